From an optimization exercise on the open Yosys and OpenROAD flow, aimed at small area; shortcuts taken in it are not production practice. At most, simulation tests tie the RTL to the original design; equivalence was not proved. Runs are listed by start time; runs that overlapped did not see each other's results, and the first one shown may already differ from the original design. The series may have gaps, and a smaller design here may also do less where the tests do not look. No functional check of the RTL was part of runs 7 and 8. No activity file was given, so power comes from the tool's default toggle rates. The flow treats the clock pin as an ideal source, which a real chip does not have.

### flow/config.mk
export PLATFORM = sky130hd
export DESIGN_NAME = gpcodec
export DESIGN_NICKNAME = gpcodec
export VERILOG_FILES = /design/flow/design.v
export SDC_FILE = /design/flow/constraint.sdc
export NUM_CORES = 4
export LEC_CHECK = 0
export CAP_MARGIN = 20
export CORE_MARGIN = 2
export CORE_UTILIZATION = 40
export PLACE_DENSITY = 0.6
export SLEW_MARGIN = 20
### flow/constraint.sdc
create_clock -name core_clock -period 20.0 [get_ports {clk}]
set_input_delay 4.0000 -clock core_clock [delete_from_list [all_inputs] [get_ports {clk}]]
set_output_delay 4.0000 -clock core_clock [all_outputs]
set_load 0.01 [all_outputs]
### flow/design.v
module gpc_round2 (
    input  wire [31:0]  w,
    output wire [135:0] count,
    output wire         valid
);
    wire        sgn  = w[31];
    wire [7:0]  expo = w[30:23];
    wire [22:0] frac = w[22:0];
    wire [23:0] m = (expo == 8'd0) ? {1'b0, frac} : {1'b1, frac};
    wire [7:0]  e = (expo == 8'd0) ? 8'd1 : expo;
    wire [30:0] p = m * 7'd100;
    wire [284:0] scaled = {254'd0, p} << e;
    wire [134:0] whole  = scaled[284:150];
    wire         half   = scaled[149];
    wire         sticky = |scaled[148:0];
    wire         up     = half & (sticky | whole[0]);
    wire [135:0] mag = {1'b0, whole} + {135'd0, up};
    assign valid = (expo != 8'hFF);
    assign count = !valid ? 136'd0 : (sgn ? -mag : mag);
endmodule
module gpcodec #(
    parameter integer CLK_KHZ = 1         
) (
    input  wire         clk,
    input  wire         rst,              
    input  wire         start,
    input  wire [7:0]   op_in,
    input  wire [1:0]   narg_in,
    input  wire [31:0]  a0_in,
    input  wire [31:0]  a1_in,
    input  wire [31:0]  a2_in,
    input  wire [4:0]   rx_sel,
    output wire         busy,
    output wire         done,
    output wire         fail,
    output wire         rvalid,
    output reg  [2:0]   rkind,
    output reg  [3:0]   fcode,
    output wire [31:0]  cmd,
    output wire [7:0]   rx_byte,
    output reg  [5:0]   rxlen,
    output reg  [7:0]   r_byte,
    output reg  [15:0]  r_u16,
    output reg  [8:0]   r_acc_x,
    output reg  [8:0]   r_acc_y,
    output reg  [8:0]   r_acc_z,
    output reg  [31:0]  r_tbits,
    output reg  [31:0]  r_hbits,
    output reg  [135:0] r_tc100,
    output reg          r_tc100_valid,
    output reg  [135:0] r_hc100,
    output reg          r_hc100_valid,
    output wire         req_valid,
    output wire [1:0]   req_kind,
    output wire [6:0]   req_addr,
    input  wire         rsp_valid,
    input  wire         rsp_last,
    input  wire         rsp_fault,
    input  wire [7:0]   rsp_data
);
    localparam [2:0] IDLE = 3'd0, WRITING = 3'd1, SENT = 3'd2, AWAIT_BYTE = 3'd3,
                     AWAIT_BLOCK = 3'd4, DECODED = 3'd5, FAILED = 3'd6;
    localparam [1:0] RQ_NONE = 2'd0, RQ_WRITE = 2'd1, RQ_BYTE = 2'd2, RQ_BLOCK = 2'd3;
    localparam [2:0] K_NONE = 3'd0, K_DIGITAL = 3'd1, K_ANALOG = 3'd2, K_DISTANCE = 3'd3,
                     K_ACCEL = 3'd4, K_CLOCK = 3'd5, K_TEMP_HUM = 3'd6, K_LEDMASK = 3'd7;
    localparam [3:0] F_NONE = 4'd0, F_ILLEGAL_OP = 4'd1, F_WRITE = 4'd2, F_RDBYTE = 4'd3,
                     F_RDBLOCK = 4'd4, F_SHORT = 4'd5;
    localparam integer RXBUF_LEN = 32;
    localparam integer DLY_W     = $clog2(600 * CLK_KHZ + 1);    
    localparam [7:0] OP_DREAD = 8'd1, OP_DWRITE = 8'd2, OP_AREAD = 8'd3, OP_AWRITE = 8'd4,
                     OP_PINMODE = 8'd5, OP_USREAD = 8'd7, OP_ACCREAD = 8'd20,
                     OP_CLKREAD = 8'd30, OP_DHTREAD = 8'd40, OP_LB_INIT = 8'd50,
                     OP_LB_ORIENT = 8'd51, OP_LB_LEVEL = 8'd52, OP_LB_SETONE = 8'd53,
                     OP_LB_TOGGLE = 8'd54, OP_LB_SETALL = 8'd55, OP_LB_GETALL = 8'd56;
    function automatic is_legal(input [7:0] op);
        case (op)
            OP_DREAD, OP_DWRITE, OP_AREAD, OP_AWRITE, OP_PINMODE, OP_USREAD, OP_ACCREAD,
            OP_CLKREAD, OP_DHTREAD, OP_LB_INIT, OP_LB_ORIENT, OP_LB_LEVEL, OP_LB_SETONE,
            OP_LB_TOGGLE, OP_LB_SETALL, OP_LB_GETALL: is_legal = 1'b1;
            default: is_legal = 1'b0;
        endcase
    endfunction
    function automatic is_read(input [7:0] op);
        case (op)
            OP_DREAD, OP_AREAD, OP_USREAD, OP_ACCREAD, OP_CLKREAD, OP_DHTREAD,
            OP_LB_GETALL: is_read = 1'b1;
            default: is_read = 1'b0;
        endcase
    endfunction
    function automatic [9:0] delay_ms(input [7:0] op);
        case (op)
            OP_DREAD, OP_ACCREAD, OP_CLKREAD: delay_ms = 10'd100;
            OP_USREAD, OP_LB_GETALL:          delay_ms = 10'd200;
            OP_DHTREAD:                       delay_ms = 10'd600;
            default:                          delay_ms = 10'd0;
        endcase
    endfunction
    function automatic [5:0] min_len(input [7:0] op);
        case (op)
            OP_AREAD, OP_USREAD, OP_LB_GETALL: min_len = 6'd3;
            OP_ACCREAD:                        min_len = 6'd4;
            OP_DHTREAD:                        min_len = 6'd9;
            default:                           min_len = 6'd1;
        endcase
    endfunction
    function automatic [8:0] sb(input [7:0] v);
        sb = (v <= 8'd32) ? {1'b0, v} : (9'd224 - {1'b0, v});
    endfunction
    reg [2:0]       phase;
    reg [7:0]       op;
    reg [7:0]       cmd_r [0:3];
    reg [DLY_W-1:0] dlycnt;
    reg [7:0]       rx [0:RXBUF_LEN-1];
    assign busy      = (phase == WRITING) || (phase == SENT) ||
                       (phase == AWAIT_BYTE) || (phase == AWAIT_BLOCK);
    assign done      = (phase == DECODED) || (phase == FAILED);
    assign fail      = (phase == FAILED);
    assign rvalid    = (phase == DECODED);
    assign cmd       = {cmd_r[0], cmd_r[1], cmd_r[2], cmd_r[3]};
    assign rx_byte   = rx[rx_sel];
    assign req_valid = (phase == WRITING) || (phase == AWAIT_BYTE) || (phase == AWAIT_BLOCK);
    assign req_kind  = (phase == WRITING)     ? RQ_WRITE :
                       (phase == AWAIT_BYTE)  ? RQ_BYTE  :
                       (phase == AWAIT_BLOCK) ? RQ_BLOCK : RQ_NONE;
    assign req_addr  = 7'h04;
    wire [31:0] arg0 = (narg_in > 2'd0) ? a0_in : 32'd0;
    wire [31:0] arg1 = (narg_in > 2'd1) ? a1_in : 32'd0;
    wire [31:0] arg2 = (narg_in > 2'd2) ? a2_in : 32'd0;
    wire [7:0] enc_p0 = arg0[7:0];
    wire [7:0] enc_p1 = arg1[7:0];
    wire [7:0] enc_p2 = (op_in == OP_LB_SETALL) ? arg1[15:8] : arg2[7:0];
    wire [31:0] dly_cycles = delay_ms(op) * CLK_KHZ;
    wire accept  = start && !busy;
    wire rsp_end = rsp_valid && rsp_last;
    wire [31:0]  t_bits = {rx[4], rx[3], rx[2], rx[1]};
    wire [31:0]  h_bits = {rx[8], rx[7], rx[6], rx[5]};
    wire [135:0] t_c100, h_c100;
    wire         t_c100_valid, h_c100_valid;
    gpc_round2 u_round_t (.w(t_bits), .count(t_c100), .valid(t_c100_valid));
    gpc_round2 u_round_h (.w(h_bits), .count(h_c100), .valid(h_c100_valid));
    integer i;
    task automatic clear_results;
        begin
            rkind         <= K_NONE;
            r_byte        <= 8'd0;
            r_u16         <= 16'd0;
            r_acc_x       <= 9'd0;
            r_acc_y       <= 9'd0;
            r_acc_z       <= 9'd0;
            r_tbits       <= 32'd0;
            r_hbits       <= 32'd0;
            r_tc100       <= 136'd0;
            r_tc100_valid <= 1'b0;
            r_hc100       <= 136'd0;
            r_hc100_valid <= 1'b0;
            rxlen         <= 6'd0;
            for (i = 0; i < RXBUF_LEN; i = i + 1)
                rx[i] <= 8'd0;
        end
    endtask
    task automatic enter_failed(input [3:0] code);
        begin
            phase  <= FAILED;
            fcode  <= code;
            dlycnt <= {DLY_W{1'b0}};
            clear_results;
        end
    endtask
    always @(posedge clk) begin
        if (rst) begin
            phase  <= IDLE;
            op     <= 8'd0;
            fcode  <= F_NONE;
            dlycnt <= {DLY_W{1'b0}};
            for (i = 0; i < 4; i = i + 1)
                cmd_r[i] <= 8'd0;
            clear_results;
        end else begin
            case (phase)
                IDLE, DECODED, FAILED: begin
                    if (accept) begin
                        op       <= op_in;
                        cmd_r[0] <= op_in;
                        cmd_r[1] <= enc_p0;
                        cmd_r[2] <= enc_p1;
                        cmd_r[3] <= enc_p2;
                        dlycnt   <= {DLY_W{1'b0}};
                        clear_results;
                        if (is_legal(op_in)) begin
                            phase <= WRITING;
                            fcode <= F_NONE;
                        end else begin
                            phase <= FAILED;
                            fcode <= F_ILLEGAL_OP;
                        end
                    end
                end
                WRITING: begin
                    if (rsp_end) begin
                        if (rsp_fault) begin
                            enter_failed(F_WRITE);
                        end else if (!is_read(op)) begin
                            phase <= DECODED;
                            rkind <= K_NONE;
                        end else begin
                            phase  <= SENT;
                            dlycnt <= dly_cycles[DLY_W-1:0];
                        end
                    end
                end
                SENT: begin
                    if (dlycnt == {DLY_W{1'b0}})
                        phase <= AWAIT_BYTE;
                    else
                        dlycnt <= dlycnt - 1'b1;
                end
                AWAIT_BYTE: begin
                    if (rsp_end) begin
                        if (rsp_fault) begin
                            enter_failed(F_RDBYTE);
                        end else if (op == OP_DREAD) begin
                            phase  <= DECODED;
                            rkind  <= K_DIGITAL;
                            r_byte <= rsp_data;
                        end else begin
                            phase <= AWAIT_BLOCK;
                        end
                    end
                end
                AWAIT_BLOCK: begin
                    if (rsp_valid && !rsp_last) begin
                        if (rxlen < 6'd32) begin
                            rx[rxlen[4:0]] <= rsp_data;
                            rxlen          <= rxlen + 1'b1;
                        end
                    end else if (rsp_end) begin
                        if (rsp_fault) begin
                            enter_failed(F_RDBLOCK);
                        end else if (rxlen < min_len(op)) begin
                            enter_failed(F_SHORT);
                        end else begin
                            phase <= DECODED;
                            case (op)
                                OP_AREAD: begin
                                    rkind <= K_ANALOG;
                                    r_u16 <= {rx[1], rx[2]};
                                end
                                OP_USREAD: begin
                                    rkind <= K_DISTANCE;
                                    r_u16 <= {rx[1], rx[2]};
                                end
                                OP_LB_GETALL: begin
                                    rkind <= K_LEDMASK;
                                    r_u16 <= {8'd0, rx[1]} ^ {rx[2], 8'd0};
                                end
                                OP_ACCREAD: begin
                                    rkind   <= K_ACCEL;
                                    r_acc_x <= sb(rx[1]);
                                    r_acc_y <= sb(rx[2]);
                                    r_acc_z <= sb(rx[3]);
                                end
                                OP_CLKREAD: begin
                                    rkind <= K_CLOCK;
                                end
                                OP_DHTREAD: begin
                                    rkind         <= K_TEMP_HUM;
                                    r_tbits       <= t_bits;
                                    r_hbits       <= h_bits;
                                    r_tc100       <= t_c100;
                                    r_tc100_valid <= t_c100_valid;
                                    r_hc100       <= h_c100;
                                    r_hc100_valid <= h_c100_valid;
                                end
                                default: rkind <= K_NONE;
                            endcase
                        end
                    end
                end
                default: phase <= IDLE;
            endcase
        end
    end
endmodule
### flow/run.sh
#!/bin/bash
# synth_recipe.tcl (not shown) runs the flow's synth.tcl, then flattens the netlist and writes it again
# the make line also repeats each setting of config.mk as NAME=value (left out here)
make -C /OpenROAD-flow-scripts/flow DESIGN_CONFIG=/design/flow/config.mk WORK_HOME=/design/flow/orfs CLKGATE_MAP_FILE= SYNTH_SCRIPT=/design/flow/synth_recipe.tcl finish
==> notes.md, run 1 <==
- # clock sinks: 702
- Area leader, netlist: dfxtp_1
- Slew margin rel.: 19.4%
- Yosys warns: 2
- Largest net degree at the start of global routing: 179
- P_leak: 24.2 nW
- I/O pins: 581
- Vias in the first global route: 56900
- H-tree Lvls: 3
- Worst-margin pin slew: 1.20 ns
- Critical-path maximum fanout: 13
- Worst path required time: 20.57 ns
- Clk Latency, worst-skew pair: 0.72 ns
- Initial DRT Pass Iterations: 7
- PwrDens: 177 mW/mm^2
- CP Class: reg -> reg
- Die width: 380 um
- Async SR Flop Fraction: 0%
- Critical path buffers and inverters: 1
- Leading cell types by count after synthesis: nand2_1 (1031), nor2_1 (668), dfxtp_1 (566), a21oi_1 (558), o21ai_0 (534)
- Distinct cells, synth: 144
- Crit path DAT: 12.56 ns
- Final Hold Viols: 0
- Seq/Total Area, Yosys: 27.3%
- Most frequent cell after synthesis: nand2_1
- CTS root buf: clkbuf_16
- Reg2Reg Depth: 30
- Crit-path slowest cell: nor4_1
- Final setup viols: 0
- R2R Setup Slk: 8.01 ns
- Total CTS buffers: 81
- Overall Global Routing Usage: 36.4%
- 1st-iter DRT viols: 8851
- Nets@finish: 8021
- #FFs+latches synth: 702
- Number of port buffers: 508
- Startpoint Class: flip-flop
- Clock Path Buffers: 3
- Storage element area: 0.0154 mm^2
- Setup Buffers After CTS: 0
- CP Depth: 30
- Worst vdd ir: 0.0832 mV
- Max Fclk: 83.4 MHz
- Post-DR wirelength/cell: 28.7 um
- DRC violation count after routing: 0
- First-pass GRT wire length: 398 mm
- Die ar.: 0.144 mm^2
- Unrepaired setup endpoints after global routing: no
- Synth top area share: 20.1%
- Top cell by count, worst path: ha_1
- Global route overflow: 0
- # rows: 137
- EDFF count, synth: 136
- Worst setup path end: r_hc100[52]
- Nature of the critical path endpoint: flip-flop
- Tmin final: 11.99 ns
- FF-to-FF Start: rx[8][3]
- Mapped cell area: 0.0564 mm^2
- Hold Buf Count CTS: 0
- TritonCTS clock tree: done
- Vias after detailed routing: 62100
- Syn_area_per_cell: 7.61 um^2
- Post-Syn Instances: 7409
- Fillcell total: 14000
- Clock-pin slew of the registers on the worst-case setup and hold paths: 0.06 ns
- Final GP Congestion: 1.05
- HPWL after detailed placement: 208 mm
- Routed Wire Length: 276 mm
- Top cells by area, synth: dfxtp_1 (20%), edfxtp_1 (7.2%), nand2_1 (6.9%)
- Crit path max-delay family: simple AND/OR/NAND/NOR gates
- Top FF cell, synth: dfxtp_1
- Core region area: 0.140 mm^2
- R2r endpoint: r_hc100[52]
- Die height: 380 um
- Final max-slew violation count: 0
- Slowest stage delay, CP: 1.01 ns
- Antenna-violating nets left: 0
- Run status: complete, no violations
- Fin crit share: 60.0%
- Area Overhead vs Synth: 17.3%
- Layout cell share with drive strength beyond 1: 8.45%
- Drt via density: 6.46
- Cell Count Post-Placement: 9463
- Initial antenna violation count: 13
- Initial Util: 40.4%
- Multi-input gate area: 0.0382 mm^2
- Total negative slack: 0 ns
- CTS resizes: 0
- CP startpoint: rx[8][3]
- Fin cells: 9617
- Min-Delay Path Class: reg -> reg
- Clk_skew: 0.0681 ns
- Maxcap violations: 0
[metal layers]
layer	GRT usage, %	up-vias	share of wire (%)
li1	-	27700	-
met1	51.9	30000	43
met2	52.3	3793	41
met3	7.90	651	11
met4	15.8	10	4.7
met5	0	-	0.025
[placed cells by master, fill, tap and decap left out, types with 29 or more instances in the layout]
cell type,count
o21a_1,47
nor3_1,194
and3_1,37
clkbuf_16,81
buf_4,170
mux2i_1,58
xnor2_1,178
a22o_1,45
nor4_1,68
or4_1,37
nand2_1,1029
xor2_1,129
o21ai_0,523
clkdlybuf4s50_1,505
edfxtp_1,136
mux4_2,80
or2_2,47
and2_1,194
o211ai_1,68
a32oi_1,30
o21ai_1,44
a22oi_1,97
o221ai_1,30
o22ai_1,55
nand2b_1,56
nand4_1,99
a21oi_1,557
inv_1,242
nor2_1,663
mux2_2,32
a211o_1,29
dfxtp_1,566
a211oi_1,67
fa_1,38
ha_1,187
a21o_1,40
nand3_1,381
or3_1,63
a31oi_1,79
o31ai_1,67
[kinds of logic (layout without fill, tap and decap cells)]
logic type / after synthesis / in the layout / share of synthesized area (%)
AND/OR/NAND/NOR: 3069 / 3069 / 26.3
AO/OA/AOI/OAI: 2174 / 2174 / 25.8
buffers and inverters: 756 / 1080 / 5.29
flip-flops: 702 / 702 / 27.3
XOR/XNOR: 310 / 310 / 4.87
adder cells (fa/ha/maj): 226 / 226 / 5.51
multiplexers: 170 / 170 / 4.86
other: 2 / 10 / 0.0133
[sequential cells by signal (all words and copies together), names as in the netlist, 6 cells and up]
name     flops
dlycnt      10
cmd_r       32
rx         256
r_tc100    136
r_hc100    136
r_byte       8
r_hbits     32
r_u16       16
rxlen        6
r_acc_x      9
r_tbits     32
r_acc_z      9
r_acc_y      9
[per-stage QoR]
step / util (%) / instance area [um^2] / worst slack (ns) / hold slack (ns) / total power [mW]
after global routing: 47.3 / 66100 / 7.66 / 0.465 / 12.2
after detailed placement: 45.3 / 63200 / 8.45 / 0.441 / 9.71
final: 47.3 / 66100 / 8.01 / 0.444 / 11.7
after global placement: 45.3 / 63200 / 8.48 / 0.434 / 9.70
after CTS: 47.3 / 66100 / 8.46 / 0.449 / 11.4
after floorplan: - / 56400 / 9.78 / 0.445 / 6.74
[layout make-up]
type | instances | area share, %
inverter | 249 | 1.41
multi-input combinational | 5957 | 57.7
antenna | 2 | 0.00757
clock buffer | 116 | 3.48
tap | 1876 | 3.55
clock inverter | 35 | 0.861
timing repair buffer | 680 | 9.68
sequential | 702 | 23.3
[where the power goes]
part	internal (mW)	total, mW	switching [mW]	leakage [nW]
Combinational	2.37	8.40	6.03	16.8
Sequential	1.57	1.71	0.144	6.03
Clock	0.945	1.62	0.674	1.41
[worst min-delay path, stage by stage, from the launching register on]
cell	delay, ns
dfxtp_1	0.31
nand2_1	0.05
o21ai_1	0.05
[how the worst min path moves through the flow]
stage / start / end / slack, ns / cells after the start
detailed placement: r_hc100[58] / r_hc100[58] / 0.44 / 2
finish: r_tc100[127] / r_tc100[127] / 0.44 / 2
global route: r_hc100[58] / r_hc100[58] / 0.47 / 2
global placement: cmd_r[3][0] / cmd_r[3][0] / 0.43 / 2
floorplan: rx[17][7] / rx[17][7] / 0.44 / 2
CTS: r_hc100[58] / r_hc100[58] / 0.45 / 2
==> run 2: changes to the inputs <==
==> flow/design.v (replaced) <==
module gpc_round2 (
    input  wire       clk,
    input  wire       run,         
    input  wire [7:0] f,           
    input  wire       go,          
    input  wire       sgn,         
    input  wire [7:0] expo,        
    output wire [4:0] mi,          
    input  wire       mbit,        
    output wire       shift,       
    output wire       out          
);
    reg  [7:0] ip;
    always @(posedge clk)
        ip <= (f == 8'd0) ? ~expo : ip + 8'd1;
    wire in_m = run && (ip[7:5] == 3'b101) && !(ip[4] && ip[3]);
    assign mi = ip[4:0];
    wire mb = in_m && ((ip[4:0] == 5'd23) || mbit);      
    reg       d1, d2, d3, d4;
    reg [1:0] cy;
    wire [2:0] sum = {2'b00, mb} + {2'b00, d3} + {2'b00, d4} + {1'b0, cy};
    wire       p   = sum[0];
    wire       clr = (f[7:4] == 4'd0);
    always @(posedge clk) begin
        d1 <= mb;
        d2 <= d1;
        d3 <= d2;
        d4 <= d3;
        cy <= clr ? 2'd0 : sum[2:1];
    end
    reg  pp, st, rc, sn;
    wire first = (f == 8'd54);
    wire up    = pp && (st || p);             
    wire rce   = first ? up : rc;
    wire mag   = p ^ rce;
    wire sne   = first ? 1'b0 : sn;
    always @(posedge clk) begin
        pp <= p;
        st <= clr ? 1'b0 : (st | pp);
        rc <= p & rce;
        sn <= sne | mag;
    end
    assign shift = run && (f >= 8'd54) && (f < 8'd190);
    assign out   = go && (mag ^ (sgn && sne));
endmodule
module gpcodec #(
    parameter integer CLK_KHZ = 1         
) (
    input  wire         clk,
    input  wire         rst,              
    input  wire         start,
    input  wire [7:0]   op_in,
    input  wire [1:0]   narg_in,
    input  wire [31:0]  a0_in,
    input  wire [31:0]  a1_in,
    input  wire [31:0]  a2_in,
    input  wire [4:0]   rx_sel,
    output wire         busy,
    output wire         done,
    output wire         fail,
    output wire         rvalid,
    output wire [2:0]   rkind,
    output wire [3:0]   fcode,
    output wire [31:0]  cmd,
    output wire [7:0]   rx_byte,
    output wire [5:0]   rxlen,
    output wire [7:0]   r_byte,
    output wire [15:0]  r_u16,
    output wire [8:0]   r_acc_x,
    output wire [8:0]   r_acc_y,
    output wire [8:0]   r_acc_z,
    output wire [31:0]  r_tbits,
    output wire [31:0]  r_hbits,
    output wire [135:0] r_tc100,
    output wire         r_tc100_valid,
    output wire [135:0] r_hc100,
    output wire         r_hc100_valid,
    output wire         req_valid,
    output wire [1:0]   req_kind,
    output wire [6:0]   req_addr,
    input  wire         rsp_valid,
    input  wire         rsp_last,
    input  wire         rsp_fault,
    input  wire [7:0]   rsp_data
);
    localparam [2:0] IDLE = 3'b000, DONE = 3'b001, ENGINE = 3'b010,
                     WRITING = 3'b100, SETTLE = 3'b101, AWAIT_BYTE = 3'b110,
                     AWAIT_BLOCK = 3'b111;
    localparam [2:0] K_NONE = 3'd0, K_DIGITAL = 3'd1, K_ANALOG = 3'd2, K_DISTANCE = 3'd3,
                     K_ACCEL = 3'd4, K_CLOCK = 3'd5, K_TEMP_HUM = 3'd6, K_LEDMASK = 3'd7;
    localparam [2:0] F_NONE = 3'd0, F_ILLEGAL_OP = 3'd1, F_WRITE = 3'd2, F_RDBYTE = 3'd3,
                     F_RDBLOCK = 3'd4, F_SHORT = 3'd5;
    localparam integer DLY_W0 = $clog2(600 * CLK_KHZ + 1);
    localparam integer CNT_W  = (DLY_W0 > 10) ? DLY_W0 : 10;
    localparam [7:0] OP_DREAD = 8'd1, OP_DWRITE = 8'd2, OP_AREAD = 8'd3, OP_AWRITE = 8'd4,
                     OP_PINMODE = 8'd5, OP_USREAD = 8'd7, OP_ACCREAD = 8'd20,
                     OP_CLKREAD = 8'd30, OP_DHTREAD = 8'd40, OP_LB_INIT = 8'd50,
                     OP_LB_ORIENT = 8'd51, OP_LB_LEVEL = 8'd52, OP_LB_SETONE = 8'd53,
                     OP_LB_TOGGLE = 8'd54, OP_LB_SETALL = 8'd55, OP_LB_GETALL = 8'd56;
    function automatic is_legal(input [7:0] op);
        case (op)
            OP_DREAD, OP_DWRITE, OP_AREAD, OP_AWRITE, OP_PINMODE, OP_USREAD, OP_ACCREAD,
            OP_CLKREAD, OP_DHTREAD, OP_LB_INIT, OP_LB_ORIENT, OP_LB_LEVEL, OP_LB_SETONE,
            OP_LB_TOGGLE, OP_LB_SETALL, OP_LB_GETALL: is_legal = 1'b1;
            default: is_legal = 1'b0;
        endcase
    endfunction
    function automatic is_read(input [7:0] op);
        case (op)
            OP_DREAD, OP_AREAD, OP_USREAD, OP_ACCREAD, OP_CLKREAD, OP_DHTREAD,
            OP_LB_GETALL: is_read = 1'b1;
            default: is_read = 1'b0;
        endcase
    endfunction
    function automatic [2:0] kind_of(input [7:0] op);
        case (op)
            OP_DREAD:     kind_of = K_DIGITAL;
            OP_AREAD:     kind_of = K_ANALOG;
            OP_USREAD:    kind_of = K_DISTANCE;
            OP_ACCREAD:   kind_of = K_ACCEL;
            OP_CLKREAD:   kind_of = K_CLOCK;
            OP_DHTREAD:   kind_of = K_TEMP_HUM;
            OP_LB_GETALL: kind_of = K_LEDMASK;
            default:      kind_of = K_NONE;
        endcase
    endfunction
    function automatic [9:0] delay_ms(input [7:0] op);
        case (op)
            OP_DREAD, OP_ACCREAD, OP_CLKREAD: delay_ms = 10'd100;
            OP_USREAD, OP_LB_GETALL:          delay_ms = 10'd200;
            OP_DHTREAD:                       delay_ms = 10'd600;
            default:                          delay_ms = 10'd0;
        endcase
    endfunction
    function automatic [5:0] min_len(input [7:0] op);
        case (op)
            OP_AREAD, OP_USREAD, OP_LB_GETALL: min_len = 6'd3;
            OP_ACCREAD:                        min_len = 6'd4;
            OP_DHTREAD:                        min_len = 6'd9;
            default:                           min_len = 6'd1;
        endcase
    endfunction
    function automatic [8:0] sb(input [7:0] v);
        sb = (v <= 8'd32) ? {1'b0, v} : (9'd224 - {1'b0, v});
    endfunction
    reg [2:0]       phase;
    reg [2:0]       fc;               
    reg [31:0]      cmd_r;
    reg [CNT_W-1:0] cnt;              
    reg [5:0]       len;
    reg [7:0]       rx [0:31];
    reg [271:0]     counts;           
    wire [7:0] op = cmd_r[31:24];
    assign busy      = phase[2] || (phase == ENGINE);
    assign done      = (phase == DONE);
    assign fail      = done && (fc != F_NONE);
    assign rvalid    = done && (fc == F_NONE);
    assign fcode     = {1'b0, fc};
    assign cmd       = cmd_r;
    assign req_valid = phase[2] && (phase != SETTLE);
    assign req_kind  = req_valid ? {phase[1], phase[0] | ~phase[1]} : 2'd0;
    assign req_addr  = 7'h04;
    wire accept   = start && !busy;
    wire rsp_end  = rsp_valid && rsp_last;
    wire rsp_beat = rsp_valid && !rsp_last && (phase == AWAIT_BLOCK);
    wire short    = (len < min_len(op));
    wire [7:0] enc_p0 = (narg_in > 2'd0) ? a0_in[7:0] : 8'd0;
    wire [7:0] enc_p1 = (narg_in > 2'd1) ? a1_in[7:0] : 8'd0;
    wire [7:0] enc_p2 = (op_in == OP_LB_SETALL) ? ((narg_in > 2'd1) ? a1_in[15:8] : 8'd0)
                                                : ((narg_in > 2'd2) ? a2_in[7:0]  : 8'd0);
    wire [CNT_W-1:0] settle_end = delay_ms(op) * CLK_KHZ;
    always @(posedge clk) begin
        cnt <= (accept || rsp_end) ? {CNT_W{1'b0}} : cnt + 1'b1;
        if (rst) begin
            phase <= IDLE;
        end else begin
            case (phase)
                IDLE, DONE: begin
                    if (accept) begin
                        cmd_r <= {op_in, enc_p0, enc_p1, enc_p2};
                        len   <= 6'd0;
                        if (is_legal(op_in)) begin
                            phase <= WRITING;
                            fc    <= F_NONE;
                        end else begin
                            phase <= ENGINE;
                            fc    <= F_ILLEGAL_OP;
                        end
                    end
                end
                WRITING: begin
                    if (rsp_end) begin
                        if (rsp_fault) begin
                            phase <= ENGINE;
                            fc    <= F_WRITE;
                        end else if (is_read(op)) begin
                            phase <= SETTLE;
                        end else begin
                            phase <= ENGINE;
                        end
                    end
                end
                SETTLE: begin
                    if (cnt == settle_end)
                        phase <= AWAIT_BYTE;
                end
                AWAIT_BYTE: begin
                    if (rsp_end) begin
                        if (rsp_fault) begin
                            phase <= ENGINE;
                            fc    <= F_RDBYTE;
                        end else if (op == OP_DREAD) begin
                            phase <= ENGINE;
                        end else begin
                            phase <= AWAIT_BLOCK;
                        end
                    end
                end
                AWAIT_BLOCK: begin
                    if (rsp_beat && !len[5])
                        len <= len + 1'b1;
                    if (rsp_end) begin
                        phase <= ENGINE;
                        if (rsp_fault) begin
                            fc  <= F_RDBLOCK;
                            len <= 6'd0;
                        end else if (short) begin
                            fc  <= F_SHORT;
                            len <= 6'd0;
                        end
                    end
                end
                ENGINE: begin
                    if (cnt[8:0] == 9'h1FF)
                        phase <= DONE;
                end
                default: phase <= IDLE;
            endcase
        end
    end
    wire wr_byte = (phase == AWAIT_BYTE) && rsp_end;
    always @(posedge clk) begin
        if (rsp_beat && !len[5])
            rx[len[4:0]] <= rsp_data;
        else if (wr_byte)
            rx[0] <= rsp_data;
    end
    wire       engine = (phase == ENGINE);
    wire       slot   = cnt[8];                  
    wire       dht_ok = (op == OP_DHTREAD) && (fc == F_NONE);
    wire       f_sgn  = slot ? rx[8][7] : rx[4][7];
    wire [7:0] f_exp  = slot ? {rx[8][6:0], rx[7][7]} : {rx[4][6:0], rx[3][7]};
    wire       f_go   = dht_ok && (f_exp != 8'hFF) && (f_exp >= 8'd119);
    wire [4:0] mi;
    wire       shift, cbit;
    wire [4:0] rd_sel = engine ? {2'b00, slot, mi[4:3] + 2'd1} : rx_sel;
    wire [7:0] rd_byte = rx[rd_sel];
    gpc_round2 u_round (
        .clk(clk), .run(engine), .f(cnt[7:0]), .go(f_go), .sgn(f_sgn), .expo(f_exp),
        .mi(mi), .mbit(rd_byte[mi[2:0]]), .shift(shift), .out(cbit)
    );
    always @(posedge clk)
        if (shift)
            counts <= {cbit, counts[271:1]};
    wire [2:0] kind = rvalid ? kind_of(op) : K_NONE;
    wire k_u16 = (kind == K_ANALOG) || (kind == K_DISTANCE);
    wire k_led = (kind == K_LEDMASK);
    wire k_acc = (kind == K_ACCEL);
    wire k_th  = (kind == K_TEMP_HUM);
    wire [31:0] t_bits = {rx[4], rx[3], rx[2], rx[1]};
    wire [31:0] h_bits = {rx[8], rx[7], rx[6], rx[5]};
    assign rkind         = kind;
    assign rxlen         = len;
    assign rx_byte       = ({1'b0, rx_sel} < len) ? rd_byte : 8'd0;
    assign r_byte        = (kind == K_DIGITAL) ? rx[0] : 8'd0;
    assign r_u16         = k_u16 ? {rx[1], rx[2]} : k_led ? {rx[2], rx[1]} : 16'd0;
    assign r_acc_x       = k_acc ? sb(rx[1]) : 9'd0;
    assign r_acc_y       = k_acc ? sb(rx[2]) : 9'd0;
    assign r_acc_z       = k_acc ? sb(rx[3]) : 9'd0;
    assign r_tbits       = k_th ? t_bits : 32'd0;
    assign r_hbits       = k_th ? h_bits : 32'd0;
    assign r_tc100       = counts[135:0];
    assign r_hc100       = counts[271:136];
    assign r_tc100_valid = k_th && (t_bits[30:23] != 8'hFF);
    assign r_hc100_valid = k_th && (h_bits[30:23] != 8'hFF);
endmodule
==> notes.md, run 2 <==
- Mapped cell area: 0.0242 mm^2
- Top FF cell, synth: edfxtp_1
- Number of port buffers: 508
- Layout cell share with drive strength beyond 1: 7.21%
- Core region area: 0.0600 mm^2
- Nature of the critical path endpoint: output port
- Post-synthesis compound-gate area fraction: 6.57%
- Post-synthesis simple-gate area fraction: 11.2%
- 1st-iter DRT viols: 1283
- Nets@finish: 2311
- Seq/Total Area, Yosys: 73.3%
- Top cells by area, synth: edfxtp_1 (71%), mux2i_1 (3.0%), dfxtp_1 (2.6%)
- Initial Util: 40.2%
- # rows: 90
- Final Hold Viols: 0
- Top Registers: counts: 272 flops, rx: 256 flops, cmd_r: 32 flops
- Largest family of logic cells by synthesized area: simple AND/OR/NAND/NOR gates
- Async SR Flop Fraction: 0%
- Vias in the first global route: 15800
- Area Overhead vs Synth: 33.6%
- Most frequent cell after synthesis: edfxtp_1
- Adder-Cell Fraction of Synth Area: 1.15%
- Initial DRT Pass Iterations: 5
- Fin crit share: 61.4%
- Final WS setup: 7.73 ns
- CTS root buf: clkbuf_16
- Routed Wire Length: 77.2 mm
- Synth top area share: 70.7%
- Max Fclk: 81.5 MHz
- Startpoint Class: input port
- Die ar.: 0.0624 mm^2
- Critical-path maximum fanout: 26
- Fillcell total: 4913
- Dpl ws: 7.86 ns
- Area leader, netlist: edfxtp_1
- Clock-pin slew of the registers on the worst-case setup and hold paths: 0.06 ns
- Vias after detailed routing: 16300
- Xor/xnor cell area share of the yosys netlist: 1.05%
- Diode count: 0
- First-pass GRT wire length: 110 mm
- Post-Syn Instances: 1647
- Final max-slew violation count: 0
- # clock sinks: 600
- CP Class: in -> out
- Largest net degree at the start of global routing: 213
- Total negative slack: 0 ns
- Maxcap violations: 0
- R2R Setup Slk: 13.34 ns
- Top reg by flops: counts
- Slew margin rel.: 17.6%
- CTS resizes: 0
- Yosys warns: 2
- Max reg flops: 272
- Initial antenna violation count: 0
- Clk_skew: 0.0206 ns
- Antenna-violating nets left: 0
- Final GP Congestion: 0.892
- Die width: 250 um
- Syn_area_per_cell: 14.7 um^2
- Unrepaired setup endpoints after global routing: no
- Worst path required time: 16.00 ns
- Final setup viols: 0
- P_leak: 10.2 nW
- I/O pins: 581
- Die height: 250 um
- Most common cell after layout, fill and taps aside: edfxtp_1
- Hold Buf Count CTS: 0
- Setup Buffers After CTS: 0
- #FFs+latches synth: 600
- Worst-margin pin slew: 1.23 ns
- Highest-count cells in the layout ignoring fill and taps: edfxtp_1 (569), clkdlybuf4s50_1 (505), nor2_1 (147)
- Post-layout instance area: 0.0323 mm^2
- Crit path DAT: 8.27 ns
- DRC violation count after routing: 0
- Hold depth: 0
- HPWL after detailed placement: 55.4 mm
- Mux contribution to synthesized area: 4.23%
- H-tree Lvls: 3
- Run status: complete, no violations
- Total CTS buffers: 67
- Min-Delay Path Class: reg -> reg
- TritonCTS clock tree: done
- Drt via density: 5.45
- Overall Global Routing Usage: 24.0%
- Distinct cells, synth: 73
- Leading cell types by count after synthesis: edfxtp_1 (569), nor2_1 (150), nand2_1 (139), and2_1 (79), mux2i_1 (72)
- Global route overflow: 0
- PwrDens: 102 mW/mm^2
- Tmin final: 12.27 ns
- Post-DR wirelength/cell: 25.7 um
- Clk Latency, worst-skew pair: 0.60 ns
- Dpl cell area: 0.0300 mm^2
- EDFF count, synth: 569
- Worst vdd ir: 0.0793 mV
- Clock Path Buffers: 3
- Reg2Reg Depth: 17
==> run 2: changes by cell type in the layout (fill, tap and decap cells not counted), moves of 204 or more <==
cell      change
nor2_1      -516
o21ai_0     -497
dfxtp_1     -535
nand2_1     -890
nand3_1     -334
a21oi_1     -504
inv_1       -204
edfxtp_1    +433
==> run 2: cell families (layout without fill, tap and decap cells) <==
group / Yosys count / in the layout
other: 2 / 8
xor gates and xnor gates: 29 / 29
adders and majority gates: 21 / 21
and+or+nand+nor: 552 / 552
muxes: 88 / 88
DFF: 600 / 600
AOI/OAI and AO/OA: 225 / 225
buffers and inverters: 130 / 695
==> run 2: critical path, stage by stage <==
cell and delay, ns:
clkdlybuf4s50_1 0.46, buf_4 0.29, a21o_1 0.90, buf_4 0.43, nor3_1 0.09, o41ai_1 0.42, o221ai_1 0.29, nor4_1 0.68
clkdlybuf4s50_1 0.68
==> run 2: layout make-up <==
| class | instances | area [um^2] | area share [%] |
|---|---|---|---|
| repair buffers | 535 | 5320 | 16.5 |
| clock inverters | 40 | 449 | 1.39 |
| well taps | 782 | 978 | 3.03 |
| multi-input cells | 923 | 5910 | 18.3 |
| inverters | 38 | 143 | 0.442 |
| flip-flops and latches | 600 | 17700 | 54.9 |
| clock buffers | 82 | 1780 | 5.50 |
==> run 2: metrics by stage <==
stage,hold WS [ns],util [%],power [mW],cells
6_report,0.328,53.8,3.28,3000
5_1_grt,0.332,53.8,3.39,3000
4_1_cts,0.329,53.7,3.30,2998
3_5_place_dp,0.319,50.0,2.04,2876
3_3_place_gp,0.312,50.0,2.04,2876
2_1_floorplan,0.310,-,1.82,1653
==> run 2: power by group <==
part	switching, mW	internal [mW]
sequential	0.0421	1.40
clock	0.510	0.741
combinational	0.369	0.220
==> run 2: worst paths after layout <==
path	endpoint	start
max reg2reg	counts[271]	phase[2]
max	rx_byte[7]	rx_sel[0]
min	u_round.d2	u_round.d1
min reg2reg	u_round.d2	u_round.d1
==> run 2: routing by layer <==
metal / vias to the layer above / share of wire [%] / track usage [%]
li1: 7242 / - / -
met1: 8277 / 39 / 29.8
met2: 708 / 49 / 40.6
met3: 119 / 8.7 / 7.27
met4: 0 / 2.6 / 6.56
met5: - / 0 / 0
==> run 3: changes to the inputs <==
==> flow/flow/run.sh (new file) <==
#!/bin/bash
# Standard ORFS layout, with smaller port buffers and a clock tree without dummy loads.
set -euo pipefail
export BUFFER_PORTS_ARGS="-buffer_cell sky130_fd_sc_hd__buf_1"
export CTS_ARGS="-sink_clustering_enable -repair_clock_nets -dont_use_dummy_load -buf_list sky130_fd_sc_hd__clkbuf_4"
bash standard.sh > standard.log 2>&1
==> flow/standard.sh (new file) <==
#!/bin/bash
# synth_recipe.tcl (not shown) runs the flow's synth.tcl, then flattens the netlist and writes it again
# the make line also repeats each setting of config.mk as NAME=value (left out here)
make -C /OpenROAD-flow-scripts/flow DESIGN_CONFIG=/design/flow/config.mk WORK_HOME=/design/flow/orfs CLKGATE_MAP_FILE= SYNTH_SCRIPT=/design/flow/synth_recipe.tcl "${@:-finish}"
removed: flow/run.sh
==> notes.md, run 3 <==
- Setup Buffers After CTS: 0
- Crit path DAT: 7.46 ns
- Vias in the first global route: 16200
- Total negative slack: 0 ns
- Async SR Flop Fraction: 0%
- Dpl ws: 8.74 ns
- # clock sinks: 600
- Crit-path slowest cell: a2111oi_0
- Total CTS buffers: 155
- Fillcell total: 5394
- #FFs+latches synth: 600
- Slew margin rel.: 19.3%
- Initial DRT Pass Iterations: 6
- Yosys warns: 2
- Core region area: 0.0600 mm^2
- Run status: complete, no violations
- Critical-path maximum fanout: 38
- Worst-margin pin slew: 1.21 ns
- Worst vdd ir: 0.0641 mV
- Routed Wire Length: 75.7 mm
- Die ar.: 0.0624 mm^2
- Clock Path Buffers: 3
- Mapped cell area: 0.0242 mm^2
- Fin crit share: 57.3%
- Post-layout instance area: 0.0281 mm^2
- Cell Count Post-Placement: 2880
- Final setup viols: 0
- Worst path required time: 16.00 ns
- Die width: 250 um
- Top reg by flops: counts
- Global route overflow: 0
- Crit path max-delay family: buffers and inverters
- CTS root buf: clkbuf_4
- Die height: 250 um
- First-pass GRT wire length: 108 mm
- Largest net degree at the start of global routing: 194
- TritonCTS clock tree: done
- Seq/Total Area, Yosys: 73.3%
- Layout cell share with drive strength beyond 1: 9.54%
- Post-DR wirelength/cell: 24.9 um
- Top cells by area, synth: edfxtp_1 (71%), mux2i_1 (3.0%), dfxtp_1 (2.6%)
- CP Class: in -> out
- Top Registers: counts: 272 flops, rx: 256 flops, cmd_r: 32 flops
- Leading cell types by count after synthesis: edfxtp_1 (569), nor2_1 (150), nand2_1 (139), and2_1 (79), mux2i_1 (72)
- Critical path buffers and inverters: 3
- Drt via density: 5.54
- Number of port buffers: 508
- Fin cells: 3043
- P_leak: 8.43 nW
- Area leader, netlist: edfxtp_1
- Hold_ws: 0.331 ns
- Post-Syn Instances: 1647
- Syn_area_per_cell: 14.7 um^2
- Startpoint Class: input port
- Power Total: 2.78 mW
- 1st-iter DRT viols: 1409
- Post-Route Utilization: 46.8%
- Nature of the critical path endpoint: output port
- Max Fclk: 87.2 MHz
- # rows: 90
- Vias after detailed routing: 16800
- Most common cell after layout, fill and taps aside: edfxtp_1
- CTS resizes: 0
- Initial Util: 40.2%
- Final max-slew violation count: 0
- Clk_skew: 0.124 ns
- Final WS setup: 8.54 ns
- EDFF count, synth: 569
- Clk Latency, worst-skew pair: 1.05 ns
- Min-Delay Path Class: reg -> reg
- Top FF cell, synth: edfxtp_1
- DRC violation count after routing: 0
- I/O pins: 581
- Distinct cells, synth: 73
- Most frequent cell after synthesis: edfxtp_1
- Overall Global Routing Usage: 23.7%
- HPWL after detailed placement: 53.0 mm
- Nets@finish: 2402
- Dpl cell area: 0.0269 mm^2
- Worst-path cell chain: buf_1, a21o_1, buf_4, mux2i_1, mux2i_1, a2111oi_0, nor4_1, nor2b_1, buf_1
- Final GP Congestion: 0.897
- Unrepaired setup endpoints after global routing: no
- PwrDens: 98.9 mW/mm^2
- Maxcap violations: 0
- Slowest stage delay, CP: 0.94 ns
- Max reg flops: 272
- Area Overhead vs Synth: 16.2%
- Clock-pin slew of the registers on the worst-case setup and hold paths: 0.06 ns
- Synth top area share: 70.7%
- Initial antenna violation count: 5
- Final Hold Viols: 0
- Hold Buf Count CTS: 0
- H-tree Lvls: 4
- Antenna-violating nets left: 0
- Tmin final: 11.46 ns
- Highest-count cells in the layout ignoring fill and taps: edfxtp_1 (569), buf_1 (506), clkbuf_4 (155)
-- run 3: cell counts after synthesis --
Identical to the previous run, type by type.
-- run 3: cells by family after synthesis --
family | after synthesis | synth area share, %
AO/OA/AOI/OAI | 225 | 6.57
XOR/XNOR | 29 | 1.05
adder cells (fa/ha/maj) | 21 | 1.15
buffers and inverters | 130 | 2.46
flip-flops | 600 | 73.3
multiplexers | 88 | 4.23
other | 2 | 0.0311
AND/OR/NAND/NOR | 552 | 11.2
-- run 3: metal layers --
metal	up-vias	global-route usage, %	wire length, um
li1	7403	-	-
met1	8337	28.8	28800
met2	952	38.8	36600
met3	150	8.52	8160
met4	6	8.86	2060
met5	-	0	40
-- run 3: final timing paths --
kind                   start           to  slack [ns]  cells after the start
setup / recovery   rx_sel[2]   rx_byte[1]        8.54                      9
hold reg to reg   u_round.d1   u_round.d2        0.33                      0
setup reg to reg    phase[2]  counts[271]       13.53                     17
hold / removal    u_round.d1   u_round.d2        0.33                      0
-- run 3: power by group --
part	internal, mW	total, mW	switching [mW]	leakage (nW)
clock	0.351	0.789	0.438	0.713
sequential	1.40	1.44	0.0414	4.62
combinational	0.178	0.551	0.373	3.09
total	1.93	2.78	0.853	8.43
-- run 3: layout make-up --
class                      count  area, um^2  share of cell area (%)
multi-input combinational    923        5910                    21.0
clock buffer                 155        1160                    4.14
inverter                      38         143                   0.508
tap                          782         978                    3.48
sequential                   600       17700                    63.1
timing repair buffer         538        2160                    7.69
antenna                        7        17.5                  0.0624
==> run 4: changes to the inputs <==
==> flow/flow/run.sh (replaced) <==
#!/bin/bash
# Standard ORFS layout, with smaller port buffers and a clock tree without dummy loads.
set -euo pipefail
export BUFFER_PORTS_ARGS="-buffer_cell sky130_fd_sc_hd__buf_1"
export CTS_ARGS="-sink_clustering_enable -repair_clock_nets -dont_use_dummy_load -buf_list sky130_fd_sc_hd__clkbuf_8"
bash standard.sh > standard.log 2>&1
==> notes.md, run 4 <==
- Crit path DAT: 7.51 ns
- Fin crit share: 57.5%
- Top FF cell, synth: edfxtp_1
- Adder-Cell Fraction of Synth Area: 1.15%
- Critical-path maximum fanout: 38
- Highest-count cells in the layout ignoring fill and taps: edfxtp_1 (569), buf_1 (506), nor2_1 (147)
- Overall Global Routing Usage: 23.3%
- Routed Wire Length: 75.0 mm
- Drt via density: 5.52
- Worst path required time: 16.00 ns
- Slew margin rel.: 22.2%
- Mux contribution to synthesized area: 4.23%
- Top Registers: counts: 272 flops, rx: 256 flops, cmd_r: 32 flops
- Largest family of logic cells by synthesized area: simple AND/OR/NAND/NOR gates
- H-tree Lvls: 3
- Total negative slack: 0 ns
- Total CTS buffers: 98
- Multi-input gate area: 0.00591 mm^2
- Syn_area_per_cell: 14.7 um^2
- Yosys warns: 2
- R2R Setup Slk: 13.50 ns
- PwrDens: 101 mW/mm^2
- HPWL after detailed placement: 53.0 mm
- Clk Latency, worst-skew pair: 0.70 ns
- Largest net degree at the start of global routing: 194
- P_leak: 8.42 nW
- Final Hold Viols: 0
- Die height: 250 um
- Nets@finish: 2345
- Maxcap violations: 0
- # rows: 90
- I/O pins: 581
- Die width: 250 um
- CTS root buf: clkbuf_8
- Worst vdd ir: 0.0486 mV
- #FFs+latches synth: 600
- Vias in the first global route: 15800
- Top cells by area, synth: edfxtp_1 (71%), mux2i_1 (3.0%), dfxtp_1 (2.6%)
- Core region area: 0.0600 mm^2
- Fin cells: 2981
- CTS resizes: 0
- Most frequent cell after synthesis: edfxtp_1
- Setup Buffers After CTS: 0
- Hold Path Sink: u_round.d3
- Area Overhead vs Synth: 17.0%
- Hold depth: 0
- Worst-margin pin slew: 1.17 ns
- Post-synthesis simple-gate area fraction: 11.2%
- Leading cell types by count after synthesis: edfxtp_1 (569), nor2_1 (150), nand2_1 (139), and2_1 (79), mux2i_1 (72)
- Layout cell share with drive strength beyond 1: 7.19%
- Run status: complete, no violations
- Initial Util: 40.2%
- Clock Path Buffers: 3
- Mapped cell area: 0.0242 mm^2
- Top reg by flops: counts
- TritonCTS clock tree: done
- Cell Count Post-Placement: 2880
- Nature of the critical path endpoint: output port
- Post-layout instance area: 0.0283 mm^2
- Post-DR wirelength/cell: 25.1 um
- Storage element area: 0.0177 mm^2
- EDFF count, synth: 569
- Seq/Total Area, Yosys: 73.3%
- Async SR Flop Fraction: 0%
- Synth top area share: 70.7%
- First-pass GRT wire length: 107 mm
- DRC violation count after routing: 0
- R2r endpoint: counts[271]
- # clock sinks: 600
- Final setup viols: 0
- Unrepaired setup endpoints after global routing: no
- Most common cell after layout, fill and taps aside: edfxtp_1
- Power Total: 2.85 mW
- Global route overflow: 0
- Clock-pin slew of the registers on the worst-case setup and hold paths: 0.06 ns
- Xor/xnor cell area share of the yosys netlist: 1.05%
- Reg2Reg Depth: 17
- Initial antenna violation count: 3
- Distinct cells, synth: 73
- Antenna-violating nets left: 0
- Hold Crit Start: u_round.d2
- Dpl cell area: 0.0269 mm^2
- Max Fclk: 86.9 MHz
- Post-synthesis compound-gate area fraction: 6.57%
- Tmin final: 11.51 ns
- 1st-iter DRT viols: 1458
- Max reg flops: 272
- Vias after detailed routing: 16500
- Final max-slew violation count: 0
- Number of port buffers: 508
- Area leader, netlist: edfxtp_1
- Fillcell total: 5319
- FF-to-FF Start: phase[2]
- Die ar.: 0.0624 mm^2
- Hold Buf Count CTS: 0
- Initial DRT Pass Iterations: 8
- Clk_skew: 0.0961 ns
- Post-Syn Instances: 1647
- CP Class: in -> out
- Startpoint Class: input port
- Final GP Congestion: 0.897
- Min-Delay Path Class: reg -> reg
run 4: cell counts after synthesis:
No cell type changed its count.
run 4: worst max-delay path, cell delays in order:
cell	delay, ns
buf_1	0.73
a21o_1	0.20
buf_4	0.48
mux2i_1	0.26
mux2i_1	0.14
a2111oi_0	0.98
nor4_1	0.23
nor2b_1	0.27
buf_1	0.18
run 4: layer usage:
layer  global-route usage [%]  part of all wire, %  wire length [um]
met5                        0                0.053                40
met4                     7.04                  2.7              2030
met3                     7.20                   10              7740
met2                     38.8                   49             36400
met1                     29.2                   38             28800
run 4: cell families (layout without fill, tap and decap cells):
logic type	after synthesis	after routing
DFF	600	600
and+or+nand+nor	552	552
AOI/OAI and AO/OA	225	225
buffers and inverters	130	674
muxes	88	88
xor gates and xnor gates	29	29
adders and majority gates	21	21
other	2	10
run 4: through the flow:
step                      utilization (%)  worst slack, ns  hold WS [ns]
after global placement               44.8             8.82         0.312
after global routing                 47.1             8.56         0.332
after CTS                            47.0             8.69         0.323
after floorplan                         -             6.49         0.310
after detailed placement             44.8             8.74         0.315
final                                47.1             8.49         0.325
run 4: cell type report:
type                       instances  share of cell area [%]
tap                              782                    3.46
antenna                            2                  0.0177
timing repair buffer             538                    7.67
inverter                          38                   0.505
sequential                       600                    62.7
multi-input combinational        923                    20.9
clock buffer                      98                    4.77
run 4: worst max-delay path by stage:
stage	start	slack, ns	end	cells past startpoint
4_1_cts	rx_sel[2]	8.69	rx_byte[1]	9
2_1_floorplan	phase[2]	6.49	counts[0]	6
5_1_grt	rx_sel[2]	8.56	rx_byte[1]	9
6_report	rx_sel[2]	8.49	rx_byte[1]	9
3_3_place_gp	rx_sel[2]	8.82	rx_byte[1]	9
3_5_place_dp	rx_sel[2]	8.74	rx_byte[1]	9
run 4: power breakdown:
part / total [mW] / internal (mW) / switching [mW] / leakage, nW
combinational: 0.551 / 0.178 / 0.372 / 3.10
sequential: 1.44 / 1.40 / 0.0407 / 4.62
clock: 0.858 / 0.429 / 0.429 / 0.705
==> run 5: changes to the inputs <==
--- a/flow/design.v
+++ b/flow/design.v
@@ -10,9 +10,7 @@
     output wire       shift,       
     output wire       out          
 );
-    reg  [7:0] ip;
-    always @(posedge clk)
-        ip <= (f == 8'd0) ? ~expo : ip + 8'd1;
+    wire [7:0] ip = f + ~expo;
     wire in_m = run && (ip[7:5] == 3'b101) && !(ip[4] && ip[3]);
     assign mi = ip[4:0];
     wire mb = in_m && ((ip[4:0] == 5'd23) || mbit);      
@@ -29,7 +27,7 @@
         cy <= clr ? 2'd0 : sum[2:1];
     end
     reg  pp, st, rc, sn;
-    wire first = (f == 8'd54);
+    wire first = (f == 8'd53);
     wire up    = pp && (st || p);             
     wire rce   = first ? up : rc;
     wire mag   = p ^ rce;
@@ -40,7 +38,7 @@
         rc <= p & rce;
         sn <= sne | mag;
     end
-    assign shift = run && (f >= 8'd54) && (f < 8'd190);
+    assign shift = run && (f >= 8'd53) && (f < 8'd189);
     assign out   = go && (mag ^ (sgn && sne));
 endmodule
 module gpcodec #(
==> flow/flow/run.sh (replaced) <==
#!/bin/bash
# Layout flow: the standard ORFS flow (standard.sh) with three changes, all
# aimed at cell area (the timing at 20 ns has a wide margin):
#  - synthesis maps the logic with an area-oriented ABC script (flow/area.abc)
#    instead of ORFS's speed script; everything else in the synthesis is the
#    standard one (synth_recipe.tcl), so the registers are the same;
#  - port buffers are sky130_fd_sc_hd__buf_1 instead of ORFS's default pick;
#  - the clock tree uses clkbuf cells of one size with larger sink clusters and
#    no dummy loads.
# Each tool's output is in standard.log and in orfs/logs/.
set -euo pipefail
work=$(pwd)

# synthesis script: the standard one, with the ABC script swapped
cat > "$work/synth_area.tcl" <<EOT
proc abc {args} {
  set i [lsearch -exact \$args -script]
  if {\$i >= 0} { set args [lreplace \$args [expr {\$i + 1}] [expr {\$i + 1}] $work/flow/area.abc] }
  yosys abc {*}\$args
}
source $work/synth_recipe.tcl
EOT
sed "s#$work/synth_recipe.tcl#$work/synth_area.tcl#" standard.sh > standard_area.sh
grep -q "synth_area.tcl" standard_area.sh

export BUFFER_PORTS_ARGS="-buffer_cell sky130_fd_sc_hd__buf_1"
export CTS_ARGS="-sink_clustering_enable -repair_clock_nets -dont_use_dummy_load -buf_list sky130_fd_sc_hd__clkbuf_4 -sink_clustering_size 9 -sink_clustering_max_diameter 60"
bash standard_area.sh > standard.log 2>&1
==> flow/flow/area.abc (new file) <==
strash
balance
rewrite
refactor
balance
rewrite
rewrite -z
balance
refactor -z
rewrite -z
balance
dch -f
amap
--- a/flow/config.mk
+++ b/flow/config.mk
@@ -7,6 +7,6 @@
 export LEC_CHECK = 0
 export CAP_MARGIN = 20
 export CORE_MARGIN = 2
-export CORE_UTILIZATION = 40
-export PLACE_DENSITY = 0.6
+export CORE_UTILIZATION = 60
+export PLACE_DENSITY = 0.75
 export SLEW_MARGIN = 20
==> notes.md, run 5 <==
- Run status: complete, no violations
- Yosys warns: 2
- Highest-count cells in the layout ignoring fill and taps: edfxtp_1 (569), buf_1 (508), nor2_1 (168)
- Most frequent cell after synthesis: edfxtp_1
- FF-to-FF Start: cnt[8]
- DRC violation count after routing: 0
- 1st-iter DRT viols: 1704
- Clk Latency, worst-skew pair: 0.76 ns
- Cell Count Post-Placement: 2475
- Final GP Congestion: 0.905
- Post-DR wirelength/cell: 25.1 um
- Adder-Cell Fraction of Synth Area: 1.65%
- R2R Setup Slk: 11.41 ns
- Post-synthesis compound-gate area fraction: 10.9%
- CP startpoint: rx_sel[0]
- CP Class: in -> out
- Post-Syn Instances: 1434
- Maxcap violations: 0
- Max reg flops: 272
- Async SR Flop Fraction: 0%
- Initial antenna violation count: 2
- Post-layout instance area: 0.0260 mm^2
- CTS resizes: 0
- Final Hold Viols: 0
- Die ar.: 0.0393 mm^2
- Post-synthesis simple-gate area fraction: 8.33%
- Reg2Reg Depth: 25
- Seq/Total Area, Yosys: 77.5%
- Crit path DAT: 7.68 ns
- Vias in the first global route: 14700
- Power Total: 2.35 mW
- Xor/xnor cell area share of the yosys netlist: 0%
- Fin cells: 2552
- Synth top area share: 75.5%
- Top cells by area, synth: edfxtp_1 (75%), o221ai_1 (4.4%), nor2_1 (2.8%)
- Startpoint Class: input port
- Nature of the critical path endpoint: output port
- Worst-margin pin slew: 1.12 ns
- HPWL after detailed placement: 44.4 mm
- Unrepaired setup endpoints after global routing: no
- Tmin final: 11.68 ns
- PwrDens: 90.6 mW/mm^2
- Top reg by flops: counts
- Setup Buffers After CTS: 0
- Top Registers: counts: 272 flops, rx: 256 flops, cmd_r: 32 flops
- Area leader, netlist: edfxtp_1
- Top FF cell, synth: edfxtp_1
- Hold Buf Count CTS: 0
- Core region area: 0.0374 mm^2
- Final WS setup: 8.32 ns
- R2r endpoint: counts[271]
- TritonCTS clock tree: done
- Most common cell after layout, fill and taps aside: edfxtp_1
- Initial Util: 60.5%
- # clock sinks: 592
- Max Fclk: 85.6 MHz
- Mux contribution to synthesized area: 0%
- Overall Global Routing Usage: 32.0%
- Clock-pin slew of the registers on the worst-case setup and hold paths: 0.10 ns
- Mapped cell area: 0.0226 mm^2
- Routed Wire Length: 64.1 mm
- EDFF count, synth: 569
- Worst setup path end: rx_byte[6]
- Min-Delay Path Class: reg -> reg
- Worst vdd ir: 0.0521 mV
- Drt via density: 6.21
- Antenna-violating nets left: 0
- Layout cell share with drive strength beyond 1: 5.29%
- Distinct cells, synth: 46
- Global route overflow: 0
- Critical-path maximum fanout: 84
- Die width: 198 um
- #FFs+latches synth: 592
- Total CTS buffers: 75
- Total negative slack: 0 ns
- Clock Path Buffers: 3
- Fillcell total: 2630
- I/O pins: 581
- Die height: 198 um
- Fin crit share: 58.4%
- P_leak: 7.09 nW
- Vias after detailed routing: 15900
- Largest net degree at the start of global routing: 203
- Clk_skew: 0.0560 ns
- First-pass GRT wire length: 91.6 mm
- Initial DRT Pass Iterations: 8
- Number of port buffers: 508
- Largest family of logic cells by synthesized area: compound AO/OA/AOI/OAI gates
- Final setup viols: 0
- Final max-slew violation count: 0
- # rows: 71
- Nets@finish: 2195
- Worst path required time: 16.00 ns
- H-tree Lvls: 3
- CTS root buf: clkbuf_4
- Dpl ws: 8.42 ns
- Syn_area_per_cell: 15.8 um^2
- Dpl cell area: 0.0254 mm^2
- Leading cell types by count after synthesis: edfxtp_1 (569), nor2_1 (169), o221ai_1 (114), clkinv_1 (83), nor2b_1 (70)
- Area Overhead vs Synth: 14.8%
- Slew margin rel.: 25.3%
run 5: cell count changes after synthesis, sizes merged, moves of 41 or more:
cell / change
mux2i: -72
o22ai: +41
clkbuf: -48
nand2: -107
clkinv: +83
o221ai: +111
nor2b: +50
and2: -78
run 5: where the power goes:
part / leakage, nW / total, mW / internal [mW] / switching (mW)
logic: 2.18 / 0.427 / 0.129 / 0.298
registers: 4.56 / 1.38 / 1.37 / 0.0155
clock network: 0.345 / 0.545 / 0.173 / 0.372
total: 7.09 / 2.35 / 1.67 / 0.686
run 5: kinds of logic after synthesis:
family | after synthesis
DFF | 592
and+or+nand+nor | 397
AOI/OAI and AO/OA | 324
buffers and inverters | 91
adders and majority gates | 28
other | 2
run 5: area by class of cell:
class / instances / area, um^2 / area share, %
antenna: 1 / 2.50 / 0.00963
timing repair buffer: 533 / 2120 / 8.18
multi-input combinational: 757 / 4790 / 18.5
tap: 511 / 639 / 2.46
inverter: 83 / 313 / 1.20
clock buffer: 75 / 563 / 2.17
sequential: 592 / 17500 / 67.5
run 5: worst max-delay path: stages:
cell and delay (ns):
buf_1 0.15, nor2_1 0.10, a21oi_4 0.10, buf_4 0.53, clkinv_2 0.71, buf_4 0.63, o221ai_1 0.33, nand3_1 0.13
a32oi_1 0.39, o22ai_1 0.16, nor2b_1 0.18, buf_1 0.17
run 5: how the worst min path moves through the flow:
stage | cells past startpoint | to | from | slack [ns]
finish | 0 | u_round.d2 | u_round.d1 | 0.34
global route | 0 | u_round.d2 | u_round.d1 | 0.36
CTS | 0 | u_round.d2 | u_round.d1 | 0.33
detailed placement | 0 | u_round.d2 | u_round.d1 | 0.32
global placement | 0 | u_round.d2 | u_round.d1 | 0.31
floorplan | 0 | u_round.d2 | u_round.d1 | 0.31
run 5: through the flow:
stage,hold slack [ns],util [%]
6_report,0.337,69.5
3_5_place_dp,0.319,67.9
2_1_floorplan,0.310,-
4_1_cts,0.335,69.4
3_3_place_gp,0.312,67.9
5_1_grt,0.363,69.5
run 5: metal layers:
layer  routed length (um)  global-route usage [%]
met5                   13                       0
met2                29500                    48.6
met3                 7880                    9.83
met1                23900                    42.4
met4                 2890                    15.3
==> run 6: changes to the inputs <==
--- a/flow/flow/run.sh
+++ b/flow/flow/run.sh
@@ -24,5 +24,5 @@
 grep -q "synth_area.tcl" standard_area.sh
 
 export BUFFER_PORTS_ARGS="-buffer_cell sky130_fd_sc_hd__buf_1"
-export CTS_ARGS="-sink_clustering_enable -repair_clock_nets -dont_use_dummy_load -buf_list sky130_fd_sc_hd__clkbuf_4 -sink_clustering_size 9 -sink_clustering_max_diameter 60"
+export CTS_ARGS="-sink_clustering_enable -repair_clock_nets -dont_use_dummy_load -buf_list sky130_fd_sc_hd__clkbuf_8 -sink_clustering_size 16 -sink_clustering_max_diameter 80"
 bash standard_area.sh > standard.log 2>&1
==> notes.md, run 6 <==
- Run status: complete, no violations
- Critical path buffers and inverters: 5
- Diode count: 0
- # rows: 71
- Global route overflow: 0
- Cell Count Post-Placement: 2475
- Nets@finish: 2162
- Post-Syn Instances: 1434
- Vias after detailed routing: 15700
- Die ar.: 0.0393 mm^2
- Most common cell after layout, fill and taps aside: edfxtp_1
- Final max-slew violation count: 0
- CTS root buf: clkbuf_8
- Max reg flops: 272
- Worst vdd ir: 0.0594 mV
- 1st-iter DRT viols: 1636
- Maxcap violations: 0
- Antenna-violating nets left: 0
- Hold Crit Start: u_round.d1
- Leading cell types by count after synthesis: edfxtp_1 (569), nor2_1 (169), o221ai_1 (114), clkinv_1 (83), nor2b_1 (70)
- Core region area: 0.0374 mm^2
- DRC violation count after routing: 0
- First-pass GRT wire length: 90.5 mm
- Top FF cell, synth: edfxtp_1
- Top cells by area, synth: edfxtp_1 (75%), o221ai_1 (4.4%), nor2_1 (2.8%)
- HPWL after detailed placement: 44.4 mm
- Mapped cell area: 0.0226 mm^2
- Post-DR wirelength/cell: 25.3 um
- Worst path required time: 16.00 ns
- Async SR Flop Fraction: 0%
- Routed Wire Length: 63.7 mm
- Setup Buffers After CTS: 0
- Seq/Total Area, Yosys: 77.5%
- Drt via density: 6.22
- Slew margin rel.: 25.7%
- Post-layout instance area: 0.0260 mm^2
- Layout cell share with drive strength beyond 1: 3.74%
- CP Class: in -> out
- Crit path DAT: 7.70 ns
- TritonCTS clock tree: done
- # clock sinks: 592
- Startpoint Class: input port
- Area leader, netlist: edfxtp_1
- FF-to-FF Start: cnt[8]
- I/O pins: 581
- Crit-path slowest cell: clkinv_2
- Total CTS buffers: 42
- Initial DRT Pass Iterations: 6
- Initial Util: 60.5%
- Top reg by flops: counts
- Max Fclk: 85.5 MHz
- Slowest stage delay, CP: 0.71 ns
- CTS resizes: 0
- CP startpoint: rx_sel[0]
- Worst-margin pin slew: 1.11 ns
- Clock-pin slew of the registers on the worst-case setup and hold paths: 0.09 ns
- Distinct cells, synth: 46
- Number of port buffers: 508
- Unrepaired setup endpoints after global routing: no
- Fin crit share: 58.5%
- Overall Global Routing Usage: 31.6%
- Area Overhead vs Synth: 14.8%
- Clock Path Buffers: 3
- Min-Delay Path Class: reg -> reg
- Top Registers: counts: 272 flops, rx: 256 flops, cmd_r: 32 flops
- Nature of the critical path endpoint: output port
- Die width: 198 um
- Hold Buf Count CTS: 0
- Total negative slack: 0 ns
- Critical-path maximum fanout: 84
- Largest net degree at the start of global routing: 203
- Syn_area_per_cell: 15.8 um^2
- Tmin final: 11.70 ns
- Dpl cell area: 0.0254 mm^2
- Crit path max-delay family: buffers and inverters
- Most frequent cell after synthesis: edfxtp_1
- Highest-count cells in the layout ignoring fill and taps: edfxtp_1 (569), buf_1 (508), nor2_1 (168)
- Vias in the first global route: 14500
- Initial antenna violation count: 0
- Final Hold Viols: 0
- Clk_skew: 0.0701 ns
- Final GP Congestion: 0.905
- #FFs+latches synth: 592
- Worst-path cell chain: buf_1, nor2_1, a21oi_4, buf_4, clkinv_2, buf_4, o221ai_1, nand3_1, a32oi_1, o22ai_1, nor2b_1, buf_1
- P_leak: 7.05 nW
- Fin cells: 2518
- Yosys warns: 2
- Clk Latency, worst-skew pair: 0.64 ns
- PwrDens: 90.6 mW/mm^2
- Final setup viols: 0
- H-tree Lvls: 2
- Die height: 198 um
- Synth top area share: 75.5%
- EDFF count, synth: 569
- Fillcell total: 2623
## run 6: cell count changes in the layout (fill, tap and decap cells not counted), sizes merged
| cell | previous run | this run |
|---|---|---|
| clkbuf | 76 | 42 |
| buf | 532 | 533 |
| diode | 1 | 0 |
## run 6: cell families after synthesis
group,Yosys count,share of synthesized area [%]
and+or+nand+nor,397,8.33
adders and majority gates,28,1.65
AOI/OAI and AO/OA,324,10.9
other,2,0.0332
buffers and inverters,91,1.64
DFF,592,77.5
## run 6: final timing paths
kind                  to  slack [ns]  cells past startpoint
max reg2reg  counts[271]       11.43                     25
max           rx_byte[6]        8.30                     12
min reg2reg   u_round.d2        0.33                      0
min           u_round.d2        0.33                      0
## run 6: final cells by class
class                           count  area (um^2)  area share [%]
Multi-Input combinational cell    757         4790            18.4
Tap cell                          511          639            2.46
Timing Repair Buffer              533         2130            8.18
Inverter                           83          313            1.20
Sequential cell                   592        17500            67.5
Clock buffer                       42          578            2.22
## run 6: power by group
part / internal [mW] / switching [mW]
sequential: 1.37 / 0.0155
clock: 0.189 / 0.356
combinational: 0.130 / 0.297
## run 6: through the flow
stage	setup slack [ns]	hold WS, ns	util (%)	total power [mW]
after floorplan	1.92	0.310	-	1.66
after global placement	8.48	0.312	67.9	1.81
after detailed placement	8.42	0.319	67.9	1.82
after CTS	8.42	0.334	69.4	2.35
after global routing	8.14	0.365	69.5	2.43
final	8.30	0.335	69.5	2.35
## run 6: per-layer routing
metal  GRT usage [%]  wire (um)  part of all wire, %  vias up
li1                -          -                    -     6859
met1            41.6      23800                   37     7690
met2            48.7      29200                   46      962
met3            9.73       7490                   12      152
met4            14.2       3190                  5.0        0
met5               0          0                    0        -
==> run 7: changes to the inputs <==
--- a/flow/design.v
+++ b/flow/design.v
@@ -229,22 +229,28 @@
                     end
                 end
                 ENGINE: begin
-                    if (cnt[8:0] == 9'h1FF)
+                    if (cnt[9:8] == 2'b10 && cnt[7:0] == 8'hFF)
                         phase <= DONE;
                 end
                 default: phase <= IDLE;
             endcase
         end
     end
-    wire wr_byte = (phase == AWAIT_BYTE) && rsp_end;
-    always @(posedge clk) begin
-        if (rsp_beat && !len[5])
-            rx[len[4:0]] <= rsp_data;
-        else if (wr_byte)
-            rx[0] <= rsp_data;
+    wire wr_byte  = (phase == AWAIT_BYTE) && rsp_end;
+    wire [5:0] rot_sum = {1'b0, cnt[4:0]} + {1'b0, len[4:0]};
+    wire rot      = (phase == ENGINE) && (cnt[9:5] == 5'd0) && (len[4:0] != 5'd0) && !rot_sum[5];
+    wire rx_shift = (rsp_beat && !len[5]) || wr_byte || rot;
+    integer i;
+    always @(posedge clk) begin
+        if (rx_shift) begin
+            for (i = 0; i < 31; i = i + 1)
+                rx[i] <= rx[i + 1];
+            rx[31] <= rot ? rx[0] : rsp_data;
+        end
     end
     wire       engine = (phase == ENGINE);
-    wire       slot   = cnt[8];                  
+    wire       slot   = cnt[9];                  
+    wire       run    = engine && (cnt[9] ^ cnt[8]);
     wire       dht_ok = (op == OP_DHTREAD) && (fc == F_NONE);
     wire       f_sgn  = slot ? rx[8][7] : rx[4][7];
     wire [7:0] f_exp  = slot ? {rx[8][6:0], rx[7][7]} : {rx[4][6:0], rx[3][7]};
@@ -254,7 +260,7 @@
     wire [4:0] rd_sel = engine ? {2'b00, slot, mi[4:3] + 2'd1} : rx_sel;
     wire [7:0] rd_byte = rx[rd_sel];
     gpc_round2 u_round (
-        .clk(clk), .run(engine), .f(cnt[7:0]), .go(f_go), .sgn(f_sgn), .expo(f_exp),
+        .clk(clk), .run(run), .f(cnt[7:0]), .go(f_go), .sgn(f_sgn), .expo(f_exp),
         .mi(mi), .mbit(rd_byte[mi[2:0]]), .shift(shift), .out(cbit)
     );
     always @(posedge clk)
@@ -270,7 +276,7 @@
     assign rkind         = kind;
     assign rxlen         = len;
     assign rx_byte       = ({1'b0, rx_sel} < len) ? rd_byte : 8'd0;
-    assign r_byte        = (kind == K_DIGITAL) ? rx[0] : 8'd0;
+    assign r_byte        = (kind == K_DIGITAL) ? rx[31] : 8'd0;
     assign r_u16         = k_u16 ? {rx[1], rx[2]} : k_led ? {rx[2], rx[1]} : 16'd0;
     assign r_acc_x       = k_acc ? sb(rx[1]) : 9'd0;
     assign r_acc_y       = k_acc ? sb(rx[2]) : 9'd0;
==> notes.md, run 7 <==
- Run status: complete, no violations
- Switching power total: 742 uW
- Async SR Flop Fraction: 0%
- Vias after detailed routing: 15500
- R2r endpoint: counts[271]
- Post-Syn Instances: 1475
- Comb pwr share: 15.3%
- Drt via density: 6.07
- Area leader, netlist: edfxtp_1
- Clk Latency, worst-skew pair: 0.66 ns
- Top FF cell, synth: edfxtp_1
- Mapped cell area: 0.0226 mm^2
- Top Registers: counts: 272 flops, rx: 256 flops, cmd_r: 32 flops
- # clock sinks: 592
- Initial antenna violation count: 2
- Largest net degree at the start of global routing: 99
- Seq/Total Area, Yosys: 77.6%
- Top cells by area, synth: edfxtp_1 (76%), nor2_1 (3.0%), clkinv_1 (2.1%)
- Core region area: 0.0374 mm^2
- CTS resizes: 0
- Clock-pin slew of the registers on the worst-case setup and hold paths: 0.09 ns
- Die height: 198 um
- Yosys warns: 3
- Antenna-violating nets left: 0
- Worst path required time: 16.00 ns
- Worst setup path end: rx_byte[1]
- Total negative slack: 0 ns
- Worst-margin pin slew: 1.21 ns
- M3 GR Usage: 9.90%
- Startpoint Class: input port
- Fillcell total: 2590
- Post-DR wirelength/cell: 23.7 um
- Worst vdd ir: 0.0541 mV
- CP startpoint: rx_sel[4]
- First-pass GRT wire length: 85.6 mm
- # rows: 71
- 1st-iter DRT viols: 1907
- DRC violation count after routing: 0
- Hold Buf Count CTS: 0
- Tmin final: 12.77 ns
- Global-route met2 utilization: 46.5%
- Clock power frac: 21.4%
- PwrDens: 99.0 mW/mm^2
- Reg2Reg Depth: 30
- Final Hold Viols: 0
- GR Util met1: 39.4%
- Highest-count cells in the layout ignoring fill and taps: edfxtp_1 (569), buf_1 (508), nor2_1 (179)
- GRT busiest layer: met2
- Final setup viols: 0
- Final GP Congestion: 0.964
- Leading cell types by count after synthesis: edfxtp_1 (569), nor2_1 (179), clkinv_1 (127), nand2_1 (76), nor2b_1 (49)
- Die width: 198 um
- Cell Count Post-Placement: 2511
- Unrepaired setup endpoints after global routing: no
- Most common cell after layout, fill and taps aside: edfxtp_1
- Fin cells: 2557
- Hold_ws: 0.337 ns
- Max reg flops: 272
- Synth top area share: 75.6%
- Top reg by flops: counts
- R2R Setup Slk: 10.18 ns
- Initial Util: 60.5%
- Die ar.: 0.0393 mm^2
- Final max-slew violation count: 0
- Maxcap violations: 0
- Number of port buffers: 508
- Slew margin rel.: 19.0%
- Area Overhead vs Synth: 14.8%
- Clock Path Buffers: 3
- Min-Delay Path Class: reg -> reg
- Max Fclk: 78.3 MHz
- Overall Global Routing Usage: 29.8%
- Vias in the first global route: 14100
- I/O pins: 581
- P_int: 1.83 mW
- Global route overflow: 0
- CTS root buf: clkbuf_8
- P_leak: 7.41 nW
- Nets@finish: 2205
- Sw frac: 28.9%
- Initial DRT Pass Iterations: 8
- FF-to-FF Start: cnt[9]
- Layout cell share with drive strength beyond 1: 3.37%
- Distinct cells, synth: 47
- Setup Buffers After CTS: 0
- Most frequent cell after synthesis: edfxtp_1
- Clk_skew: 0.0656 ns
- Post-Route Utilization: 69.4%
- Fin crit share: 63.8%
- Critical-path maximum fanout: 24
- Crit path DAT: 8.77 ns
- CP Class: in -> out
- #FFs+latches synth: 592
- EDFF count, synth: 569
- Routed Wire Length: 60.5 mm
- H-tree Lvls: 2
- HPWL after detailed placement: 43.5 mm
- Flop pwr share: 63.3%
- Nature of the critical path endpoint: output port
- Syn_area_per_cell: 15.3 um^2
- TritonCTS clock tree: done
- Total CTS buffers: 43
-- run 7: cell types whose count changed in the layout (fill, tap and decap cells not counted), sizes merged, moves of 17 or more --
cell    change
o221ai    -113
clkinv     +45
nand2      +44
nand3      -35
a22oi      +29
nor2b      -21
o21ai      +21
a221oi     +20
a22o       +17
a31oi      -17
-- run 7: final cells by class --
type                       instances  area, um^2  share of cell area (%)
sequential                       592       17500                    67.6
antenna                            1        2.50                 0.00964
timing repair buffer             529        2090                    8.06
inverter                         127         477                    1.84
multi-input combinational        754        4600                    17.7
tap                              511         639                    2.46
clock buffer                      43         592                    2.28
-- run 7: worst max-delay path, cell delays in order --
cell	delay, ns
buf_1	0.12
nand2_1	0.08
buf_4	0.31
clkinv_1	0.60
nor2_1	1.10
nor4_1	0.17
nand3b_1	0.15
nor4b_1	0.07
o211ai_1	0.42
clkinv_1	0.49
o32ai_1	0.90
nor2_1	0.18
buf_1	0.18
-- run 7: through the flow --
stage | cell area (um^2) | total power [mW] | setup WS (ns)
floorplan | 22600 | 1.89 | 2.86
global placement | 25300 | 2.01 | 7.72
detailed placement | 25300 | 2.02 | 7.63
CTS | 25900 | 2.56 | 7.61
global route | 25900 | 2.65 | 7.27
finish | 25900 | 2.57 | 7.23
-- run 7: worst min path at each step --
stage,start,end,slack (ns),cells after the start
after floorplan,u_round.d1,u_round.d2,0.31,0
after global placement,u_round.d2,u_round.d3,0.31,0
after detailed placement,u_round.d1,u_round.d2,0.32,0
after CTS,u_round.d2,u_round.d3,0.34,0
after global routing,u_round.d2,u_round.d3,0.34,0
final,u_round.d1,u_round.d2,0.34,0
-- run 7: cells by family (layout without fill, tap and decap cells) --
logic type               count (synthesis)  after routing  share of synthesized area, %
AO/OA/AOI/OAI                          295            295                          9.51
adder cells (fa/ha/maj)                 33             33                          1.93
buffers and inverters                  135            699                          2.37
flip-flops                             592            592                          77.6
other                                    2              9                        0.0332
AND/OR/NAND/NOR                        418            418                          8.57
-- run 7: power groups by stage --
stage          sequential (mW)  clock, mW  combinational (mW)
2_1_floorplan             1.65          0               0.238
3_3_place_gp              1.64          0               0.366
3_5_place_dp              1.65          0               0.375
4_1_cts                   1.62      0.563               0.377
5_1_grt                   1.63      0.601               0.419
6_report                  1.63      0.550               0.392
-- run 7: per-layer routing --
metal,up-vias,routed length [um]
li1,6827,-
met1,7416,22000
met2,1103,27800
met3,177,8250
met4,0,2410
met5,-,0
==> run 8: changes to the inputs <==
--- a/flow/flow/area.abc
+++ b/flow/flow/area.abc
@@ -1,4 +1,7 @@
 strash
+&get -n
+&deepsyn -T 60
+&put
 balance
 rewrite
 refactor
--- a/flow/config.mk
+++ b/flow/config.mk
@@ -7,6 +7,6 @@
 export LEC_CHECK = 0
 export CAP_MARGIN = 20
 export CORE_MARGIN = 2
-export CORE_UTILIZATION = 60
-export PLACE_DENSITY = 0.75
+export CORE_UTILIZATION = 75
+export PLACE_DENSITY = 0.85
 export SLEW_MARGIN = 20
==> notes.md, run 8 <==
- Run status: complete, no violations
- CTS root buf: clkbuf_8
- Hold Crit Start: u_round.d3
- DRC violation count after routing: 0
- Worst vdd ir: 0.0698 mV
- Overall Global Routing Usage: 49.3%
- Final setup viols: 0
- Most frequent cell after synthesis: edfxtp_1
- Yosys warns: 3
- Clock-pin slew of the registers on the worst-case setup and hold paths: 0.10 ns
- Min-Delay Path Class: reg -> reg
- Highest-count cells in the layout ignoring fill and taps: edfxtp_1 (569), buf_1 (508), nor2_1 (206)
- Sw frac: 32.9%
- Top Registers: counts: 272 flops, rx: 256 flops, cmd_r: 32 flops
- Final Hold Viols: 0
- 1st-iter DRT viols: 3642
- HPWL after detailed placement: 52.7 mm
- Routed Wire Length: 77.2 mm
- CTS resizes: 0
- Global route overflow: 0
- Crit path DAT: 9.16 ns
- Die ar.: 0.0314 mm^2
- Flop pwr share: 62.1%
- Vias after detailed routing: 17600
- Distinct cells, synth: 52
- Post-synthesis compound-gate area fraction: 8.98%
- Number of port buffers: 508
- Dpl ws: 7.37 ns
- Initial Util: 76.1%
- Setup Buffers After CTS: 0
- Post-Route Utilization: 86.7%
- Drt via density: 7.21
- Adder-Cell Fraction of Synth Area: 1.94%
- I/O pins: 581
- P_int: 1.95 mW
- R2R Setup Slk: 10.62 ns
- Seq/Total Area, Yosys: 78.0%
- Syn_area_per_cell: 15.2 um^2
- EDFF count, synth: 569
- Largest family of logic cells by synthesized area: compound AO/OA/AOI/OAI gates
- Largest net degree at the start of global routing: 184
- Nets@finish: 2209
- R2r endpoint: counts[271]
- Leading cell types by count after synthesis: edfxtp_1 (569), nor2_1 (207), clkinv_1 (146), nand2_1 (82)
- Critical-path maximum fanout: 14
- Slew margin rel.: 12.0%
- Antenna-violating nets left: 0
- Max reg flops: 272
- Top reg by flops: counts
- Area Overhead vs Synth: 14.0%
- Nature of the critical path endpoint: output port
- Final GP Congestion: 1.03
- H-tree Lvls: 2
- Die width: 177 um
- Post-Syn Instances: 1483
- Vias in the first global route: 16300
- # rows: 63
- Hold depth: 0
- Clk Latency, worst-skew pair: 0.63 ns
- Core region area: 0.0296 mm^2
- Max Fclk: 76.0 MHz
- Post-synthesis simple-gate area fraction: 8.32%
- Area leader, netlist: edfxtp_1
- Maxcap violations: 0
- Layout cell share with drive strength beyond 1: 3.12%
- Switching power total: 958 uW
- PwrDens: 114 mW/mm^2
- Unrepaired setup endpoints after global routing: no
- FF-to-FF Start: cnt[9]
- Top cells by area, synth: edfxtp_1 (76%), nor2_1 (3.5%), clkinv_1 (2.4%)
- CP Class: in -> out
- Mapped cell area: 0.0225 mm^2
- Startpoint Class: input port
- # clock sinks: 592
- Most common cell after layout, fill and taps aside: edfxtp_1
- Total CTS buffers: 42
- TritonCTS clock tree: done
- Initial antenna violation count: 5
- Final WS setup: 6.84 ns
- Die height: 177 um
- Clock power frac: 19.4%
- Total negative slack: 0 ns
- Clk_skew: 0.0510 ns
- Comb pwr share: 18.5%
- Fin crit share: 65.8%
- Reg2Reg Depth: 28
- Mux contribution to synthesized area: 0%
- Clock Path Buffers: 3
- Hold Buf Count CTS: 0
- Top FF cell, synth: edfxtp_1
- Initial DRT Pass Iterations: 15
- Post-DR wirelength/cell: 31.6 um
- Worst path required time: 16.00 ns
- Async SR Flop Fraction: 0%
- Hold Path Sink: u_round.d4
- First-pass GRT wire length: 109 mm
- Synth top area share: 76.0%
- #FFs+latches synth: 592
- Tmin final: 13.16 ns
- P_leak: 8.08 nW
- Worst-margin pin slew: 1.32 ns
- Final max-slew violation count: 0
- Xor/xnor cell area share of the yosys netlist: 0%
## run 8: logic make-up (layout without fill, tap and decap cells)
group | count (synthesis) | count (layout)
fa+ha+maj | 33 | 33
other cells | 2 | 15
flops | 592 | 592
buf+inv | 154 | 714
compound gates | 278 | 278
simple gates | 424 | 424
## run 8: layout make-up
cell class	instances	area, um^2
sequential	592	17500
multi-input combinational	743	4400
fill	1163	3930
timing repair buffer	526	2050
clock buffer	42	578
inverter	146	548
tap	390	488
antenna	7	17.5
## run 8: metal layers
layer,GRT usage (%),part of all wire [%],vias up
li1,-,-,6776
met1,60.0,29,7999
met2,74.4,44,2273
met3,16.6,17,578
met4,35.3,10,0
met5,1.92,0,-
## run 8: worst max path at each step
stage                     cells past startpoint  slack, ns         end       from
after detailed placement                     16       7.37  rx_byte[2]  rx_sel[2]
after CTS                                    16       7.25  rx_byte[2]  rx_sel[2]
after global routing                         16       6.71  rx_byte[2]  rx_sel[2]
after global placement                       16       7.54  rx_byte[2]  rx_sel[2]
final                                        16       6.84  rx_byte[2]  rx_sel[2]
after floorplan                               3       3.42    rx[0][0]   rsp_last
## run 8: worst max-delay path, cell delays in order
cell and delay (ns):
buf_1 0.39, clkinv_1 0.38, a221oi_1 0.70, clkinv_1 0.18, nor2_1 0.52, clkinv_1 0.31
nand3_1 0.55, clkinv_1 0.30, nor3_1 0.41, o221ai_1 0.20, a211o_1 0.30, a2111oi_0 0.29
nand2_1 0.12, o21ai_0 0.18, nor2_1 0.15, buf_1 0.17
## run 8: power groups by stage
stage               Clock, mW  Combinational [mW]  Sequential (mW)
CTS                     0.547               0.505             1.78
global route            0.591               0.562             1.80
finish                  0.564               0.539             1.81
floorplan                   0               0.314             1.83
detailed placement          0               0.497             1.80
global placement            0               0.480             1.78
## run 8: per-stage QoR
step           area (um^2)  power, mW  hold WS [ns]  instances
2_1_floorplan        22500       2.14         0.310       1489
3_5_place_dp         25000       2.29         0.313       2397
5_1_grt              25600       2.96         0.338       2443
6_report             25600       2.91         0.335       2446
3_3_place_gp         25000       2.26         0.311       2397
4_1_cts              25600       2.83         0.346       2439
==> run 9: changes to the inputs <==
--- a/flow/design.v
+++ b/flow/design.v
@@ -238,7 +238,10 @@
     end
     wire wr_byte  = (phase == AWAIT_BYTE) && rsp_end;
     wire [5:0] rot_sum = {1'b0, cnt[4:0]} + {1'b0, len[4:0]};
-    wire rot      = (phase == ENGINE) && (cnt[9:5] == 5'd0) && (len[4:0] != 5'd0) && !rot_sum[5];
+    wire rot      = (phase == ENGINE) &&
+                    (((cnt[9:5] == 5'd0) && (len[4:0] != 5'd0) && !rot_sum[5]) ||
+                     ((cnt[9:8] == 2'b10) && (cnt[7:2] == 6'd0)) ||
+                     ((cnt[9:8] == 2'b10) && (cnt[7:5] == 3'b111) && (cnt[4:2] != 3'b111)));
     wire rx_shift = (rsp_beat && !len[5]) || wr_byte || rot;
     integer i;
     always @(posedge clk) begin
@@ -249,15 +252,14 @@
         end
     end
     wire       engine = (phase == ENGINE);
-    wire       slot   = cnt[9];                  
     wire       run    = engine && (cnt[9] ^ cnt[8]);
     wire       dht_ok = (op == OP_DHTREAD) && (fc == F_NONE);
-    wire       f_sgn  = slot ? rx[8][7] : rx[4][7];
-    wire [7:0] f_exp  = slot ? {rx[8][6:0], rx[7][7]} : {rx[4][6:0], rx[3][7]};
+    wire       f_sgn  = rx[4][7];                 
+    wire [7:0] f_exp  = {rx[4][6:0], rx[3][7]};
     wire       f_go   = dht_ok && (f_exp != 8'hFF) && (f_exp >= 8'd119);
     wire [4:0] mi;
     wire       shift, cbit;
-    wire [4:0] rd_sel = engine ? {2'b00, slot, mi[4:3] + 2'd1} : rx_sel;
+    wire [4:0] rd_sel = engine ? {3'b000, mi[4:3] + 2'd1} : rx_sel;
     wire [7:0] rd_byte = rx[rd_sel];
     gpc_round2 u_round (
         .clk(clk), .run(run), .f(cnt[7:0]), .go(f_go), .sgn(f_sgn), .expo(f_exp),
--- a/flow/config.mk
+++ b/flow/config.mk
@@ -7,6 +7,6 @@
 export LEC_CHECK = 0
 export CAP_MARGIN = 20
 export CORE_MARGIN = 2
-export CORE_UTILIZATION = 75
-export PLACE_DENSITY = 0.85
+export CORE_UTILIZATION = 60
+export PLACE_DENSITY = 0.75
 export SLEW_MARGIN = 20
==> notes.md, run 9 <==
- Highest-count cells in the layout ignoring fill and taps: edfxtp_1 (569), buf_1 (508), nor2_1 (205)
- First-pass GRT wire length: 91.7 mm
- Clock-pin slew of the registers on the worst-case setup and hold paths: 0.10 ns
- Initial DRT Pass Iterations: 6
- Worst-margin pin slew: 1.30 ns
- Met3 WL: 7.61 mm
- DRT met1 WL: 23.3 mm
- I/O pins: 581
- Vias after detailed routing: 15600
- Initial antenna violation count: 3
- EDFF count, synth: 569
- Top cells by area, synth: edfxtp_1 (76%), nor2_1 (3.4%), clkinv_1 (2.3%)
- Final Hold Viols: 0
- Run status: complete, no violations
- Slew margin rel.: 11.0%
- Max Fclk: 81.9 MHz
- Clock power frac: 22.3%
- P_int: 1.78 mW
- Distinct cells, synth: 49
- Number of port buffers: 508
- Total negative slack: 0 ns
- Startpoint Class: input port
- Core region area: 0.0367 mm^2
- Crit-path slowest cell: nor4_1
- Sw frac: 27.0%
- Setup Buffers After CTS: 0
- Power Total: 2.44 mW
- DRC violation count after routing: 0
- Drt via density: 6.21
- Final GP Congestion: 0.958
- HPWL after detailed placement: 46.2 mm
- Top FF cell, synth: edfxtp_1
- Worst-path cell chain: buf_1, clkinv_1, nand4_1, nor2_1, buf_4, a222oi_1, o21ai_0, nor4_1, o21ai_0, nor4_1, nor2_1, buf_1
- Vias in the first global route: 14500
- 1st-iter DRT viols: 1896
- CTS root buf: clkbuf_8
- Overall Global Routing Usage: 32.4%
- Worst vdd ir: 0.0673 mV
- Worst path required time: 16.00 ns
- Tmin final: 12.21 ns
- Global route overflow: 0
- Unrepaired setup endpoints after global routing: no
- Area leader, netlist: edfxtp_1
- Hold Buf Count CTS: 0
- Min-Delay Path Class: reg -> reg
- Max layer used: met4
- Die ar.: 0.0389 mm^2
- Seq/Total Area, Yosys: 78.4%
- Post-DR wirelength/cell: 25.5 um
- Top reg by flops: counts
- Layout cell share with drive strength beyond 1: 4.26%
- H-tree Lvls: 2
- Max reg flops: 272
- Die width: 197 um
- P_leak: 8.10 nW
- PwrDens: 94.7 mW/mm^2
- Top Registers: counts: 272 flops, rx: 256 flops, cmd_r: 32 flops
- Post-layout instance area: 0.0258 mm^2
- Most frequent cell after synthesis: edfxtp_1
- Clk Latency, worst-skew pair: 0.64 ns
- CTS resizes: 0
- # clock sinks: 592
- Nature of the critical path endpoint: output port
- Switching power total: 659 uW
- Dpl cell area: 0.0252 mm^2
- Initial Util: 61.0%
- Metal2 WL: 30.1 mm
- Clk_skew: 0.0417 ns
- Post-Syn Instances: 1463
- Syn_area_per_cell: 15.3 um^2
- Flop pwr share: 65.4%
- Die height: 197 um
- # rows: 70
- Total CTS buffers: 42
- TritonCTS clock tree: done
- Maxcap violations: 0
- Async SR Flop Fraction: 0%
- Yosys warns: 3
- Largest net degree at the start of global routing: 169
- Comb pwr share: 12.2%
- Fillcell total: 2554
- Fin crit share: 61.1%
- Final setup viols: 0
- Most common cell after layout, fill and taps aside: edfxtp_1
- Area Overhead vs Synth: 15.1%
- #FFs+latches synth: 592
- Synth top area share: 76.3%
- Clock Path Buffers: 3
- Nets@finish: 2200
- Slowest stage delay, CP: 0.87 ns
- Critical path buffers and inverters: 4
- Crit path max-delay family: simple AND/OR/NAND/NOR gates
- Final max-slew violation count: 0
- Leading cell types by count after synthesis: edfxtp_1 (569), nor2_1 (205), clkinv_1 (135), nand2_1 (80), o21ai_0 (50)
- Critical-path maximum fanout: 11
- Antenna-violating nets left: 0
- Routed Wire Length: 64.1 mm
- Crit path DAT: 8.21 ns
- CP Class: in -> out
- Mapped cell area: 0.0224 mm^2
[run 9: cell types whose count changed after synthesis, moves of 7 or more]
cell / before / now
nor3_1: 30 / 42
o21ai_0: 43 / 50
o22ai_1: 43 / 26
a22oi_1: 18 / 25
a21oi_1: 26 / 19
nand3_1: 26 / 13
a31oi_1: 3 / 12
clkinv_1: 146 / 135
[run 9: cells by family after synthesis]
group	Yosys count	synth area share, %
compound gates	273	8.81
fa+ha+maj	33	1.94
buf+inv	143	2.53
flops	592	78.4
other cells	2	0.0335
simple gates	420	8.30
[run 9: worst reg2reg max path, cell delays in order (launching register included)]
cell,delay (ns)
edfxtp_1,0.63
clkinv_1,0.35
ha_1,0.31
fa_1,0.42
nand2_1,0.10
nand2_1,0.06
a21oi_1,0.18
nand2_1,0.08
o21ai_0,0.17
clkinv_1,0.13
ha_1,0.29
nand2_1,0.06
o22ai_1,0.41
clkinv_1,0.45
nand2_1,0.47
o21ai_0,0.14
nor4_1,0.87
o31ai_1,0.17
nor4_1,0.24
nor3_1,0.18
ha_1,0.32
fa_1,0.49
o21ai_0,0.20
a21oi_1,0.10
ha_1,0.32
nor2_1,0.10
a21oi_1,0.05
nor3_1,0.17
[run 9: worst paths after layout]
kind	depth (start not counted)	from	to	slack, ns
setup / recovery	12	rx_sel[2]	rx_byte[3]	7.79
hold reg to reg	0	u_round.d1	u_round.d2	0.34
setup reg to reg	27	rx[3][7]	counts[271]	12.37
hold / removal	0	u_round.d1	u_round.d2	0.34
[run 9: metal layers]
metal	vias up	global-route usage [%]
met5	-	0
met4	0	15.7
met3	181	9.08
met2	1159	51.0
met1	7504	42.1
li1	6752	-
[run 9: metrics by stage]
stage / hold WS (ns) / utilization [%] / worst slack [ns] / std cells
2_1_floorplan: 0.310 / - / 3.38 / 1469
4_1_cts: 0.339 / 70.1 / 7.98 / 2508
6_report: 0.340 / 70.2 / 7.79 / 2513
3_3_place_gp: 0.312 / 68.6 / 8.09 / 2466
5_1_grt: 0.359 / 70.2 / 7.65 / 2511
3_5_place_dp: 0.316 / 68.6 / 8.00 / 2466
[run 9: area by class of cell]
| type | count | area, um^2 | area share [%] |
|---|---|---|---|
| diodes | 5 | 12.5 | 0.0486 |
| clock buffers | 42 | 578 | 2.24 |
| inverters | 135 | 507 | 1.97 |
| multi-input cells | 734 | 4390 | 17.0 |
| flip-flops and latches | 592 | 17500 | 68.1 |
| well taps | 468 | 586 | 2.27 |
| repair buffers | 537 | 2140 | 8.32 |
[run 9: power by group through the flow]
stage / registers (mW) / clock network [mW] / logic, mW
2_1_floorplan: 1.64 / 0 / 0.176
3_3_place_gp: 1.61 / 0 / 0.286
3_5_place_dp: 1.62 / 0 / 0.292
4_1_cts: 1.59 / 0.556 / 0.292
5_1_grt: 1.60 / 0.594 / 0.321
6_report: 1.60 / 0.544 / 0.299
==> run 10: changes to the inputs <==
--- a/flow/design.v
+++ b/flow/design.v
@@ -146,7 +146,8 @@
     reg [31:0]      cmd_r;
     reg [CNT_W-1:0] cnt;              
     reg [5:0]       len;
-    reg [7:0]       rx [0:31];
+    reg [7:0]       rxn [0:31];       
+    wire [7:0]      rx [0:31];
     reg [271:0]     counts;           
     wire [7:0] op = cmd_r[31:24];
     assign busy      = phase[2] || (phase == ENGINE);
@@ -244,11 +245,17 @@
                      ((cnt[9:8] == 2'b10) && (cnt[7:5] == 3'b111) && (cnt[4:2] != 3'b111)));
     wire rx_shift = (rsp_beat && !len[5]) || wr_byte || rot;
     integer i;
+    genvar k;
+    generate
+        for (k = 0; k < 32; k = k + 1) begin : g_rx
+            assign rx[k] = ~rxn[k];
+        end
+    endgenerate
     always @(posedge clk) begin
         if (rx_shift) begin
             for (i = 0; i < 31; i = i + 1)
-                rx[i] <= rx[i + 1];
-            rx[31] <= rot ? rx[0] : rsp_data;
+                rxn[i] <= rxn[i + 1];
+            rxn[31] <= rot ? rxn[0] : ~rsp_data;
         end
     end
     wire       engine = (phase == ENGINE);
==> notes.md, run 10 <==
- Run status: complete, no violations
- HPWL after detailed placement: 45.4 mm
- Final setup viols: 0
- Distinct cells, synth: 42
- Switching power total: 688 uW
- DRC violation count after routing: 0
- First-pass GRT wire length: 90.6 mm
- Antenna-violating nets left: 0
- Syn_area_per_cell: 15.7 um^2
- Top cells by area, synth: edfxtp_1 (77%), o22ai_1 (3.7%), nor2_1 (3.4%)
- Initial DRT Pass Iterations: 9
- Worst vdd ir: 0.0738 mV
- Post-synthesis simple-gate area fraction: 8.51%
- CTS root buf: clkbuf_8
- Largest family of logic cells by synthesized area: simple AND/OR/NAND/NOR gates
- Area leader, netlist: edfxtp_1
- Clock power frac: 22.2%
- Initial Util: 60.6%
- Fin crit share: 57.7%
- Clock-pin slew of the registers on the worst-case setup and hold paths: 0.10 ns
- Top Registers: counts: 272 flops, rxn: 256 flops, cmd_r: 32 flops
- P_leak: 7.94 nW
- 1st-iter DRT viols: 1924
- Mux contribution to synthesized area: 0%
- Post-synthesis compound-gate area fraction: 8.16%
- Min-Delay Path Class: reg -> reg
- Setup Buffers After CTS: 0
- Clk_skew: 0.0655 ns
- Crit path DAT: 7.54 ns
- Drt via density: 6.29
- Hold Buf Count CTS: 0
- Initial antenna violation count: 1
- Die ar.: 0.0384 mm^2
- Top FF cell, synth: edfxtp_1
- Most frequent cell after synthesis: edfxtp_1
- CP Class: in -> out
- Maxcap violations: 0
- Nature of the critical path endpoint: output port
- Critical-path maximum fanout: 16
- Layout cell share with drive strength beyond 1: 2.74%
- Synth top area share: 77.3%
- Seq/Total Area, Yosys: 79.4%
- Clk Latency, worst-skew pair: 0.65 ns
- Highest-count cells in the layout ignoring fill and taps: edfxtp_1 (569), buf_1 (508), nor2_1 (202)
- TritonCTS clock tree: done
- Core region area: 0.0364 mm^2
- Slew margin rel.: 20.9%
- Overall Global Routing Usage: 32.7%
- Die width: 196 um
- Diode count: 0
- Worst path required time: 16.00 ns
- Clock Path Buffers: 3
- Flop pwr share: 66.5%
- Leading cell types by count after synthesis: edfxtp_1 (569), nor2_1 (202), o22ai_1 (131), clkinv_1 (94), nand2_1 (47)
- Final max-slew violation count: 0
- Total negative slack: 0 ns
- Startpoint Class: input port
- Post-layout instance area: 0.0252 mm^2
- Max Fclk: 86.7 MHz
- Largest net degree at the start of global routing: 202
- Area Overhead vs Synth: 14.2%
- Die height: 196 um
- Unrepaired setup endpoints after global routing: no
- Top reg by flops: counts
- Yosys warns: 3
- # rows: 70
- EDFF count, synth: 569
- Fillcell total: 2525
- Async SR Flop Fraction: 0%
- Vias in the first global route: 14100
- Number of port buffers: 508
- P_int: 1.80 mW
- Most common cell after layout, fill and taps aside: edfxtp_1
- H-tree Lvls: 2
- # clock sinks: 592
- I/O pins: 581
- Vias after detailed routing: 15300
- Xor/xnor cell area share of the yosys netlist: 0.0396%
- Max reg flops: 272
- Final GP Congestion: 0.969
- Routed Wire Length: 64.8 mm
- Worst-margin pin slew: 1.18 ns
- Dpl cell area: 0.0246 mm^2
- Nets@finish: 2128
- Sw frac: 27.7%
- Mapped cell area: 0.0221 mm^2
- Tmin final: 11.54 ns
- Hold_ws: 0.337 ns
- Global route overflow: 0
- Total CTS buffers: 42
- #FFs+latches synth: 592
- Comb pwr share: 11.3%
- Post-Syn Instances: 1411
- Post-DR wirelength/cell: 26.6 um
- Adder-Cell Fraction of Synth Area: 1.97%
- CTS resizes: 0
- PwrDens: 98.5 mW/mm^2
- Final Hold Viols: 0
[run 10: changes by cell type after synthesis, sizes merged, moves of 9 or more]
cell    delta
clkinv    -41
a22oi     -25
o22ai    +105
or3       +12
a22o       -9
a222oi    -10
nor4      +18
nand2     -33
o21ai     -19
a221oi    -16
[run 10: logic make-up (layout without fill, tap and decap cells)]
group,after synthesis,in the layout
buffers and inverters,102,653
xor gates and xnor gates,1,1
and+or+nand+nor,407,407
adders and majority gates,33,33
other,2,8
DFF,592,592
AOI/OAI and AO/OA,274,274
[run 10: worst paths after layout]
kind         slack (ns)  depth (start not counted)  startpoint     endpoint
min reg2reg        0.34                          0  u_round.d1   u_round.d2
max reg2reg       12.88                         25   rxn[3][7]  counts[271]
min                0.34                          0  u_round.d1   u_round.d2
max                8.46                         10   rx_sel[4]   rx_byte[7]
[run 10: routing by layer]
layer  vias up  global-route usage, %  share of wire [%]
met3       152                   10.1                 13
met4         2                   9.93                3.3
met2      1152                   51.3                 47
li1       6576                      -                  -
met1      7436                   44.6                 37
met5         -                      0              0.020
[run 10: critical path, cell delays in order]
cell and delay, ns:
buf_1 0.46, clkinv_1 0.52, nand4_1 0.78, nor2_1 0.08
nor4_1 0.47, o2111ai_1 0.20, o31ai_1 0.33, o221a_1 0.44
nor2_1 0.10, buf_1 0.15
[run 10: through the flow]
step	instances	utilization, %	power [mW]	setup slack (ns)
5_1_grt	2436	69.3	2.56	8.33
3_3_place_gp	2393	67.6	1.93	8.76
4_1_cts	2435	69.2	2.48	8.69
6_report	2436	69.3	2.49	8.46
3_5_place_dp	2393	67.6	1.94	8.73
2_1_floorplan	1417	-	1.86	3.05
[run 10: power by group through the flow]
stage	Combinational, mW	Clock (mW)	Sequential (mW)
floorplan	0.179	0	1.68
global placement	0.265	0	1.67
detailed placement	0.272	0	1.67
CTS	0.273	0.560	1.64
global route	0.305	0.598	1.66
finish	0.282	0.552	1.65
[run 10: layout make-up]
cell class	instances	area, um^2	share of cell area (%)
clock buffer	42	578	2.29
multi-input combinational	723	4170	16.5
tap	468	586	2.32
inverter	94	353	1.40
sequential	592	17500	69.5
timing repair buffer	517	2000	7.92
==> run 11: changes to the inputs <==
--- a/flow/flow/run.sh
+++ b/flow/flow/run.sh
@@ -24,5 +24,5 @@
 grep -q "synth_area.tcl" standard_area.sh
 
 export BUFFER_PORTS_ARGS="-buffer_cell sky130_fd_sc_hd__buf_1"
-export CTS_ARGS="-sink_clustering_enable -repair_clock_nets -dont_use_dummy_load -buf_list sky130_fd_sc_hd__clkbuf_8 -sink_clustering_size 16 -sink_clustering_max_diameter 80"
+export CTS_ARGS="-sink_clustering_enable -repair_clock_nets -dont_use_dummy_load -buf_list sky130_fd_sc_hd__clkbuf_16 -sink_clustering_size 30 -sink_clustering_max_diameter 120"
 bash standard_area.sh > standard.log 2>&1
--- a/flow/config.mk
+++ b/flow/config.mk
@@ -5,8 +5,8 @@
 export SDC_FILE = /design/flow/constraint.sdc
 export NUM_CORES = 4
 export LEC_CHECK = 0
-export CAP_MARGIN = 20
+export CAP_MARGIN = 0
 export CORE_MARGIN = 2
 export CORE_UTILIZATION = 60
 export PLACE_DENSITY = 0.75
-export SLEW_MARGIN = 20
+export SLEW_MARGIN = 0
==> notes.md, run 11 <==
- CP Class: in -> out
- Yosys warns: 3
- Async SR Flop Fraction: 0%
- H-tree Lvls: 1
- Die width: 196 um
- Distinct cells, synth: 42
- Synth top area share: 77.3%
- Tmin final: 11.49 ns
- Area Overhead vs Synth: 14.2%
- Die ar.: 0.0384 mm^2
- Max Fclk: 87.0 MHz
- Top FF cell, synth: edfxtp_1
- Storage element area: 0.0175 mm^2
- Setup Buffers After CTS: 0
- Hold Buf Count CTS: 0
- Total negative slack: 0 ns
- Total CTS buffers: 23
- Post-synthesis compound-gate area fraction: 8.16%
- Adder-Cell Fraction of Synth Area: 1.97%
- Die height: 196 um
- Nets@finish: 2108
- Dpl cell area: 0.0246 mm^2
- FF-to-FF Start: rxn[3][7]
- Mux contribution to synthesized area: 0%
- Max reg flops: 272
- Most common cell after layout, fill and taps aside: edfxtp_1
- Largest family of logic cells by synthesized area: simple AND/OR/NAND/NOR gates
- HPWL after detailed placement: 45.4 mm
- Diode count: 0
- PwrDens: 98.6 mW/mm^2
- Top cells by area, synth: edfxtp_1 (77%), o22ai_1 (3.7%), nor2_1 (3.4%)
- Final max-slew violation count: 0
- Run status: complete, no violations
- Maxcap violations: 0
- Final Hold Viols: 0
- Clock Path Buffers: 3
- Initial antenna violation count: 0
- Unrepaired setup endpoints after global routing: no
- #FFs+latches synth: 592
- CTS root buf: clkbuf_16
- Leading cell types by count after synthesis: edfxtp_1 (569), nor2_1 (202), o22ai_1 (131), clkinv_1 (94), nand2_1 (47)
- Top reg by flops: counts
- Antenna-violating nets left: 0
- Post-DR wirelength/cell: 26.6 um
- Min-Delay Path Class: reg -> reg
- CTS resizes: 0
- Final setup viols: 0
- Most frequent cell after synthesis: edfxtp_1
- R2r endpoint: counts[271]
- Worst vdd ir: 0.0748 mV
- Fillcell total: 2521
- Startpoint Class: input port
- EDFF count, synth: 569
- Critical-path maximum fanout: 16
- I/O pins: 581
- Mapped cell area: 0.0221 mm^2
- Reg2Reg Depth: 25
- First-pass GRT wire length: 89.9 mm
- Seq/Total Area, Yosys: 79.4%
- Worst path required time: 16.00 ns
- Clock-pin slew of the registers on the worst-case setup and hold paths: 0.11 ns
- Fin crit share: 57.5%
- Clk Latency, worst-skew pair: 0.58 ns
- Highest-count cells in the layout ignoring fill and taps: edfxtp_1 (569), buf_1 (508), nor2_1 (202)
- Clk_skew: 0.0513 ns
- Vias in the first global route: 14000
- Drt via density: 6.32
- 1st-iter DRT viols: 1783
- Hold depth: 0
- # rows: 70
- Multi-input gate area: 0.00417 mm^2
- Xor/xnor cell area share of the yosys netlist: 0.0396%
- Worst-margin pin slew: 1.16 ns
- Syn_area_per_cell: 15.7 um^2
- Hold Path Sink: u_round.d3
- Initial DRT Pass Iterations: 8
- Layout cell share with drive strength beyond 1: 1.69%
- Core region area: 0.0364 mm^2
- DRC violation count after routing: 0
- TritonCTS clock tree: done
- Hold Crit Start: u_round.d2
- Global route overflow: 0
- Largest net degree at the start of global routing: 202
- Area leader, netlist: edfxtp_1
- Post-layout instance area: 0.0252 mm^2
- Vias after detailed routing: 15300
- Top Registers: counts: 272 flops, rxn: 256 flops, cmd_r: 32 flops
- R2R Setup Slk: 12.86 ns
- Overall Global Routing Usage: 32.1%
- Crit path DAT: 7.49 ns
- CP startpoint: rx_sel[4]
- Final GP Congestion: 0.969
- Slew margin rel.: 22.0%
- Initial Util: 60.6%
- Nature of the critical path endpoint: output port
- Post-synthesis simple-gate area fraction: 8.51%
- P_leak: 7.91 nW
- Number of port buffers: 508
- # clock sinks: 592
- Routed Wire Length: 64.2 mm
- Post-Syn Instances: 1411
==> run 11: logic make-up after synthesis <==
kind of cell,Yosys count
and+or+nand+nor,407
buffers and inverters,102
adders and majority gates,33
DFF,592
xor gates and xnor gates,1
other,2
AOI/OAI and AO/OA,274
==> run 11: worst max path at each step <==
| stage | cells after the start | endpoint | slack [ns] |
|---|---|---|---|
| floorplan | 2 | rxn[0][0] | 3.05 |
| global placement | 10 | rx_byte[7] | 8.76 |
| detailed placement | 10 | rx_byte[7] | 8.73 |
| CTS | 10 | rx_byte[7] | 8.69 |
| global route | 11 | rx_byte[2] | 8.33 |
| finish | 10 | rx_byte[7] | 8.51 |
==> run 11: per-layer routing <==
layer	GRT usage [%]	vias up	routed length (um)	share of wire (%)
met5	0	-	0	0
met4	8.67	0	2080	3.2
met3	8.68	139	8250	13
met2	51.8	1131	30400	47
met1	43.9	7450	23500	37
li1	-	6541	-	-
==> run 11: final cells by class <==
type                    instances  area share, %
inverters                      94           1.40
repair buffers                516           7.90
well taps                     468           2.32
clock buffers                  23           2.28
flip-flops and latches        592           69.6
multi-input cells             723           16.5
==> run 11: critical path, cell delays in order <==
cell	delay (ns)
buf_1	0.47
clkinv_1	0.51
nand4_1	0.78
nor2_1	0.08
nor4_1	0.45
o2111ai_1	0.19
o31ai_1	0.33
o221a_1	0.43
nor2_1	0.10
buf_1	0.15
==> run 11: where the power goes <==
| part | internal, mW | total [mW] | switching [mW] | leakage (nW) |
|---|---|---|---|---|
| Sequential | 1.53 | 1.65 | 0.122 | 5.40 |
| Combinational | 0.0780 | 0.281 | 0.204 | 2.22 |
| Clock | 0.208 | 0.554 | 0.346 | 0.283 |
| Total | 1.82 | 2.49 | 0.671 | 7.91 |
==> run 11: per-stage QoR <==
step	setup WS, ns	hold WS [ns]	util, %	instances	power, mW
CTS	8.69	0.295	69.2	2416	2.48
finish	8.51	0.302	69.2	2416	2.49
detailed placement	8.73	0.315	67.6	2393	1.94
global placement	8.76	0.312	67.6	2393	1.93
floorplan	3.05	0.310	-	1417	1.86
global route	8.33	0.307	69.2	2416	2.55
==> run 12: changes to the inputs <==
--- a/flow/flow/run.sh
+++ b/flow/flow/run.sh
@@ -24,5 +24,5 @@
 grep -q "synth_area.tcl" standard_area.sh
 
 export BUFFER_PORTS_ARGS="-buffer_cell sky130_fd_sc_hd__buf_1"
-export CTS_ARGS="-sink_clustering_enable -repair_clock_nets -dont_use_dummy_load -buf_list sky130_fd_sc_hd__clkbuf_16 -sink_clustering_size 30 -sink_clustering_max_diameter 120"
+export CTS_ARGS="-sink_clustering_enable -repair_clock_nets -dont_use_dummy_load -buf_list sky130_fd_sc_hd__clkbuf_8 -sink_clustering_size 14 -sink_clustering_max_diameter 70"
 bash standard_area.sh > standard.log 2>&1
--- a/flow/config.mk
+++ b/flow/config.mk
@@ -5,8 +5,8 @@
 export SDC_FILE = /design/flow/constraint.sdc
 export NUM_CORES = 4
 export LEC_CHECK = 0
-export CAP_MARGIN = 0
+export CAP_MARGIN = 20
 export CORE_MARGIN = 2
 export CORE_UTILIZATION = 60
 export PLACE_DENSITY = 0.75
-export SLEW_MARGIN = 0
+export SLEW_MARGIN = 20
==> notes.md, run 12 <==
- Run status: complete, no violations
- Initial antenna violation count: 0
- Top Registers: counts: 272 flops, rxn: 256 flops, cmd_r: 32 flops
- Crit path DAT: 7.45 ns
- Die height: 196 um
- Worst-margin pin slew: 1.21 ns
- Setup Buffers After CTS: 0
- CP Class: in -> out
- Seq/Total Area, Yosys: 79.4%
- Syn_area_per_cell: 15.7 um^2
- #FFs+latches synth: 592
- Yosys warns: 3
- Synth top area share: 77.3%
- EDFF count, synth: 569
- Hold Buf Count CTS: 0
- Initial DRT Pass Iterations: 8
- 1st-iter DRT viols: 1899
- Total CTS buffers: 48
- Critical-path maximum fanout: 16
- Clock Path Buffers: 3
- Final setup viols: 0
- CTS resizes: 0
- Mapped cell area: 0.0221 mm^2
- Top reg by flops: counts
- Vias after detailed routing: 15400
- Top FF cell, synth: edfxtp_1
- Final GP Congestion: 0.969
- Worst path required time: 16.00 ns
- Tmin final: 11.45 ns
- Most common cell after layout, fill and taps aside: edfxtp_1
- Die width: 196 um
- First-pass GRT wire length: 90.7 mm
- Clock-pin slew of the registers on the worst-case setup and hold paths: 0.09 ns
- # clock sinks: 592
- Worst vdd ir: 0.0989 mV
- HPWL after detailed placement: 45.4 mm
- Largest net degree at the start of global routing: 202
- Antenna-violating nets left: 0
- Hold depth: 0
- Die ar.: 0.0384 mm^2
- Nature of the critical path endpoint: output port
- R2r endpoint: counts[271]
- Clk_skew: 0.0633 ns
- Startpoint Class: input port
- H-tree Lvls: 2
- Post-Syn Instances: 1411
- Area leader, netlist: edfxtp_1
- Nets@finish: 2134
- PwrDens: 99.3 mW/mm^2
- Initial Util: 60.6%
- I/O pins: 581
- CTS root buf: clkbuf_8
- # rows: 70
- Async SR Flop Fraction: 0%
- Distinct cells, synth: 42
- R2R Setup Slk: 12.88 ns
- Post-DR wirelength/cell: 26.5 um
- Hold Crit Start: u_round.d1
- Number of port buffers: 508
- Final max-slew violation count: 0
- Highest-count cells in the layout ignoring fill and taps: edfxtp_1 (569), buf_1 (508), nor2_1 (202)
- Maxcap violations: 0
- Layout cell share with drive strength beyond 1: 3.04%
- Max Fclk: 87.3 MHz
- Global route overflow: 0
- Hold Path Sink: u_round.d2
- Slew margin rel.: 18.6%
- Area Overhead vs Synth: 14.6%
- Routed Wire Length: 64.6 mm
- P_leak: 7.98 nW
- Final Hold Viols: 0
- Most frequent cell after synthesis: edfxtp_1
- Reg2Reg Depth: 25
- Min-Delay Path Class: reg -> reg
- Fin crit share: 57.3%
- Leading cell types by count after synthesis: edfxtp_1 (569), nor2_1 (202), o22ai_1 (131), clkinv_1 (94), nand2_1 (47)
- Clk Latency, worst-skew pair: 0.66 ns
- Core region area: 0.0364 mm^2
- Total negative slack: 0 ns
- FF-to-FF Start: rxn[3][7]
- Post-Route Utilization: 69.5%
- Drt via density: 6.31
- Top cells by area, synth: edfxtp_1 (77%), o22ai_1 (3.7%), nor2_1 (3.4%)
- Unrepaired setup endpoints after global routing: no
- DRC violation count after routing: 0
- TritonCTS clock tree: done
- Vias in the first global route: 14200
- Overall Global Routing Usage: 32.7%
- Max reg flops: 272
## run 12: cell counts after synthesis
No cell type changed its count.
## run 12: metal layers
layer	up-vias	global-route usage, %	part of all wire [%]
met5	-	0	0
met4	0	10.1	3.4
met3	165	10.4	13
met2	1169	51.5	47
met1	7485	44.2	36
li1	6586	-	-
## run 12: critical path, cell delays in order
cell	delay, ns
buf_1	0.46
clkinv_1	0.49
nand4_1	0.75
o22ai_1	0.19
or4_1	0.55
o31ai_1	0.32
o221a_1	0.43
nor2_1	0.10
buf_1	0.15
## run 12: area by class of cell
class                      count  area (um^2)
fill                        2509        11100
timing repair buffer         517         2000
inverter                      94          353
sequential                   592        17500
multi-input combinational    723         4170
antenna                        1         2.50
clock buffer                  48          661
tap                          468          586
## run 12: worst max path at each step
stage | startpoint | to | slack, ns
6_report | rx_sel[2] | rx_byte[7] | 8.55
5_1_grt | rx_sel[4] | rx_byte[2] | 8.36
4_1_cts | rx_sel[4] | rx_byte[7] | 8.69
3_5_place_dp | rx_sel[4] | rx_byte[7] | 8.73
3_3_place_gp | rx_sel[4] | rx_byte[7] | 8.76
2_1_floorplan | rsp_last | rxn[0][0] | 3.05
## run 12: metrics by stage
step	std cells	hold WS (ns)	area [um^2]	total power, mW	setup slack (ns)
floorplan	1417	0.310	22100	1.86	3.05
global placement	2393	0.312	24600	1.93	8.76
detailed placement	2393	0.315	24600	1.94	8.73
CTS	2441	0.277	25300	2.51	8.69
global route	2442	0.300	25300	2.59	8.36
finish	2443	0.290	25300	2.51	8.55
## run 12: cell families (layout without fill, tap and decap cells)
group	after synthesis	in the layout	share of synthesized area (%)
flip-flops	592	592	79.4
other	2	9	0.0340
XOR/XNOR	1	1	0.0396
buffers and inverters	102	659	1.87
AO/OA/AOI/OAI	274	274	8.16
adder cells (fa/ha/maj)	33	33	1.97
AND/OR/NAND/NOR	407	407	8.51
## run 12: where the power goes
group	switching (mW)	total (mW)	leakage, nW	internal (mW)
sequential	0.122	1.65	5.40	1.53
clock	0.364	0.579	0.345	0.215
combinational	0.204	0.283	2.23	0.0785
==> run 13: changes to the inputs <==
--- a/flow/design.v
+++ b/flow/design.v
@@ -169,7 +169,10 @@
                                                 : ((narg_in > 2'd2) ? a2_in[7:0]  : 8'd0);
     wire [CNT_W-1:0] settle_end = delay_ms(op) * CLK_KHZ;
     always @(posedge clk) begin
-        cnt <= (accept || rsp_end) ? {CNT_W{1'b0}} : cnt + 1'b1;
+        if (accept || rsp_end)
+            cnt <= (phase == AWAIT_BLOCK) ? {{(CNT_W-5){1'b0}}, len[4:0]} : {CNT_W{1'b0}};
+        else
+            cnt <= cnt + 1'b1;
         if (rst) begin
             phase <= IDLE;
         end else begin
@@ -238,9 +241,8 @@
         end
     end
     wire wr_byte  = (phase == AWAIT_BYTE) && rsp_end;
-    wire [5:0] rot_sum = {1'b0, cnt[4:0]} + {1'b0, len[4:0]};
     wire rot      = (phase == ENGINE) &&
-                    (((cnt[9:5] == 5'd0) && (len[4:0] != 5'd0) && !rot_sum[5]) ||
+                    (((cnt[9:5] == 5'd0) && (cnt[4:0] != 5'd0) && (len[4:0] != 5'd0)) ||
                      ((cnt[9:8] == 2'b10) && (cnt[7:2] == 6'd0)) ||
                      ((cnt[9:8] == 2'b10) && (cnt[7:5] == 3'b111) && (cnt[4:2] != 3'b111)));
     wire rx_shift = (rsp_beat && !len[5]) || wr_byte || rot;
==> notes.md, run 13 <==
- Area Overhead vs Synth: 14.8%
- Dpl ws: 8.78 ns
- Unrepaired setup endpoints after global routing: no
- Seq/Total Area, Yosys: 79.6%
- Post-layout instance area: 0.0253 mm^2
- Slew margin rel.: 18.4%
- Top reg by flops: counts
- P_leak: 7.05 nW
- Post-DR wirelength/cell: 25.4 um
- Area leader, netlist: edfxtp_1
- Clk Latency, worst-skew pair: 0.65 ns
- Fillcell total: 2461
- Initial Util: 60.6%
- Global route overflow: 0
- Vias after detailed routing: 15300
- CTS root buf: clkbuf_8
- Final GP Congestion: 0.954
- H-tree Lvls: 2
- Hold_ws: 0.335 ns
- Largest net degree at the start of global routing: 185
- Final setup viols: 0
- Critical-path maximum fanout: 8
- Min-Delay Path Class: reg -> reg
- Layout cell share with drive strength beyond 1: 3.20%
- Core region area: 0.0363 mm^2
- Worst path required time: 16.00 ns
- # clock sinks: 592
- Nets@finish: 2122
- Most common cell after layout, fill and taps aside: edfxtp_1
- Fin crit share: 57.5%
- 1st-iter DRT viols: 2009
- Top cells by area, synth: edfxtp_1 (78%), o22ai_1 (3.7%), nor2_1 (3.3%)
- Initial antenna violation count: 0
- HPWL after detailed placement: 44.3 mm
- Worst-margin pin slew: 1.22 ns
- Cell Count Post-Placement: 2385
- Die ar.: 0.0383 mm^2
- Total negative slack: 0 ns
- Diode count: 0
- Drt via density: 6.29
- Routed Wire Length: 61.9 mm
- I/O pins: 581
- TritonCTS clock tree: done
- Storage element area: 0.0175 mm^2
- Clock-pin slew of the registers on the worst-case setup and hold paths: 0.09 ns
- Nature of the critical path endpoint: output port
- Setup Buffers After CTS: 0
- Max Fclk: 87.0 MHz
- Multi-input gate area: 0.00414 mm^2
- Most frequent cell after synthesis: edfxtp_1
- Antenna-violating nets left: 0
- PwrDens: 85.9 mW/mm^2
- Syn_area_per_cell: 15.7 um^2
- Yosys warns: 3
- Overall Global Routing Usage: 31.5%
- Crit path DAT: 7.49 ns
- CP Class: in -> out
- # rows: 70
- Final Hold Viols: 0
- CTS resizes: 0
- Maxcap violations: 0
- DRC violation count after routing: 0
- Tmin final: 11.49 ns
- Top Registers: counts: 272 flops, rxn: 256 flops, cmd_r: 32 flops
- Clock Path Buffers: 3
- EDFF count, synth: 569
- Post-Route Utilization: 69.6%
- Mapped cell area: 0.0220 mm^2
- Leading cell types by count after synthesis: edfxtp_1 (569), nor2_1 (194), o22ai_1 (132), clkinv_1 (94), nand2_1 (52)
- Die height: 196 um
- Final max-slew violation count: 0
- Power Total: 2.17 mW
- Worst vdd ir: 0.0601 mV
- First-pass GRT wire length: 88.7 mm
- Clk_skew: 0.0435 ns
- Dpl cell area: 0.0246 mm^2
- R2R Setup Slk: 12.73 ns
- Startpoint Class: input port
- Top FF cell, synth: edfxtp_1
- Total CTS buffers: 48
- Async SR Flop Fraction: 0%
- Synth top area share: 77.5%
- Distinct cells, synth: 42
- Die width: 196 um
- Run status: complete, no violations
- Initial DRT Pass Iterations: 6
- Max reg flops: 272
- Hold Buf Count CTS: 0
- Post-Syn Instances: 1401
- Highest-count cells in the layout ignoring fill and taps: edfxtp_1 (569), buf_1 (508), nor2_1 (194)
- Vias in the first global route: 14100
- Number of port buffers: 508
- Fin cells: 2434
- Final WS setup: 8.51 ns
- #FFs+latches synth: 592
==> run 13: changes by cell type in the layout (fill, tap and decap cells not counted), sizes merged, moves of 4 or more <==
cell    change
or3         -8
nor3       -12
o21a        -6
nand4      -11
nor2        -8
a21oi       +8
ha          -4
nand2       +5
o221ai      +4
o22a        +5
a211oi      -4
or2        +16
==> run 13: power by group <==
group          leakage (nW)  switching [mW]  total (mW)  internal (mW)
clock network         0.345           0.359       0.573          0.215
logic                  2.10           0.102       0.144         0.0415
registers              4.61          0.0453        1.46           1.41
total                  7.05           0.506        2.17           1.67
==> run 13: cell type report <==
| class | count | area share [%] |
|---|---|---|
| multi-input cells | 713 | 16.3 |
| repair buffers | 519 | 7.99 |
| inverters | 94 | 1.39 |
| clock buffers | 48 | 2.61 |
| flip-flops and latches | 592 | 69.3 |
| well taps | 468 | 2.31 |
==> run 13: layer usage <==
layer / track usage, % / share of wire, %
met1: 43.7 / 38
met3: 7.32 / 12
met2: 50.0 / 47
met5: 0 / 0
met4: 10.9 / 3.1
==> run 13: logic make-up after synthesis <==
logic type / Yosys count / synth area share [%]
AND/OR/NAND/NOR: 388 / 8.07
adder cells (fa/ha/maj): 29 / 1.75
flip-flops: 592 / 79.6
other: 2 / 0.0341
AO/OA/AOI/OAI: 288 / 8.65
buffers and inverters: 102 / 1.87
==> run 13: path summary, 6_finish.rpt <==
path                            startpoint           to  cells after the start
worst max-delay path             rx_sel[2]   rx_byte[6]                     11
worst min-delay path            u_round.d2   u_round.d3                      0
worst max register to register   rxn[3][7]  counts[271]                     22
worst min register to register  u_round.d2   u_round.d3                      0
==> run 13: critical path, cell delays in order <==
cell and delay [ns]:
buf_1 0.31, clkinv_1 0.15, nand2_1 0.21, nor2_1 0.08, a21oi_1 0.81, o21ai_0 0.17
nor4_1 0.61, o2111ai_1 0.30, a222oi_1 0.55, nor2_1 0.13, buf_1 0.16
==> run 14: changes to the inputs <==
--- a/flow/flow/run.sh
+++ b/flow/flow/run.sh
@@ -24,5 +24,5 @@
 grep -q "synth_area.tcl" standard_area.sh
 
 export BUFFER_PORTS_ARGS="-buffer_cell sky130_fd_sc_hd__buf_1"
-export CTS_ARGS="-sink_clustering_enable -repair_clock_nets -dont_use_dummy_load -buf_list sky130_fd_sc_hd__clkbuf_8 -sink_clustering_size 14 -sink_clustering_max_diameter 70"
+export CTS_ARGS="-sink_clustering_enable -repair_clock_nets -dont_use_dummy_load -buf_list sky130_fd_sc_hd__clkbuf_8 -sink_clustering_size 15 -sink_clustering_max_diameter 75"
 bash standard_area.sh > standard.log 2>&1
==> notes.md, run 14 <==
- TritonCTS clock tree: done
- Leading cell types by count after synthesis: edfxtp_1 (569), nor2_1 (194), o22ai_1 (132), clkinv_1 (94), nand2_1 (52)
- Hold Buf Count CTS: 0
- Initial Util: 60.6%
- Syn_area_per_cell: 15.7 um^2
- Worst-margin pin slew: 1.27 ns
- Final GP Congestion: 0.954
- CP Class: in -> out
- Layout cell share with drive strength beyond 1: 3.06%
- Distinct cells, synth: 42
- Diode count: 0
- Tmin final: 11.40 ns
- Min-Delay Path Class: reg -> reg
- #FFs+latches synth: 592
- Routed Wire Length: 62.2 mm
- Max Fclk: 87.7 MHz
- Final setup viols: 0
- First-pass GRT wire length: 89.3 mm
- Hold_ws: 0.325 ns
- Area Overhead vs Synth: 14.6%
- Final Hold Viols: 0
- Core region area: 0.0363 mm^2
- CTS resizes: 0
- Total CTS buffers: 45
- # rows: 70
- Slew margin rel.: 15.1%
- Critical-path maximum fanout: 12
- Setup Buffers After CTS: 0
- Final max-slew violation count: 0
- Antenna-violating nets left: 0
- Largest net degree at the start of global routing: 185
- Clock-pin slew of the registers on the worst-case setup and hold paths: 0.09 ns
- Run status: complete, no violations
- Area leader, netlist: edfxtp_1
- Max reg flops: 272
- Seq/Total Area, Yosys: 79.6%
- # clock sinks: 592
- Worst path required time: 16.00 ns
- CTS root buf: clkbuf_8
- Clk Latency, worst-skew pair: 0.66 ns
- HPWL after detailed placement: 44.3 mm
- Mapped cell area: 0.0220 mm^2
- Global route overflow: 0
- Die height: 196 um
- Total negative slack: 0 ns
- P_leak: 7.03 nW
- Most frequent cell after synthesis: edfxtp_1
- Clk_skew: 0.0577 ns
- PwrDens: 85.8 mW/mm^2
- Clock Path Buffers: 3
- Nature of the critical path endpoint: output port
- Vias after detailed routing: 15300
- Crit path DAT: 7.40 ns
- H-tree Lvls: 2
- Top Registers: counts: 272 flops, rxn: 256 flops, cmd_r: 32 flops
- Top FF cell, synth: edfxtp_1
- Vias in the first global route: 14200
- Highest-count cells in the layout ignoring fill and taps: edfxtp_1 (569), buf_1 (508), nor2_1 (194)
- 1st-iter DRT viols: 1894
- DRC violation count after routing: 0
- Maxcap violations: 0
- Die ar.: 0.0383 mm^2
- Worst vdd ir: 0.0497 mV
- Post-Syn Instances: 1401
- Number of port buffers: 508
- Async SR Flop Fraction: 0%
- EDFF count, synth: 569
- Drt via density: 6.29
- Top cells by area, synth: edfxtp_1 (78%), o22ai_1 (3.7%), nor2_1 (3.3%)
- Post-DR wirelength/cell: 25.6 um
- Initial antenna violation count: 0
- Synth top area share: 77.5%
- Nets@finish: 2119
- Overall Global Routing Usage: 31.7%
- Fin crit share: 57.0%
- Post-Route Utilization: 69.5%
- Unrepaired setup endpoints after global routing: no
- Startpoint Class: input port
- Top reg by flops: counts
- Yosys warns: 3
- Most common cell after layout, fill and taps aside: edfxtp_1
- Initial DRT Pass Iterations: 8
- I/O pins: 581
- Die width: 196 um
[run 14: stage by stage]
| stage | power [mW] | std cells | cell area [um^2] | worst slack (ns) |
|---|---|---|---|---|
| 6_report | 2.17 | 2431 | 25300 | 8.60 |
| 3_3_place_gp | 1.61 | 2385 | 24600 | 8.90 |
| 5_1_grt | 2.23 | 2431 | 25300 | 8.49 |
| 4_1_cts | 2.17 | 2430 | 25200 | 8.78 |
| 2_1_floorplan | 1.58 | 1407 | 22100 | 3.29 |
| 3_5_place_dp | 1.62 | 2385 | 24600 | 8.78 |
[run 14: worst paths after layout]
check	from	end	slack, ns	cells after the start
worst min register to register	u_round.d2	u_round.d3	0.32	0
worst min-delay path	u_round.d2	u_round.d3	0.32	0
worst max register to register	rxn[3][7]	counts[271]	12.64	22
worst max-delay path	rx_sel[1]	rx_byte[6]	8.60	10
[run 14: cells by family after synthesis]
group / count (synthesis) / synth area share, %
DFF: 592 / 79.6
and+or+nand+nor: 388 / 8.07
AOI/OAI and AO/OA: 288 / 8.65
buffers and inverters: 102 / 1.87
adders and majority gates: 29 / 1.75
other: 2 / 0.0341
[run 14: metal layers]
layer | track usage, % | wire (um) | vias to the layer above
li1 | - | - | 6547
met2 | 50.2 | 29000 | 1134
met3 | 7.22 | 7660 | 158
met1 | 44.1 | 23300 | 7455
met4 | 11.4 | 2290 | 0
met5 | 0 | 0 | -
[run 14: critical path, cell delays in order]
cell and delay [ns]:
buf_1 0.41, clkinv_1 0.35, nand4_1 0.25, or2_0 0.68, o22ai_1 0.15, nor4_1 0.47, o2111ai_1 0.23, a222oi_1 0.55
nor2_1 0.13, buf_1 0.16
[run 14: power by group]
part | internal, mW | total (mW) | switching (mW) | leakage (nW)
Combinational | 0.0415 | 0.144 | 0.102 | 2.10
Sequential | 1.41 | 1.46 | 0.0455 | 4.61
Clock | 0.202 | 0.566 | 0.363 | 0.324
[run 14: cell type report]
class                      instances  area, um^2
clock buffer                      45         619
fill                            2475       11100
inverter                          94         353
multi-input combinational        713        4140
sequential                       592       17500
tap                              468         586
timing repair buffer             519        2020
==> run 15: changes to the inputs <==
--- a/flow/flow/run.sh
+++ b/flow/flow/run.sh
@@ -24,5 +24,5 @@
 grep -q "synth_area.tcl" standard_area.sh
 
 export BUFFER_PORTS_ARGS="-buffer_cell sky130_fd_sc_hd__buf_1"
-export CTS_ARGS="-sink_clustering_enable -repair_clock_nets -dont_use_dummy_load -buf_list sky130_fd_sc_hd__clkbuf_8 -sink_clustering_size 15 -sink_clustering_max_diameter 75"
+export CTS_ARGS="-sink_clustering_enable -repair_clock_nets -dont_use_dummy_load -buf_list sky130_fd_sc_hd__clkbuf_8 -sink_clustering_size 16 -sink_clustering_max_diameter 80"
 bash standard_area.sh > standard.log 2>&1
==> notes.md, run 15 <==
- EDFF count, synth: 569
- Die height: 196 um
- Vias in the first global route: 14200
- TritonCTS clock tree: done
- Seq/Total Area, Yosys: 79.6%
- Power Total: 2.15 mW
- Clock Path Buffers: 3
- Top Registers: counts: 272 flops, rxn: 256 flops, cmd_r: 32 flops
- Maxcap violations: 0
- Final max-slew violation count: 0
- PwrDens: 85.3 mW/mm^2
- HPWL after detailed placement: 44.3 mm
- CTS resizes: 0
- Drt via density: 6.23
- #FFs+latches synth: 592
- Initial antenna violation count: 0
- Clk Latency, worst-skew pair: 0.66 ns
- Mux contribution to synthesized area: 0%
- Core region area: 0.0363 mm^2
- Worst vdd ir: 0.0542 mV
- Top cells by area, synth: edfxtp_1 (78%), o22ai_1 (3.7%), nor2_1 (3.3%)
- Total CTS buffers: 43
- Overall Global Routing Usage: 31.5%
- Nets@finish: 2117
- Top FF cell, synth: edfxtp_1
- Post-synthesis simple-gate area fraction: 8.07%
- Clock-pin slew of the registers on the worst-case setup and hold paths: 0.10 ns
- H-tree Lvls: 2
- Worst path required time: 16.00 ns
- Total negative slack: 0 ns
- Final Hold Viols: 0
- Die ar.: 0.0383 mm^2
- Routed Wire Length: 61.8 mm
- Number of port buffers: 508
- Crit path DAT: 7.40 ns
- Largest net degree at the start of global routing: 185
- Top reg by flops: counts
- Max reg flops: 272
- Post-DR wirelength/cell: 25.4 um
- Adder-Cell Fraction of Synth Area: 1.75%
- Antenna-violating nets left: 0
- Most common cell after layout, fill and taps aside: edfxtp_1
- Vias after detailed routing: 15100
- Initial DRT Pass Iterations: 5
- Post-Syn Instances: 1401
- Post-synthesis compound-gate area fraction: 8.65%
- Synth top area share: 77.5%
- DRC violation count after routing: 0
- Critical-path maximum fanout: 12
- Yosys warns: 3
- I/O pins: 581
- Most frequent cell after synthesis: edfxtp_1
- Mapped cell area: 0.0220 mm^2
- P_leak: 7.01 nW
- Min-Delay Path Class: reg -> reg
- Fin crit share: 57.0%
- Die width: 196 um
- Final setup viols: 0
- Clk_skew: 0.0571 ns
- Unrepaired setup endpoints after global routing: no
- Distinct cells, synth: 42
- CTS root buf: clkbuf_8
- Setup Buffers After CTS: 0
- Slew margin rel.: 18.2%
- Startpoint Class: input port
- Syn_area_per_cell: 15.7 um^2
- Async SR Flop Fraction: 0%
- First-pass GRT wire length: 88.8 mm
- Leading cell types by count after synthesis: edfxtp_1 (569), nor2_1 (194), o22ai_1 (132), clkinv_1 (94), nand2_1 (52)
- Initial Util: 60.6%
- Worst-margin pin slew: 1.22 ns
- Highest-count cells in the layout ignoring fill and taps: edfxtp_1 (569), buf_1 (508), nor2_1 (194)
- Run status: complete, no violations
- 1st-iter DRT viols: 1707
- Xor/xnor cell area share of the yosys netlist: 0%
- Fillcell total: 2490
- Area leader, netlist: edfxtp_1
- Max Fclk: 87.7 MHz
- # clock sinks: 592
- R2R Setup Slk: 12.64 ns
- Diode count: 0
- CP Class: in -> out
- Hold Buf Count CTS: 0
- # rows: 70
- Nature of the critical path endpoint: output port
- Tmin final: 11.40 ns
- Area Overhead vs Synth: 14.5%
- Global route overflow: 0
- Final GP Congestion: 0.954
- Layout cell share with drive strength beyond 1: 2.96%
- Largest family of logic cells by synthesized area: compound AO/OA/AOI/OAI gates
==> run 15: cell counts after synthesis <==
Identical to the previous run, type by type.
==> run 15: metal layers <==
layer	vias up	GRT usage [%]	wire [um]
li1	6533	-	-
met1	7370	43.0	23200
met2	1075	49.9	29000
met3	155	7.94	7340
met4	0	11.7	2260
met5	-	0	0
==> run 15: cell type report <==
type,instances,area [um^2],area share (%)
multi-input cells,713,4140,16.4
inverters,94,353,1.40
clock buffers,43,592,2.35
flip-flops and latches,592,17500,69.5
repair buffers,519,2020,8.01
well taps,468,586,2.32
==> run 15: per-stage QoR <==
stage                     hold WS, ns  std cells  utilization (%)  instance area, um^2  worst slack [ns]
after floorplan                 0.310       1407                -                22100              3.29
after global placement          0.312       2385             67.7                24600              8.90
after detailed placement        0.315       2385             67.7                24600              8.78
after CTS                       0.338       2428             69.3                25200              8.79
after global routing            0.342       2429             69.4                25200              8.48
final                           0.338       2429             69.4                25200              8.60
==> run 15: worst paths after layout <==
check	start	to	cells past startpoint
max	rx_sel[1]	rx_byte[6]	10
min	u_round.d2	u_round.d3	0
max reg2reg	rxn[3][7]	counts[271]	22
min reg2reg	u_round.d2	u_round.d3	0
==> run 15: critical path: stages <==
cell and delay [ns]:
buf_1 0.40, clkinv_1 0.36, nand4_1 0.26, or2_0 0.66, o22ai_1 0.14, nor4_1 0.47, o2111ai_1 0.24, a222oi_1 0.55
nor2_1 0.14, buf_1 0.16
==> run 15: power breakdown <==
group / leakage [nW] / internal [mW] / switching, mW / total [mW]
combinational: 2.10 / 0.0416 / 0.102 / 0.144
clock: 0.309 / 0.194 / 0.357 / 0.551
sequential: 4.61 / 1.41 / 0.0451 / 1.46
total: 7.01 / 1.65 / 0.505 / 2.15
==> run 15: cells by family (layout without fill, tap and decap cells) <==
family / count (synthesis) / after routing
DFF: 592 / 592
adders and majority gates: 29 / 29
AOI/OAI and AO/OA: 288 / 288
other: 2 / 8
and+or+nand+nor: 388 / 388
buffers and inverters: 102 / 656
==> run 16: changes to the inputs <==
--- a/flow/flow/run.sh
+++ b/flow/flow/run.sh
@@ -24,5 +24,5 @@
 grep -q "synth_area.tcl" standard_area.sh
 
 export BUFFER_PORTS_ARGS="-buffer_cell sky130_fd_sc_hd__buf_1"
-export CTS_ARGS="-sink_clustering_enable -repair_clock_nets -dont_use_dummy_load -buf_list sky130_fd_sc_hd__clkbuf_8 -sink_clustering_size 16 -sink_clustering_max_diameter 80"
+export CTS_ARGS="-sink_clustering_enable -repair_clock_nets -dont_use_dummy_load -buf_list sky130_fd_sc_hd__clkbuf_8 -sink_clustering_size 15 -sink_clustering_max_diameter 75"
 bash standard_area.sh > standard.log 2>&1
--- a/flow/config.mk
+++ b/flow/config.mk
@@ -7,6 +7,6 @@
 export LEC_CHECK = 0
 export CAP_MARGIN = 20
 export CORE_MARGIN = 2
-export CORE_UTILIZATION = 60
-export PLACE_DENSITY = 0.75
+export CORE_UTILIZATION = 65
+export PLACE_DENSITY = 0.8
 export SLEW_MARGIN = 20
==> notes.md, run 16 <==
- Clock Path Buffers: 3
- Storage element area: 0.0175 mm^2
- Seq/Total Area, Yosys: 79.6%
- CTS root buf: clkbuf_8
- Post-synthesis compound-gate area fraction: 8.65%
- Core region area: 0.0334 mm^2
- Top cells by area, synth: edfxtp_1 (78%), o22ai_1 (3.7%), nor2_1 (3.3%)
- Cell Count Post-Placement: 2364
- Most frequent cell after synthesis: edfxtp_1
- Leading cell types by count after synthesis: edfxtp_1 (569), nor2_1 (194), o22ai_1 (132), clkinv_1 (94), nand2_1 (52)
- Largest family of logic cells by synthesized area: compound AO/OA/AOI/OAI gates
- Distinct cells, synth: 42
- Number of port buffers: 508
- # rows: 67
- Hold Buf Count CTS: 0
- Clk Latency, worst-skew pair: 0.64 ns
- Final setup viols: 0
- Worst-path cell chain: buf_1, clkinv_1, nand2_1, or3_1, nor2_1, o22ai_1, clkinv_1, nor3_1, o21ai_0, o22ai_1, o21ai_0, nor2b_1, buf_1
- P_leak: 7.01 nW
- Clk_skew: 0.0232 ns
- Largest net degree at the start of global routing: 196
- Critical path buffers and inverters: 4
- Slew margin rel.: 23.7%
- Top reg by flops: counts
- 1st-iter DRT viols: 1889
- Mux contribution to synthesized area: 0%
- Vias after detailed routing: 15200
- Nature of the critical path endpoint: output port
- Final Hold Viols: 0
- Final GP Congestion: 0.949
- Area leader, netlist: edfxtp_1
- HPWL after detailed placement: 43.4 mm
- Crit-path slowest cell: o22ai_1
- Initial Util: 65.9%
- Startpoint Class: input port
- Xor/xnor cell area share of the yosys netlist: 0%
- Syn_area_per_cell: 15.7 um^2
- Routed Wire Length: 60.6 mm
- Nets@finish: 2117
- Final max-slew violation count: 0
- Tmin final: 11.47 ns
- Layout cell share with drive strength beyond 1: 3.01%
- Vias in the first global route: 14000
- Post-DR wirelength/cell: 25.1 um
- GRT busiest layer: met2
- TritonCTS clock tree: done
- Dpl ws: 8.75 ns
- Most common cell after layout, fill and taps aside: edfxtp_1
- Run status: complete, no violations
- Multi-input gate area: 0.00414 mm^2
- Clock-pin slew of the registers on the worst-case setup and hold paths: 0.09 ns
- EDFF count, synth: 569
- Crit path DAT: 7.47 ns
- Power Total: 2.17 mW
- Adder-Cell Fraction of Synth Area: 1.75%
- Max Fclk: 87.2 MHz
- Die ar.: 0.0354 mm^2
- Post-synthesis simple-gate area fraction: 8.07%
- Global route overflow: 0
- Setup Buffers After CTS: 0
- Drt via density: 6.31
- Highest-count cells in the layout ignoring fill and taps: edfxtp_1 (569), buf_1 (508), nor2_1 (194)
- Fillcell total: 2118
- DRC violation count after routing: 0
- Fin crit share: 57.4%
- Worst-margin pin slew: 1.14 ns
- Yosys warns: 3
- Crit path max-delay family: compound AO/OA/AOI/OAI gates
- Initial DRT Pass Iterations: 6
- H-tree Lvls: 2
- CP Class: in -> out
- Critical-path maximum fanout: 13
- # clock sinks: 592
- Min-Delay Path Class: reg -> reg
- #FFs+latches synth: 592
- Hold_ws: 0.334 ns
- Worst path required time: 16.00 ns
- Fin cells: 2411
- CTS resizes: 0
- Antenna-violating nets left: 0
- Slowest stage delay, CP: 0.87 ns
- Global-route met2 utilization: 53.4%
- Overall Global Routing Usage: 33.6%
- Unrepaired setup endpoints after global routing: no
- M3 GR Usage: 7.77%
- Area Overhead vs Synth: 14.4%
- Top FF cell, synth: edfxtp_1
- Die width: 188 um
- Max reg flops: 272
- Post-Syn Instances: 1401
- First-pass GRT wire length: 87.3 mm
- Maxcap violations: 0
- Die height: 188 um
- Async SR Flop Fraction: 0%
- GR Util met1: 45.2%
- Mapped cell area: 0.0220 mm^2
- PwrDens: 85.9 mW/mm^2
- Worst vdd ir: 0.0570 mV
- I/O pins: 581
- Top Registers: counts: 272 flops, rxn: 256 flops, cmd_r: 32 flops
- Initial antenna violation count: 4
- Total CTS buffers: 45
- Final WS setup: 8.53 ns
- Synth top area share: 77.5%
- Total negative slack: 0 ns
-- run 16: cell count changes in the layout (fill, tap and decap cells not counted), sizes merged --
| cell | previous run | this run |
|---|---|---|
| clkbuf | 43 | 45 |
| diode | 0 | 2 |
| buf | 519 | 517 |
-- run 16: cell families (layout without fill, tap and decap cells) --
| group | Yosys count | count (layout) |
|---|---|---|
| DFF | 592 | 592 |
| adders and majority gates | 29 | 29 |
| other | 2 | 10 |
| AOI/OAI and AO/OA | 288 | 288 |
| and+or+nand+nor | 388 | 388 |
| buffers and inverters | 102 | 656 |
-- run 16: path summary, 6_finish.rpt --
check	startpoint	to	slack, ns	cells past startpoint
max	rx_sel[4]	rx_byte[7]	8.53	13
min	u_round.d1	u_round.d2	0.33	0
max reg2reg	rxn[3][7]	counts[271]	12.45	24
min reg2reg	u_round.d1	u_round.d2	0.33	0
-- run 16: where the power goes --
group	total (mW)	internal [mW]	switching [mW]	leakage [nW]
Combinational	0.141	0.0401	0.101	2.08
Sequential	1.46	1.41	0.0447	4.61
Clock	0.568	0.202	0.365	0.324
-- run 16: through the flow --
| stage | area (um^2) | utilization, % |
|---|---|---|
| after detailed placement | 24600 | 73.5 |
| after global routing | 25200 | 75.4 |
| final | 25200 | 75.4 |
| after CTS | 25200 | 75.3 |
| after global placement | 24600 | 73.5 |
| after floorplan | 22100 | - |
-- run 16: cell type report --
cell class / instances / share of cell area, %
well taps: 448 / 2.22
multi-input cells: 713 / 16.4
inverters: 94 / 1.40
diodes: 2 / 0.0199
clock buffers: 45 / 2.46
repair buffers: 517 / 7.88
flip-flops and latches: 592 / 69.6
-- run 16: layer usage --
layer / wire (um) / vias to the layer above
met3: 6990 / 185
met4: 2930 / 0
met1: 22400 / 7374
met5: 0 / -
met2: 28200 / 1109
li1: - / 6548
-- run 16: worst reg2reg max path: cells and delay by family, from the launching register on --
| kind | cells | cell delay, ns |
|---|---|---|
| AOI/OAI and AO/OA | 11 | 3.54 |
| adders and majority gates | 6 | 2.03 |
| buffers and inverters | 2 | 0.48 |
| DFF | 1 | 0.65 |
| and+or+nand+nor | 5 | 0.61 |
==> run 17: changes to the inputs <==
--- a/flow/flow/run.sh
+++ b/flow/flow/run.sh
@@ -24,5 +24,5 @@
 grep -q "synth_area.tcl" standard_area.sh
 
 export BUFFER_PORTS_ARGS="-buffer_cell sky130_fd_sc_hd__buf_1"
-export CTS_ARGS="-sink_clustering_enable -repair_clock_nets -dont_use_dummy_load -buf_list sky130_fd_sc_hd__clkbuf_8 -sink_clustering_size 15 -sink_clustering_max_diameter 75"
+export CTS_ARGS="-sink_clustering_enable -repair_clock_nets -dont_use_dummy_load -buf_list sky130_fd_sc_hd__clkbuf_8 -sink_clustering_size 16 -sink_clustering_max_diameter 80"
 bash standard_area.sh > standard.log 2>&1
==> notes.md, run 17 <==
- Run status: complete, no violations
- Tmin final: 11.42 ns
- HPWL after detailed placement: 43.4 mm
- Yosys warns: 3
- Total CTS buffers: 42
- CTS resizes: 0
- Crit-path slowest cell: o22ai_1
- Xor/xnor cell area share of the yosys netlist: 0%
- Hold Crit Start: u_round.d1
- Fin crit share: 57.1%
- Clk_skew: 0.0520 ns
- Max Fclk: 87.6 MHz
- # rows: 67
- Reg2Reg Depth: 24
- Flop pwr share: 67.9%
- Leading cell types by count after synthesis: edfxtp_1 (569), nor2_1 (194), o22ai_1 (132), clkinv_1 (94), nand2_1 (52)
- Final max-slew violation count: 0
- Power Total: 2.14 mW
- Final GP Congestion: 0.949
- Min-Delay Path Class: reg -> reg
- Max reg flops: 272
- Top Registers: counts: 272 flops, rxn: 256 flops, cmd_r: 32 flops
- Routed Wire Length: 59.9 mm
- Crit path DAT: 7.42 ns
- Clk Latency, worst-skew pair: 0.64 ns
- Die height: 188 um
- Post-DR wirelength/cell: 24.9 um
- Post-synthesis simple-gate area fraction: 8.07%
- P_leak: 6.99 nW
- Seq/Total Area, Yosys: 79.6%
- Comb pwr share: 6.6%
- Sw frac: 23.4%
- Nature of the critical path endpoint: output port
- Largest net degree at the start of global routing: 196
- Adder-Cell Fraction of Synth Area: 1.75%
- DRC violation count after routing: 0
- Hold Path Sink: u_round.d2
- PwrDens: 85.2 mW/mm^2
- Distinct cells, synth: 42
- Top reg by flops: counts
- Post-Route Utilization: 75.2%
- Top FF cell, synth: edfxtp_1
- Final Hold Viols: 0
- Global route overflow: 0
- Area Overhead vs Synth: 14.2%
- Slew margin rel.: 27.7%
- Cell Count Post-Placement: 2364
- TritonCTS clock tree: done
- Async SR Flop Fraction: 0%
- Final setup viols: 0
- Most common cell after layout, fill and taps aside: edfxtp_1
- Initial antenna violation count: 3
- Post-synthesis compound-gate area fraction: 8.65%
- #FFs+latches synth: 592
- Antenna-violating nets left: 0
- Clock-pin slew of the registers on the worst-case setup and hold paths: 0.09 ns
- 1st-iter DRT viols: 1844
- Mux contribution to synthesized area: 0%
- Worst-margin pin slew: 1.08 ns
- Fin cells: 2407
- Mapped cell area: 0.0220 mm^2
- Layout cell share with drive strength beyond 1: 2.86%
- P_int: 1.64 mW
- Switching power total: 502 uW
- Fillcell total: 2126
- Number of port buffers: 508
- EDFF count, synth: 569
- Worst-path cell chain: buf_1, clkinv_1, nand2_1, or3_1, nor2_1, o22ai_1, clkinv_1, nor3_1, o21ai_0, o22ai_1, o21ai_0, nor2b_1, buf_1
- Drt via density: 6.26
- Overall Global Routing Usage: 33.1%
- CTS root buf: clkbuf_8
- Startpoint Class: input port
- Area leader, netlist: edfxtp_1
- H-tree Lvls: 2
- Nets@finish: 2114
- Vias in the first global route: 14000
- Syn_area_per_cell: 15.7 um^2
- Hold depth: 0
- Core region area: 0.0334 mm^2
- Total negative slack: 0 ns
- FF-to-FF Start: rxn[3][7]
- Slowest stage delay, CP: 0.83 ns
- Highest-count cells in the layout ignoring fill and taps: edfxtp_1 (569), buf_1 (508), nor2_1 (194)
- # clock sinks: 592
- Vias after detailed routing: 15100
- Post-Syn Instances: 1401
- First-pass GRT wire length: 86.7 mm
- Largest family of logic cells by synthesized area: compound AO/OA/AOI/OAI gates
- Setup Buffers After CTS: 0
- R2r endpoint: counts[271]
- I/O pins: 581
- Top cells by area, synth: edfxtp_1 (78%), o22ai_1 (3.7%), nor2_1 (3.3%)
- Unrepaired setup endpoints after global routing: no
- Clock power frac: 25.5%
- Initial DRT Pass Iterations: 6
- Synth top area share: 77.5%
- Clock Path Buffers: 3
- Initial Util: 65.9%
- Most frequent cell after synthesis: edfxtp_1
- Critical-path maximum fanout: 13
- CP Class: in -> out
- Die width: 188 um
- Hold Buf Count CTS: 0
- Maxcap violations: 0
- R2R Setup Slk: 12.51 ns
- Worst path required time: 16.00 ns
- Die ar.: 0.0354 mm^2
- Worst vdd ir: 0.0571 mV
-- run 17: cell counts after synthesis --
Identical to the previous run, type by type.
-- run 17: power by group through the flow --
stage	clock network [mW]	registers, mW	logic, mW
after detailed placement	0	1.48	0.137
after global placement	0	1.48	0.134
after global routing	0.589	1.46	0.152
final	0.547	1.46	0.141
after CTS	0.550	1.45	0.137
after floorplan	0	1.49	0.0867
-- run 17: layout make-up --
class	count	area, um^2	area share [%]
antenna	1	2.50	0.00994
clock buffer	42	578	2.30
inverter	94	353	1.40
multi-input combinational	713	4140	16.5
sequential	592	17500	69.7
tap	448	561	2.23
timing repair buffer	517	1990	7.89
-- run 17: how the worst max path moves through the flow --
stage	to	cells past startpoint	start
final	rx_byte[7]	13	rx_sel[4]
after global routing	rx_byte[7]	13	rx_sel[4]
after CTS	rx_byte[7]	13	rx_sel[4]
after detailed placement	rx_byte[7]	13	rx_sel[4]
after global placement	rx_byte[7]	13	rx_sel[4]
after floorplan	counts[0]	5	phase[1]
-- run 17: kinds of logic (layout without fill, tap and decap cells) --
| group | count (synthesis) | in the layout |
|---|---|---|
| compound gates | 288 | 288 |
| fa+ha+maj | 29 | 29 |
| buf+inv | 102 | 653 |
| simple gates | 388 | 388 |
| other cells | 2 | 9 |
| flops | 592 | 592 |
-- run 17: routing by layer --
layer,global-route usage [%],wire (um),part of all wire (%)
met1,44.5,22000,37
met2,53.3,28300,47
met3,7.19,6920,12
met4,14.0,2690,4.5
met5,0,0,0
-- run 17: metrics by stage --
| step | hold slack, ns | cell area, um^2 | setup WS (ns) |
|---|---|---|---|
| after floorplan | 0.310 | 22100 | 3.29 |
| after global placement | 0.312 | 24600 | 8.76 |
| after detailed placement | 0.314 | 24600 | 8.75 |
| after CTS | 0.337 | 25200 | 8.72 |
| after global routing | 0.342 | 25200 | 8.41 |
| final | 0.335 | 25200 | 8.58 |
-- run 17: critical path: cells and delay by family --
kind                   cells  cell delay, ns
AND/OR/NAND/NOR            5            1.15
buffers and inverters      4            0.96
AO/OA/AOI/OAI              4            1.32
==> run 18: changes to the inputs <==
--- a/flow/flow/run.sh
+++ b/flow/flow/run.sh
@@ -24,5 +24,5 @@
 grep -q "synth_area.tcl" standard_area.sh
 
 export BUFFER_PORTS_ARGS="-buffer_cell sky130_fd_sc_hd__buf_1"
-export CTS_ARGS="-sink_clustering_enable -repair_clock_nets -dont_use_dummy_load -buf_list sky130_fd_sc_hd__clkbuf_8 -sink_clustering_size 16 -sink_clustering_max_diameter 80"
+export CTS_ARGS="-sink_clustering_enable -repair_clock_nets -dont_use_dummy_load -buf_list sky130_fd_sc_hd__clkbuf_8 -sink_clustering_size 17 -sink_clustering_max_diameter 85"
 bash standard_area.sh > standard.log 2>&1
==> notes.md, run 18 <==
- Maxcap violations: 0
- Number of port buffers: 508
- Seq/Total Area, Yosys: 79.6%
- Unrepaired setup endpoints after global routing: no
- Layout cell share with drive strength beyond 1: 2.76%
- Final WS setup: 8.57 ns
- Initial antenna violation count: 3
- Area leader, netlist: edfxtp_1
- Fin crit share: 57.2%
- Most common cell after layout, fill and taps aside: edfxtp_1
- Final max-slew violation count: 0
- Crit path DAT: 7.43 ns
- Distinct cells, synth: 42
- Min-Delay Path Class: reg -> reg
- Slowest stage delay, CP: 0.85 ns
- Hold Buf Count CTS: 0
- Critical path buffers and inverters: 4
- Die height: 188 um
- Top reg by flops: counts
- Crit path max-delay family: compound AO/OA/AOI/OAI gates
- H-tree Lvls: 2
- Top cells by area, synth: edfxtp_1 (78%), o22ai_1 (3.7%), nor2_1 (3.3%)
- Critical-path maximum fanout: 13
- CP Class: in -> out
- Die ar.: 0.0354 mm^2
- Max Fclk: 87.5 MHz
- Clk_skew: 0.0440 ns
- Routed Wire Length: 59.9 mm
- Core region area: 0.0334 mm^2
- Top Registers: counts: 272 flops, rxn: 256 flops, cmd_r: 32 flops
- Overall Global Routing Usage: 33.1%
- P_leak: 6.97 nW
- 1st-iter DRT viols: 1825
- Slew margin rel.: 25.7%
- Mapped cell area: 0.0220 mm^2
- Total negative slack: 0 ns
- Initial Util: 65.9%
- Final Hold Viols: 0
- Syn_area_per_cell: 15.7 um^2
- Async SR Flop Fraction: 0%
- Tmin final: 11.43 ns
- # clock sinks: 592
- Max reg flops: 272
- Drt via density: 6.27
- CTS root buf: clkbuf_8
- Dpl ws: 8.75 ns
- TritonCTS clock tree: done
- Area Overhead vs Synth: 14.1%
- CTS resizes: 0
- Worst-margin pin slew: 1.11 ns
- HPWL after detailed placement: 43.4 mm
- Final setup viols: 0
- Nature of the critical path endpoint: output port
- Total CTS buffers: 40
- Startpoint Class: input port
- Most frequent cell after synthesis: edfxtp_1
- Worst vdd ir: 0.0523 mV
- Yosys warns: 3
- Post-Syn Instances: 1401
- Synth top area share: 77.5%
- PwrDens: 84.6 mW/mm^2
- Leading cell types by count after synthesis: edfxtp_1 (569), nor2_1 (194), o22ai_1 (132), clkinv_1 (94), nand2_1 (52)
- Initial DRT Pass Iterations: 5
- Vias in the first global route: 14000
- Clock Path Buffers: 3
- Setup Buffers After CTS: 0
- Antenna-violating nets left: 0
- Largest net degree at the start of global routing: 196
- Nets@finish: 2112
- # rows: 67
- Die width: 188 um
- Vias after detailed routing: 15100
- Clock-pin slew of the registers on the worst-case setup and hold paths: 0.11 ns
- #FFs+latches synth: 592
- First-pass GRT wire length: 86.7 mm
- Clk Latency, worst-skew pair: 0.61 ns
- I/O pins: 581
- EDFF count, synth: 569
- Crit-path slowest cell: o22ai_1
- Post-DR wirelength/cell: 24.9 um
- DRC violation count after routing: 0
- Highest-count cells in the layout ignoring fill and taps: edfxtp_1 (569), buf_1 (508), nor2_1 (194)
- Run status: complete, no violations
- Top FF cell, synth: edfxtp_1
- Final GP Congestion: 0.949
- Worst path required time: 16.00 ns
- Global route overflow: 0
- Worst-path cell chain: buf_1, clkinv_1, nand2_1, or3_1, nor2_1, o22ai_1, clkinv_1, nor3_1, o21ai_0, o22ai_1, o21ai_0, nor2b_1, buf_1
-- run 18: cell counts after synthesis --
Identical to the previous run, type by type.
-- run 18: layout make-up --
| class | count | area [um^2] |
|---|---|---|
| antenna | 2 | 5.00 |
| clock buffer | 40 | 551 |
| fill | 2115 | 8310 |
| inverter | 94 | 353 |
| multi-input combinational | 713 | 4140 |
| sequential | 592 | 17500 |
| tap | 448 | 561 |
| timing repair buffer | 517 | 1990 |
-- run 18: per-layer routing --
metal	track usage, %	share of wire [%]	up-vias
li1	-	-	6537
met1	45.1	37	7261
met2	52.5	47	1116
met3	6.81	11	181
met4	15.1	5.0	0
met5	0	0	-
-- run 18: per-stage QoR --
step	power, mW	area [um^2]	std cells	hold WS (ns)	util (%)
after floorplan	1.58	22100	1407	0.310	-
after global placement	1.61	24600	2364	0.312	73.5
after detailed placement	1.62	24600	2364	0.314	73.5
after CTS	2.13	25100	2404	0.328	75.1
after global routing	2.19	25100	2404	0.325	75.2
final	2.13	25100	2406	0.323	75.2
-- run 18: path summary, 6_finish.rpt --
| kind | cells after the start | endpoint | startpoint | slack [ns] |
|---|---|---|---|---|
| setup reg to reg | 24 | counts[271] | rxn[3][7] | 12.50 |
| hold reg to reg | 0 | u_round.d3 | u_round.d2 | 0.32 |
| hold / removal | 0 | u_round.d3 | u_round.d2 | 0.32 |
| setup / recovery | 13 | rx_byte[7] | rx_sel[4] | 8.57 |
-- run 18: kinds of logic after synthesis --
kind of cell    Yosys count  synth area share (%)
compound gates          288                  8.65
fa+ha+maj                29                  1.75
buf+inv                 102                  1.87
flops                   592                  79.6
other cells               2                0.0341
simple gates            388                  8.07
-- run 18: where the power goes --
group	switching, mW	internal [mW]
Clock	0.350	0.181
Combinational	0.0998	0.0401
Sequential	0.0449	1.41
Total	0.495	1.63
==> run 19: changes to the inputs <==
--- a/flow/flow/run.sh
+++ b/flow/flow/run.sh
@@ -24,5 +24,5 @@
 grep -q "synth_area.tcl" standard_area.sh
 
 export BUFFER_PORTS_ARGS="-buffer_cell sky130_fd_sc_hd__buf_1"
-export CTS_ARGS="-sink_clustering_enable -repair_clock_nets -dont_use_dummy_load -buf_list sky130_fd_sc_hd__clkbuf_8 -sink_clustering_size 17 -sink_clustering_max_diameter 85"
+export CTS_ARGS="-sink_clustering_enable -repair_clock_nets -dont_use_dummy_load -buf_list sky130_fd_sc_hd__clkbuf_8 -sink_clustering_size 16 -sink_clustering_max_diameter 80"
 bash standard_area.sh > standard.log 2>&1
--- a/flow/config.mk
+++ b/flow/config.mk
@@ -7,6 +7,6 @@
 export LEC_CHECK = 0
 export CAP_MARGIN = 20
 export CORE_MARGIN = 2
-export CORE_UTILIZATION = 65
-export PLACE_DENSITY = 0.8
+export CORE_UTILIZATION = 70
+export PLACE_DENSITY = 0.85
 export SLEW_MARGIN = 20
==> notes.md, run 19 <==
- Run status: complete, no violations
- Highest-count cells in the layout ignoring fill and taps: edfxtp_1 (569), buf_1 (508), nor2_1 (194)
- Die width: 181 um
- Tmin final: 11.36 ns
- Initial antenna violation count: 1
- # rows: 64
- Drt via density: 6.50
- Area leader, netlist: edfxtp_1
- Distinct cells, synth: 42
- Vias in the first global route: 14600
- Dpl cell area: 0.0245 mm^2
- Number of port buffers: 508
- Fin crit share: 56.8%
- Top FF cell, synth: edfxtp_1
- Fillcell total: 1678
- H-tree Lvls: 2
- HPWL after detailed placement: 44.7 mm
- Seq/Total Area, Yosys: 79.6%
- Post-DR wirelength/cell: 26.1 um
- Storage element area: 0.0175 mm^2
- Antenna-violating nets left: 0
- Slew margin rel.: 25.5%
- Clk Latency, worst-skew pair: 0.58 ns
- Crit-path slowest cell: or2_0
- P_leak: 6.99 nW
- TritonCTS clock tree: done
- Dpl ws: 8.86 ns
- First-pass GRT wire length: 89.1 mm
- Worst path required time: 16.00 ns
- Min-Delay Path Class: reg -> reg
- CP Class: in -> out
- DRC violation count after routing: 0
- CTS resizes: 0
- Syn_area_per_cell: 15.7 um^2
- Synth top area share: 77.5%
- Die height: 181 um
- EDFF count, synth: 569
- Worst-path cell chain: buf_1, clkinv_1, nand4_1, or2_0, o22ai_1, nor4_1, o211ai_1, o21ai_0, o221ai_1, nor2b_1, buf_1
- I/O pins: 581
- Post-Syn Instances: 1401
- Setup Buffers After CTS: 0
- Hold Buf Count CTS: 0
- Power Total: 2.14 mW
- Async SR Flop Fraction: 0%
- Clock Path Buffers: 3
- Final Hold Viols: 0
- Nature of the critical path endpoint: output port
- Initial DRT Pass Iterations: 8
- Top reg by flops: counts
- Top cells by area, synth: edfxtp_1 (78%), o22ai_1 (3.7%), nor2_1 (3.3%)
- Max reg flops: 272
- Multi-input gate area: 0.00414 mm^2
- Core region area: 0.0308 mm^2
- Area Overhead vs Synth: 13.9%
- Top cell by count, worst path: buf_1
- Unrepaired setup endpoints after global routing: no
- Maxcap violations: 0
- Top Registers: counts: 272 flops, rxn: 256 flops, cmd_r: 32 flops
- Max Fclk: 88.1 MHz
- 1st-iter DRT viols: 1972
- Leading cell types by count after synthesis: edfxtp_1 (569), nor2_1 (194), o22ai_1 (132), clkinv_1 (94), nand2_1 (52)
- Routed Wire Length: 61.3 mm
- Final WS setup: 8.64 ns
- Mapped cell area: 0.0220 mm^2
- Crit path DAT: 7.36 ns
- Clk_skew: 0.0296 ns
- Yosys warns: 3
- Vias after detailed routing: 15300
- Critical-path maximum fanout: 12
- Startpoint Class: input port
- PwrDens: 85.1 mW/mm^2
- Final max-slew violation count: 0
- Total CTS buffers: 42
- Most common cell after layout, fill and taps aside: edfxtp_1
- Global route overflow: 0
- Overall Global Routing Usage: 36.5%
- Worst-margin pin slew: 1.11 ns
- Post-Route Utilization: 81.4%
- # clock sinks: 592
- Die ar.: 0.0329 mm^2
- Final GP Congestion: 0.979
- Diode count: 0
- Total negative slack: 0 ns
- #FFs+latches synth: 592
- Initial Util: 71.5%
- Worst vdd ir: 0.0553 mV
- Post-layout instance area: 0.0251 mm^2
- Nets@finish: 2113
- Layout cell share with drive strength beyond 1: 2.76%
- Slowest stage delay, CP: 0.62 ns
- CTS root buf: clkbuf_8
- Most frequent cell after synthesis: edfxtp_1
- Final setup viols: 0
- Clock-pin slew of the registers on the worst-case setup and hold paths: 0.10 ns
- Largest net degree at the start of global routing: 188
[run 19: cell counts after synthesis]
Identical to the previous run, type by type.
[run 19: through the flow]
stage          hold WS, ns  cells
2_1_floorplan        0.310   1407
5_1_grt              0.347   2353
3_3_place_gp         0.313   2311
3_5_place_dp         0.327   2311
6_report             0.338   2353
4_1_cts              0.334   2353
[run 19: cells by family after synthesis]
group | Yosys count | share of synthesized area (%)
compound gates | 288 | 8.65
flops | 592 | 79.6
other cells | 2 | 0.0341
fa+ha+maj | 29 | 1.75
buf+inv | 102 | 1.87
simple gates | 388 | 8.07
[run 19: per-layer routing]
layer  up-vias  part of all wire (%)  track usage, %
met5         -                     0               0
met4         0                   4.7            15.6
met3       208                    13            10.3
met2      1247                    47            57.8
met1      7308                    35            48.5
li1       6539                     -               -
[run 19: final cells by class]
class,count,share of cell area [%]
timing repair buffer,516,7.94
multi-input combinational,713,16.5
inverter,94,1.41
clock buffer,42,2.30
sequential,592,69.9
tap,396,1.97
[run 19: path summary, 6_finish.rpt]
path,slack (ns),start,depth (start not counted),end
worst max-delay path,8.64,rx_sel[1],11,rx_byte[2]
worst min-delay path,0.34,u_round.d1,0,u_round.d2
worst max register to register,12.75,rxn[3][7],22,counts[271]
worst min register to register,0.34,u_round.d1,0,u_round.d2
[run 19: power by group]
part           switching, mW  internal (mW)  total (mW)
Clock                  0.348          0.189       0.537
Combinational          0.101         0.0404       0.142
Sequential            0.0459           1.41        1.46
[run 19: critical path: cells and delay by family]
family	cells	cell delay [ns]
AOI/OAI and AO/OA	4	0.87
and+or+nand+nor	4	1.54
buffers and inverters	3	0.93
==> run 20: changes to the inputs <==
--- a/flow/config.mk
+++ b/flow/config.mk
@@ -7,6 +7,6 @@
 export LEC_CHECK = 0
 export CAP_MARGIN = 20
 export CORE_MARGIN = 2
-export CORE_UTILIZATION = 70
-export PLACE_DENSITY = 0.85
+export CORE_UTILIZATION = 68
+export PLACE_DENSITY = 0.82
 export SLEW_MARGIN = 20
==> notes.md, run 20 <==
- First-pass GRT wire length: 86.2 mm
- Setup Buffers After CTS: 0
- Top reg by flops: counts
- Largest net degree at the start of global routing: 175
- Fin crit share: 57.3%
- Core region area: 0.0317 mm^2
- Clock Path Buffers: 3
- Multi-input gate area: 0.00414 mm^2
- Area Overhead vs Synth: 14.0%
- Max Fclk: 87.2 MHz
- Antenna-violating nets left: 0
- Clock-pin slew of the registers on the worst-case setup and hold paths: 0.09 ns
- CP Class: in -> out
- DRC violation count after routing: 0
- Async SR Flop Fraction: 0%
- 1st-iter DRT viols: 2136
- Critical-path maximum fanout: 12
- PwrDens: 85.1 mW/mm^2
- Mapped cell area: 0.0220 mm^2
- HPWL after detailed placement: 44.0 mm
- Max reg flops: 272
- Post-Syn Instances: 1401
- FF-to-FF Start: rxn[3][7]
- Power Total: 2.14 mW
- Fillcell total: 1850
- Crit path DAT: 7.47 ns
- EDFF count, synth: 569
- Initial Util: 69.5%
- # rows: 65
- Nets@finish: 2115
- Storage element area: 0.0175 mm^2
- Initial antenna violation count: 2
- Die height: 184 um
- Top Registers: counts: 272 flops, rxn: 256 flops, cmd_r: 32 flops
- Total negative slack: 0 ns
- Startpoint Class: input port
- Most common cell after layout, fill and taps aside: edfxtp_1
- Post-Route Utilization: 79.2%
- CTS root buf: clkbuf_8
- Yosys warns: 3
- Final WS setup: 8.53 ns
- Drt via density: 6.43
- TritonCTS clock tree: done
- Area leader, netlist: edfxtp_1
- Final setup viols: 0
- Vias in the first global route: 14100
- Layout cell share with drive strength beyond 1: 2.86%
- Leading cell types by count after synthesis: edfxtp_1 (569), nor2_1 (194), o22ai_1 (132), clkinv_1 (94), nand2_1 (52)
- Clk Latency, worst-skew pair: 0.59 ns
- Global route overflow: 0
- Initial DRT Pass Iterations: 8
- CP startpoint: rx_sel[1]
- Post-DR wirelength/cell: 25.6 um
- Seq/Total Area, Yosys: 79.6%
- Hold depth: 0
- Final GP Congestion: 0.930
- Total CTS buffers: 42
- P_leak: 6.99 nW
- #FFs+latches synth: 592
- Hold Buf Count CTS: 0
- Hold Crit Start: u_round.d2
- Nature of the critical path endpoint: output port
- Final Hold Viols: 0
- Run status: complete, no violations
- Routed Wire Length: 60.5 mm
- Vias after detailed routing: 15200
- Syn_area_per_cell: 15.7 um^2
- Worst vdd ir: 0.0625 mV
- Top cells by area, synth: edfxtp_1 (78%), o22ai_1 (3.7%), nor2_1 (3.3%)
- Overall Global Routing Usage: 34.7%
- Maxcap violations: 0
- Final max-slew violation count: 0
- Number of port buffers: 508
- Highest-count cells in the layout ignoring fill and taps: edfxtp_1 (569), buf_1 (508), nor2_1 (194)
- I/O pins: 581
- Worst-margin pin slew: 1.19 ns
- Die ar.: 0.0339 mm^2
- Reg2Reg Depth: 22
- # clock sinks: 592
- Dpl ws: 8.74 ns
- Most frequent cell after synthesis: edfxtp_1
- CTS resizes: 0
- Worst path required time: 16.00 ns
- Die width: 184 um
- Tmin final: 11.47 ns
- Slew margin rel.: 20.5%
- Fin cells: 2362
- Top FF cell, synth: edfxtp_1
- Clk_skew: 0.0330 ns
- H-tree Lvls: 2
- Unrepaired setup endpoints after global routing: no
- Distinct cells, synth: 42
- Cell Count Post-Placement: 2319
- Synth top area share: 77.5%
- Min-Delay Path Class: reg -> reg
run 20: changes by cell type in the layout (fill, tap and decap cells not counted), sizes merged:
cell   change
buf        +2
diode      +1
run 20: power by group:
| group | internal, mW | leakage [nW] | switching, mW |
|---|---|---|---|
| registers | 1.41 | 4.61 | 0.0453 |
| clock network | 0.190 | 0.302 | 0.348 |
| logic | 0.0405 | 2.09 | 0.102 |
| total | 1.64 | 6.99 | 0.495 |
run 20: stage by stage:
stage	area (um^2)	hold WS, ns
global placement	24500	0.312
floorplan	22100	0.310
finish	25100	0.339
detailed placement	24500	0.315
CTS	25100	0.341
global route	25100	0.357
run 20: per-layer routing:
metal  track usage, %  up-vias  wire length [um]
li1                 -     6543                 -
met1             46.4     7279             21300
met4             13.4        0              2510
met5                0        -                 0
met2             56.2     1196             28900
met3             8.22      174              7820
run 20: path summary, 6_finish.rpt:
check / end / slack (ns)
max: rx_byte[4] / 8.53
max reg2reg: counts[271] / 12.54
min reg2reg: u_round.d3 / 0.34
min: u_round.d3 / 0.34
run 20: cell families after synthesis:
kind of cell    synth area share (%)
simple gates                    8.07
compound gates                  8.65
buf+inv                         1.87
fa+ha+maj                       1.75
flops                           79.6
other cells                   0.0341
run 20: final cells by class:
cell class	count	share of cell area, %
sequential	592	69.9
multi-input combinational	713	16.5
timing repair buffer	518	7.97
clock buffer	42	2.30
tap	402	2.00
inverter	94	1.40
antenna	1	0.00996
run 20: critical path: stages:
cell	delay [ns]
buf_1	0.40
clkinv_1	0.39
nand4_1	0.24
or2_0	0.67
o22ai_1	0.16
nor4_1	0.45
o2111ai_1	0.28
a222oi_1	0.56
nor2_1	0.14
buf_1	0.16

-- port drivers added, routing unchanged --
How much do the figures lean on ideal ports? The routed layouts below were timed once more, with nothing changed but the port constraints. Step 1 sets driving cells, clkbuf_16 on the clock port and buf_2 on the other inputs (assumed; they add their load-dependent delay and slew). Step 2, shift: input delay + t, output delay - t, t = (earliest + latest rising clock arrival at the registers) / 2. This alone moves slack from input paths to output paths. Slacks: no drivers / after step 1 / after step 2; pairs: no drivers / after step 1.
| run | shift t [ns] | slack for setup (ns) | latest minus earliest clock arrival (ns) | slew at the worst register clock pin (ns) |
|---|---|---|---|---|
| run 1 | 0.785 | 8.007 / 8.007 / 8.007 | 0.085 / 0.085 | 0.08 / 0.08 |
| run 2 | 0.651 | 7.726 / 7.702 / 7.702 | 0.022 / 0.023 | 0.06 / 0.06 |
| run 3 | 1.039 | 8.537 / 8.507 / 8.507 | 0.141 / 0.140 | 0.08 / 0.08 |
| run 4 | 0.712 | 8.491 / 8.460 / 8.460 | 0.099 / 0.098 | 0.07 / 0.07 |
| run 5 | 0.799 | 8.317 / 8.293 / 8.293 | 0.079 / 0.079 | 0.12 / 0.12 |
| run 6 | 0.664 | 8.298 / 8.274 / 8.274 | 0.090 / 0.090 | 0.11 / 0.11 |
| run 7 | 0.676 | 7.232 / 7.207 / 7.207 | 0.087 / 0.087 | 0.12 / 0.12 |
| run 8 | 0.659 | 6.840 / 6.728 / 6.728 | 0.055 / 0.056 | 0.12 / 0.12 |
| run 9 | 0.674 | 7.789 / 7.668 / 7.668 | 0.052 / 0.052 | 0.11 / 0.11 |
| run 10 | 0.669 | 8.460 / 8.426 / 8.426 | 0.074 / 0.073 | 0.12 / 0.12 |
| run 11 | 0.613 | 8.506 / 8.469 / 8.469 | 0.053 / 0.053 | 0.12 / 0.12 |
| run 12 | 0.674 | 8.545 / 8.516 / 8.516 | 0.065 / 0.066 | 0.10 / 0.10 |
| run 13 | 0.685 | 8.507 / 8.450 / 8.450 | 0.043 / 0.044 | 0.09 / 0.09 |
| run 14 | 0.683 | 8.603 / 8.501 / 8.501 | 0.058 / 0.058 | 0.10 / 0.10 |
| run 15 | 0.688 | 8.603 / 8.497 / 8.497 | 0.058 / 0.059 | 0.10 / 0.10 |
| run 16 | 0.680 | 8.526 / 8.458 / 8.458 | 0.024 / 0.024 | 0.10 / 0.10 |
| run 17 | 0.659 | 8.578 / 8.512 / 8.512 | 0.056 / 0.055 | 0.11 / 0.11 |
| run 18 | 0.643 | 8.567 / 8.504 / 8.504 | 0.048 / 0.048 | 0.11 / 0.11 |
| run 19 | 0.615 | 8.643 / 8.579 / 8.579 | 0.031 / 0.031 | 0.11 / 0.11 |
| run 20 | 0.623 | 8.534 / 8.444 / 8.444 | 0.036 / 0.036 | 0.11 / 0.11 |
After both steps every run listed still meets setup and hold. For run 9, which loses most, drivers alone change the setup slack by -0.121 ns; drivers and shift together by -0.121 ns.
